What follows belongs to an exercise in optimizing a design on an open flow for small area, a short achievable clock period and few clock cycles; a production flow would make more cautious choices. Only simulation tests tie the RTL to the original design; equivalence was not proved. Order is by start time. A run may have started before the one above it ended, and the first run may already hold edits. Some runs may be left out. An edit can pass the tests and still lose a function that they never use.

### config.mk
export PLATFORM = sky130hd
export DESIGN_NAME = sv_core
export DESIGN_NICKNAME = sv_core
export VERILOG_FILES = /design/flow/design.v
export SDC_FILE = /design/flow/constraint.sdc
export NUM_CORES = 4
export LEC_CHECK = 0
export CAP_MARGIN = 20
export CORE_MARGIN = 2
export CORE_UTILIZATION = 40
export SLEW_MARGIN = 20
### constraint.sdc
create_clock -name core_clock -period 24.0 [get_ports {clk}]
set_input_delay 4.8000 -clock core_clock [delete_from_list [all_inputs] [get_ports {clk}]]
set_output_delay 4.8000 -clock core_clock [all_outputs]
set_load 0.01 [all_outputs]
### design.v
module sv_fp_mul (
    input  wire [31:0] a,
    input  wire [31:0] b,
    output reg  [31:0] y
);
    wire        sa = a[31];
    wire        sb = b[31];
    wire [7:0]  ea = a[30:23];
    wire [7:0]  eb = b[30:23];
    wire [22:0] fa = a[22:0];
    wire [22:0] fb = b[22:0];
    wire        sy = sa ^ sb;
    wire a_nan  = (ea == 8'hFF) && (fa != 0);
    wire b_nan  = (eb == 8'hFF) && (fb != 0);
    wire a_inf  = (ea == 8'hFF) && (fa == 0);
    wire b_inf  = (eb == 8'hFF) && (fb == 0);
    wire a_zero = (ea == 8'h00) && (fa == 0);
    wire b_zero = (eb == 8'h00) && (fb == 0);
    wire [23:0] ma = {(ea != 0), fa};
    wire [23:0] mb = {(eb != 0), fb};
    wire [9:0]  xa = (ea == 0) ? 10'd1 : {2'b00, ea};
    wire [9:0]  xb = (eb == 0) ? 10'd1 : {2'b00, eb};
    wire [47:0] prod = ma * mb;
    reg [5:0] lead;
    integer i;
    always @(*) begin
        lead = 6'd0;
        for (i = 0; i < 48; i = i + 1)
            if (prod[i]) lead = i[5:0];
    end
    wire signed [11:0] e_norm = $signed({6'b0, lead}) + $signed({2'b0, xa}) + $signed({2'b0, xb}) - 12'sd173;
    reg [47:0] pn;        
    reg [47:0] pd;        
    reg        sticky;
    reg [7:0]  e_field;
    reg [11:0] rsh;
    reg [30:0] mag;
    reg        rnd;
    integer    k;
    always @(*) begin
        pn = prod << (6'd47 - lead);
        sticky = 1'b0;
        pd = pn;
        e_field = 8'd0;
        rsh = 12'd0;
        if (e_norm >= 12'sd1) begin
            e_field = (e_norm >= 12'sd255) ? 8'hFF : e_norm[7:0];
        end else begin
            rsh = 12'd1 - e_norm;
            if (rsh > 12'd48) rsh = 12'd48;
            pd = pn >> rsh;
            for (k = 0; k < 48; k = k + 1)
                if ((k < rsh) && pn[k]) sticky = 1'b1;
        end
        rnd = pd[23] & ((|pd[22:0]) | sticky | pd[24]);
        mag = {e_field, pd[46:24]} + {30'd0, rnd};
        if (a_nan || b_nan || (a_inf && b_zero) || (b_inf && a_zero))
            y = 32'h7FC00000;
        else if (a_inf || b_inf)
            y = {sy, 8'hFF, 23'd0};
        else if (a_zero || b_zero)
            y = {sy, 31'd0};
        else if (e_norm >= 12'sd255)
            y = {sy, 8'hFF, 23'd0};
        else
            y = {sy, mag};
    end
endmodule
module sv_fp_add (
    input  wire [31:0] a,
    input  wire [31:0] b,
    input  wire        sub,
    output reg  [31:0] y
);
    wire [31:0] bb = {b[31] ^ sub, b[30:0]};
    wire a_nan = (a[30:23] == 8'hFF) && (a[22:0] != 0);
    wire b_nan = (bb[30:23] == 8'hFF) && (bb[22:0] != 0);
    wire a_inf = (a[30:23] == 8'hFF) && (a[22:0] == 0);
    wire b_inf = (bb[30:23] == 8'hFF) && (bb[22:0] == 0);
    wire        swap = bb[30:0] > a[30:0];
    wire [31:0] p = swap ? bb : a;
    wire [31:0] q = swap ? a : bb;
    wire [7:0]  ep = (p[30:23] == 0) ? 8'd1 : p[30:23];
    wire [7:0]  eq = (q[30:23] == 0) ? 8'd1 : q[30:23];
    wire [23:0] mp = {(p[30:23] != 0), p[22:0]};
    wire [23:0] mq = {(q[30:23] != 0), q[22:0]};
    wire [7:0]  d  = ep - eq;
    wire        eff_sub = p[31] ^ q[31];
    reg [53:0] qsh;
    reg [26:0] qal;
    reg [27:0] sum;
    reg [4:0]  lz;
    reg [4:0]  sh;
    reg [26:0] mn;
    reg [8:0]  en;
    reg [7:0]  e_field;
    reg        rnd;
    reg [30:0] mag;
    integer    i;
    always @(*) begin
        qsh = {mq, 3'b000, 27'd0} >> d;
        if (d >= 8'd27) begin
            qal = {26'd0, (mq != 0)};
        end else begin
            qal = qsh[53:27];
            qal[0] = qal[0] | (qsh[26:0] != 0);
        end
        if (eff_sub)
            sum = {1'b0, mp, 3'b000} - {1'b0, qal};
        else
            sum = {1'b0, mp, 3'b000} + {1'b0, qal};
        lz = 5'd27;
        for (i = 0; i < 27; i = i + 1)
            if (sum[i]) lz = 5'd26 - i[4:0];
        sh = 5'd0;
        if (sum[27]) begin
            mn = {sum[27:2], sum[1] | sum[0]};
            en = {1'b0, ep} + 9'd1;
        end else begin
            if ({3'b0, lz} > (ep - 8'd1)) sh = ep[4:0] - 5'd1;
            else sh = lz;
            mn = sum[26:0] << sh;
            en = {1'b0, ep} - {4'd0, sh};
        end
        e_field = mn[26] ? en[7:0] : 8'd0;
        rnd = mn[2] & (mn[1] | mn[0] | mn[3]);
        mag = {e_field, mn[25:3]} + {30'd0, rnd};
        if (a_nan || b_nan || (a_inf && b_inf && (a[31] != bb[31])))
            y = 32'h7FC00000;
        else if (a_inf)
            y = a;
        else if (b_inf)
            y = bb;
        else if (sum == 0)
            y = {a[31] & bb[31], 31'd0};
        else if (en >= 9'd255)
            y = {p[31], 8'hFF, 23'd0};
        else
            y = {p[31], mag};
    end
endmodule
module sv_fp_recip (
    input  wire        clk,
    input  wire        rst,
    input  wire        start,
    input  wire [31:0] v,
    output reg         busy,
    output reg         done,
    output reg  [31:0] y
);
    reg [7:0]  ev;
    reg [23:0] mv;
    reg [24:0] rem;
    reg [27:0] q;
    reg [4:0]  cnt;
    reg        fin;      
    reg [27:0] pn;
    reg [27:0] pd;
    reg signed [9:0] e;
    reg [3:0]  rsh;
    reg        st;
    reg [7:0]  e_field;
    reg        rnd;
    reg [30:0] mag;
    integer    k;
    always @(*) begin
        st = (rem != 0);
        if (q[27]) begin
            pn = q;
            e  = 10'sd254 - $signed({2'b0, ev});
        end else begin
            pn = {q[26:0], 1'b0};
            e  = 10'sd253 - $signed({2'b0, ev});
        end
        pd = pn;
        rsh = 4'd0;
        e_field = 8'd0;
        if (e >= 10'sd1) begin
            e_field = e[7:0];
        end else begin
            rsh = (e < -10'sd12) ? 4'd13 : (4'd1 - e[3:0]);
            pd = pn >> rsh;
            for (k = 0; k < 28; k = k + 1)
                if ((k < rsh) && pn[k]) st = 1'b1;
        end
        rnd = pd[3] & ((|pd[2:0]) | st | pd[4]);
        mag = {e_field, pd[26:4]} + {30'd0, rnd};
    end
    always @(posedge clk) begin
        if (rst) begin
            busy <= 1'b0;
            done <= 1'b0;
            fin  <= 1'b0;
            y    <= 32'd0;
            ev   <= 8'd0;
            mv   <= 24'd0;
            rem  <= 25'd0;
            q    <= 28'd0;
            cnt  <= 5'd0;
        end else begin
            done <= 1'b0;
            if (!busy) begin
                if (start) begin
                    if (v[30:23] == 8'hFF) begin
                        y    <= 32'd0;
                        done <= 1'b1;
                    end else begin
                        busy <= 1'b1;
                        ev   <= v[30:23];
                        mv   <= {1'b1, v[22:0]};
                        rem  <= 25'h0800000;
                        q    <= 28'd0;
                        cnt  <= 5'd0;
                        fin  <= 1'b0;
                    end
                end
            end else if (!fin) begin
                if (rem >= {1'b0, mv}) begin
                    q   <= {q[26:0], 1'b1};
                    rem <= {rem[23:0] - mv[23:0], 1'b0};
                end else begin
                    q   <= {q[26:0], 1'b0};
                    rem <= {rem[23:0], 1'b0};
                end
                cnt <= cnt + 5'd1;
                if (cnt == 5'd27) fin <= 1'b1;
            end else begin
                y    <= {1'b0, mag};
                done <= 1'b1;
                busy <= 1'b0;
                fin  <= 1'b0;
            end
        end
    end
endmodule
module sv_core (
    input  wire        clk,
    input  wire        rst,
    input  wire        cmd_valid,
    output wire        cmd_ready,
    input  wire [1:0]  cmd_op,
    input  wire [31:0] cmd_x,
    input  wire [31:0] cmd_g,
    input  wire [31:0] cmd_k,
    output reg         rsp_valid,
    output reg  [7:0]  rsp_status,
    output reg  [31:0] rsp_lp,
    output reg  [31:0] rsp_hp,
    output reg  [31:0] rsp_bp
);
    localparam OP_PROCESS = 2'd0;
    localparam OP_RESET   = 2'd1;
    localparam OP_SETCOEF = 2'd2;
    localparam ST_OK      = 8'd0;
    localparam ST_INVALID = 8'd1;
    localparam ST_ILLEGAL = 8'd4;
    localparam [31:0] ONE   = 32'h3F800000;    
    localparam [31:0] TWO   = 32'h40000000;    
    localparam [31:0] K_MIN = 32'h3B800000;    
    reg [31:0] g, k;
    reg [31:0] s1, s2;
    reg        busy;
    reg [3:0]  step;
    reg [31:0] x;
    reg [31:0] gk, d, t, hp, bp, lp, v1, v2;
    reg        div_wait;
    assign cmd_ready = !busy;
    reg  [31:0] mul_a, mul_b;
    reg  [31:0] add_a, add_b;
    reg         add_sub;
    wire [31:0] mul_y, add_y;
    wire        div_busy, div_done;
    wire [31:0] div_y;
    reg         div_start;
    sv_fp_mul   u_mul (.a(mul_a), .b(mul_b), .y(mul_y));
    sv_fp_add   u_add (.a(add_a), .b(add_b), .sub(add_sub), .y(add_y));
    sv_fp_recip u_div (.clk(clk), .rst(rst), .start(div_start), .v(t),
                       .busy(div_busy), .done(div_done), .y(div_y));
    always @(*) begin
        mul_a   = g;
        mul_b   = gk;
        add_a   = g;
        add_b   = k;
        add_sub = 1'b0;
        case (step)
            4'd0:  begin add_a = g;   add_b = k;  end
            4'd1:  begin mul_a = g;   mul_b = gk; end
            4'd2:  begin add_a = ONE; add_b = t;  end
            4'd4:  begin mul_a = gk;  mul_b = s1; end
            4'd5:  begin add_a = x;   add_b = t;  add_sub = 1'b1; end
            4'd6:  begin add_a = t;   add_b = s2; add_sub = 1'b1; end
            4'd7:  begin mul_a = t;   mul_b = d;  end
            4'd8:  begin mul_a = g;   mul_b = hp; end
            4'd9:  begin add_a = v1;  add_b = s1; end
            4'd10: begin add_a = bp;  add_b = v1; end
            4'd11: begin mul_a = g;   mul_b = bp; end
            4'd12: begin add_a = v2;  add_b = s2; end
            4'd13: begin add_a = lp;  add_b = v2; end
            default: ;
        endcase
    end
    wire g_ok = !cmd_g[31] && (cmd_g[30:23] != 8'hFF) && (cmd_g[30:0] != 31'd0);
    wire k_ok = !cmd_k[31] && (cmd_k[30:23] != 8'hFF) && (cmd_k[30:0] >= K_MIN[30:0]);
    always @(*) begin
        div_start = busy && (step == 4'd3) && !div_wait;
    end
    always @(posedge clk) begin
        if (rst) begin
            g <= ONE; k <= TWO;
            s1 <= 32'd0; s2 <= 32'd0;
            busy <= 1'b0;
            step <= 4'd0;
            div_wait <= 1'b0;
            x <= 32'd0; gk <= 32'd0; d <= 32'd0; t <= 32'd0;
            hp <= 32'd0; bp <= 32'd0; lp <= 32'd0; v1 <= 32'd0; v2 <= 32'd0;
            rsp_valid <= 1'b0;
            rsp_status <= 8'd0;
            rsp_lp <= 32'd0; rsp_hp <= 32'd0; rsp_bp <= 32'd0;
        end else begin
            rsp_valid <= 1'b0;
            if (!busy) begin
                if (cmd_valid) begin
                    rsp_lp <= 32'd0; rsp_hp <= 32'd0; rsp_bp <= 32'd0;
                    case (cmd_op)
                        OP_PROCESS: begin
                            x <= cmd_x;
                            busy <= 1'b1;
                            step <= 4'd0;
                        end
                        OP_RESET: begin
                            s1 <= 32'd0;
                            s2 <= 32'd0;
                            rsp_valid <= 1'b1;
                            rsp_status <= ST_OK;
                        end
                        OP_SETCOEF: begin
                            if (g_ok && k_ok) begin
                                g <= cmd_g;
                                k <= cmd_k;
                                rsp_status <= ST_OK;
                            end else begin
                                rsp_status <= ST_INVALID;
                            end
                            rsp_valid <= 1'b1;
                        end
                        default: begin
                            rsp_valid <= 1'b1;
                            rsp_status <= ST_ILLEGAL;
                        end
                    endcase
                end
            end else begin
                if (step == 4'd3) begin
                    if (!div_wait) begin
                        div_wait <= 1'b1;
                    end else if (div_done) begin
                        d <= div_y;
                        div_wait <= 1'b0;
                        step <= 4'd4;
                    end
                end else begin
                    step <= step + 4'd1;
                end
                case (step)
                    4'd0:  gk <= add_y;
                    4'd1:  t  <= mul_y;
                    4'd2:  t  <= add_y;
                    4'd4:  t  <= mul_y;
                    4'd5:  t  <= add_y;
                    4'd6:  t  <= add_y;
                    4'd7:  hp <= mul_y;
                    4'd8:  v1 <= mul_y;
                    4'd9:  bp <= add_y;
                    4'd10: s1 <= add_y;
                    4'd11: v2 <= mul_y;
                    4'd12: lp <= add_y;
                    4'd13: begin
                        s2 <= add_y;
                        busy <= 1'b0;
                        rsp_valid <= 1'b1;
                        rsp_status <= ST_OK;
                        rsp_lp <= lp;
                        rsp_hp <= hp;
                        rsp_bp <= bp;
                    end
                    default: ;
                endcase
            end
        end
    end
endmodule
### run.sh
#!/bin/bash
# synth_recipe.tcl (not shown) runs the flow's synth.tcl, then flattens the netlist and writes it again
# the make line also repeats each setting of config.mk as NAME=value (left out here)
make -C /OpenROAD-flow-scripts/flow DESIGN_CONFIG=/design/flow/config.mk WORK_HOME=/design/flow/orfs CLKGATE_MAP_FILE= SYNTH_SCRIPT=/design/flow/synth_recipe.tcl finish
==> notes.md, run 1 <==
* FP Rows at 157
* Worst path arrival time at 22.31 ns
* Crit-path most repeated cell: fa_1
* Worst Hold Class: reg -> reg
* Slew HR at 0.178
* Root Buffer: clkbuf_16
* FFs w/ async S/R, synth at 0
* Vias/cell at 6.52
* Setup TNS at 0 ns
* Worst slew pin tran at 1.23 ns
* Status: timing/DRC/antenna clean
* Sink Count at 643
* Max_cap viols at 0
* Share of layout cells above drive strength 1 at 0.0803
* H-tree depth at 3
* Clock Latency Late Sink at 0.69 ns
* Via count of the first global-routing pass at 77465
* Final worst slack at 2.25 ns
* Post-CTS setup buffers at 0
* Ranking of synthesized cells by area: dfxtp_1, fa_1, nand2_1, a21oi_1, ha_1
* Number of synthesized flops with an enable pin at 0
* Final ANT Viol Nets at 0
* Worst EP required at 24.57 ns
* Most used DFF post-synth: dfxtp_1
* Residual DRC at 0
* Syn Std Cell Area at 73600 um2
* Reg2Reg Launch Point: step[2]$_SDFFE_PP0P_
* CP Capture Type: flop
* Utilization after layout at 0.448
* Initial Util at 0.402
* Fin crit share at 0.906
* Nets at 11007
* End of the worst hold path: s2[22]$_SDFFE_PP0P_
* Total global routing overflow at 0
* IO Count at 207
* Largest net degree at the start of global routing at 179
* Worst hold path depth at 2
* Yosys Warn Count at 4
* Hold-fix buffers, CTS at 0
* CP max FO at 59
* GRT Overall Usage at 0.405
* Initial DRC Count at 10931
* Syn-to-layout area delta at 11.5%
* Worst slack, placed at 2.71 ns
* Hpwl dp at 309000 um
* # placed instances at 12464
* Slowest stage delay, CP at 0.80 ns
* Slowest stage cell, crit path: dfxtp_4
* Avg Synthesized Cell Area at 7.29 um2
* Die X at 433 um
* Cts repair resizes at 0
* DIE AREA at 187000 um2
* Largest area contributor in the netlist: dfxtp_1
* Flop2flop setup slack at 2.25 ns
* FF+latch count, synth at 643
* DR vias at 82134
* Final Non-Filler Cells at 12605
* Final Skew at 0.0429 ns
* Endpoints failing setup at 0
* CP Launch Type: flop
* Die height at 433 um
* Crit Path Category: reg -> reg
* Minimum clock period at 21.75 ns
* Routed WL at 392000 um
* Max clock buf depth at 3
* Max frequency at 46.0 MHz
* Antenna violations before repair at 18
* CTS tree: done
* DR WL/cell at 31.1 um
* Synthesized instance count at 10085
* GP Congestion at 1.08
* Core Area at 183000 um2
* Synth top area share at 0.175
* Worst-path clk slew at 0.06 ns
* Final Max Slew Viols at 0
* Hold wc startpoint: s2[22]$_SDFFE_PP0P_
* Global-route wire length before repair at 561000 um
* RSZ-0062 raised after global routing: false
* PortBufs at 200
* TritonRoute pass-1 iters at 9
* FF-to-FF End: t[22]$_SDFFE_PP0P_
* Cell variety after synth at 123
* Register area share after synthesis at 0.175
* Worst R2R Path Depth at 66
* Endpoints failing hold at 0
* CTS Buf Count at 74
## how the worst max path moves through the flow
stage	startpoint	endpoint	slack (ns)	cells past startpoint
4_1_cts	step[2]$_SDFFE_PP0P_	t[22]$_SDFFE_PP0P_	2.68	66
3_5_place_dp	step[2]$_SDFFE_PP0P_	t[22]$_SDFFE_PP0P_	2.71	66
3_3_place_gp	step[2]$_SDFFE_PP0P_	s1[0]$_SDFFE_PP0P_	2.84	74
5_1_grt	step[0]$_SDFFE_PP0P_	s1[0]$_SDFFE_PP0P_	1.03	78
6_report	step[2]$_SDFFE_PP0P_	t[22]$_SDFFE_PP0P_	2.25	66
2_1_floorplan	step[0]$_SDFFE_PP0P_	t[22]$_SDFFE_PP0P_	3.90	79
## metrics by stage
stage,area (um2),hold WS (ns)
4_1_cts,82000,0.455
3_3_place_gp,79500,0.438
2_1_floorplan,73600,0.431
6_report,82000,0.452
5_1_grt,82000,0.467
3_5_place_dp,79500,0.446
## cells in the final DEF, fill, tap and decap left out, types with 100 or more instances in the layout
cell type,count
a211oi_1,128
o21ai_0,397
nor2_1,937
a21o_1,100
a22oi_1,212
dfxtp_1,639
nand2_1,1571
ha_1,339
and2_1,111
nor3_1,231
nand3_1,407
clkdlybuf4s50_1,199
buf_4,390
inv_1,742
mux2i_1,239
a21oi_1,914
fa_1,488
## Yosys cell counts (all sizes together), types with 242 or more instances
library cell and number:
mux2i 242, nand3 409, ha 342, o21ai 426, nand2 1580, fa 488, clkbuf 561, inv 749
a21oi 926, dfxtp 643, nor2 950, nor3 245
## cell type report
cell class              instances  area, um2
fillers                     18831     101000
multi-input cells            8003      55600
flip-flops and latches        643      12900
repair buffers                601       5140
well taps                    2464       3080
inverters                     753       2830
clock buffers                  98       2030
clock inverters                34        443
diodes                          9       22.5
## worst max-delay path, delay by kind of cell (launching register included)
kind / cells / cell delay, ns
flip-flops: 1 / 0.80
buffers and inverters: 10 / 2.41
AO/OA/AOI/OAI: 20 / 5.65
multiplexers: 1 / 0.57
AND/OR/NAND/NOR: 19 / 5.89
adder cells (fa/ha/maj): 13 / 5.68
XOR/XNOR: 3 / 0.52
## cells by family after synthesis
kind of cell             after synthesis  synth area share
other                                  1         0.0000510
adder cells (fa/ha/maj)              833             0.191
XOR/XNOR                             162            0.0195
AO/OA/AOI/OAI                       2828             0.257
flip-flops                           643             0.175
multiplexers                         300            0.0430
buffers and inverters               1444            0.0756
AND/OR/NAND/NOR                     3874             0.238
## layer usage
layer  GRT usage  routed length (um)  share of wire
met2       0.614              169000           0.43
met3      0.0883               40200           0.10
met4       0.194               22900          0.058
met5           0                 149        0.00038
met1       0.545              160000           0.41
Testbench counts, summed over its fixed seeds: cycles 276,304.
Power of run 1 is not shown: the default activity estimate is doubtful for this run.
==> inputs of run 2 (changes only) <==
==> design.v (replaced) <==
module sv_fp_mul (
    input  wire [31:0] a,
    input  wire [31:0] b,
    output reg  [31:0] y
);
    wire        sy = a[31] ^ b[31];
    wire [7:0]  ea = a[30:23];
    wire [7:0]  eb = b[30:23];
    wire        a_hid = |ea;
    wire        b_hid = |eb;
    wire        a_fz = ~|a[22:0];
    wire        b_fz = ~|b[22:0];
    wire        a_nan  = (&ea) & ~a_fz;
    wire        b_nan  = (&eb) & ~b_fz;
    wire        a_inf  = (&ea) & a_fz;
    wire        b_inf  = (&eb) & b_fz;
    wire        a_zero = ~a_hid & a_fz;
    wire        b_zero = ~b_hid & b_fz;
    wire [23:0] ma = {a_hid, a[22:0]};
    wire [23:0] mb = {b_hid, b[22:0]};
    wire [47:0] prod = ma * mb;
    reg  [4:0]  lza, lzb, tza, tzb;
    integer     i;
    always @(*) begin
        lza = 5'd0; lzb = 5'd0; tza = 5'd23; tzb = 5'd23;
        for (i = 0; i < 23; i = i + 1) begin
            if (a[i]) lza = 5'd23 - i[4:0];
            if (b[i]) lzb = 5'd23 - i[4:0];
        end
        if (a_hid) lza = 5'd0;
        if (b_hid) lzb = 5'd0;
        for (i = 23; i >= 0; i = i - 1) begin
            if (ma[i]) tza = i[4:0];
            if (mb[i]) tzb = i[4:0];
        end
    end
    wire signed [10:0] xa = {3'b000, ea[7:1], ea[0] | ~a_hid};
    wire signed [10:0] xb = {3'b000, eb[7:1], eb[0] | ~b_hid};
    wire signed [10:0] K  = xa + xb - 11'sd127;
    wire signed [10:0] lz = {6'd0, lza} + {6'd0, lzb};
    wire               nrm = K > lz;
    wire signed [10:0] S1 = nrm ? (lz + 11'sd1) : K;
    wire signed [10:0] rs = 11'sd24 - S1;          
    wire [5:0]         rs6 = (rs > 11'sd49) ? 6'd63 : rs[5:0];
    wire [48:0]        pw  = {prod, 1'b0};
    wire [25:0]        win = pw >> rs6;            
    wire signed [10:0] tz = {6'd0, tza} + {6'd0, tzb};
    wire               st22 = (tz + S1) < 11'sd23;
    wire               st23 = (tz + S1) < 11'sd24;
    wire signed [10:0] E1 = K - S1 + 11'sd1;       
    wire        top = win[25];
    wire [22:0] man = top ? win[24:2] : win[23:1];
    wire        g   = top ? win[1] : win[0];
    wire        st  = top ? (win[0] | st23) : st22;
    wire [7:0]  e_field = top ? (E1[7:0] + 8'd1) : (win[24] ? E1[7:0] : 8'd0);
    wire        ovf = top ? (E1 >= 11'sd254) : (E1 >= 11'sd255);
    wire        rnd = g & (st | man[0]);
    wire [30:0] mag = {e_field, man} + {30'd0, rnd};
    always @(*) begin
        if (a_nan || b_nan || (a_inf && b_zero) || (b_inf && a_zero))
            y = 32'h7FC00000;
        else if (a_inf || b_inf)
            y = {sy, 8'hFF, 23'd0};
        else if (a_zero || b_zero)
            y = {sy, 31'd0};
        else if (ovf)
            y = {sy, 8'hFF, 23'd0};
        else
            y = {sy, mag};
    end
endmodule
module sv_fp_add (
    input  wire [31:0] a,
    input  wire [31:0] b,
    input  wire        sub,
    output reg  [31:0] y
);
    wire        sa = a[31];
    wire        sb = b[31] ^ sub;
    wire [7:0]  ea = a[30:23];
    wire [7:0]  eb = b[30:23];
    wire        a_emax = &ea;
    wire        b_emax = &eb;
    wire        a_fz = ~|a[22:0];
    wire        b_fz = ~|b[22:0];
    wire        a_nan = a_emax & ~a_fz;
    wire        b_nan = b_emax & ~b_fz;
    wire        a_inf = a_emax & a_fz;
    wire        b_inf = b_emax & b_fz;
    wire        eff_sub = sa ^ sb;
    wire        a_hid = |ea;
    wire        b_hid = |eb;
    wire [7:0]  xa = {ea[7:1], ea[0] | ~a_hid};
    wire [7:0]  xb = {eb[7:1], eb[0] | ~b_hid};
    wire [7:0]  dab = xa - xb;
    wire [7:0]  dba = xb - xa;
    wire        swap = b[30:0] > a[30:0];
    wire [23:0] mp = swap ? {b_hid, b[22:0]} : {a_hid, a[22:0]};
    wire [23:0] mq = swap ? {a_hid, a[22:0]} : {b_hid, b[22:0]};
    wire [7:0]  ep = swap ? xb : xa;
    wire [7:0]  d  = swap ? dba : dab;
    wire        sp = swap ? sb : sa;
    wire        dbig = |d[7:5];
    wire [26:0] qsh = {mq, 3'b000} >> d[4:0];
    reg  [23:0] lowmask;
    integer     i;
    always @(*) begin
        for (i = 0; i < 24; i = i + 1)
            lowmask[i] = dbig | ({3'b000, d[4:0]} > (i + 3));
    end
    wire        st_al = |(mq & lowmask);
    wire [26:0] qal = dbig ? 27'd0 : qsh;
    wire [27:0] qx  = {1'b0, qal[26:1], qal[0] | st_al};
    wire [27:0] px  = {1'b0, mp, 3'b000};
    wire [27:0] sum = eff_sub ? (px - qx) : (px + qx);
    reg  [26:0] marker;
    always @(*) begin
        for (i = 0; i < 27; i = i + 1)
            marker[i] = ({1'b0, ep} == (9'd27 - i));
    end
    wire [31:0] lzin = {sum[26:0] | marker, 5'b10000};
    wire [15:0] l16 = (|lzin[31:16]) ? lzin[31:16] : lzin[15:0];
    wire        z4  = ~|lzin[31:16];
    wire [7:0]  l8  = (|l16[15:8]) ? l16[15:8] : l16[7:0];
    wire        z3  = ~|l16[15:8];
    wire [3:0]  l4  = (|l8[7:4]) ? l8[7:4] : l8[3:0];
    wire        z2  = ~|l8[7:4];
    wire [1:0]  l2  = (|l4[3:2]) ? l4[3:2] : l4[1:0];
    wire        z1  = ~|l4[3:2];
    wire        z0  = ~l2[1];
    wire [4:0]  lz  = {z4, z3, z2, z1, z0};
    wire [26:0] nsh = sum[26:0] << lz;
    wire [26:0] mn  = sum[27] ? {sum[27:2], sum[1] | sum[0]} : nsh;
    wire [8:0]  en  = sum[27] ? ({1'b0, ep} + 9'd1) : ({1'b0, ep} - {4'd0, lz});
    wire [7:0]  e_field = mn[26] ? en[7:0] : 8'd0;
    wire        rnd = mn[2] & (mn[1] | mn[0] | mn[3]);
    wire [30:0] mag = {e_field, mn[25:3]} + {30'd0, rnd};
    wire        mag_eq = (a[30:0] == b[30:0]);
    wire        zero_res = mag_eq & (eff_sub | ~|a[30:0]);
    wire        ovf = sum[27] & (&ep[7:1]);    
    always @(*) begin
        if (a_nan || b_nan || (a_inf && b_inf && eff_sub))
            y = 32'h7FC00000;
        else if (a_inf)
            y = a;
        else if (b_inf)
            y = {sb, b[30:0]};
        else if (zero_res)
            y = {sa & sb, 31'd0};
        else if (ovf)
            y = {sp, 8'hFF, 23'd0};
        else
            y = {sp, mag};
    end
endmodule
module sv_fp_recip_step (
    input  wire [24:0] rem,
    input  wire [22:0] frac,
    output wire [24:0] rem_o,
    output wire [1:0]  q
);
    wire [24:0] mv = {2'b01, frac};
    wire [24:0] d1 = rem - mv;
    wire        q1 = ~d1[24];                   
    wire [24:0] r1 = q1 ? {d1[23:0], 1'b0} : {rem[23:0], 1'b0};
    wire [24:0] d2 = r1 - mv;
    wire        q2 = ~d2[24];
    assign rem_o = q2 ? {d2[23:0], 1'b0} : {r1[23:0], 1'b0};
    assign q = {q1, q2};
endmodule
module sv_fp_recip (
    input  wire [7:0]  ev,
    input  wire        q0,
    input  wire [25:0] q,
    input  wire        rem_nz,
    output reg  [31:0] y
);
    wire [27:0] qq = {q0, q, 1'b0};
    reg [27:0] pn;
    reg [27:0] pd;
    reg signed [9:0] e;
    reg [3:0]  rsh;
    reg        st;
    reg [7:0]  e_field;
    reg        rnd;
    reg [30:0] mag;
    integer    k;
    always @(*) begin
        st = rem_nz;
        if (qq[27]) begin
            pn = qq;
            e  = 10'sd254 - $signed({2'b0, ev});
        end else begin
            pn = {qq[26:0], 1'b0};
            e  = 10'sd253 - $signed({2'b0, ev});
        end
        pd = pn;
        rsh = 4'd0;
        e_field = 8'd0;
        if (e >= 10'sd1) begin
            e_field = e[7:0];
        end else begin
            rsh = (e < -10'sd12) ? 4'd13 : (4'd1 - e[3:0]);
            pd = pn >> rsh;
            for (k = 0; k < 28; k = k + 1)
                if ((k < rsh) && pn[k]) st = 1'b1;
        end
        rnd = pd[3] & ((|pd[2:0]) | st | pd[4]);
        mag = {e_field, pd[26:4]} + {30'd0, rnd};
        y = (ev == 8'hFF) ? 32'd0 : {1'b0, mag};
    end
endmodule
module sv_core (
    input  wire        clk,
    input  wire        rst,
    input  wire        cmd_valid,
    output wire        cmd_ready,
    input  wire [1:0]  cmd_op,
    input  wire [31:0] cmd_x,
    input  wire [31:0] cmd_g,
    input  wire [31:0] cmd_k,
    output reg         rsp_valid,
    output wire [7:0]  rsp_status,
    output wire [31:0] rsp_lp,
    output wire [31:0] rsp_hp,
    output wire [31:0] rsp_bp
);
    localparam OP_PROCESS = 2'd0;
    localparam OP_RESET   = 2'd1;
    localparam OP_SETCOEF = 2'd2;
    localparam [31:0] ONE    = 32'h3F800000;    
    localparam [31:0] G_RST  = 32'h3F800000;    
    localparam [31:0] GK_RST = 32'h40400000;    
    localparam [31:0] D_RST  = 32'h3E800000;    
    localparam [7:0]  K_MIN_E = 8'h77;          
    localparam [3:0] IDLE = 4'd0, R  = 4'd1,
                     S1 = 4'd2, S2 = 4'd3, S3 = 4'd4, S4 = 4'd5,
                     S5 = 4'd6, S6 = 4'd7, S7 = 4'd8,
                     C1 = 4'd9, C2 = 4'd10, C3 = 4'd11, DV = 4'd12, DR = 4'd13;
    reg  [3:0]  state;
    reg  [3:0]  cnt;
    reg  [31:0] g, gk, d;
    reg  [31:0] s1, s2;
    reg  [31:0] xr, mr, ar, bpr;
    reg  [24:0] rem;
    reg         st_inv, st_ill;
    assign cmd_ready  = (state == IDLE) || (state == R);
    assign rsp_status = {5'd0, st_ill, 1'b0, st_inv};
    assign rsp_lp = ar;
    assign rsp_hp = xr;
    assign rsp_bp = bpr;
    wire acc = cmd_valid && cmd_ready;
    reg  [31:0] mul_a, mul_b, add_a, add_b;
    reg         add_sub;
    wire [31:0] mul_y, add_y;
    sv_fp_mul u_mul (.a(mul_a), .b(mul_b), .y(mul_y));
    sv_fp_add u_add (.a(add_a), .b(add_b), .sub(add_sub), .y(add_y));
    always @(*) begin
        case (state)
            IDLE, R: begin mul_a = gk; mul_b = s1;  end
            S3:      begin mul_a = d;  mul_b = ar;  end
            S4, S5:  begin mul_a = g;  mul_b = xr;  end
            default: begin mul_a = g;  mul_b = ar;  end
        endcase
        add_sub = 1'b0;
        case (state)
            S1:      begin add_a = xr; add_b = mr; add_sub = 1'b1; end
            S2:      begin add_a = ar; add_b = s2; add_sub = 1'b1; end
            S5:      begin add_a = mr; add_b = s1; end
            S7:      begin add_a = mr; add_b = s2; end
            C1:      begin add_a = xr; add_b = g;  end
            C3:      begin add_a = mr; add_b = ONE; end
            default: begin add_a = ar; add_b = mr; end    
        endcase
    end
    wire [24:0] rem_in = (cnt == 4'd0) ? ((ar[22:0] == 23'd0) ? 25'd0 : 25'h1000000) : rem;
    wire [24:0] rem_nx;
    wire [1:0]  qb;
    wire [31:0] d_rnd;
    sv_fp_recip_step u_step (.rem(rem_in), .frac(ar[22:0]), .rem_o(rem_nx), .q(qb));
    sv_fp_recip      u_rnd  (.ev(ar[30:23]), .q0(ar[22:0] == 23'd0), .q(d[25:0]),
                             .rem_nz(rem != 25'd0), .y(d_rnd));
    wire g_ok = !cmd_g[31] && (cmd_g[30:23] != 8'hFF) && (cmd_g[30:0] != 31'd0);
    wire k_ok = !cmd_k[31] && (cmd_k[30:23] != 8'hFF) && (cmd_k[30:23] >= K_MIN_E);
    wire coef_ok = g_ok && k_ok;
    always @(posedge clk) begin
        if (rst) begin
            state <= IDLE;
            cnt <= 4'd0;
            g <= G_RST; gk <= GK_RST; d <= D_RST;
            s1 <= 32'd0; s2 <= 32'd0;
            xr <= 32'd0; ar <= 32'd0; bpr <= 32'd0;
            rem <= 25'd0;
            rsp_valid <= 1'b0;
            st_inv <= 1'b0; st_ill <= 1'b0;
        end else begin
            rsp_valid <= 1'b0;
            case (state)
                S1: state <= S2;
                S2: state <= S3;
                S3: state <= S4;
                S4: state <= S5;
                S5: state <= S6;
                S6: state <= S7;
                S7: begin state <= R; rsp_valid <= 1'b1; st_inv <= 1'b0; st_ill <= 1'b0; end
                C1: state <= C2;
                C2: state <= C3;
                C3: begin state <= DV; cnt <= 4'd0; end
                DV: begin
                    cnt <= cnt + 4'd1;
                    if (cnt == 4'd12) state <= DR;
                end
                DR: state <= IDLE;
                default: begin    
                    state <= IDLE;
                    if (cmd_valid) begin
                        rsp_valid <= (cmd_op != OP_PROCESS);
                        st_inv <= (cmd_op == OP_SETCOEF) && !coef_ok;
                        st_ill <= (cmd_op == 2'd3);
                        if (cmd_op == OP_PROCESS) state <= S1;
                        if (cmd_op == OP_SETCOEF && coef_ok) state <= C1;
                    end
                end
            endcase
            if (cmd_ready)
                xr <= (cmd_op == OP_SETCOEF) ? cmd_k : cmd_x;
            else if (state == S3)
                xr <= mul_y;
            case (state)
                S1, S2, S7, C1, C3: ar <= add_y;
                S5: begin ar <= add_y; bpr <= add_y; end
                default: ;
            endcase
            if (state == S6) s1 <= add_y;
            if (state == R)  s2 <= add_y;
            if (acc && cmd_op == OP_RESET) begin
                s1 <= 32'd0;
                s2 <= 32'd0;
            end
            if (acc && cmd_op == OP_SETCOEF && coef_ok) g <= cmd_g;
            if (state == C1) gk <= add_y;
            if (state == DV) begin
                rem <= rem_nx;
                d <= {d[29:0], qb};
            end
            if (state == DR) d <= d_rnd;
        end
    end
    always @(posedge clk) mr <= mul_y;
endmodule
==> notes.md, run 2 <==
* TritonRoute pass-1 iters at 8
* RSZ-0062 raised after global routing: false
* Most frequent cells in the layout: nor2_1, nand2_1, inv_1
* Root Buffer: clkbuf_16
* Synth cell count leaders: nor2_1, nand2_1, inv_1
* Worst Hold Class: reg -> reg
* Cell variety after synth at 127
* Cts repair resizes at 0
* Worst slew pin tran at 1.30 ns
* Max clock buf depth at 3
* Routed WL at 304000 um
* CP Capture Type: flop
* Status: timing/DRC/antenna clean
* Slew HR at 0.132
* Global-route wire length before repair at 438000 um
* Most common cell after layout, fill and taps aside: nor2_1
* Fill cells at 15130
* Nets at 9115
* FP Rows at 141
* Max frequency at 55.3 MHz
* Die X at 391 um
* Hold-fix buffers, CTS at 0
* Endpoints failing setup at 0
* Post-CTS setup buffers at 0
* Residual DRC at 0
* Total global routing overflow at 0
* Antenna violations before repair at 30
* DR vias at 65522
* Syn Std Cell Area at 59900 um2
* CP max FO at 64
* Largest net degree at the start of global routing at 86
* IO Count at 207
* Final Hold Slack at 0.461 ns
* Top-count cell post-synth: nor2_1
* GRT Overall Usage at 0.387
* Die height at 391 um
* Setup TNS at 0 ns
* Hpwl dp at 236000 um
* CTS tree: done
* Synth top area share at 0.164
* Number of synthesized flops with an enable pin at 0
* Register area share after synthesis at 0.108
* Syn-to-layout area delta at 9.95%
* Ranking of synthesized cells by area: fa_1, dfxtp_1, ha_1, nor2_1, nand2_1
* Worst R2R Path Depth at 49
* Slowest stage cell, crit path: a221o_1
* PortBufs at 200
* Yosys Warn Count at 4
* Clock Latency Late Sink at 0.63 ns
* GP Congestion at 1.10
* Vias/cell at 6.48
* Worst-path clk slew at 0.07 ns
* Sink Count at 323
* Share of layout cells above drive strength 1 at 0.0733
* Final ANT Viol Nets at 0
* Worst path arrival time at 18.57 ns
* Avg Synthesized Cell Area at 7.31 um2
* Endpoints failing hold at 0
* Crit Path Category: reg -> reg
* Crit-path most repeated cell: inv_1
* Core Area at 148000 um2
* Final Skew at 0.0268 ns
* Synthesized instance count at 8190
* FFs w/ async S/R, synth at 0
* Final Max Slew Viols at 0
* Slowest stage delay, CP at 1.04 ns
* Minimum clock period at 18.10 ns
* Worst hold path depth at 2
* Initial Util at 0.404
* DR WL/cell at 30.1 um
* Max_cap viols at 0
* Via count of the first global-routing pass at 61555
* FF+latch count, synth at 323
* DIE AREA at 153000 um2
* Largest area contributor in the netlist: fa_1
* H-tree depth at 2
* Initial DRC Count at 8334
* CTS Buf Count at 39
* Most used DFF post-synth: dfxtp_1
* Worst EP required at 24.48 ns
* CP Launch Type: flop
* Fin crit share at 0.754
## run 2: cell types whose count changed in the layout (fill, tap and decap cells not counted), sizes merged, moves of 60 or more
| cell | change |
|---|---|
| nor3 | -60 |
| a21oi | -305 |
| dfxtp | -320 |
| nand2 | -571 |
| nor2 | +68 |
| a22oi | -157 |
| nand3 | -237 |
| xnor2 | +64 |
| buf | -160 |
## run 2: cell type report
type / instances / area, um2 / share of cell area
multi-input cells: 6551 / 48800 / 0.741
flip-flops and latches: 323 / 6470 / 0.0983
repair buffers: 442 / 3820 / 0.0580
inverters: 790 / 2970 / 0.0451
well taps: 1930 / 2410 / 0.0367
clock buffers: 51 / 1090 / 0.0166
clock inverters: 19 / 274 / 0.00416
diodes: 9 / 22.5 / 0.000342
## run 2: path summary, 6_finish.rpt
path | slack (ns) | start | endpoint
worst max-delay path | 5.90 | state[2]$_SDFFE_PP0P_ | xr[22]$_SDFFE_PP0N_
worst min-delay path | 0.46 | bpr[16]$_SDFFE_PP0N_ | bpr[16]$_SDFFE_PP0N_
worst max register to register | 5.90 | state[2]$_SDFFE_PP0P_ | xr[22]$_SDFFE_PP0N_
worst min register to register | 0.46 | bpr[16]$_SDFFE_PP0N_ | bpr[16]$_SDFFE_PP0N_
## run 2: metrics by stage
| step | setup slack [ns] | std cells | util | area, um2 |
|---|---|---|---|---|
| 4_1_cts | 6.35 | 10103 | 0.444 | 65800 |
| 5_1_grt | 5.14 | 10106 | 0.444 | 65800 |
| 2_1_floorplan | 9.68 | 8195 | - | 59900 |
| 6_report | 5.90 | 10115 | 0.444 | 65900 |
| 3_5_place_dp | 6.49 | 10033 | 0.435 | 64400 |
| 3_3_place_gp | 6.07 | 10031 | 0.434 | 64400 |
## run 2: metal layers
metal  wire (um)  part of all wire  global-route usage
met2      124000              0.41               0.554
met1      125000              0.41               0.519
met4       18700             0.062               0.198
met3       36900              0.12               0.122
met5         244           0.00080            0.000957
## run 2: cell families after synthesis
group,Yosys count,synth area share
AND/OR/NAND/NOR,2906,0.219
buffers and inverters,1321,0.0868
AO/OA/AOI/OAI,2164,0.242
other,1,0.0000626
multiplexers,367,0.0662
XOR/XNOR,241,0.0354
adder cells (fa/ha/maj),867,0.243
flip-flops,323,0.108
## run 2: worst max-delay path, delay by kind of cell (launching register included)
kind | cells | cell delay (ns)
AO/OA/AOI/OAI | 15 | 6.33
adder cells (fa/ha/maj) | 9 | 4.16
XOR/XNOR | 1 | 0.23
buffers and inverters | 12 | 2.81
AND/OR/NAND/NOR | 11 | 3.18
flip-flops | 1 | 0.56
multiplexers | 1 | 0.58
Testbench counts for the RTL of run 2, summed over its fixed seeds: cycles 53,018.
Power of run 2 is left out: the tool's default activity adds up to more than one toggle a clock period on the data nets, which glitch-free logic cannot reach.
==> inputs of run 3 (changes only) <==
--- a/design.v
+++ b/design.v
@@ -19,24 +19,20 @@
     wire [23:0] ma = {a_hid, a[22:0]};
     wire [23:0] mb = {b_hid, b[22:0]};
-    wire [47:0] prod = ma * mb;
-    reg  [4:0]  lza, lzb, tza, tzb;
-    integer     i;
-    always @(*) begin
-        lza = 5'd0; lzb = 5'd0; tza = 5'd23; tzb = 5'd23;
-        for (i = 0; i < 23; i = i + 1) begin
-            if (a[i]) lza = 5'd23 - i[4:0];
-            if (b[i]) lzb = 5'd23 - i[4:0];
-        end
-        if (a_hid) lza = 5'd0;
-        if (b_hid) lzb = 5'd0;
-        for (i = 23; i >= 0; i = i - 1) begin
-            if (ma[i]) tza = i[4:0];
-            if (mb[i]) tzb = i[4:0];
-        end
-    end
+    wire [47:0] prod;
+    sv_mul24 u_m (.a(ma), .b(mb), .p(prod));
+    wire [22:0] fs = a_hid ? b[22:0] : a[22:0];
+    wire [4:0]  lzf, tza, tzb;
+    sv_lzc32 u_lz  (.v({fs, 1'b1, 8'd0}), .n(lzf));
+    sv_lzc32 u_tza (.v({rev24(ma), 8'h80}), .n(tza));
+    sv_lzc32 u_tzb (.v({rev24(mb), 8'h80}), .n(tzb));
+    wire [4:0]  lza = (a_hid & b_hid) ? 5'd0 : lzf + 5'd1;
+    function [23:0] rev24(input [23:0] x);
+        integer j;
+        for (j = 0; j < 24; j = j + 1) rev24[j] = x[23 - j];
+    endfunction
     wire signed [10:0] xa = {3'b000, ea[7:1], ea[0] | ~a_hid};
     wire signed [10:0] xb = {3'b000, eb[7:1], eb[0] | ~b_hid};
     wire signed [10:0] K  = xa + xb - 11'sd127;
-    wire signed [10:0] lz = {6'd0, lza} + {6'd0, lzb};
+    wire signed [10:0] lz = {6'd0, lza};
     wire               nrm = K > lz;
     wire signed [10:0] S1 = nrm ? (lz + 11'sd1) : K;
@@ -70,4 +66,1955 @@
     end
 endmodule
+module sv_mul24 (
+    input  wire [23:0] a,
+    input  wire [23:0] b,
+    output wire [47:0] p
+);
+    wire one0;
+    wire two0;
+    wire neg0;
+    wire pp0_0;
+    wire pp0_1;
+    wire pp0_2;
+    wire pp0_3;
+    wire pp0_4;
+    wire pp0_5;
+    wire pp0_6;
+    wire pp0_7;
+    wire pp0_8;
+    wire pp0_9;
+    wire pp0_10;
+    wire pp0_11;
+    wire pp0_12;
+    wire pp0_13;
+    wire pp0_14;
+    wire pp0_15;
+    wire pp0_16;
+    wire pp0_17;
+    wire pp0_18;
+    wire pp0_19;
+    wire pp0_20;
+    wire pp0_21;
+    wire pp0_22;
+    wire pp0_23;
+    wire pp0_24;
+    wire ns0;
+    wire one1;
+    wire two1;
+    wire neg1;
+    wire pp1_0;
+    wire pp1_1;
+    wire pp1_2;
+    wire pp1_3;
+    wire pp1_4;
+    wire pp1_5;
+    wire pp1_6;
+    wire pp1_7;
+    wire pp1_8;
+    wire pp1_9;
+    wire pp1_10;
+    wire pp1_11;
+    wire pp1_12;
+    wire pp1_13;
+    wire pp1_14;
+    wire pp1_15;
+    wire pp1_16;
+    wire pp1_17;
+    wire pp1_18;
+    wire pp1_19;
+    wire pp1_20;
+    wire pp1_21;
+    wire pp1_22;
+    wire pp1_23;
+    wire pp1_24;
+    wire ns1;
+    wire one2;
+    wire two2;
+    wire neg2;
+    wire pp2_0;
+    wire pp2_1;
+    wire pp2_2;
+    wire pp2_3;
+    wire pp2_4;
+    wire pp2_5;
+    wire pp2_6;
+    wire pp2_7;
+    wire pp2_8;
+    wire pp2_9;
+    wire pp2_10;
+    wire pp2_11;
+    wire pp2_12;
+    wire pp2_13;
+    wire pp2_14;
+    wire pp2_15;
+    wire pp2_16;
+    wire pp2_17;
+    wire pp2_18;
+    wire pp2_19;
+    wire pp2_20;
+    wire pp2_21;
+    wire pp2_22;
+    wire pp2_23;
+    wire pp2_24;
+    wire ns2;
+    wire one3;
+    wire two3;
+    wire neg3;
+    wire pp3_0;
+    wire pp3_1;
+    wire pp3_2;
+    wire pp3_3;
+    wire pp3_4;
+    wire pp3_5;
+    wire pp3_6;
+    wire pp3_7;
+    wire pp3_8;
+    wire pp3_9;
+    wire pp3_10;
+    wire pp3_11;
+    wire pp3_12;
+    wire pp3_13;
+    wire pp3_14;
+    wire pp3_15;
+    wire pp3_16;
+    wire pp3_17;
+    wire pp3_18;
+    wire pp3_19;
+    wire pp3_20;
+    wire pp3_21;
+    wire pp3_22;
+    wire pp3_23;
+    wire pp3_24;
+    wire ns3;
+    wire one4;
+    wire two4;
+    wire neg4;
+    wire pp4_0;
+    wire pp4_1;
+    wire pp4_2;
+    wire pp4_3;
+    wire pp4_4;
+    wire pp4_5;
+    wire pp4_6;
+    wire pp4_7;
+    wire pp4_8;
+    wire pp4_9;
+    wire pp4_10;
+    wire pp4_11;
+    wire pp4_12;
+    wire pp4_13;
+    wire pp4_14;
+    wire pp4_15;
+    wire pp4_16;
+    wire pp4_17;
+    wire pp4_18;
+    wire pp4_19;
+    wire pp4_20;
+    wire pp4_21;
+    wire pp4_22;
+    wire pp4_23;
+    wire pp4_24;
+    wire ns4;
+    wire one5;
+    wire two5;
+    wire neg5;
+    wire pp5_0;
+    wire pp5_1;
+    wire pp5_2;
+    wire pp5_3;
+    wire pp5_4;
+    wire pp5_5;
+    wire pp5_6;
+    wire pp5_7;
+    wire pp5_8;
+    wire pp5_9;
+    wire pp5_10;
+    wire pp5_11;
+    wire pp5_12;
+    wire pp5_13;
+    wire pp5_14;
+    wire pp5_15;
+    wire pp5_16;
+    wire pp5_17;
+    wire pp5_18;
+    wire pp5_19;
+    wire pp5_20;
+    wire pp5_21;
+    wire pp5_22;
+    wire pp5_23;
+    wire pp5_24;
+    wire ns5;
+    wire one6;
+    wire two6;
+    wire neg6;
+    wire pp6_0;
+    wire pp6_1;
+    wire pp6_2;
+    wire pp6_3;
+    wire pp6_4;
+    wire pp6_5;
+    wire pp6_6;
+    wire pp6_7;
+    wire pp6_8;
+    wire pp6_9;
+    wire pp6_10;
+    wire pp6_11;
+    wire pp6_12;
+    wire pp6_13;
+    wire pp6_14;
+    wire pp6_15;
+    wire pp6_16;
+    wire pp6_17;
+    wire pp6_18;
+    wire pp6_19;
+    wire pp6_20;
+    wire pp6_21;
+    wire pp6_22;
+    wire pp6_23;
+    wire pp6_24;
+    wire ns6;
+    wire one7;
+    wire two7;
+    wire neg7;
+    wire pp7_0;
+    wire pp7_1;
+    wire pp7_2;
+    wire pp7_3;
+    wire pp7_4;
+    wire pp7_5;
+    wire pp7_6;
+    wire pp7_7;
+    wire pp7_8;
+    wire pp7_9;
+    wire pp7_10;
+    wire pp7_11;
+    wire pp7_12;
+    wire pp7_13;
+    wire pp7_14;
+    wire pp7_15;
+    wire pp7_16;
+    wire pp7_17;
+    wire pp7_18;
+    wire pp7_19;
+    wire pp7_20;
+    wire pp7_21;
+    wire pp7_22;
+    wire pp7_23;
+    wire pp7_24;
+    wire ns7;
+    wire one8;
+    wire two8;
+    wire neg8;
+    wire pp8_0;
+    wire pp8_1;
+    wire pp8_2;
+    wire pp8_3;
+    wire pp8_4;
+    wire pp8_5;
+    wire pp8_6;
+    wire pp8_7;
+    wire pp8_8;
+    wire pp8_9;
+    wire pp8_10;
+    wire pp8_11;
+    wire pp8_12;
+    wire pp8_13;
+    wire pp8_14;
+    wire pp8_15;
+    wire pp8_16;
+    wire pp8_17;
+    wire pp8_18;
+    wire pp8_19;
+    wire pp8_20;
+    wire pp8_21;
+    wire pp8_22;
+    wire pp8_23;
+    wire pp8_24;
+    wire ns8;
+    wire one9;
+    wire two9;
+    wire neg9;
+    wire pp9_0;
+    wire pp9_1;
+    wire pp9_2;
+    wire pp9_3;
+    wire pp9_4;
+    wire pp9_5;
+    wire pp9_6;
+    wire pp9_7;
+    wire pp9_8;
+    wire pp9_9;
+    wire pp9_10;
+    wire pp9_11;
+    wire pp9_12;
+    wire pp9_13;
+    wire pp9_14;
+    wire pp9_15;
+    wire pp9_16;
+    wire pp9_17;
+    wire pp9_18;
+    wire pp9_19;
+    wire pp9_20;
+    wire pp9_21;
+    wire pp9_22;
+    wire pp9_23;
+    wire pp9_24;
+    wire ns9;
+    wire one10;
+    wire two10;
+    wire neg10;
+    wire pp10_0;
+    wire pp10_1;
+    wire pp10_2;
+    wire pp10_3;
+    wire pp10_4;
+    wire pp10_5;
+    wire pp10_6;
+    wire pp10_7;
+    wire pp10_8;
+    wire pp10_9;
+    wire pp10_10;
+    wire pp10_11;
+    wire pp10_12;
+    wire pp10_13;
+    wire pp10_14;
+    wire pp10_15;
+    wire pp10_16;
+    wire pp10_17;
+    wire pp10_18;
+    wire pp10_19;
+    wire pp10_20;
+    wire pp10_21;
+    wire pp10_22;
+    wire pp10_23;
+    wire pp10_24;
+    wire ns10;
+    wire one11;
+    wire two11;
+    wire neg11;
+    wire pp11_0;
+    wire pp11_1;
+    wire pp11_2;
+    wire pp11_3;
+    wire pp11_4;
+    wire pp11_5;
+    wire pp11_6;
+    wire pp11_7;
+    wire pp11_8;
+    wire pp11_9;
+    wire pp11_10;
+    wire pp11_11;
+    wire pp11_12;
+    wire pp11_13;
+    wire pp11_14;
+    wire pp11_15;
+    wire pp11_16;
+    wire pp11_17;
+    wire pp11_18;
+    wire pp11_19;
+    wire pp11_20;
+    wire pp11_21;
+    wire pp11_22;
+    wire pp11_23;
+    wire pp11_24;
+    wire ns11;
+    wire one12;
+    wire two12;
+    wire neg12;
+    wire pp12_0;
+    wire pp12_1;
+    wire pp12_2;
+    wire pp12_3;
+    wire pp12_4;
+    wire pp12_5;
+    wire pp12_6;
+    wire pp12_7;
+    wire pp12_8;
+    wire pp12_9;
+    wire pp12_10;
+    wire pp12_11;
+    wire pp12_12;
+    wire pp12_13;
+    wire pp12_14;
+    wire pp12_15;
+    wire pp12_16;
+    wire pp12_17;
+    wire pp12_18;
+    wire pp12_19;
+    wire pp12_20;
+    wire pp12_21;
+    wire pp12_22;
+    wire pp12_23;
+    wire s1;
+    wire c2;
+    wire s3;
+    wire c4;
+    wire s5;
+    wire c6;
+    wire s7;
+    wire c8;
+    wire s9;
+    wire c10;
+    wire s11;
+    wire c12;
+    wire s13;
+    wire c14;
+    wire s15;
+    wire c16;
+    wire s17;
+    wire c18;
+    wire s19;
+    wire c20;
+    wire s21;
+    wire c22;
+    wire s23;
+    wire c24;
+    wire s25;
+    wire c26;
+    wire s27;
+    wire c28;
+    wire s29;
+    wire c30;
+    wire s31;
+    wire c32;
+    wire s33;
+    wire c34;
+    wire s35;
+    wire c36;
+    wire s37;
+    wire c38;
+    wire s39;
+    wire c40;
+    wire s41;
+    wire c42;
+    wire s43;
+    wire c44;
+    wire s45;
+    wire c46;
+    wire s47;
+    wire c48;
+    wire s49;
+    wire c50;
+    wire s51;
+    wire c52;
+    wire s53;
+    wire c54;
+    wire s55;
+    wire c56;
+    wire s57;
+    wire c58;
+    wire s59;
+    wire c60;
+    wire s61;
+    wire c62;
+    wire s63;
+    wire c64;
+    wire s65;
+    wire c66;
+    wire s67;
+    wire c68;
+    wire s69;
+    wire c70;
+    wire s71;
+    wire c72;
+    wire s73;
+    wire c74;
+    wire s75;
+    wire c76;
+    wire s77;
+    wire c78;
+    wire s79;
+    wire c80;
+    wire s81;
+    wire c82;
+    wire s83;
+    wire c84;
+    wire s85;
+    wire c86;
+    wire s87;
+    wire c88;
+    wire s89;
+    wire c90;
+    wire s91;
+    wire c92;
+    wire s93;
+    wire c94;
+    wire s95;
+    wire c96;
+    wire s97;
+    wire c98;
+    wire s99;
+    wire c100;
+    wire s101;
+    wire c102;
+    wire s103;
+    wire c104;
+    wire s105;
+    wire c106;
+    wire s107;
+    wire c108;
+    wire s109;
+    wire c110;
+    wire s111;
+    wire c112;
+    wire s113;
+    wire c114;
+    wire s115;
+    wire c116;
+    wire s117;
+    wire c118;
+    wire s119;
+    wire c120;
+    wire s121;
+    wire c122;
+    wire s123;
+    wire c124;
+    wire s125;
+    wire c126;
+    wire s127;
+    wire c128;
+    wire s129;
+    wire c130;
+    wire s131;
+    wire c132;
+    wire s133;
+    wire c134;
+    wire s135;
+    wire c136;
+    wire s137;
+    wire c138;
+    wire s139;
+    wire c140;
+    wire s141;
+    wire c142;
+    wire s143;
+    wire c144;
+    wire s145;
+    wire c146;
+    wire s147;
+    wire c148;
+    wire s149;
+    wire c150;
+    wire s151;
+    wire c152;
+    wire s153;
+    wire c154;
+    wire s155;
+    wire c156;
+    wire s157;
+    wire c158;
+    wire s159;
+    wire c160;
+    wire s161;
+    wire c162;
+    wire s163;
+    wire c164;
+    wire s165;
+    wire c166;
+    wire s167;
+    wire c168;
+    wire s169;
+    wire c170;
+    wire s171;
+    wire c172;
+    wire s173;
+    wire c174;
+    wire s175;
+    wire c176;
+    wire s177;
+    wire c178;
+    wire s179;
+    wire c180;
+    wire s181;
+    wire c182;
+    wire s183;
+    wire c184;
+    wire s185;
+    wire c186;
+    wire s187;
+    wire c188;
+    wire s189;
+    wire c190;
+    wire s191;
+    wire c192;
+    wire s193;
+    wire c194;
+    wire s195;
+    wire c196;
+    wire s197;
+    wire c198;
+    wire s199;
+    wire c200;
+    wire s201;
+    wire c202;
+    wire s203;
+    wire c204;
+    wire s205;
+    wire c206;
+    wire s207;
+    wire c208;
+    wire s209;
+    wire c210;
+    wire s211;
+    wire c212;
+    wire s213;
+    wire c214;
+    wire s215;
+    wire c216;
+    wire s217;
+    wire c218;
+    wire s219;
+    wire c220;
+    wire s221;
+    wire c222;
+    wire s223;
+    wire c224;
+    wire s225;
+    wire c226;
+    wire s227;
+    wire c228;
+    wire s229;
+    wire c230;
+    wire s231;
+    wire c232;
+    wire s233;
+    wire c234;
+    wire s235;
+    wire c236;
+    wire s237;
+    wire c238;
+    wire s239;
+    wire c240;
+    wire s241;
+    wire c242;
+    wire s243;
+    wire c244;
+    wire s245;
+    wire c246;
+    wire s247;
+    wire c248;
+    wire s249;
+    wire c250;
+    wire s251;
+    wire c252;
+    wire s253;
+    wire c254;
+    wire s255;
+    wire c256;
+    wire s257;
+    wire c258;
+    wire s259;
+    wire c260;
+    wire s261;
+    wire c262;
+    wire s263;
+    wire c264;
+    wire s265;
+    wire c266;
+    wire s267;
+    wire c268;
+    wire s269;
+    wire c270;
+    wire s271;
+    wire c272;
+    wire s273;
+    wire c274;
+    wire s275;
+    wire c276;
+    wire s277;
+    wire c278;
+    wire s279;
+    wire c280;
+    wire s281;
+    wire c282;
+    wire s283;
+    wire c284;
+    wire s285;
+    wire c286;
+    wire s287;
+    wire c288;
+    wire s289;
+    wire c290;
+    wire s291;
+    wire c292;
+    wire s293;
+    wire c294;
+    wire s295;
+    wire c296;
+    wire s297;
+    wire c298;
+    wire s299;
+    wire c300;
+    wire s301;
+    wire c302;
+    wire s303;
+    wire c304;
+    wire s305;
+    wire c306;
+    wire s307;
+    wire c308;
+    wire s309;
+    wire c310;
+    wire s311;
+    wire c312;
+    wire s313;
+    wire c314;
+    wire s315;
+    wire c316;
+    wire s317;
+    wire c318;
+    wire s319;
+    wire c320;
+    wire s321;
+    wire c322;
+    wire s323;
+    wire c324;
+    wire s325;
+    wire c326;
+    wire s327;
+    wire c328;
+    wire s329;
+    wire c330;
+    wire s331;
+    wire c332;
+    wire s333;
+    wire c334;
+    wire s335;
+    wire c336;
+    wire s337;
+    wire c338;
+    wire s339;
+    wire c340;
+    wire s341;
+    wire c342;
+    wire s343;
+    wire c344;
+    wire s345;
+    wire c346;
+    wire s347;
+    wire c348;
+    wire s349;
+    wire c350;
+    wire s351;
+    wire c352;
+    wire s353;
+    wire c354;
+    wire s355;
+    wire c356;
+    wire s357;
+    wire c358;
+    wire s359;
+    wire c360;
+    wire s361;
+    wire c362;
+    wire s363;
+    wire c364;
+    wire s365;
+    wire c366;
+    wire s367;
+    wire c368;
+    wire s369;
+    wire c370;
+    wire s371;
+    wire c372;
+    wire s373;
+    wire c374;
+    wire s375;
+    wire c376;
+    wire s377;
+    wire c378;
+    wire s379;
+    wire c380;
+    wire s381;
+    wire c382;
+    wire s383;
+    wire c384;
+    wire s385;
+    wire c386;
+    wire s387;
+    wire c388;
+    wire s389;
+    wire c390;
+    wire s391;
+    wire c392;
+    wire s393;
+    wire c394;
+    wire s395;
+    wire c396;
+    wire s397;
+    wire c398;
+    wire s399;
+    wire c400;
+    wire s401;
+    wire c402;
+    wire s403;
+    wire c404;
+    wire s405;
+    wire c406;
+    wire s407;
+    wire c408;
+    wire s409;
+    wire c410;
+    wire s411;
+    wire c412;
+    wire s413;
+    wire c414;
+    wire s415;
+    wire c416;
+    wire s417;
+    wire c418;
+    wire s419;
+    wire c420;
+    wire s421;
+    wire c422;
+    wire s423;
+    wire c424;
+    wire s425;
+    wire c426;
+    wire s427;
+    wire c428;
+    wire s429;
+    wire c430;
+    wire s431;
+    wire c432;
+    wire s433;
+    wire c434;
+    wire s435;
+    wire c436;
+    wire s437;
+    wire c438;
+    wire s439;
+    wire c440;
+    wire s441;
+    wire c442;
+    wire s443;
+    wire c444;
+    wire s445;
+    wire c446;
+    wire s447;
+    wire c448;
+    wire s449;
+    wire c450;
+    wire s451;
+    wire c452;
+    wire s453;
+    wire c454;
+    wire s455;
+    wire c456;
+    wire s457;
+    wire c458;
+    wire s459;
+    wire c460;
+    wire s461;
+    wire c462;
+    wire s463;
+    wire c464;
+    wire s465;
+    wire c466;
+    wire s467;
+    wire c468;
+    wire s469;
+    wire c470;
+    wire s471;
+    wire c472;
+    wire s473;
+    wire c474;
+    wire s475;
+    wire c476;
+    wire s477;
+    wire c478;
+    wire s479;
+    wire c480;
+    wire s481;
+    wire c482;
+    wire s483;
+    wire c484;
+    wire s485;
+    wire c486;
+    wire s487;
+    wire c488;
+    wire s489;
+    wire c490;
+    wire s491;
+    wire c492;
+    wire s493;
+    wire c494;
+    wire s495;
+    wire c496;
+    wire s497;
+    wire c498;
+    wire s499;
+    wire c500;
+    wire s501;
+    wire c502;
+    wire s503;
+    wire c504;
+    wire s505;
+    wire c506;
+    wire s507;
+    wire c508;
+    wire s509;
+    wire c510;
+    wire s511;
+    wire c512;
+    wire s513;
+    wire c514;
+    wire s515;
+    wire c516;
+    wire s517;
+    wire c518;
+    wire s519;
+    wire c520;
+    wire s521;
+    wire c522;
+    wire s523;
+    wire c524;
+    wire s525;
+    wire c526;
+    wire s527;
+    wire c528;
+    wire s529;
+    wire c530;
+    wire s531;
+    wire c532;
+    wire s533;
+    wire c534;
+    wire s535;
+    wire c536;
+    wire s537;
+    wire c538;
+    wire s539;
+    wire c540;
+    wire s541;
+    wire c542;
+    wire s543;
+    wire c544;
+    wire s545;
+    wire c546;
+    wire s547;
+    wire c548;
+    wire s549;
+    wire c550;
+    wire s551;
+    wire c552;
+    wire s553;
+    wire c554;
+    wire s555;
+    wire c556;
+    wire s557;
+    wire c558;
+    wire s559;
+    wire c560;
+    wire s561;
+    wire c562;
+    wire s563;
+    wire c564;
+    wire s565;
+    wire c566;
+    wire s567;
+    wire c568;
+    wire s569;
+    wire c570;
+    wire s571;
+    wire c572;
+    wire s573;
+    wire c574;
+    wire s575;
+    wire c576;
+    wire s577;
+    wire c578;
+    wire s579;
+    wire c580;
+    wire s581;
+    wire c582;
+    wire s583;
+    wire c584;
+    wire s585;
+    wire c586;
+    wire s587;
+    wire c588;
+    wire s589;
+    wire c590;
+    wire s591;
+    wire c592;
+    wire s593;
+    wire c594;
+    wire s595;
+    wire c596;
+    assign one0 = b[0] ^ 1'b0;
+    assign two0 = (b[1] & ~b[0] & ~1'b0) | (~b[1] & b[0] & 1'b0);
+    assign neg0 = b[1];
+    assign pp0_0 = ((one0 & a[0]) | (two0 & 1'b0)) ^ neg0;
+    assign pp0_1 = ((one0 & a[1]) | (two0 & a[0])) ^ neg0;
+    assign pp0_2 = ((one0 & a[2]) | (two0 & a[1])) ^ neg0;
+    assign pp0_3 = ((one0 & a[3]) | (two0 & a[2])) ^ neg0;
+    assign pp0_4 = ((one0 & a[4]) | (two0 & a[3])) ^ neg0;
+    assign pp0_5 = ((one0 & a[5]) | (two0 & a[4])) ^ neg0;
+    assign pp0_6 = ((one0 & a[6]) | (two0 & a[5])) ^ neg0;
+    assign pp0_7 = ((one0 & a[7]) | (two0 & a[6])) ^ neg0;
+    assign pp0_8 = ((one0 & a[8]) | (two0 & a[7])) ^ neg0;
+    assign pp0_9 = ((one0 & a[9]) | (two0 & a[8])) ^ neg0;
+    assign pp0_10 = ((one0 & a[10]) | (two0 & a[9])) ^ neg0;
+    assign pp0_11 = ((one0 & a[11]) | (two0 & a[10])) ^ neg0;
+    assign pp0_12 = ((one0 & a[12]) | (two0 & a[11])) ^ neg0;
+    assign pp0_13 = ((one0 & a[13]) | (two0 & a[12])) ^ neg0;
+    assign pp0_14 = ((one0 & a[14]) | (two0 & a[13])) ^ neg0;
+    assign pp0_15 = ((one0 & a[15]) | (two0 & a[14])) ^ neg0;
+    assign pp0_16 = ((one0 & a[16]) | (two0 & a[15])) ^ neg0;
+    assign pp0_17 = ((one0 & a[17]) | (two0 & a[16])) ^ neg0;
+    assign pp0_18 = ((one0 & a[18]) | (two0 & a[17])) ^ neg0;
+    assign pp0_19 = ((one0 & a[19]) | (two0 & a[18])) ^ neg0;
+    assign pp0_20 = ((one0 & a[20]) | (two0 & a[19])) ^ neg0;
+    assign pp0_21 = ((one0 & a[21]) | (two0 & a[20])) ^ neg0;
+    assign pp0_22 = ((one0 & a[22]) | (two0 & a[21])) ^ neg0;
+    assign pp0_23 = ((one0 & a[23]) | (two0 & a[22])) ^ neg0;
+    assign pp0_24 = ((one0 & 1'b0) | (two0 & a[23])) ^ neg0;
+    assign ns0 = ~neg0;
+    assign one1 = b[2] ^ b[1];
+    assign two1 = (b[3] & ~b[2] & ~b[1]) | (~b[3] & b[2] & b[1]);
+    assign neg1 = b[3];
+    assign pp1_0 = ((one1 & a[0]) | (two1 & 1'b0)) ^ neg1;
+    assign pp1_1 = ((one1 & a[1]) | (two1 & a[0])) ^ neg1;
+    assign pp1_2 = ((one1 & a[2]) | (two1 & a[1])) ^ neg1;
+    assign pp1_3 = ((one1 & a[3]) | (two1 & a[2])) ^ neg1;
+    assign pp1_4 = ((one1 & a[4]) | (two1 & a[3])) ^ neg1;
+    assign pp1_5 = ((one1 & a[5]) | (two1 & a[4])) ^ neg1;
+    assign pp1_6 = ((one1 & a[6]) | (two1 & a[5])) ^ neg1;
+    assign pp1_7 = ((one1 & a[7]) | (two1 & a[6])) ^ neg1;
+    assign pp1_8 = ((one1 & a[8]) | (two1 & a[7])) ^ neg1;
+    assign pp1_9 = ((one1 & a[9]) | (two1 & a[8])) ^ neg1;
+    assign pp1_10 = ((one1 & a[10]) | (two1 & a[9])) ^ neg1;
+    assign pp1_11 = ((one1 & a[11]) | (two1 & a[10])) ^ neg1;
+    assign pp1_12 = ((one1 & a[12]) | (two1 & a[11])) ^ neg1;
+    assign pp1_13 = ((one1 & a[13]) | (two1 & a[12])) ^ neg1;
+    assign pp1_14 = ((one1 & a[14]) | (two1 & a[13])) ^ neg1;
+    assign pp1_15 = ((one1 & a[15]) | (two1 & a[14])) ^ neg1;
+    assign pp1_16 = ((one1 & a[16]) | (two1 & a[15])) ^ neg1;
+    assign pp1_17 = ((one1 & a[17]) | (two1 & a[16])) ^ neg1;
+    assign pp1_18 = ((one1 & a[18]) | (two1 & a[17])) ^ neg1;
+    assign pp1_19 = ((one1 & a[19]) | (two1 & a[18])) ^ neg1;
+    assign pp1_20 = ((one1 & a[20]) | (two1 & a[19])) ^ neg1;
+    assign pp1_21 = ((one1 & a[21]) | (two1 & a[20])) ^ neg1;
+    assign pp1_22 = ((one1 & a[22]) | (two1 & a[21])) ^ neg1;
+    assign pp1_23 = ((one1 & a[23]) | (two1 & a[22])) ^ neg1;
+    assign pp1_24 = ((one1 & 1'b0) | (two1 & a[23])) ^ neg1;
+    assign ns1 = ~neg1;
+    assign one2 = b[4] ^ b[3];
+    assign two2 = (b[5] & ~b[4] & ~b[3]) | (~b[5] & b[4] & b[3]);
+    assign neg2 = b[5];
+    assign pp2_0 = ((one2 & a[0]) | (two2 & 1'b0)) ^ neg2;
+    assign pp2_1 = ((one2 & a[1]) | (two2 & a[0])) ^ neg2;
+    assign pp2_2 = ((one2 & a[2]) | (two2 & a[1])) ^ neg2;
+    assign pp2_3 = ((one2 & a[3]) | (two2 & a[2])) ^ neg2;
+    assign pp2_4 = ((one2 & a[4]) | (two2 & a[3])) ^ neg2;
+    assign pp2_5 = ((one2 & a[5]) | (two2 & a[4])) ^ neg2;
+    assign pp2_6 = ((one2 & a[6]) | (two2 & a[5])) ^ neg2;
+    assign pp2_7 = ((one2 & a[7]) | (two2 & a[6])) ^ neg2;
+    assign pp2_8 = ((one2 & a[8]) | (two2 & a[7])) ^ neg2;
+    assign pp2_9 = ((one2 & a[9]) | (two2 & a[8])) ^ neg2;
+    assign pp2_10 = ((one2 & a[10]) | (two2 & a[9])) ^ neg2;
+    assign pp2_11 = ((one2 & a[11]) | (two2 & a[10])) ^ neg2;
+    assign pp2_12 = ((one2 & a[12]) | (two2 & a[11])) ^ neg2;
+    assign pp2_13 = ((one2 & a[13]) | (two2 & a[12])) ^ neg2;
+    assign pp2_14 = ((one2 & a[14]) | (two2 & a[13])) ^ neg2;
+    assign pp2_15 = ((one2 & a[15]) | (two2 & a[14])) ^ neg2;
+    assign pp2_16 = ((one2 & a[16]) | (two2 & a[15])) ^ neg2;
+    assign pp2_17 = ((one2 & a[17]) | (two2 & a[16])) ^ neg2;
+    assign pp2_18 = ((one2 & a[18]) | (two2 & a[17])) ^ neg2;
+    assign pp2_19 = ((one2 & a[19]) | (two2 & a[18])) ^ neg2;
+    assign pp2_20 = ((one2 & a[20]) | (two2 & a[19])) ^ neg2;
+    assign pp2_21 = ((one2 & a[21]) | (two2 & a[20])) ^ neg2;
+    assign pp2_22 = ((one2 & a[22]) | (two2 & a[21])) ^ neg2;
+    assign pp2_23 = ((one2 & a[23]) | (two2 & a[22])) ^ neg2;
+    assign pp2_24 = ((one2 & 1'b0) | (two2 & a[23])) ^ neg2;
+    assign ns2 = ~neg2;
+    assign one3 = b[6] ^ b[5];
+    assign two3 = (b[7] & ~b[6] & ~b[5]) | (~b[7] & b[6] & b[5]);
+    assign neg3 = b[7];
+    assign pp3_0 = ((one3 & a[0]) | (two3 & 1'b0)) ^ neg3;
+    assign pp3_1 = ((one3 & a[1]) | (two3 & a[0])) ^ neg3;
+    assign pp3_2 = ((one3 & a[2]) | (two3 & a[1])) ^ neg3;
+    assign pp3_3 = ((one3 & a[3]) | (two3 & a[2])) ^ neg3;
+    assign pp3_4 = ((one3 & a[4]) | (two3 & a[3])) ^ neg3;
+    assign pp3_5 = ((one3 & a[5]) | (two3 & a[4])) ^ neg3;
+    assign pp3_6 = ((one3 & a[6]) | (two3 & a[5])) ^ neg3;
+    assign pp3_7 = ((one3 & a[7]) | (two3 & a[6])) ^ neg3;
+    assign pp3_8 = ((one3 & a[8]) | (two3 & a[7])) ^ neg3;
+    assign pp3_9 = ((one3 & a[9]) | (two3 & a[8])) ^ neg3;
+    assign pp3_10 = ((one3 & a[10]) | (two3 & a[9])) ^ neg3;
+    assign pp3_11 = ((one3 & a[11]) | (two3 & a[10])) ^ neg3;
+    assign pp3_12 = ((one3 & a[12]) | (two3 & a[11])) ^ neg3;
+    assign pp3_13 = ((one3 & a[13]) | (two3 & a[12])) ^ neg3;
+    assign pp3_14 = ((one3 & a[14]) | (two3 & a[13])) ^ neg3;
+    assign pp3_15 = ((one3 & a[15]) | (two3 & a[14])) ^ neg3;
+    assign pp3_16 = ((one3 & a[16]) | (two3 & a[15])) ^ neg3;
+    assign pp3_17 = ((one3 & a[17]) | (two3 & a[16])) ^ neg3;
+    assign pp3_18 = ((one3 & a[18]) | (two3 & a[17])) ^ neg3;
+    assign pp3_19 = ((one3 & a[19]) | (two3 & a[18])) ^ neg3;
+    assign pp3_20 = ((one3 & a[20]) | (two3 & a[19])) ^ neg3;
+    assign pp3_21 = ((one3 & a[21]) | (two3 & a[20])) ^ neg3;
+    assign pp3_22 = ((one3 & a[22]) | (two3 & a[21])) ^ neg3;
+    assign pp3_23 = ((one3 & a[23]) | (two3 & a[22])) ^ neg3;
+    assign pp3_24 = ((one3 & 1'b0) | (two3 & a[23])) ^ neg3;
+    assign ns3 = ~neg3;
+    assign one4 = b[8] ^ b[7];
+    assign two4 = (b[9] & ~b[8] & ~b[7]) | (~b[9] & b[8] & b[7]);
+    assign neg4 = b[9];
+    assign pp4_0 = ((one4 & a[0]) | (two4 & 1'b0)) ^ neg4;
+    assign pp4_1 = ((one4 & a[1]) | (two4 & a[0])) ^ neg4;
+    assign pp4_2 = ((one4 & a[2]) | (two4 & a[1])) ^ neg4;
+    assign pp4_3 = ((one4 & a[3]) | (two4 & a[2])) ^ neg4;
+    assign pp4_4 = ((one4 & a[4]) | (two4 & a[3])) ^ neg4;
+    assign pp4_5 = ((one4 & a[5]) | (two4 & a[4])) ^ neg4;
+    assign pp4_6 = ((one4 & a[6]) | (two4 & a[5])) ^ neg4;
+    assign pp4_7 = ((one4 & a[7]) | (two4 & a[6])) ^ neg4;
+    assign pp4_8 = ((one4 & a[8]) | (two4 & a[7])) ^ neg4;
+    assign pp4_9 = ((one4 & a[9]) | (two4 & a[8])) ^ neg4;
+    assign pp4_10 = ((one4 & a[10]) | (two4 & a[9])) ^ neg4;
+    assign pp4_11 = ((one4 & a[11]) | (two4 & a[10])) ^ neg4;
+    assign pp4_12 = ((one4 & a[12]) | (two4 & a[11])) ^ neg4;
+    assign pp4_13 = ((one4 & a[13]) | (two4 & a[12])) ^ neg4;
+    assign pp4_14 = ((one4 & a[14]) | (two4 & a[13])) ^ neg4;
+    assign pp4_15 = ((one4 & a[15]) | (two4 & a[14])) ^ neg4;
+    assign pp4_16 = ((one4 & a[16]) | (two4 & a[15])) ^ neg4;
+    assign pp4_17 = ((one4 & a[17]) | (two4 & a[16])) ^ neg4;
+    assign pp4_18 = ((one4 & a[18]) | (two4 & a[17])) ^ neg4;
+    assign pp4_19 = ((one4 & a[19]) | (two4 & a[18])) ^ neg4;
+    assign pp4_20 = ((one4 & a[20]) | (two4 & a[19])) ^ neg4;
+    assign pp4_21 = ((one4 & a[21]) | (two4 & a[20])) ^ neg4;
+    assign pp4_22 = ((one4 & a[22]) | (two4 & a[21])) ^ neg4;
+    assign pp4_23 = ((one4 & a[23]) | (two4 & a[22])) ^ neg4;
+    assign pp4_24 = ((one4 & 1'b0) | (two4 & a[23])) ^ neg4;
+    assign ns4 = ~neg4;
+    assign one5 = b[10] ^ b[9];
+    assign two5 = (b[11] & ~b[10] & ~b[9]) | (~b[11] & b[10] & b[9]);
+    assign neg5 = b[11];
+    assign pp5_0 = ((one5 & a[0]) | (two5 & 1'b0)) ^ neg5;
+    assign pp5_1 = ((one5 & a[1]) | (two5 & a[0])) ^ neg5;
+    assign pp5_2 = ((one5 & a[2]) | (two5 & a[1])) ^ neg5;
+    assign pp5_3 = ((one5 & a[3]) | (two5 & a[2])) ^ neg5;
+    assign pp5_4 = ((one5 & a[4]) | (two5 & a[3])) ^ neg5;
+    assign pp5_5 = ((one5 & a[5]) | (two5 & a[4])) ^ neg5;
+    assign pp5_6 = ((one5 & a[6]) | (two5 & a[5])) ^ neg5;
+    assign pp5_7 = ((one5 & a[7]) | (two5 & a[6])) ^ neg5;
+    assign pp5_8 = ((one5 & a[8]) | (two5 & a[7])) ^ neg5;
+    assign pp5_9 = ((one5 & a[9]) | (two5 & a[8])) ^ neg5;
+    assign pp5_10 = ((one5 & a[10]) | (two5 & a[9])) ^ neg5;
+    assign pp5_11 = ((one5 & a[11]) | (two5 & a[10])) ^ neg5;
+    assign pp5_12 = ((one5 & a[12]) | (two5 & a[11])) ^ neg5;
+    assign pp5_13 = ((one5 & a[13]) | (two5 & a[12])) ^ neg5;
+    assign pp5_14 = ((one5 & a[14]) | (two5 & a[13])) ^ neg5;
+    assign pp5_15 = ((one5 & a[15]) | (two5 & a[14])) ^ neg5;
+    assign pp5_16 = ((one5 & a[16]) | (two5 & a[15])) ^ neg5;
+    assign pp5_17 = ((one5 & a[17]) | (two5 & a[16])) ^ neg5;
+    assign pp5_18 = ((one5 & a[18]) | (two5 & a[17])) ^ neg5;
+    assign pp5_19 = ((one5 & a[19]) | (two5 & a[18])) ^ neg5;
+    assign pp5_20 = ((one5 & a[20]) | (two5 & a[19])) ^ neg5;
+    assign pp5_21 = ((one5 & a[21]) | (two5 & a[20])) ^ neg5;
+    assign pp5_22 = ((one5 & a[22]) | (two5 & a[21])) ^ neg5;
+    assign pp5_23 = ((one5 & a[23]) | (two5 & a[22])) ^ neg5;
+    assign pp5_24 = ((one5 & 1'b0) | (two5 & a[23])) ^ neg5;
+    assign ns5 = ~neg5;
+    assign one6 = b[12] ^ b[11];
+    assign two6 = (b[13] & ~b[12] & ~b[11]) | (~b[13] & b[12] & b[11]);
+    assign neg6 = b[13];
+    assign pp6_0 = ((one6 & a[0]) | (two6 & 1'b0)) ^ neg6;
+    assign pp6_1 = ((one6 & a[1]) | (two6 & a[0])) ^ neg6;
+    assign pp6_2 = ((one6 & a[2]) | (two6 & a[1])) ^ neg6;
+    assign pp6_3 = ((one6 & a[3]) | (two6 & a[2])) ^ neg6;
+    assign pp6_4 = ((one6 & a[4]) | (two6 & a[3])) ^ neg6;
+    assign pp6_5 = ((one6 & a[5]) | (two6 & a[4])) ^ neg6;
+    assign pp6_6 = ((one6 & a[6]) | (two6 & a[5])) ^ neg6;
+    assign pp6_7 = ((one6 & a[7]) | (two6 & a[6])) ^ neg6;
+    assign pp6_8 = ((one6 & a[8]) | (two6 & a[7])) ^ neg6;
+    assign pp6_9 = ((one6 & a[9]) | (two6 & a[8])) ^ neg6;
+    assign pp6_10 = ((one6 & a[10]) | (two6 & a[9])) ^ neg6;
+    assign pp6_11 = ((one6 & a[11]) | (two6 & a[10])) ^ neg6;
+    assign pp6_12 = ((one6 & a[12]) | (two6 & a[11])) ^ neg6;
+    assign pp6_13 = ((one6 & a[13]) | (two6 & a[12])) ^ neg6;
+    assign pp6_14 = ((one6 & a[14]) | (two6 & a[13])) ^ neg6;
+    assign pp6_15 = ((one6 & a[15]) | (two6 & a[14])) ^ neg6;
+    assign pp6_16 = ((one6 & a[16]) | (two6 & a[15])) ^ neg6;
+    assign pp6_17 = ((one6 & a[17]) | (two6 & a[16])) ^ neg6;
+    assign pp6_18 = ((one6 & a[18]) | (two6 & a[17])) ^ neg6;
+    assign pp6_19 = ((one6 & a[19]) | (two6 & a[18])) ^ neg6;
+    assign pp6_20 = ((one6 & a[20]) | (two6 & a[19])) ^ neg6;
+    assign pp6_21 = ((one6 & a[21]) | (two6 & a[20])) ^ neg6;
+    assign pp6_22 = ((one6 & a[22]) | (two6 & a[21])) ^ neg6;
+    assign pp6_23 = ((one6 & a[23]) | (two6 & a[22])) ^ neg6;
+    assign pp6_24 = ((one6 & 1'b0) | (two6 & a[23])) ^ neg6;
+    assign ns6 = ~neg6;
+    assign one7 = b[14] ^ b[13];
+    assign two7 = (b[15] & ~b[14] & ~b[13]) | (~b[15] & b[14] & b[13]);
+    assign neg7 = b[15];
+    assign pp7_0 = ((one7 & a[0]) | (two7 & 1'b0)) ^ neg7;
+    assign pp7_1 = ((one7 & a[1]) | (two7 & a[0])) ^ neg7;
+    assign pp7_2 = ((one7 & a[2]) | (two7 & a[1])) ^ neg7;
+    assign pp7_3 = ((one7 & a[3]) | (two7 & a[2])) ^ neg7;
+    assign pp7_4 = ((one7 & a[4]) | (two7 & a[3])) ^ neg7;
+    assign pp7_5 = ((one7 & a[5]) | (two7 & a[4])) ^ neg7;
+    assign pp7_6 = ((one7 & a[6]) | (two7 & a[5])) ^ neg7;
+    assign pp7_7 = ((one7 & a[7]) | (two7 & a[6])) ^ neg7;
+    assign pp7_8 = ((one7 & a[8]) | (two7 & a[7])) ^ neg7;
+    assign pp7_9 = ((one7 & a[9]) | (two7 & a[8])) ^ neg7;
+    assign pp7_10 = ((one7 & a[10]) | (two7 & a[9])) ^ neg7;
+    assign pp7_11 = ((one7 & a[11]) | (two7 & a[10])) ^ neg7;
+    assign pp7_12 = ((one7 & a[12]) | (two7 & a[11])) ^ neg7;
+    assign pp7_13 = ((one7 & a[13]) | (two7 & a[12])) ^ neg7;
+    assign pp7_14 = ((one7 & a[14]) | (two7 & a[13])) ^ neg7;
+    assign pp7_15 = ((one7 & a[15]) | (two7 & a[14])) ^ neg7;
+    assign pp7_16 = ((one7 & a[16]) | (two7 & a[15])) ^ neg7;
+    assign pp7_17 = ((one7 & a[17]) | (two7 & a[16])) ^ neg7;
+    assign pp7_18 = ((one7 & a[18]) | (two7 & a[17])) ^ neg7;
+    assign pp7_19 = ((one7 & a[19]) | (two7 & a[18])) ^ neg7;
+    assign pp7_20 = ((one7 & a[20]) | (two7 & a[19])) ^ neg7;
+    assign pp7_21 = ((one7 & a[21]) | (two7 & a[20])) ^ neg7;
+    assign pp7_22 = ((one7 & a[22]) | (two7 & a[21])) ^ neg7;
+    assign pp7_23 = ((one7 & a[23]) | (two7 & a[22])) ^ neg7;
+    assign pp7_24 = ((one7 & 1'b0) | (two7 & a[23])) ^ neg7;
+    assign ns7 = ~neg7;
+    assign one8 = b[16] ^ b[15];
+    assign two8 = (b[17] & ~b[16] & ~b[15]) | (~b[17] & b[16] & b[15]);
+    assign neg8 = b[17];
+    assign pp8_0 = ((one8 & a[0]) | (two8 & 1'b0)) ^ neg8;
+    assign pp8_1 = ((one8 & a[1]) | (two8 & a[0])) ^ neg8;
+    assign pp8_2 = ((one8 & a[2]) | (two8 & a[1])) ^ neg8;
+    assign pp8_3 = ((one8 & a[3]) | (two8 & a[2])) ^ neg8;
+    assign pp8_4 = ((one8 & a[4]) | (two8 & a[3])) ^ neg8;
+    assign pp8_5 = ((one8 & a[5]) | (two8 & a[4])) ^ neg8;
+    assign pp8_6 = ((one8 & a[6]) | (two8 & a[5])) ^ neg8;
+    assign pp8_7 = ((one8 & a[7]) | (two8 & a[6])) ^ neg8;
+    assign pp8_8 = ((one8 & a[8]) | (two8 & a[7])) ^ neg8;
+    assign pp8_9 = ((one8 & a[9]) | (two8 & a[8])) ^ neg8;
+    assign pp8_10 = ((one8 & a[10]) | (two8 & a[9])) ^ neg8;
+    assign pp8_11 = ((one8 & a[11]) | (two8 & a[10])) ^ neg8;
+    assign pp8_12 = ((one8 & a[12]) | (two8 & a[11])) ^ neg8;
+    assign pp8_13 = ((one8 & a[13]) | (two8 & a[12])) ^ neg8;
+    assign pp8_14 = ((one8 & a[14]) | (two8 & a[13])) ^ neg8;
+    assign pp8_15 = ((one8 & a[15]) | (two8 & a[14])) ^ neg8;
+    assign pp8_16 = ((one8 & a[16]) | (two8 & a[15])) ^ neg8;
+    assign pp8_17 = ((one8 & a[17]) | (two8 & a[16])) ^ neg8;
+    assign pp8_18 = ((one8 & a[18]) | (two8 & a[17])) ^ neg8;
+    assign pp8_19 = ((one8 & a[19]) | (two8 & a[18])) ^ neg8;
+    assign pp8_20 = ((one8 & a[20]) | (two8 & a[19])) ^ neg8;
+    assign pp8_21 = ((one8 & a[21]) | (two8 & a[20])) ^ neg8;
+    assign pp8_22 = ((one8 & a[22]) | (two8 & a[21])) ^ neg8;
+    assign pp8_23 = ((one8 & a[23]) | (two8 & a[22])) ^ neg8;
+    assign pp8_24 = ((one8 & 1'b0) | (two8 & a[23])) ^ neg8;
+    assign ns8 = ~neg8;
+    assign one9 = b[18] ^ b[17];
+    assign two9 = (b[19] & ~b[18] & ~b[17]) | (~b[19] & b[18] & b[17]);
+    assign neg9 = b[19];
+    assign pp9_0 = ((one9 & a[0]) | (two9 & 1'b0)) ^ neg9;
+    assign pp9_1 = ((one9 & a[1]) | (two9 & a[0])) ^ neg9;
+    assign pp9_2 = ((one9 & a[2]) | (two9 & a[1])) ^ neg9;
+    assign pp9_3 = ((one9 & a[3]) | (two9 & a[2])) ^ neg9;
+    assign pp9_4 = ((one9 & a[4]) | (two9 & a[3])) ^ neg9;
+    assign pp9_5 = ((one9 & a[5]) | (two9 & a[4])) ^ neg9;
+    assign pp9_6 = ((one9 & a[6]) | (two9 & a[5])) ^ neg9;
+    assign pp9_7 = ((one9 & a[7]) | (two9 & a[6])) ^ neg9;
+    assign pp9_8 = ((one9 & a[8]) | (two9 & a[7])) ^ neg9;
+    assign pp9_9 = ((one9 & a[9]) | (two9 & a[8])) ^ neg9;
+    assign pp9_10 = ((one9 & a[10]) | (two9 & a[9])) ^ neg9;
+    assign pp9_11 = ((one9 & a[11]) | (two9 & a[10])) ^ neg9;
+    assign pp9_12 = ((one9 & a[12]) | (two9 & a[11])) ^ neg9;
+    assign pp9_13 = ((one9 & a[13]) | (two9 & a[12])) ^ neg9;
+    assign pp9_14 = ((one9 & a[14]) | (two9 & a[13])) ^ neg9;
+    assign pp9_15 = ((one9 & a[15]) | (two9 & a[14])) ^ neg9;
+    assign pp9_16 = ((one9 & a[16]) | (two9 & a[15])) ^ neg9;
+    assign pp9_17 = ((one9 & a[17]) | (two9 & a[16])) ^ neg9;
+    assign pp9_18 = ((one9 & a[18]) | (two9 & a[17])) ^ neg9;
+    assign pp9_19 = ((one9 & a[19]) | (two9 & a[18])) ^ neg9;
+    assign pp9_20 = ((one9 & a[20]) | (two9 & a[19])) ^ neg9;
+    assign pp9_21 = ((one9 & a[21]) | (two9 & a[20])) ^ neg9;
+    assign pp9_22 = ((one9 & a[22]) | (two9 & a[21])) ^ neg9;
+    assign pp9_23 = ((one9 & a[23]) | (two9 & a[22])) ^ neg9;
+    assign pp9_24 = ((one9 & 1'b0) | (two9 & a[23])) ^ neg9;
+    assign ns9 = ~neg9;
+    assign one10 = b[20] ^ b[19];
+    assign two10 = (b[21] & ~b[20] & ~b[19]) | (~b[21] & b[20] & b[19]);
+    assign neg10 = b[21];
+    assign pp10_0 = ((one10 & a[0]) | (two10 & 1'b0)) ^ neg10;
+    assign pp10_1 = ((one10 & a[1]) | (two10 & a[0])) ^ neg10;
+    assign pp10_2 = ((one10 & a[2]) | (two10 & a[1])) ^ neg10;
+    assign pp10_3 = ((one10 & a[3]) | (two10 & a[2])) ^ neg10;
+    assign pp10_4 = ((one10 & a[4]) | (two10 & a[3])) ^ neg10;
+    assign pp10_5 = ((one10 & a[5]) | (two10 & a[4])) ^ neg10;
+    assign pp10_6 = ((one10 & a[6]) | (two10 & a[5])) ^ neg10;
+    assign pp10_7 = ((one10 & a[7]) | (two10 & a[6])) ^ neg10;
+    assign pp10_8 = ((one10 & a[8]) | (two10 & a[7])) ^ neg10;
+    assign pp10_9 = ((one10 & a[9]) | (two10 & a[8])) ^ neg10;
+    assign pp10_10 = ((one10 & a[10]) | (two10 & a[9])) ^ neg10;
+    assign pp10_11 = ((one10 & a[11]) | (two10 & a[10])) ^ neg10;
+    assign pp10_12 = ((one10 & a[12]) | (two10 & a[11])) ^ neg10;
+    assign pp10_13 = ((one10 & a[13]) | (two10 & a[12])) ^ neg10;
+    assign pp10_14 = ((one10 & a[14]) | (two10 & a[13])) ^ neg10;
+    assign pp10_15 = ((one10 & a[15]) | (two10 & a[14])) ^ neg10;
+    assign pp10_16 = ((one10 & a[16]) | (two10 & a[15])) ^ neg10;
+    assign pp10_17 = ((one10 & a[17]) | (two10 & a[16])) ^ neg10;
+    assign pp10_18 = ((one10 & a[18]) | (two10 & a[17])) ^ neg10;
+    assign pp10_19 = ((one10 & a[19]) | (two10 & a[18])) ^ neg10;
+    assign pp10_20 = ((one10 & a[20]) | (two10 & a[19])) ^ neg10;
+    assign pp10_21 = ((one10 & a[21]) | (two10 & a[20])) ^ neg10;
+    assign pp10_22 = ((one10 & a[22]) | (two10 & a[21])) ^ neg10;
+    assign pp10_23 = ((one10 & a[23]) | (two10 & a[22])) ^ neg10;
+    assign pp10_24 = ((one10 & 1'b0) | (two10 & a[23])) ^ neg10;
+    assign ns10 = ~neg10;
+    assign one11 = b[22] ^ b[21];
+    assign two11 = (b[23] & ~b[22] & ~b[21]) | (~b[23] & b[22] & b[21]);
+    assign neg11 = b[23];
+    assign pp11_0 = ((one11 & a[0]) | (two11 & 1'b0)) ^ neg11;
+    assign pp11_1 = ((one11 & a[1]) | (two11 & a[0])) ^ neg11;
+    assign pp11_2 = ((one11 & a[2]) | (two11 & a[1])) ^ neg11;
+    assign pp11_3 = ((one11 & a[3]) | (two11 & a[2])) ^ neg11;
+    assign pp11_4 = ((one11 & a[4]) | (two11 & a[3])) ^ neg11;
+    assign pp11_5 = ((one11 & a[5]) | (two11 & a[4])) ^ neg11;
+    assign pp11_6 = ((one11 & a[6]) | (two11 & a[5])) ^ neg11;
+    assign pp11_7 = ((one11 & a[7]) | (two11 & a[6])) ^ neg11;
+    assign pp11_8 = ((one11 & a[8]) | (two11 & a[7])) ^ neg11;
+    assign pp11_9 = ((one11 & a[9]) | (two11 & a[8])) ^ neg11;
+    assign pp11_10 = ((one11 & a[10]) | (two11 & a[9])) ^ neg11;
+    assign pp11_11 = ((one11 & a[11]) | (two11 & a[10])) ^ neg11;
+    assign pp11_12 = ((one11 & a[12]) | (two11 & a[11])) ^ neg11;
+    assign pp11_13 = ((one11 & a[13]) | (two11 & a[12])) ^ neg11;
+    assign pp11_14 = ((one11 & a[14]) | (two11 & a[13])) ^ neg11;
+    assign pp11_15 = ((one11 & a[15]) | (two11 & a[14])) ^ neg11;
+    assign pp11_16 = ((one11 & a[16]) | (two11 & a[15])) ^ neg11;
+    assign pp11_17 = ((one11 & a[17]) | (two11 & a[16])) ^ neg11;
+    assign pp11_18 = ((one11 & a[18]) | (two11 & a[17])) ^ neg11;
+    assign pp11_19 = ((one11 & a[19]) | (two11 & a[18])) ^ neg11;
+    assign pp11_20 = ((one11 & a[20]) | (two11 & a[19])) ^ neg11;
+    assign pp11_21 = ((one11 & a[21]) | (two11 & a[20])) ^ neg11;
+    assign pp11_22 = ((one11 & a[22]) | (two11 & a[21])) ^ neg11;
+    assign pp11_23 = ((one11 & a[23]) | (two11 & a[22])) ^ neg11;
+    assign pp11_24 = ((one11 & 1'b0) | (two11 & a[23])) ^ neg11;
+    assign ns11 = ~neg11;
+    assign one12 = 1'b0 ^ b[23];
+    assign two12 = (1'b0 & ~1'b0 & ~b[23]) | (~1'b0 & 1'b0 & b[23]);
+    assign neg12 = 1'b0;
+    assign pp12_0 = one12 & a[0];
+    assign pp12_1 = one12 & a[1];
+    assign pp12_2 = one12 & a[2];
+    assign pp12_3 = one12 & a[3];
+    assign pp12_4 = one12 & a[4];
+    assign pp12_5 = one12 & a[5];
+    assign pp12_6 = one12 & a[6];
+    assign pp12_7 = one12 & a[7];
+    assign pp12_8 = one12 & a[8];
+    assign pp12_9 = one12 & a[9];
+    assign pp12_10 = one12 & a[10];
+    assign pp12_11 = one12 & a[11];
+    assign pp12_12 = one12 & a[12];
+    assign pp12_13 = one12 & a[13];
+    assign pp12_14 = one12 & a[14];
+    assign pp12_15 = one12 & a[15];
+    assign pp12_16 = one12 & a[16];
+    assign pp12_17 = one12 & a[17];
+    assign pp12_18 = one12 & a[18];
+    assign pp12_19 = one12 & a[19];
+    assign pp12_20 = one12 & a[20];
+    assign pp12_21 = one12 & a[21];
+    assign pp12_22 = one12 & a[22];
+    assign pp12_23 = one12 & a[23];
+    assign s1 = ns0 ^ pp1_23;
+    assign c2 = ns0 & pp1_23;
+    assign s3 = pp1_24 ^ pp2_22;
+    assign c4 = pp1_24 & pp2_22;
+    assign s5 = pp0_16 ^ pp1_14;
+    assign c6 = pp0_16 & pp1_14;
+    assign s7 = pp0_17 ^ pp1_15;
+    assign c8 = pp0_17 & pp1_15;
+    assign s9 = pp0_18 ^ pp1_16 ^ pp2_14;
+    assign c10 = (pp0_18 & pp1_16) | (pp0_18 & pp2_14) | (pp1_16 & pp2_14);
+    assign s11 = pp3_12 ^ pp4_10;
+    assign c12 = pp3_12 & pp4_10;
+    assign s13 = pp0_19 ^ pp1_17 ^ pp2_15;
+    assign c14 = (pp0_19 & pp1_17) | (pp0_19 & pp2_15) | (pp1_17 & pp2_15);
+    assign s15 = pp3_13 ^ pp4_11;
+    assign c16 = pp3_13 & pp4_11;
+    assign s17 = pp0_20 ^ pp1_18 ^ pp2_16;
+    assign c18 = (pp0_20 & pp1_18) | (pp0_20 & pp2_16) | (pp1_18 & pp2_16);
+    assign s19 = pp3_14 ^ pp4_12 ^ pp5_10;
+    assign c20 = (pp3_14 & pp4_12) | (pp3_14 & pp5_10) | (pp4_12 & pp5_10);
+    assign s21 = pp6_8 ^ pp7_6;
+    assign c22 = pp6_8 & pp7_6;
+    assign s23 = pp0_21 ^ pp1_19 ^ pp2_17;
+    assign c24 = (pp0_21 & pp1_19) | (pp0_21 & pp2_17) | (pp1_19 & pp2_17);
+    assign s25 = pp3_15 ^ pp4_13 ^ pp5_11;
+    assign c26 = (pp3_15 & pp4_13) | (pp3_15 & pp5_11) | (pp4_13 & pp5_11);
+    assign s27 = pp6_9 ^ pp7_7;
+    assign c28 = pp6_9 & pp7_7;
+    assign s29 = pp0_22 ^ pp1_20 ^ pp2_18;
+    assign c30 = (pp0_22 & pp1_20) | (pp0_22 & pp2_18) | (pp1_20 & pp2_18);
+    assign s31 = pp3_16 ^ pp4_14 ^ pp5_12;
+    assign c32 = (pp3_16 & pp4_14) | (pp3_16 & pp5_12) | (pp4_14 & pp5_12);
+    assign s33 = pp6_10 ^ pp7_8 ^ pp8_6;
+    assign c34 = (pp6_10 & pp7_8) | (pp6_10 & pp8_6) | (pp7_8 & pp8_6);
+    assign s35 = pp9_4 ^ pp10_2;
+    assign c36 = pp9_4 & pp10_2;
+    assign s37 = pp0_23 ^ pp1_21 ^ pp2_19;
+    assign c38 = (pp0_23 & pp1_21) | (pp0_23 & pp2_19) | (pp1_21 & pp2_19);
+    assign s39 = pp3_17 ^ pp4_15 ^ pp5_13;
+    assign c40 = (pp3_17 & pp4_15) | (pp3_17 & pp5_13) | (pp4_15 & pp5_13);
+    assign s41 = pp6_11 ^ pp7_9 ^ pp8_7;
+    assign c42 = (pp6_11 & pp7_9) | (pp6_11 & pp8_7) | (pp7_9 & pp8_7);
+    assign s43 = pp9_5 ^ pp10_3;
+    assign c44 = pp9_5 & pp10_3;
+    assign s45 = pp0_24 ^ pp1_22 ^ pp2_20;
+    assign c46 = (pp0_24 & pp1_22) | (pp0_24 & pp2_20) | (pp1_22 & pp2_20);
+    assign s47 = pp3_18 ^ pp4_16 ^ pp5_14;
+    assign c48 = (pp3_18 & pp4_16) | (pp3_18 & pp5_14) | (pp4_16 & pp5_14);
+    assign s49 = pp6_12 ^ pp7_10 ^ pp8_8;
+    assign c50 = (pp6_12 & pp7_10) | (pp6_12 & pp8_8) | (pp7_10 & pp8_8);
+    assign s51 = pp9_6 ^ pp10_4 ^ pp11_2;
+    assign c52 = (pp9_6 & pp10_4) | (pp9_6 & pp11_2) | (pp10_4 & pp11_2);
+    assign s53 = s1 ^ pp2_21 ^ pp3_19;
+    assign c54 = (s1 & pp2_21) | (s1 & pp3_19) | (pp2_21 & pp3_19);
+    assign s55 = pp4_17 ^ pp5_15 ^ pp6_13;
+    assign c56 = (pp4_17 & pp5_15) | (pp4_17 & pp6_13) | (pp5_15 & pp6_13);
+    assign s57 = pp7_11 ^ pp8_9 ^ pp9_7;
+    assign c58 = (pp7_11 & pp8_9) | (pp7_11 & pp9_7) | (pp8_9 & pp9_7);
+    assign s59 = pp10_5 ^ pp11_3 ^ pp12_1;
+    assign c60 = (pp10_5 & pp11_3) | (pp10_5 & pp12_1) | (pp11_3 & pp12_1);
+    assign s61 = c2 ^ s3 ^ pp3_20;
+    assign c62 = (c2 & s3) | (c2 & pp3_20) | (s3 & pp3_20);
+    assign s63 = pp4_18 ^ pp5_16 ^ pp6_14;
+    assign c64 = (pp4_18 & pp5_16) | (pp4_18 & pp6_14) | (pp5_16 & pp6_14);
+    assign s65 = pp7_12 ^ pp8_10 ^ pp9_8;
+    assign c66 = (pp7_12 & pp8_10) | (pp7_12 & pp9_8) | (pp8_10 & pp9_8);
+    assign s67 = pp10_6 ^ pp11_4 ^ pp12_2;
+    assign c68 = (pp10_6 & pp11_4) | (pp10_6 & pp12_2) | (pp11_4 & pp12_2);
+    assign s69 = c4 ^ ns1 ^ pp2_23;
+    assign c70 = (c4 & ns1) | (c4 & pp2_23) | (ns1 & pp2_23);
+    assign s71 = pp3_21 ^ pp4_19 ^ pp5_17;
+    assign c72 = (pp3_21 & pp4_19) | (pp3_21 & pp5_17) | (pp4_19 & pp5_17);
+    assign s73 = pp6_15 ^ pp7_13 ^ pp8_11;
+    assign c74 = (pp6_15 & pp7_13) | (pp6_15 & pp8_11) | (pp7_13 & pp8_11);
+    assign s75 = pp9_9 ^ pp10_7 ^ pp11_5;
+    assign c76 = (pp9_9 & pp10_7) | (pp9_9 & pp11_5) | (pp10_7 & pp11_5);
+    assign s77 = pp2_24 ^ pp3_22 ^ pp4_20;
+    assign c78 = (pp2_24 & pp3_22) | (pp2_24 & pp4_20) | (pp3_22 & pp4_20);
+    assign s79 = pp5_18 ^ pp6_16 ^ pp7_14;
+    assign c80 = (pp5_18 & pp6_16) | (pp5_18 & pp7_14) | (pp6_16 & pp7_14);
+    assign s81 = pp8_12 ^ pp9_10 ^ pp10_8;
+    assign c82 = (pp8_12 & pp9_10) | (pp8_12 & pp10_8) | (pp9_10 & pp10_8);
+    assign s83 = pp11_6 ^ pp12_4;
+    assign c84 = pp11_6 & pp12_4;
+    assign s85 = ns2 ^ pp3_23 ^ pp4_21;
+    assign c86 = (ns2 & pp3_23) | (ns2 & pp4_21) | (pp3_23 & pp4_21);
+    assign s87 = pp5_19 ^ pp6_17 ^ pp7_15;
+    assign c88 = (pp5_19 & pp6_17) | (pp5_19 & pp7_15) | (pp6_17 & pp7_15);
+    assign s89 = pp8_13 ^ pp9_11 ^ pp10_9;
+    assign c90 = (pp8_13 & pp9_11) | (pp8_13 & pp10_9) | (pp9_11 & pp10_9);
+    assign s91 = pp3_24 ^ pp4_22 ^ pp5_20;
+    assign c92 = (pp3_24 & pp4_22) | (pp3_24 & pp5_20) | (pp4_22 & pp5_20);
+    assign s93 = pp6_18 ^ pp7_16 ^ pp8_14;
+    assign c94 = (pp6_18 & pp7_16) | (pp6_18 & pp8_14) | (pp7_16 & pp8_14);
+    assign s95 = pp9_12 ^ pp10_10;
+    assign c96 = pp9_12 & pp10_10;
+    assign s97 = ns3 ^ pp4_23 ^ pp5_21;
+    assign c98 = (ns3 & pp4_23) | (ns3 & pp5_21) | (pp4_23 & pp5_21);
+    assign s99 = pp6_19 ^ pp7_17 ^ pp8_15;
+    assign c100 = (pp6_19 & pp7_17) | (pp6_19 & pp8_15) | (pp7_17 & pp8_15);
+    assign s101 = pp4_24 ^ pp5_22 ^ pp6_20;
+    assign c102 = (pp4_24 & pp5_22) | (pp4_24 & pp6_20) | (pp5_22 & pp6_20);
+    assign s103 = pp7_18 ^ pp8_16;
+    assign c104 = pp7_18 & pp8_16;
+    assign s105 = ns4 ^ pp5_23 ^ pp6_21;
+    assign c106 = (ns4 & pp5_23) | (ns4 & pp6_21) | (pp5_23 & pp6_21);
+    assign s107 = pp5_24 ^ pp6_22;
+    assign c108 = pp5_24 & pp6_22;
+    assign s109 = pp0_10 ^ pp1_8;
+    assign c110 = pp0_10 & pp1_8;
+    assign s111 = pp0_11 ^ pp1_9;
+    assign c112 = pp0_11 & pp1_9;
+    assign s113 = pp0_12 ^ pp1_10 ^ pp2_8;
+    assign c114 = (pp0_12 & pp1_10) | (pp0_12 & pp2_8) | (pp1_10 & pp2_8);
+    assign s115 = pp3_6 ^ pp4_4;
+    assign c116 = pp3_6 & pp4_4;
+    assign s117 = pp0_13 ^ pp1_11 ^ pp2_9;
+    assign c118 = (pp0_13 & pp1_11) | (pp0_13 & pp2_9) | (pp1_11 & pp2_9);
+    assign s119 = pp3_7 ^ pp4_5;
+    assign c120 = pp3_7 & pp4_5;
+    assign s121 = pp0_14 ^ pp1_12 ^ pp2_10;
+    assign c122 = (pp0_14 & pp1_12) | (pp0_14 & pp2_10) | (pp1_12 & pp2_10);
+    assign s123 = pp3_8 ^ pp4_6 ^ pp5_4;
+    assign c124 = (pp3_8 & pp4_6) | (pp3_8 & pp5_4) | (pp4_6 & pp5_4);
+    assign s125 = pp6_2 ^ pp7_0;
+    assign c126 = pp6_2 & pp7_0;
+    assign s127 = pp0_15 ^ pp1_13 ^ pp2_11;
+    assign c128 = (pp0_15 & pp1_13) | (pp0_15 & pp2_11) | (pp1_13 & pp2_11);
+    assign s129 = pp3_9 ^ pp4_7 ^ pp5_5;
+    assign c130 = (pp3_9 & pp4_7) | (pp3_9 & pp5_5) | (pp4_7 & pp5_5);
+    assign s131 = pp6_3 ^ pp7_1;
+    assign c132 = pp6_3 & pp7_1;
+    assign s133 = s5 ^ pp2_12 ^ pp3_10;
+    assign c134 = (s5 & pp2_12) | (s5 & pp3_10) | (pp2_12 & pp3_10);
+    assign s135 = pp4_8 ^ pp5_6 ^ pp6_4;
+    assign c136 = (pp4_8 & pp5_6) | (pp4_8 & pp6_4) | (pp5_6 & pp6_4);
+    assign s137 = pp7_2 ^ pp8_0 ^ neg8;
+    assign c138 = (pp7_2 & pp8_0) | (pp7_2 & neg8) | (pp8_0 & neg8);
+    assign s139 = c6 ^ s7 ^ pp2_13;
+    assign c140 = (c6 & s7) | (c6 & pp2_13) | (s7 & pp2_13);
+    assign s141 = pp3_11 ^ pp4_9 ^ pp5_7;
+    assign c142 = (pp3_11 & pp4_9) | (pp3_11 & pp5_7) | (pp4_9 & pp5_7);
+    assign s143 = pp6_5 ^ pp7_3 ^ pp8_1;
+    assign c144 = (pp6_5 & pp7_3) | (pp6_5 & pp8_1) | (pp7_3 & pp8_1);
+    assign s145 = c8 ^ s9 ^ s11;
+    assign c146 = (c8 & s9) | (c8 & s11) | (s9 & s11);
+    assign s147 = pp5_8 ^ pp6_6 ^ pp7_4;
+    assign c148 = (pp5_8 & pp6_6) | (pp5_8 & pp7_4) | (pp6_6 & pp7_4);
+    assign s149 = pp8_2 ^ pp9_0 ^ neg9;
+    assign c150 = (pp8_2 & pp9_0) | (pp8_2 & neg9) | (pp9_0 & neg9);
+    assign s151 = c10 ^ c12 ^ s13;
+    assign c152 = (c10 & c12) | (c10 & s13) | (c12 & s13);
+    assign s153 = s15 ^ pp5_9 ^ pp6_7;
+    assign c154 = (s15 & pp5_9) | (s15 & pp6_7) | (pp5_9 & pp6_7);
+    assign s155 = pp7_5 ^ pp8_3 ^ pp9_1;
+    assign c156 = (pp7_5 & pp8_3) | (pp7_5 & pp9_1) | (pp8_3 & pp9_1);
+    assign s157 = c14 ^ c16 ^ s17;
+    assign c158 = (c14 & c16) | (c14 & s17) | (c16 & s17);
+    assign s159 = s19 ^ s21 ^ pp8_4;
+    assign c160 = (s19 & s21) | (s19 & pp8_4) | (s21 & pp8_4);
+    assign s161 = pp9_2 ^ pp10_0 ^ neg10;
+    assign c162 = (pp9_2 & pp10_0) | (pp9_2 & neg10) | (pp10_0 & neg10);
+    assign s163 = c18 ^ c20 ^ c22;
+    assign c164 = (c18 & c20) | (c18 & c22) | (c20 & c22);
+    assign s165 = s23 ^ s25 ^ s27;
+    assign c166 = (s23 & s25) | (s23 & s27) | (s25 & s27);
+    assign s167 = pp8_5 ^ pp9_3 ^ pp10_1;
+    assign c168 = (pp8_5 & pp9_3) | (pp8_5 & pp10_1) | (pp9_3 & pp10_1);
+    assign s169 = c24 ^ c26 ^ c28;
+    assign c170 = (c24 & c26) | (c24 & c28) | (c26 & c28);
+    assign s171 = s29 ^ s31 ^ s33;
+    assign c172 = (s29 & s31) | (s29 & s33) | (s31 & s33);
+    assign s173 = s35 ^ pp11_0 ^ neg11;
+    assign c174 = (s35 & pp11_0) | (s35 & neg11) | (pp11_0 & neg11);
+    assign s175 = c30 ^ c32 ^ c34;
+    assign c176 = (c30 & c32) | (c30 & c34) | (c32 & c34);
+    assign s177 = c36 ^ s37 ^ s39;
+    assign c178 = (c36 & s37) | (c36 & s39) | (s37 & s39);
+    assign s179 = s41 ^ s43 ^ pp11_1;
+    assign c180 = (s41 & s43) | (s41 & pp11_1) | (s43 & pp11_1);
+    assign s181 = c38 ^ c40 ^ c42;
+    assign c182 = (c38 & c40) | (c38 & c42) | (c40 & c42);
+    assign s183 = c44 ^ s45 ^ s47;
+    assign c184 = (c44 & s45) | (c44 & s47) | (s45 & s47);
+    assign s185 = s49 ^ s51 ^ pp12_0;
+    assign c186 = (s49 & s51) | (s49 & pp12_0) | (s51 & pp12_0);
+    assign s187 = c46 ^ c48 ^ c50;
+    assign c188 = (c46 & c48) | (c46 & c50) | (c48 & c50);
+    assign s189 = c52 ^ s53 ^ s55;
+    assign c190 = (c52 & s53) | (c52 & s55) | (s53 & s55);
+    assign s191 = s57 ^ s59 ^ 1'b1;
+    assign c192 = (s57 & s59) | (s57 & 1'b1) | (s59 & 1'b1);
+    assign s193 = c54 ^ c56 ^ c58;
+    assign c194 = (c54 & c56) | (c54 & c58) | (c56 & c58);
+    assign s195 = c60 ^ s61 ^ s63;
+    assign c196 = (c60 & s61) | (c60 & s63) | (s61 & s63);
+    assign s197 = s65 ^ s67 ^ 1'b1;
+    assign c198 = (s65 & s67) | (s65 & 1'b1) | (s67 & 1'b1);
+    assign s199 = c62 ^ c64 ^ c66;
+    assign c200 = (c62 & c64) | (c62 & c66) | (c64 & c66);
+    assign s201 = c68 ^ s69 ^ s71;
+    assign c202 = (c68 & s69) | (c68 & s71) | (s69 & s71);
+    assign s203 = s73 ^ s75 ^ pp12_3;
+    assign c204 = (s73 & s75) | (s73 & pp12_3) | (s75 & pp12_3);
+    assign s205 = c70 ^ c72 ^ c74;
+    assign c206 = (c70 & c72) | (c70 & c74) | (c72 & c74);
+    assign s207 = c76 ^ s77 ^ s79;
+    assign c208 = (c76 & s77) | (c76 & s79) | (s77 & s79);
+    assign s209 = s81 ^ s83 ^ 1'b1;
+    assign c210 = (s81 & s83) | (s81 & 1'b1) | (s83 & 1'b1);
+    assign s211 = c78 ^ c80 ^ c82;
+    assign c212 = (c78 & c80) | (c78 & c82) | (c80 & c82);
+    assign s213 = c84 ^ s85 ^ s87;
+    assign c214 = (c84 & s85) | (c84 & s87) | (s85 & s87);
+    assign s215 = s89 ^ pp11_7 ^ pp12_5;
+    assign c216 = (s89 & pp11_7) | (s89 & pp12_5) | (pp11_7 & pp12_5);
+    assign s217 = c86 ^ c88 ^ c90;
+    assign c218 = (c86 & c88) | (c86 & c90) | (c88 & c90);
+    assign s219 = s91 ^ s93 ^ s95;
+    assign c220 = (s91 & s93) | (s91 & s95) | (s93 & s95);
+    assign s221 = pp11_8 ^ pp12_6 ^ 1'b1;
+    assign c222 = (pp11_8 & pp12_6) | (pp11_8 & 1'b1) | (pp12_6 & 1'b1);
+    assign s223 = c92 ^ c94 ^ c96;
+    assign c224 = (c92 & c94) | (c92 & c96) | (c94 & c96);
+    assign s225 = s97 ^ s99 ^ pp9_13;
+    assign c226 = (s97 & s99) | (s97 & pp9_13) | (s99 & pp9_13);
+    assign s227 = pp10_11 ^ pp11_9 ^ pp12_7;
+    assign c228 = (pp10_11 & pp11_9) | (pp10_11 & pp12_7) | (pp11_9 & pp12_7);
+    assign s229 = c98 ^ c100 ^ s101;
+    assign c230 = (c98 & c100) | (c98 & s101) | (c100 & s101);
+    assign s231 = s103 ^ pp9_14 ^ pp10_12;
+    assign c232 = (s103 & pp9_14) | (s103 & pp10_12) | (pp9_14 & pp10_12);
+    assign s233 = pp11_10 ^ pp12_8 ^ 1'b1;
+    assign c234 = (pp11_10 & pp12_8) | (pp11_10 & 1'b1) | (pp12_8 & 1'b1);
+    assign s235 = c102 ^ c104 ^ s105;
+    assign c236 = (c102 & c104) | (c102 & s105) | (c104 & s105);
+    assign s237 = pp7_19 ^ pp8_17 ^ pp9_15;
+    assign c238 = (pp7_19 & pp8_17) | (pp7_19 & pp9_15) | (pp8_17 & pp9_15);
+    assign s239 = pp10_13 ^ pp11_11 ^ pp12_9;
+    assign c240 = (pp10_13 & pp11_11) | (pp10_13 & pp12_9) | (pp11_11 & pp12_9);
+    assign s241 = c106 ^ s107 ^ pp7_20;
+    assign c242 = (c106 & s107) | (c106 & pp7_20) | (s107 & pp7_20);
+    assign s243 = pp8_18 ^ pp9_16 ^ pp10_14;
+    assign c244 = (pp8_18 & pp9_16) | (pp8_18 & pp10_14) | (pp9_16 & pp10_14);
+    assign s245 = pp11_12 ^ pp12_10 ^ 1'b1;
+    assign c246 = (pp11_12 & pp12_10) | (pp11_12 & 1'b1) | (pp12_10 & 1'b1);
+    assign s247 = c108 ^ ns5 ^ pp6_23;
+    assign c248 = (c108 & ns5) | (c108 & pp6_23) | (ns5 & pp6_23);
+    assign s249 = pp7_21 ^ pp8_19 ^ pp9_17;
+    assign c250 = (pp7_21 & pp8_19) | (pp7_21 & pp9_17) | (pp8_19 & pp9_17);
+    assign s251 = pp10_15 ^ pp11_13 ^ pp12_11;
+    assign c252 = (pp10_15 & pp11_13) | (pp10_15 & pp12_11) | (pp11_13 & pp12_11);
+    assign s253 = pp6_24 ^ pp7_22 ^ pp8_20;
+    assign c254 = (pp6_24 & pp7_22) | (pp6_24 & pp8_20) | (pp7_22 & pp8_20);
+    assign s255 = pp9_18 ^ pp10_16 ^ pp11_14;
+    assign c256 = (pp9_18 & pp10_16) | (pp9_18 & pp11_14) | (pp10_16 & pp11_14);
+    assign s257 = pp12_12 ^ 1'b1;
+    assign c258 = pp12_12 & 1'b1;
+    assign s259 = ns6 ^ pp7_23 ^ pp8_21;
+    assign c260 = (ns6 & pp7_23) | (ns6 & pp8_21) | (pp7_23 & pp8_21);
+    assign s261 = pp9_19 ^ pp10_17 ^ pp11_15;
+    assign c262 = (pp9_19 & pp10_17) | (pp9_19 & pp11_15) | (pp10_17 & pp11_15);
+    assign s263 = pp7_24 ^ pp8_22 ^ pp9_20;
+    assign c264 = (pp7_24 & pp8_22) | (pp7_24 & pp9_20) | (pp8_22 & pp9_20);
+    assign s265 = pp10_18 ^ pp11_16;
+    assign c266 = pp10_18 & pp11_16;
+    assign s267 = ns7 ^ pp8_23 ^ pp9_21;
+    assign c268 = (ns7 & pp8_23) | (ns7 & pp9_21) | (pp8_23 & pp9_21);
+    assign s269 = pp8_24 ^ pp9_22;
+    assign c270 = pp8_24 & pp9_22;
+    assign s271 = pp0_6 ^ pp1_4;
+    assign c272 = pp0_6 & pp1_4;
+    assign s273 = pp0_7 ^ pp1_5;
+    assign c274 = pp0_7 & pp1_5;
+    assign s275 = pp0_8 ^ pp1_6 ^ pp2_4;
+    assign c276 = (pp0_8 & pp1_6) | (pp0_8 & pp2_4) | (pp1_6 & pp2_4);
+    assign s277 = pp3_2 ^ pp4_0;
+    assign c278 = pp3_2 & pp4_0;
+    assign s279 = pp0_9 ^ pp1_7 ^ pp2_5;
+    assign c280 = (pp0_9 & pp1_7) | (pp0_9 & pp2_5) | (pp1_7 & pp2_5);
+    assign s281 = pp3_3 ^ pp4_1;
+    assign c282 = pp3_3 & pp4_1;
+    assign s283 = s109 ^ pp2_6 ^ pp3_4;
+    assign c284 = (s109 & pp2_6) | (s109 & pp3_4) | (pp2_6 & pp3_4);
+    assign s285 = pp4_2 ^ pp5_0 ^ neg5;
+    assign c286 = (pp4_2 & pp5_0) | (pp4_2 & neg5) | (pp5_0 & neg5);
+    assign s287 = c110 ^ s111 ^ pp2_7;
+    assign c288 = (c110 & s111) | (c110 & pp2_7) | (s111 & pp2_7);
+    assign s289 = pp3_5 ^ pp4_3 ^ pp5_1;
+    assign c290 = (pp3_5 & pp4_3) | (pp3_5 & pp5_1) | (pp4_3 & pp5_1);
+    assign s291 = c112 ^ s113 ^ s115;
+    assign c292 = (c112 & s113) | (c112 & s115) | (s113 & s115);
+    assign s293 = pp5_2 ^ pp6_0 ^ neg6;
+    assign c294 = (pp5_2 & pp6_0) | (pp5_2 & neg6) | (pp6_0 & neg6);
+    assign s295 = c114 ^ c116 ^ s117;
+    assign c296 = (c114 & c116) | (c114 & s117) | (c116 & s117);
+    assign s297 = s119 ^ pp5_3 ^ pp6_1;
+    assign c298 = (s119 & pp5_3) | (s119 & pp6_1) | (pp5_3 & pp6_1);
+    assign s299 = c118 ^ c120 ^ s121;
+    assign c300 = (c118 & c120) | (c118 & s121) | (c120 & s121);
+    assign s301 = s123 ^ s125 ^ neg7;
+    assign c302 = (s123 & s125) | (s123 & neg7) | (s125 & neg7);
+    assign s303 = c122 ^ c124 ^ c126;
+    assign c304 = (c122 & c124) | (c122 & c126) | (c124 & c126);
+    assign s305 = s127 ^ s129 ^ s131;
+    assign c306 = (s127 & s129) | (s127 & s131) | (s129 & s131);
+    assign s307 = c128 ^ c130 ^ c132;
+    assign c308 = (c128 & c130) | (c128 & c132) | (c130 & c132);
+    assign s309 = s133 ^ s135 ^ s137;
+    assign c310 = (s133 & s135) | (s133 & s137) | (s135 & s137);
+    assign s311 = c134 ^ c136 ^ c138;
+    assign c312 = (c134 & c136) | (c134 & c138) | (c136 & c138);
+    assign s313 = s139 ^ s141 ^ s143;
+    assign c314 = (s139 & s141) | (s139 & s143) | (s141 & s143);
+    assign s315 = c140 ^ c142 ^ c144;
+    assign c316 = (c140 & c142) | (c140 & c144) | (c142 & c144);
+    assign s317 = s145 ^ s147 ^ s149;
+    assign c318 = (s145 & s147) | (s145 & s149) | (s147 & s149);
+    assign s319 = c146 ^ c148 ^ c150;
+    assign c320 = (c146 & c148) | (c146 & c150) | (c148 & c150);
+    assign s321 = s151 ^ s153 ^ s155;
+    assign c322 = (s151 & s153) | (s151 & s155) | (s153 & s155);
+    assign s323 = c152 ^ c154 ^ c156;
+    assign c324 = (c152 & c154) | (c152 & c156) | (c154 & c156);
+    assign s325 = s157 ^ s159 ^ s161;
+    assign c326 = (s157 & s159) | (s157 & s161) | (s159 & s161);
+    assign s327 = c158 ^ c160 ^ c162;
+    assign c328 = (c158 & c160) | (c158 & c162) | (c160 & c162);
+    assign s329 = s163 ^ s165 ^ s167;
+    assign c330 = (s163 & s165) | (s163 & s167) | (s165 & s167);
+    assign s331 = c164 ^ c166 ^ c168;
+    assign c332 = (c164 & c166) | (c164 & c168) | (c166 & c168);
+    assign s333 = s169 ^ s171 ^ s173;
+    assign c334 = (s169 & s171) | (s169 & s173) | (s171 & s173);
+    assign s335 = c170 ^ c172 ^ c174;
+    assign c336 = (c170 & c172) | (c170 & c174) | (c172 & c174);
+    assign s337 = s175 ^ s177 ^ s179;
+    assign c338 = (s175 & s177) | (s175 & s179) | (s177 & s179);
+    assign s339 = c176 ^ c178 ^ c180;
+    assign c340 = (c176 & c178) | (c176 & c180) | (c178 & c180);
+    assign s341 = s181 ^ s183 ^ s185;
+    assign c342 = (s181 & s183) | (s181 & s185) | (s183 & s185);
+    assign s343 = c182 ^ c184 ^ c186;
+    assign c344 = (c182 & c184) | (c182 & c186) | (c184 & c186);
+    assign s345 = s187 ^ s189 ^ s191;
+    assign c346 = (s187 & s189) | (s187 & s191) | (s189 & s191);
+    assign s347 = c188 ^ c190 ^ c192;
+    assign c348 = (c188 & c190) | (c188 & c192) | (c190 & c192);
+    assign s349 = s193 ^ s195 ^ s197;
+    assign c350 = (s193 & s195) | (s193 & s197) | (s195 & s197);
+    assign s351 = c194 ^ c196 ^ c198;
+    assign c352 = (c194 & c196) | (c194 & c198) | (c196 & c198);
+    assign s353 = s199 ^ s201 ^ s203;
+    assign c354 = (s199 & s201) | (s199 & s203) | (s201 & s203);
+    assign s355 = c200 ^ c202 ^ c204;
+    assign c356 = (c200 & c202) | (c200 & c204) | (c202 & c204);
+    assign s357 = s205 ^ s207 ^ s209;
+    assign c358 = (s205 & s207) | (s205 & s209) | (s207 & s209);
+    assign s359 = c206 ^ c208 ^ c210;
+    assign c360 = (c206 & c208) | (c206 & c210) | (c208 & c210);
+    assign s361 = s211 ^ s213 ^ s215;
+    assign c362 = (s211 & s213) | (s211 & s215) | (s213 & s215);
+    assign s363 = c212 ^ c214 ^ c216;
+    assign c364 = (c212 & c214) | (c212 & c216) | (c214 & c216);
+    assign s365 = s217 ^ s219 ^ s221;
+    assign c366 = (s217 & s219) | (s217 & s221) | (s219 & s221);
+    assign s367 = c218 ^ c220 ^ c222;
+    assign c368 = (c218 & c220) | (c218 & c222) | (c220 & c222);
+    assign s369 = s223 ^ s225 ^ s227;
+    assign c370 = (s223 & s225) | (s223 & s227) | (s225 & s227);
+    assign s371 = c224 ^ c226 ^ c228;
+    assign c372 = (c224 & c226) | (c224 & c228) | (c226 & c228);
+    assign s373 = s229 ^ s231 ^ s233;
+    assign c374 = (s229 & s231) | (s229 & s233) | (s231 & s233);
+    assign s375 = c230 ^ c232 ^ c234;
+    assign c376 = (c230 & c232) | (c230 & c234) | (c232 & c234);
+    assign s377 = s235 ^ s237 ^ s239;
+    assign c378 = (s235 & s237) | (s235 & s239) | (s237 & s239);
+    assign s379 = c236 ^ c238 ^ c240;
+    assign c380 = (c236 & c238) | (c236 & c240) | (c238 & c240);
+    assign s381 = s241 ^ s243 ^ s245;
+    assign c382 = (s241 & s243) | (s241 & s245) | (s243 & s245);
+    assign s383 = c242 ^ c244 ^ c246;
+    assign c384 = (c242 & c244) | (c242 & c246) | (c244 & c246);
+    assign s385 = s247 ^ s249 ^ s251;
+    assign c386 = (s247 & s249) | (s247 & s251) | (s249 & s251);
+    assign s387 = c248 ^ c250 ^ c252;
+    assign c388 = (c248 & c250) | (c248 & c252) | (c250 & c252);
+    assign s389 = s253 ^ s255 ^ s257;
+    assign c390 = (s253 & s255) | (s253 & s257) | (s255 & s257);
+    assign s391 = c254 ^ c256 ^ c258;
+    assign c392 = (c254 & c256) | (c254 & c258) | (c256 & c258);
+    assign s393 = s259 ^ s261 ^ pp12_13;
+    assign c394 = (s259 & s261) | (s259 & pp12_13) | (s261 & pp12_13);
+    assign s395 = c260 ^ c262 ^ s263;
+    assign c396 = (c260 & c262) | (c260 & s263) | (c262 & s263);
+    assign s397 = s265 ^ pp12_14 ^ 1'b1;
+    assign c398 = (s265 & pp12_14) | (s265 & 1'b1) | (pp12_14 & 1'b1);
+    assign s399 = c264 ^ c266 ^ s267;
+    assign c400 = (c264 & c266) | (c264 & s267) | (c266 & s267);
+    assign s401 = pp10_19 ^ pp11_17 ^ pp12_15;
+    assign c402 = (pp10_19 & pp11_17) | (pp10_19 & pp12_15) | (pp11_17 & pp12_15);
+    assign s403 = c268 ^ s269 ^ pp10_20;
+    assign c404 = (c268 & s269) | (c268 & pp10_20) | (s269 & pp10_20);
+    assign s405 = pp11_18 ^ pp12_16 ^ 1'b1;
+    assign c406 = (pp11_18 & pp12_16) | (pp11_18 & 1'b1) | (pp12_16 & 1'b1);
+    assign s407 = c270 ^ ns8 ^ pp9_23;
+    assign c408 = (c270 & ns8) | (c270 & pp9_23) | (ns8 & pp9_23);
+    assign s409 = pp10_21 ^ pp11_19 ^ pp12_17;
+    assign c410 = (pp10_21 & pp11_19) | (pp10_21 & pp12_17) | (pp11_19 & pp12_17);
+    assign s411 = pp9_24 ^ pp10_22 ^ pp11_20;
+    assign c412 = (pp9_24 & pp10_22) | (pp9_24 & pp11_20) | (pp10_22 & pp11_20);
+    assign s413 = pp12_18 ^ 1'b1;
+    assign c414 = pp12_18 & 1'b1;
+    assign s415 = ns9 ^ pp10_23 ^ pp11_21;
+    assign c416 = (ns9 & pp10_23) | (ns9 & pp11_21) | (pp10_23 & pp11_21);
+    assign s417 = pp10_24 ^ pp11_22;
+    assign c418 = pp10_24 & pp11_22;
+    assign s419 = pp0_4 ^ pp1_2;
+    assign c420 = pp0_4 & pp1_2;
+    assign s421 = pp0_5 ^ pp1_3;
+    assign c422 = pp0_5 & pp1_3;
+    assign s423 = s271 ^ pp2_2 ^ pp3_0;
+    assign c424 = (s271 & pp2_2) | (s271 & pp3_0) | (pp2_2 & pp3_0);
+    assign s425 = c272 ^ s273 ^ pp2_3;
+    assign c426 = (c272 & s273) | (c272 & pp2_3) | (s273 & pp2_3);
+    assign s427 = c274 ^ s275 ^ s277;
+    assign c428 = (c274 & s275) | (c274 & s277) | (s275 & s277);
+    assign s429 = c276 ^ c278 ^ s279;
+    assign c430 = (c276 & c278) | (c276 & s279) | (c278 & s279);
+    assign s431 = c280 ^ c282 ^ s283;
+    assign c432 = (c280 & c282) | (c280 & s283) | (c282 & s283);
+    assign s433 = c284 ^ c286 ^ s287;
+    assign c434 = (c284 & c286) | (c284 & s287) | (c286 & s287);
+    assign s435 = c288 ^ c290 ^ s291;
+    assign c436 = (c288 & c290) | (c288 & s291) | (c290 & s291);
+    assign s437 = c292 ^ c294 ^ s295;
+    assign c438 = (c292 & c294) | (c292 & s295) | (c294 & s295);
+    assign s439 = c296 ^ c298 ^ s299;
+    assign c440 = (c296 & c298) | (c296 & s299) | (c298 & s299);
+    assign s441 = c300 ^ c302 ^ s303;
+    assign c442 = (c300 & c302) | (c300 & s303) | (c302 & s303);
+    assign s443 = c304 ^ c306 ^ s307;
+    assign c444 = (c304 & c306) | (c304 & s307) | (c306 & s307);
+    assign s445 = c308 ^ c310 ^ s311;
+    assign c446 = (c308 & c310) | (c308 & s311) | (c310 & s311);
+    assign s447 = c312 ^ c314 ^ s315;
+    assign c448 = (c312 & c314) | (c312 & s315) | (c314 & s315);
+    assign s449 = c316 ^ c318 ^ s319;
+    assign c450 = (c316 & c318) | (c316 & s319) | (c318 & s319);
+    assign s451 = c320 ^ c322 ^ s323;
+    assign c452 = (c320 & c322) | (c320 & s323) | (c322 & s323);
+    assign s453 = c324 ^ c326 ^ s327;
+    assign c454 = (c324 & c326) | (c324 & s327) | (c326 & s327);
+    assign s455 = c328 ^ c330 ^ s331;
+    assign c456 = (c328 & c330) | (c328 & s331) | (c330 & s331);
+    assign s457 = c332 ^ c334 ^ s335;
+    assign c458 = (c332 & c334) | (c332 & s335) | (c334 & s335);
+    assign s459 = c336 ^ c338 ^ s339;
+    assign c460 = (c336 & c338) | (c336 & s339) | (c338 & s339);
+    assign s461 = c340 ^ c342 ^ s343;
+    assign c462 = (c340 & c342) | (c340 & s343) | (c342 & s343);
+    assign s463 = c344 ^ c346 ^ s347;
+    assign c464 = (c344 & c346) | (c344 & s347) | (c346 & s347);
+    assign s465 = c348 ^ c350 ^ s351;
+    assign c466 = (c348 & c350) | (c348 & s351) | (c350 & s351);
+    assign s467 = c352 ^ c354 ^ s355;
+    assign c468 = (c352 & c354) | (c352 & s355) | (c354 & s355);
+    assign s469 = c356 ^ c358 ^ s359;
+    assign c470 = (c356 & c358) | (c356 & s359) | (c358 & s359);
+    assign s471 = c360 ^ c362 ^ s363;
+    assign c472 = (c360 & c362) | (c360 & s363) | (c362 & s363);
+    assign s473 = c364 ^ c366 ^ s367;
+    assign c474 = (c364 & c366) | (c364 & s367) | (c366 & s367);
+    assign s475 = c368 ^ c370 ^ s371;
+    assign c476 = (c368 & c370) | (c368 & s371) | (c370 & s371);
+    assign s477 = c372 ^ c374 ^ s375;
+    assign c478 = (c372 & c374) | (c372 & s375) | (c374 & s375);
+    assign s479 = c376 ^ c378 ^ s379;
+    assign c480 = (c376 & c378) | (c376 & s379) | (c378 & s379);
+    assign s481 = c380 ^ c382 ^ s383;
+    assign c482 = (c380 & c382) | (c380 & s383) | (c382 & s383);
+    assign s483 = c384 ^ c386 ^ s387;
+    assign c484 = (c384 & c386) | (c384 & s387) | (c386 & s387);
+    assign s485 = c388 ^ c390 ^ s391;
+    assign c486 = (c388 & c390) | (c388 & s391) | (c390 & s391);
+    assign s487 = c392 ^ c394 ^ s395;
+    assign c488 = (c392 & c394) | (c392 & s395) | (c394 & s395);
+    assign s489 = c396 ^ c398 ^ s399;
+    assign c490 = (c396 & c398) | (c396 & s399) | (c398 & s399);
+    assign s491 = c400 ^ c402 ^ s403;
+    assign c492 = (c400 & c402) | (c400 & s403) | (c402 & s403);
+    assign s493 = c404 ^ c406 ^ s407;
+    assign c494 = (c404 & c406) | (c404 & s407) | (c406 & s407);
+    assign s495 = c408 ^ c410 ^ s411;
+    assign c496 = (c408 & c410) | (c408 & s411) | (c410 & s411);
+    assign s497 = c412 ^ c414 ^ s415;
+    assign c498 = (c412 & c414) | (c412 & s415) | (c414 & s415);
+    assign s499 = c416 ^ s417 ^ pp12_20;
+    assign c500 = (c416 & s417) | (c416 & pp12_20) | (s417 & pp12_20);
+    assign s501 = c418 ^ ns10 ^ pp11_23;
+    assign c502 = (c418 & ns10) | (c418 & pp11_23) | (ns10 & pp11_23);
+    assign s503 = pp11_24 ^ pp12_22;
+    assign c504 = pp11_24 & pp12_22;
+    assign s505 = pp0_2 ^ pp1_0;
+    assign c506 = pp0_2 & pp1_0;
+    assign s507 = pp0_3 ^ pp1_1;
+    assign c508 = pp0_3 & pp1_1;
+    assign s509 = s419 ^ pp2_0 ^ neg2;
+    assign c510 = (s419 & pp2_0) | (s419 & neg2) | (pp2_0 & neg2);
+    assign s511 = c420 ^ s421 ^ pp2_1;
+    assign c512 = (c420 & s421) | (c420 & pp2_1) | (s421 & pp2_1);
+    assign s513 = c422 ^ s423 ^ neg3;
+    assign c514 = (c422 & s423) | (c422 & neg3) | (s423 & neg3);
+    assign s515 = c424 ^ s425 ^ pp3_1;
+    assign c516 = (c424 & s425) | (c424 & pp3_1) | (s425 & pp3_1);
+    assign s517 = c426 ^ s427 ^ neg4;
+    assign c518 = (c426 & s427) | (c426 & neg4) | (s427 & neg4);
+    assign s519 = c428 ^ s429 ^ s281;
+    assign c520 = (c428 & s429) | (c428 & s281) | (s429 & s281);
+    assign s521 = c430 ^ s431 ^ s285;
+    assign c522 = (c430 & s431) | (c430 & s285) | (s431 & s285);
+    assign s523 = c432 ^ s433 ^ s289;
+    assign c524 = (c432 & s433) | (c432 & s289) | (s433 & s289);
+    assign s525 = c434 ^ s435 ^ s293;
+    assign c526 = (c434 & s435) | (c434 & s293) | (s435 & s293);
+    assign s527 = c436 ^ s437 ^ s297;
+    assign c528 = (c436 & s437) | (c436 & s297) | (s437 & s297);
+    assign s529 = c438 ^ s439 ^ s301;
+    assign c530 = (c438 & s439) | (c438 & s301) | (s439 & s301);
+    assign s531 = c440 ^ s441 ^ s305;
+    assign c532 = (c440 & s441) | (c440 & s305) | (s441 & s305);
+    assign s533 = c442 ^ s443 ^ s309;
+    assign c534 = (c442 & s443) | (c442 & s309) | (s443 & s309);
+    assign s535 = c444 ^ s445 ^ s313;
+    assign c536 = (c444 & s445) | (c444 & s313) | (s445 & s313);
+    assign s537 = c446 ^ s447 ^ s317;
+    assign c538 = (c446 & s447) | (c446 & s317) | (s447 & s317);
+    assign s539 = c448 ^ s449 ^ s321;
+    assign c540 = (c448 & s449) | (c448 & s321) | (s449 & s321);
+    assign s541 = c450 ^ s451 ^ s325;
+    assign c542 = (c450 & s451) | (c450 & s325) | (s451 & s325);
+    assign s543 = c452 ^ s453 ^ s329;
+    assign c544 = (c452 & s453) | (c452 & s329) | (s453 & s329);
+    assign s545 = c454 ^ s455 ^ s333;
+    assign c546 = (c454 & s455) | (c454 & s333) | (s455 & s333);
+    assign s547 = c456 ^ s457 ^ s337;
+    assign c548 = (c456 & s457) | (c456 & s337) | (s457 & s337);
+    assign s549 = c458 ^ s459 ^ s341;
+    assign c550 = (c458 & s459) | (c458 & s341) | (s459 & s341);
+    assign s551 = c460 ^ s461 ^ s345;
+    assign c552 = (c460 & s461) | (c460 & s345) | (s461 & s345);
+    assign s553 = c462 ^ s463 ^ s349;
+    assign c554 = (c462 & s463) | (c462 & s349) | (s463 & s349);
+    assign s555 = c464 ^ s465 ^ s353;
+    assign c556 = (c464 & s465) | (c464 & s353) | (s465 & s353);
+    assign s557 = c466 ^ s467 ^ s357;
+    assign c558 = (c466 & s467) | (c466 & s357) | (s467 & s357);
+    assign s559 = c468 ^ s469 ^ s361;
+    assign c560 = (c468 & s469) | (c468 & s361) | (s469 & s361);
+    assign s561 = c470 ^ s471 ^ s365;
+    assign c562 = (c470 & s471) | (c470 & s365) | (s471 & s365);
+    assign s563 = c472 ^ s473 ^ s369;
+    assign c564 = (c472 & s473) | (c472 & s369) | (s473 & s369);
+    assign s565 = c474 ^ s475 ^ s373;
+    assign c566 = (c474 & s475) | (c474 & s373) | (s475 & s373);
+    assign s567 = c476 ^ s477 ^ s377;
+    assign c568 = (c476 & s477) | (c476 & s377) | (s477 & s377);
+    assign s569 = c478 ^ s479 ^ s381;
+    assign c570 = (c478 & s479) | (c478 & s381) | (s479 & s381);
+    assign s571 = c480 ^ s481 ^ s385;
+    assign c572 = (c480 & s481) | (c480 & s385) | (s481 & s385);
+    assign s573 = c482 ^ s483 ^ s389;
+    assign c574 = (c482 & s483) | (c482 & s389) | (s483 & s389);
+    assign s575 = c484 ^ s485 ^ s393;
+    assign c576 = (c484 & s485) | (c484 & s393) | (s485 & s393);
+    assign s577 = c486 ^ s487 ^ s397;
+    assign c578 = (c486 & s487) | (c486 & s397) | (s487 & s397);
+    assign s579 = c488 ^ s489 ^ s401;
+    assign c580 = (c488 & s489) | (c488 & s401) | (s489 & s401);
+    assign s581 = c490 ^ s491 ^ s405;
+    assign c582 = (c490 & s491) | (c490 & s405) | (s491 & s405);
+    assign s583 = c492 ^ s493 ^ s409;
+    assign c584 = (c492 & s493) | (c492 & s409) | (s493 & s409);
+    assign s585 = c494 ^ s495 ^ s413;
+    assign c586 = (c494 & s495) | (c494 & s413) | (s495 & s413);
+    assign s587 = c496 ^ s497 ^ pp12_19;
+    assign c588 = (c496 & s497) | (c496 & pp12_19) | (s497 & pp12_19);
+    assign s589 = c498 ^ s499 ^ 1'b1;
+    assign c590 = (c498 & s499) | (c498 & 1'b1) | (s499 & 1'b1);
+    assign s591 = c500 ^ s501 ^ pp12_21;
+    assign c592 = (c500 & s501) | (c500 & pp12_21) | (s501 & pp12_21);
+    assign s593 = c502 ^ s503 ^ 1'b1;
+    assign c594 = (c502 & s503) | (c502 & 1'b1) | (s503 & 1'b1);
+    assign s595 = c504 ^ ns11 ^ pp12_23;
+    assign c596 = (c504 & ns11) | (c504 & pp12_23) | (ns11 & pp12_23);
+    wire [47:0] r0 = {c594, c592, c590, c588, c586, c584, c582, c580, c578, c576, c574, c572, c570, c568, c566, c564, c562, c560, c558, c556, c554, c552, c550, c548, c546, c544, c542, c540, c538, c536, c534, c532, c530, c528, c526, c524, c522, c520, c518, c516, c514, c512, c510, c508, c506, s505, pp0_1, pp0_0};
+    wire [47:0] r1 = {s595, s593, s591, s589, s587, s585, s583, s581, s579, s577, s575, s573, s571, s569, s567, s565, s563, s561, s559, s557, s555, s553, s551, s549, s547, s545, s543, s541, s539, s537, s535, s533, s531, s529, s527, s525, s523, s521, s519, s517, s515, s513, s511, s509, s507, neg1, 1'b0, neg0};
+    assign p = r0 + r1;
+endmodule
 module sv_fp_add (
     input  wire [31:0] a,
@@ -113,5 +2060,6 @@
     wire [27:0] qx  = {1'b0, qal[26:1], qal[0] | st_al};
     wire [27:0] px  = {1'b0, mp, 3'b000};
-    wire [27:0] sum = eff_sub ? (px - qx) : (px + qx);
+    wire [28:0] sum1 = {px, 1'b1} + {qx ^ {28{eff_sub}}, eff_sub};
+    wire [27:0] sum = sum1[28:1];
     reg  [26:0] marker;
     always @(*) begin
@@ -119,18 +2067,9 @@
             marker[i] = ({1'b0, ep} == (9'd27 - i));
     end
-    wire [31:0] lzin = {sum[26:0] | marker, 5'b10000};
-    wire [15:0] l16 = (|lzin[31:16]) ? lzin[31:16] : lzin[15:0];
-    wire        z4  = ~|lzin[31:16];
-    wire [7:0]  l8  = (|l16[15:8]) ? l16[15:8] : l16[7:0];
-    wire        z3  = ~|l16[15:8];
-    wire [3:0]  l4  = (|l8[7:4]) ? l8[7:4] : l8[3:0];
-    wire        z2  = ~|l8[7:4];
-    wire [1:0]  l2  = (|l4[3:2]) ? l4[3:2] : l4[1:0];
-    wire        z1  = ~|l4[3:2];
-    wire        z0  = ~l2[1];
-    wire [4:0]  lz  = {z4, z3, z2, z1, z0};
+    wire [4:0]  lz;
+    sv_lzc32 u_lzc (.v({sum[26:0] | marker, 5'b10000}), .n(lz));
     wire [26:0] nsh = sum[26:0] << lz;
     wire [26:0] mn  = sum[27] ? {sum[27:2], sum[1] | sum[0]} : nsh;
-    wire [8:0]  en  = sum[27] ? ({1'b0, ep} + 9'd1) : ({1'b0, ep} - {4'd0, lz});
+    wire [8:0]  en  = {1'b0, ep} - (sum[27] ? 9'h1FF : {4'd0, lz});
     wire [7:0]  e_field = mn[26] ? en[7:0] : 8'd0;
     wire        rnd = mn[2] & (mn[1] | mn[0] | mn[3]);
@@ -154,4 +2093,14 @@
     end
 endmodule
+module sv_lzc32 (
+    input  wire [31:0] v,
+    output wire [4:0]  n
+);
+    wire [15:0] l16 = (|v[31:16]) ? v[31:16] : v[15:0];
+    wire [7:0]  l8  = (|l16[15:8]) ? l16[15:8] : l16[7:0];
+    wire [3:0]  l4  = (|l8[7:4]) ? l8[7:4] : l8[3:0];
+    wire [1:0]  l2  = (|l4[3:2]) ? l4[3:2] : l4[1:0];
+    assign n = {~|v[31:16], ~|l16[15:8], ~|l8[7:4], ~|l4[3:2], ~l2[1]};
+endmodule
 module sv_fp_recip_step (
     input  wire [24:0] rem,
--- a/config.mk
+++ b/config.mk
@@ -6,4 +6,5 @@
 export NUM_CORES = 4
 export LEC_CHECK = 0
+export ABC_AREA = 1
 export CAP_MARGIN = 20
 export CORE_MARGIN = 2
==> notes.md, run 3 <==
* Most used DFF post-synth: dfxtp_1
* CP Capture Type: flop
* Top-count cell post-synth: nand2_1
* Largest net degree at the start of global routing at 87
* DR WL/cell at 25.1 um
* CTS Buf Count at 41
* Slew HR at 0.142
* DIE AREA at 132000 um2
* Slowest stage delay, CP at 0.78 ns
* H-tree depth at 2
* Vias/cell at 5.97
* Crit-path most repeated cell: nand2_1
* Clock Latency Late Sink at 0.63 ns
* Cell variety after synth at 83
* PortBufs at 200
* Total global routing overflow at 0
* FF+latch count, synth at 323
* Reg2Reg Launch Point: state[0]$_SDFFE_PP0P_
* GP Congestion at 1.07
* Fin crit share at 0.714
* Final Skew at 0.0548 ns
* Nets at 8914
* Final ANT Viol Nets at 0
* Post-CTS setup buffers at 0
* Die X at 364 um
* Sink Count at 323
* Worst EP required at 24.48 ns
* Max frequency at 58.4 MHz
* Root Buffer: clkbuf_16
* TritonRoute pass-1 iters at 8
* Via count of the first global-routing pass at 55842
* Initial Util at 0.404
* Utilization after layout at 0.441
* Status: timing/DRC/antenna clean
* Worst-path clk slew at 0.06 ns
* Flop2flop setup slack at 6.87 ns
* Avg Synthesized Cell Area at 6.17 um2
* Die height at 364 um
* DR vias at 60085
* Synth top area share at 0.125
* Synthesized instance count at 8379
* Minimum clock period at 17.13 ns
* Final Max Slew Viols at 0
* Syn Std Cell Area at 51700 um2
* Most frequent cells in the layout: nand2_1, inv_1, nand3_1
* Core Area at 128000 um2
* Ranking of synthesized cells by area: dfxtp_1, nand2_1, fa_1, inv_1, nand3_1
* Initial DRC Count at 8044
* Endpoints failing hold at 0
* Register area share after synthesis at 0.125
* Largest area contributor in the netlist: dfxtp_1
* Hold-fix buffers, CTS at 0
* RSZ-0062 raised after global routing: false
* Cts repair resizes at 0
* Syn-to-layout area delta at 9.09%
* Crit Path Category: reg -> reg
* IO Count at 207
* Worst path arrival time at 17.61 ns
* Synth cell count leaders: nand2_1, inv_1, nand3_1
* CP max FO at 86
* FFs w/ async S/R, synth at 0
* Residual DRC at 0
* Worst Hold Class: reg -> reg
* Setup TNS at 0 ns
* Worst slew pin tran at 1.27 ns
* Yosys Warn Count at 4
* Max_cap viols at 0
* Global-route wire length before repair at 366000 um
* Slowest stage cell, crit path: nor3b_2
* Hpwl dp at 197000 um
* Routed WL at 253000 um
* Share of layout cells above drive strength 1 at 0.0524
* Worst setup path startpoint: state[0]$_SDFFE_PP0P_
* CTS tree: done
* Most common cell after layout, fill and taps aside: nand2_1
* Max clock buf depth at 3
* FP Rows at 131
* Number of buffers and inverters on the critical path at 11
* GRT Overall Usage at 0.368
* Hold wc startpoint: rem[15]$_SDFFE_PP0P_
* Antenna violations before repair at 17
* Endpoints failing setup at 0
* Top Family by Delay on Critical Path: simple AND/OR/NAND/NOR gates
* CP Launch Type: flop
* Number of synthesized flops with an enable pin at 0
## run 3: changes by cell type in the layout (fill, tap and decap cells not counted), moves of 287 or more
| cell | change |
|---|---|
| mux2i_1 | -287 |
| nor2_1 | -335 |
| xor2_1 | +330 |
| o21ai_0 | +307 |
| nand2_1 | +620 |
| nand3_1 | +642 |
| inv_1 | +349 |
## run 3: stage by stage
step	setup WS [ns]	hold slack [ns]	instance area [um2]	cells
finish	6.87	0.463	56400	10072
detailed placement	7.41	0.457	55100	9991
global route	5.50	0.485	56400	10066
floorplan	13.54	0.439	51700	8384
CTS	7.33	0.467	56400	10065
global placement	7.46	0.453	55100	9991
## run 3: final timing paths
kind                               end  cells past startpoint
setup / recovery   s1[30]$_SDFFE_PP0P_                     77
hold / removal    rem[15]$_SDFFE_PP0P_                      2
setup reg to reg   s1[30]$_SDFFE_PP0P_                     77
hold reg to reg   rem[15]$_SDFFE_PP0P_                      2
## run 3: final cells by class
cell class	instances	area (um2)
Inverter	1190	4470
Sequential cell	323	6470
Timing Repair Buffer	331	2980
Clock buffer	57	1160
Tap cell	1729	2160
Clock inverter	17	170
Antenna cell	6	15.0
Multi-Input combinational cell	6419	39000
Fill cell	13764	71600
## run 3: cell families (layout without fill, tap and decap cells)
family	count (synthesis)	count (layout)	synth area share
multiplexers	7	7	0.00135
buffers and inverters	1642	1595	0.126
AO/OA/AOI/OAI	1954	1954	0.214
adder cells (fa/ha/maj)	509	509	0.159
other	1	12	0.0000725
XOR/XNOR	477	477	0.0811
AND/OR/NAND/NOR	3466	3466	0.292
flip-flops	323	323	0.125
## run 3: worst min-delay path, delay by kind of cell, from the launching register on
kind | cells | cell delay [ns]
AO/OA/AOI/OAI | 1 | 0.05
AND/OR/NAND/NOR | 1 | 0.06
flip-flops | 1 | 0.31
## run 3: metal layers
layer | track usage | wire (um) | vias up
met5 | 0 | 193 | -
met4 | 0.185 | 14900 | 30
met3 | 0.102 | 29300 | 743
met2 | 0.561 | 108000 | 3376
met1 | 0.473 | 101000 | 28311
li1 | - | - | 27625
Testbench counts for the RTL of run 3, summed over its fixed seeds: cycles 53,018.
Power of run 3 is not shown: the default activity estimate is doubtful for this run.
==> inputs of run 4 (changes only) <==
--- a/design.v
+++ b/design.v
@@ -2123,40 +2123,17 @@
     input  wire [25:0] q,
     input  wire        rem_nz,
-    output reg  [31:0] y
+    output wire [31:0] y
 );
-    wire [27:0] qq = {q0, q, 1'b0};
-    reg [27:0] pn;
-    reg [27:0] pd;
-    reg signed [9:0] e;
-    reg [3:0]  rsh;
-    reg        st;
-    reg [7:0]  e_field;
-    reg        rnd;
-    reg [30:0] mag;
-    integer    k;
-    always @(*) begin
-        st = rem_nz;
-        if (qq[27]) begin
-            pn = qq;
-            e  = 10'sd254 - $signed({2'b0, ev});
-        end else begin
-            pn = {qq[26:0], 1'b0};
-            e  = 10'sd253 - $signed({2'b0, ev});
-        end
-        pd = pn;
-        rsh = 4'd0;
-        e_field = 8'd0;
-        if (e >= 10'sd1) begin
-            e_field = e[7:0];
-        end else begin
-            rsh = (e < -10'sd12) ? 4'd13 : (4'd1 - e[3:0]);
-            pd = pn >> rsh;
-            for (k = 0; k < 28; k = k + 1)
-                if ((k < rsh) && pn[k]) st = 1'b1;
-        end
-        rnd = pd[3] & ((|pd[2:0]) | st | pd[4]);
-        mag = {e_field, pd[26:4]} + {30'd0, rnd};
-        y = (ev == 8'hFF) ? 32'd0 : {1'b0, mag};
-    end
+    wire [7:0]  ep = 8'd254 - ev;                   
+    wire [31:0] y_pow = (ev == 8'd254) ? 32'h00400000 : {1'b0, ep, 23'd0};
+    wire        sub1 = (ev == 8'd253);
+    wire        sub2 = (ev == 8'd254);
+    wire [22:0] man = sub2 ? {1'b0, q[25:4]} : sub1 ? q[25:3] : q[24:2];
+    wire        gb  = sub2 ? q[3] : sub1 ? q[2] : q[1];
+    wire        st  = rem_nz | q[0] | ((sub1 | sub2) & q[1]) | (sub2 & q[2]);
+    wire [7:0]  ef  = (sub1 | sub2) ? 8'd0 : (ep - 8'd1);
+    wire        rnd = gb & (st | man[0]);
+    wire [30:0] mag = {ef, man} + {30'd0, rnd};
+    assign y = (ev == 8'hFF) ? 32'd0 : q0 ? y_pow : {1'b0, mag};
 endmodule
 module sv_core (
@@ -2183,116 +2160,99 @@
     localparam [31:0] D_RST  = 32'h3E800000;    
     localparam [7:0]  K_MIN_E = 8'h77;          
-    localparam [3:0] IDLE = 4'd0, R  = 4'd1,
-                     S1 = 4'd2, S2 = 4'd3, S3 = 4'd4, S4 = 4'd5,
-                     S5 = 4'd6, S6 = 4'd7, S7 = 4'd8,
-                     C1 = 4'd9, C2 = 4'd10, C3 = 4'd11, DV = 4'd12, DR = 4'd13;
-    reg  [3:0]  state;
+    reg  st_idle, st_r, st_s1, st_s2, st_s3, st_s4, st_s5, st_s6, st_s7;
+    reg  st_c1, st_c2, st_c3, st_dv;
     reg  [3:0]  cnt;
     reg  [31:0] g, gk, d;
     reg  [31:0] s1, s2;
-    reg  [31:0] xr, mr, ar, bpr;
-    reg  [24:0] rem;
+    reg  [31:0] xr, mr, ar;
     reg         st_inv, st_ill;
-    assign cmd_ready  = (state == IDLE) || (state == R);
+    wire dv_last;
+    wire ready = st_idle | st_r | dv_last;
+    assign cmd_ready  = ready;
     assign rsp_status = {5'd0, st_ill, 1'b0, st_inv};
-    assign rsp_lp = ar;
+    assign rsp_lp = s2;
     assign rsp_hp = xr;
-    assign rsp_bp = bpr;
-    wire acc = cmd_valid && cmd_ready;
-    reg  [31:0] mul_a, mul_b, add_a, add_b;
-    reg         add_sub;
+    assign rsp_bp = ar;
+    wire acc = cmd_valid & ready;
     wire [31:0] mul_y, add_y;
+    wire        m_tg = ~(ready | st_s3 | st_s4 | st_s5);    
+    wire [31:0] mul_a = ({32{ready}} & gk) | ({32{st_s3}} & d) | ({32{~(ready | st_s3)}} & g);
+    wire [31:0] mul_b = ({32{ready}} & s1) | ({32{st_s4 | st_s5}} & xr) | ({32{st_s3 | m_tg}} & ar);
+    wire        a_x  = st_s1 | st_c1;
+    wire        a_m  = st_s5 | st_s7 | st_r | st_c3;
+    wire [31:0] add_a = ({32{a_x}} & xr) | ({32{a_m}} & mr) | ({32{~(a_x | a_m)}} & ar);
+    wire        b_s2 = st_s2 | st_s7 | st_r;
+    wire        b_m  = ~(b_s2 | st_s5 | st_c1 | st_c3);
+    wire [31:0] add_b = ({32{b_m}} & mr) | ({32{b_s2}} & s2) | ({32{st_s5}} & s1) |
+                        ({32{st_c1}} & g) | ({32{st_c3}} & ONE);
+    wire        add_sub = st_s1 | st_s2;
     sv_fp_mul u_mul (.a(mul_a), .b(mul_b), .y(mul_y));
     sv_fp_add u_add (.a(add_a), .b(add_b), .sub(add_sub), .y(add_y));
-    always @(*) begin
-        case (state)
-            IDLE, R: begin mul_a = gk; mul_b = s1;  end
-            S3:      begin mul_a = d;  mul_b = ar;  end
-            S4, S5:  begin mul_a = g;  mul_b = xr;  end
-            default: begin mul_a = g;  mul_b = ar;  end
-        endcase
-        add_sub = 1'b0;
-        case (state)
-            S1:      begin add_a = xr; add_b = mr; add_sub = 1'b1; end
-            S2:      begin add_a = ar; add_b = s2; add_sub = 1'b1; end
-            S5:      begin add_a = mr; add_b = s1; end
-            S7:      begin add_a = mr; add_b = s2; end
-            C1:      begin add_a = xr; add_b = g;  end
-            C3:      begin add_a = mr; add_b = ONE; end
-            default: begin add_a = ar; add_b = mr; end    
-        endcase
-    end
-    wire [24:0] rem_in = (cnt == 4'd0) ? ((ar[22:0] == 23'd0) ? 25'd0 : 25'h1000000) : rem;
+    wire [24:0] rem_in = (cnt == 4'd0) ? ((ar[22:0] == 23'd0) ? 25'd0 : 25'h1000000) : xr[24:0];
     wire [24:0] rem_nx;
     wire [1:0]  qb;
     wire [31:0] d_rnd;
     sv_fp_recip_step u_step (.rem(rem_in), .frac(ar[22:0]), .rem_o(rem_nx), .q(qb));
-    sv_fp_recip      u_rnd  (.ev(ar[30:23]), .q0(ar[22:0] == 23'd0), .q(d[25:0]),
-                             .rem_nz(rem != 25'd0), .y(d_rnd));
+    sv_fp_recip      u_rnd  (.ev(ar[30:23]), .q0(ar[22:0] == 23'd0), .q({d[23:0], qb}),
+                             .rem_nz(rem_nx != 25'd0), .y(d_rnd));
+    assign dv_last = st_dv & (cnt == 4'd12);
     wire g_ok = !cmd_g[31] && (cmd_g[30:23] != 8'hFF) && (cmd_g[30:0] != 31'd0);
     wire k_ok = !cmd_k[31] && (cmd_k[30:23] != 8'hFF) && (cmd_k[30:23] >= K_MIN_E);
     wire coef_ok = g_ok && k_ok;
+    wire acc_p = acc & (cmd_op == OP_PROCESS);
+    wire acc_r = acc & (cmd_op == OP_RESET);
+    wire acc_c = acc & (cmd_op == OP_SETCOEF) & coef_ok;
     always @(posedge clk) begin
         if (rst) begin
-            state <= IDLE;
-            cnt <= 4'd0;
+            st_idle <= 1'b1; st_r <= 1'b0;
+            st_s1 <= 1'b0; st_s2 <= 1'b0; st_s3 <= 1'b0; st_s4 <= 1'b0;
+            st_s5 <= 1'b0; st_s6 <= 1'b0; st_s7 <= 1'b0;
+            st_c1 <= 1'b0; st_c2 <= 1'b0; st_c3 <= 1'b0; st_dv <= 1'b0;
             g <= G_RST; gk <= GK_RST; d <= D_RST;
             s1 <= 32'd0; s2 <= 32'd0;
-            xr <= 32'd0; ar <= 32'd0; bpr <= 32'd0;
-            rem <= 25'd0;
             rsp_valid <= 1'b0;
-            st_inv <= 1'b0; st_ill <= 1'b0;
         end else begin
-            rsp_valid <= 1'b0;
-            case (state)
-                S1: state <= S2;
-                S2: state <= S3;
-                S3: state <= S4;
-                S4: state <= S5;
-                S5: state <= S6;
-                S6: state <= S7;
-                S7: begin state <= R; rsp_valid <= 1'b1; st_inv <= 1'b0; st_ill <= 1'b0; end
-                C1: state <= C2;
-                C2: state <= C3;
-                C3: begin state <= DV; cnt <= 4'd0; end
-                DV: begin
-                    cnt <= cnt + 4'd1;
-                    if (cnt == 4'd12) state <= DR;
-                end
-                DR: state <= IDLE;
-                default: begin    
-                    state <= IDLE;
-                    if (cmd_valid) begin
-                        rsp_valid <= (cmd_op != OP_PROCESS);
-                        st_inv <= (cmd_op == OP_SETCOEF) && !coef_ok;
-                        st_ill <= (cmd_op == 2'd3);
-                        if (cmd_op == OP_PROCESS) state <= S1;
-                        if (cmd_op == OP_SETCOEF && coef_ok) state <= C1;
-                    end
-                end
-            endcase
-            if (cmd_ready)
-                xr <= (cmd_op == OP_SETCOEF) ? cmd_k : cmd_x;
-            else if (state == S3)
-                xr <= mul_y;
-            case (state)
-                S1, S2, S7, C1, C3: ar <= add_y;
-                S5: begin ar <= add_y; bpr <= add_y; end
-                default: ;
-            endcase
-            if (state == S6) s1 <= add_y;
-            if (state == R)  s2 <= add_y;
-            if (acc && cmd_op == OP_RESET) begin
+            st_idle <= ready & ~acc_p & ~acc_c;
+            st_r  <= st_s7;
+            st_s1 <= acc_p;
+            st_s2 <= st_s1;
+            st_s3 <= st_s2;
+            st_s4 <= st_s3;
+            st_s5 <= st_s4;
+            st_s6 <= st_s5;
+            st_s7 <= st_s6;
+            st_c1 <= acc_c;
+            st_c2 <= st_c1;
+            st_c3 <= st_c2;
+            st_dv <= st_c3 | (st_dv & ~dv_last);
+            rsp_valid <= st_s7 | (acc & (cmd_op != OP_PROCESS));
+            if (acc_r) begin
                 s1 <= 32'd0;
                 s2 <= 32'd0;
+            end else begin
+                if (st_s6) s1 <= add_y;
+                if (st_s7 | st_r) s2 <= add_y;
             end
-            if (acc && cmd_op == OP_SETCOEF && coef_ok) g <= cmd_g;
-            if (state == C1) gk <= add_y;
-            if (state == DV) begin
-                rem <= rem_nx;
-                d <= {d[29:0], qb};
-            end
-            if (state == DR) d <= d_rnd;
+            if (acc_c) g <= cmd_g;
+            if (st_c1) gk <= add_y;
+            if (st_dv) d <= dv_last ? d_rnd : {d[29:0], qb};
+        end
+    end
+    always @(posedge clk) begin
+        cnt <= st_dv ? cnt + 4'd1 : 4'd0;
+        if (st_s7) begin
+            st_inv <= 1'b0;
+            st_ill <= 1'b0;
+        end else if (ready) begin
+            st_inv <= (cmd_op == OP_SETCOEF) && !coef_ok;
+            st_ill <= (cmd_op == 2'd3);
         end
+        if (ready)
+            xr <= (cmd_op == OP_SETCOEF) ? cmd_k : cmd_x;
+        else if (st_s3)
+            xr <= mul_y;
+        else if (st_dv)
+            xr <= {7'd0, rem_nx};
+        if (st_s1 | st_s2 | st_s5 | st_c1 | st_c3) ar <= add_y;
     end
     always @(posedge clk) mr <= mul_y;
==> flow/run.sh (new file) <==
#!/bin/bash
# Layout: the standard flow (standard.sh, unchanged synthesis and steps),
# with ORFS's repair_timing asked to leave a setup slack margin of 15.5 ns, so
# that it sizes and buffers the critical paths for a short achieved period.
# The clock, its period and the constraints are the standard flow's.
set -euo pipefail
bash standard.sh SETUP_SLACK_MARGIN=15.5 finish > standard_finish.log 2>&1
==> standard.sh (new file) <==
#!/bin/bash
# synth_recipe.tcl (not shown) runs the flow's synth.tcl, then flattens the netlist and writes it again
# the make line also repeats each setting of config.mk as NAME=value (left out here)
make -C /OpenROAD-flow-scripts/flow DESIGN_CONFIG=/design/flow/config.mk WORK_HOME=/design/flow/orfs CLKGATE_MAP_FILE= SYNTH_SCRIPT=/design/flow/synth_recipe.tcl "${@:-finish}"
--- a/config.mk
+++ b/config.mk
@@ -9,4 +9,5 @@
 export CAP_MARGIN = 20
 export CORE_MARGIN = 2
-export CORE_UTILIZATION = 40
+export CORE_UTILIZATION = 55
+export PLACE_DENSITY = 0.65
 export SLEW_MARGIN = 20
removed: run.sh
==> notes.md, run 4 <==
* Status: aborted with a tool error
* Stop stage: global routing (5_1_grt)
* Stop Error: [ERROR GRT-0232] Routing congestion too high. Check the congestion heatmap in the GUI.
* Worst_ep kind: sequential cell input
* GR repair worst EP: ar[30]$_DFFE_PP_/D
* Max clock buf depth at 3
* IO Count at 207
* Register area share after synthesis at 0.125
* CTS Buf Count at 30
* Top-count cell post-synth: nand2_1
* Cell variety after synth at 78
* Most used DFF post-synth: dfxtp_1
* Complex-gate fraction of the synthesized area at 0.181
* Total global routing overflow at 41
* Mux contribution to synthesized area at 0.000607
* Largest area contributor in the netlist: nand2_1
* Ranking of synthesized cells by area: nand2_1, fa_1, nand3_1, dfxtp_1, inv_1
* Simple-Gate Fraction of Synth Area at 0.317
* Yosys Warn Count at 3
* Xor-xnor portion of the synthesized cell area at 0.0858
* FFs w/ async S/R, synth at 0
* FP Rows at 110
* Synth cell count leaders: nand2_1, inv_1, nand3_1
* Sink Count at 276
* Main combinational cell family by area after synthesis: simple AND/OR/NAND/NOR gates
* Number of synthesized flops with an enable pin at 64
* Die height at 304 um
* Hpwl dp at 170000 um
* Root Buffer: clkbuf_16
* Avg Synthesized Cell Area at 6.25 um2
* GRT Overall Usage at 0.680
* Largest net degree at the start of global routing at 65
* FF+latch count, synth at 276
* Synthesized instance count at 7923
* Synth top area share at 0.129
* H-tree depth at 1
* Adder-Cell Fraction of Synth Area at 0.167
* Syn Std Cell Area at 49500 um2
* Initial Util at 0.552
* PortBufs at 200
* Die X at 304 um
* GP Congestion at 1.11
## run 4: cell types whose count changed after synthesis, sizes merged, moves of 28 or more
cell / delta
nor2: -59
edfxtp: +64
a21oi: -193
nand2: +63
clkbuf: -36
o21ai: -264
a22oi: +59
o22ai: -28
nand3: +61
dfxtp: -111
inv: -53
## run 4: kinds of logic after synthesis
family	count (synthesis)
other	1
AO/OA/AOI/OAI	1527
multiplexers	3
adder cells (fa/ha/maj)	511
XOR/XNOR	485
buffers and inverters	1546
flip-flops	276
AND/OR/NAND/NOR	3574
## run 4: per-layer routing
| layer | GRT overflow | GRT usage |
|---|---|---|
| met1 | 0 | 0.698 |
| met2 | 23 | 0.869 |
| met3 | 2 | 0.485 |
| met4 | 16 | 0.641 |
| met5 | 0 | 0.241 |
## run 4: repair_timing
action                     in CTS
setup buffers                 493
pin swaps                     469
hold buffers                    0
setup endpoints to repair     188
resized for setup            1571
gates cloned                   76
## run 4: through the flow
stage	hold slack, ns	setup slack (ns)	area, um2	instances
after floorplan	0.388	14.93	50500	7928
after global placement	0.393	10.01	52600	8974
after detailed placement	0.398	9.70	52600	8974
after CTS	0.408	14.20	65200	9598
## run 4: how the worst min path moves through the flow
| stage | from | endpoint | cells past startpoint |
|---|---|---|---|
| 3_5_place_dp | st_c2$_SDFF_PP0_ | st_c3$_SDFF_PP0_ | 2 |
| 2_1_floorplan | st_c2$_SDFF_PP0_ | st_c3$_SDFF_PP0_ | 2 |
| 3_3_place_gp | st_c2$_SDFF_PP0_ | st_c3$_SDFF_PP0_ | 2 |
| 4_1_cts | st_c2$_SDFF_PP0_ | st_c3$_SDFF_PP0_ | 2 |
Testbench counts for the RTL of run 4, summed over its fixed seeds: cycles 52,586.
==> inputs of run 5 (changes only) <==
--- a/design.v
+++ b/design.v
@@ -22,13 +22,7 @@
     sv_mul24 u_m (.a(ma), .b(mb), .p(prod));
     wire [22:0] fs = a_hid ? b[22:0] : a[22:0];
-    wire [4:0]  lzf, tza, tzb;
+    wire [4:0]  lzf;
     sv_lzc32 u_lz  (.v({fs, 1'b1, 8'd0}), .n(lzf));
-    sv_lzc32 u_tza (.v({rev24(ma), 8'h80}), .n(tza));
-    sv_lzc32 u_tzb (.v({rev24(mb), 8'h80}), .n(tzb));
     wire [4:0]  lza = (a_hid & b_hid) ? 5'd0 : lzf + 5'd1;
-    function [23:0] rev24(input [23:0] x);
-        integer j;
-        for (j = 0; j < 24; j = j + 1) rev24[j] = x[23 - j];
-    endfunction
     wire signed [10:0] xa = {3'b000, ea[7:1], ea[0] | ~a_hid};
     wire signed [10:0] xb = {3'b000, eb[7:1], eb[0] | ~b_hid};
@@ -41,12 +35,18 @@
     wire [48:0]        pw  = {prod, 1'b0};
     wire [25:0]        win = pw >> rs6;            
-    wire signed [10:0] tz = {6'd0, tza} + {6'd0, tzb};
-    wire               st22 = (tz + S1) < 11'sd23;
-    wire               st23 = (tz + S1) < 11'sd24;
+    wire signed [10:0] th  = 11'sd23 - S1;
+    wire [5:0]         th6 = th[10] ? 6'd0 : (th > 11'sd48) ? 6'd48 : th[5:0];
+    reg  [47:0]        stmask;
+    integer            j;
+    always @(*) begin
+        for (j = 0; j < 48; j = j + 1)
+            stmask[j] = (j < th6);
+    end
+    wire               st22 = |(prod & stmask);
     wire signed [10:0] E1 = K - S1 + 11'sd1;       
     wire        top = win[25];
     wire [22:0] man = top ? win[24:2] : win[23:1];
     wire        g   = top ? win[1] : win[0];
-    wire        st  = top ? (win[0] | st23) : st22;
+    wire        st  = top ? (win[0] | st22) : st22;
     wire [7:0]  e_field = top ? (E1[7:0] + 8'd1) : (win[24] ? E1[7:0] : 8'd0);
     wire        ovf = top ? (E1 >= 11'sd254) : (E1 >= 11'sd255);
==> flow/run.sh (replaced) <==
#!/bin/bash
# Layout: the standard flow (standard.sh: unchanged synthesis and steps),
# with ORFS's repair_timing asked to leave a setup slack margin of 14 ns, so
# that it sizes and buffers the critical paths for a short achieved period.
# The clock, its period and the constraints are the standard flow's.
set -euo pipefail
bash standard.sh SETUP_SLACK_MARGIN=14 finish > standard_finish.log 2>&1
--- a/config.mk
+++ b/config.mk
@@ -9,5 +9,5 @@
 export CAP_MARGIN = 20
 export CORE_MARGIN = 2
-export CORE_UTILIZATION = 55
-export PLACE_DENSITY = 0.65
+export CORE_UTILIZATION = 45
+export PLACE_DENSITY = 0.58
 export SLEW_MARGIN = 20
==> notes.md, run 5 <==
* Initial DRC Count at 9533
* Residual DRC at 0
* Routed WL at 294000 um
* Crit-path most repeated cell: nand2_2
* Total global routing overflow at 0
* Synthesized instance count at 7875
* Worst EP required at 24.41 ns
* Complex-gate fraction of the synthesized area at 0.179
* RSZ-0062 raised after global routing: true
* H-tree depth at 1
* Minimum clock period at 10.91 ns
* Sink Count at 276
* Hold-fix buffers, CTS at 0
* FP Rows at 121
* Worst path arrival time at 11.32 ns
* Setup TNS at 0 ns
* Most common cell after layout, fill and taps aside: nand2_1
* CTS Buf Count at 29
* Synth top area share at 0.133
* Syn Std Cell Area at 49100 um2
* Xor-xnor portion of the synthesized cell area at 0.0847
* Initial Util at 0.453
* Share of layout cells above drive strength 1 at 0.280
* PortBufs at 200
* Worst slew pin tran at 1.19 ns
* FFs w/ async S/R, synth at 0
* Adder-Cell Fraction of Synth Area at 0.166
* CP Launch Type: flop
* Max frequency at 91.7 MHz
* TritonRoute pass-1 iters at 11
* Status: timing/DRC/antenna clean
* GRT Overall Usage at 0.481
* Yosys Warn Count at 3
* Root Buffer: clkbuf_16
* Main combinational cell family by area after synthesis: simple AND/OR/NAND/NOR gates
* Hpwl dp at 194000 um
* Syn-to-layout area delta at 41.1%
* GP Congestion at 1.09
* Max clock buf depth at 3
* Via count of the first global-routing pass at 58944
* Synth cell count leaders: nand2_1, inv_1, nand3_1
* Simple-Gate Fraction of Synth Area at 0.323
* Die X at 334 um
* Cell variety after synth at 85
* Core Area at 109000 um2
* Register area share after synthesis at 0.125
* DR vias at 64967
* Number of synthesized flops with an enable pin at 64
* Largest net degree at the start of global routing at 62
* IO Count at 207
* Nets at 9182
* Mux contribution to synthesized area at 0.000407
* Max_cap viols at 0
* Largest area contributor in the netlist: nand2_1
* Vias/cell at 6.48
* Slowest stage cell, crit path: inv_1
* Final Max Slew Viols at 0
* Worst Hold Class: reg -> reg
* CP Capture Type: flop
* Slew HR at 0.206
* Worst-path clk slew at 0.07 ns
* Fill cells at 9672
* Clock Latency Late Sink at 0.65 ns
* Global-route wire length before repair at 399000 um
* Fin crit share at 0.454
* DIE AREA at 112000 um2
* FF+latch count, synth at 276
* Ranking of synthesized cells by area: nand2_1, fa_1, nand3_1, dfxtp_1, inv_1
* Most used DFF post-synth: dfxtp_1
* CTS tree: done
* Crit Path Category: reg -> reg
* Die height at 334 um
* Endpoints failing setup at 0
* Antenna violations before repair at 16
* Top-count cell post-synth: nand2_1
* Final Skew at 0.0309 ns
* Avg Synthesized Cell Area at 6.24 um2
* Most frequent cells in the layout: nand2_1, inv_1, nand3_1
* CP max FO at 10
* Slowest stage delay, CP at 0.65 ns
* DR WL/cell at 29.4 um
* Final ANT Viol Nets at 0
* Endpoints failing hold at 0
run 5: cell types whose count changed after synthesis, moves of 14 or more:
| cell | before | now |
|---|---|---|
| nand2_1 | 1698 | 1744 |
| buf_2 | 81 | 56 |
| nand4_1 | 90 | 111 |
| o211ai_1 | 58 | 43 |
| inv_1 | 1075 | 1014 |
| nor2_1 | 608 | 649 |
| buf_4 | 23 | 38 |
| o21ai_0 | 419 | 443 |
| a21oi_1 | 415 | 368 |
| xnor2_1 | 63 | 47 |
| o21a_1 | 49 | 35 |
run 5: logic make-up after synthesis:
kind of cell,after synthesis
AOI/OAI and AO/OA,1499
xor gates and xnor gates,475
adders and majority gates,503
buffers and inverters,1461
DFF,276
muxes,2
other,1
and+or+nand+nor,3658
run 5: per-layer routing:
layer	track usage	up-vias	share of wire
met5	0.00695	-	0.00070
met4	0.442	18	0.13
met3	0.148	2016	0.13
met2	0.743	5394	0.42
met1	0.530	29962	0.33
li1	-	27577	-
run 5: path summary, 6_finish.rpt:
path / end / slack (ns) / cells after the start / start
hold reg to reg: st_c3$_SDFF_PP0_ / 0.43 / 2 / st_c2$_SDFF_PP0_
setup / recovery: ar[11]$_DFFE_PP_ / 13.09 / 61 / st_c1$_SDFF_PP0_
setup reg to reg: ar[11]$_DFFE_PP_ / 13.09 / 61 / st_c1$_SDFF_PP0_
hold / removal: st_c3$_SDFF_PP0_ / 0.43 / 2 / st_c2$_SDFF_PP0_
run 5: timing repair:
action / CTS / global route
gates resized for setup: 1169 / 1110
endpoints found under the setup margin: 187 / 187
pin swaps: 318 / 421
setup buffers: 385 / 270
hold endpoints to repair: 0 / 0
gates cloned: 84 / 15
run 5: per-stage QoR:
stage	instance area [um2]	setup slack (ns)	std cells	hold slack, ns	utilization
finish	69300	13.09	10022	0.430	0.639
global route	69300	12.93	10018	0.422	0.639
CTS	62400	13.90	9730	0.409	0.575
detailed placement	52000	9.56	9207	0.394	0.479
global placement	52000	9.61	9207	0.389	0.479
floorplan	49200	14.00	7880	0.388	-
run 5: worst max-delay path, delay by kind of cell (launching register included):
kind,cells,cell delay [ns]
AOI/OAI and AO/OA,6,1.23
xor gates and xnor gates,2,0.48
adders and majority gates,2,0.87
buffers and inverters,17,2.70
DFF,1,0.37
and+or+nand+nor,34,4.94
run 5: final cells by class:
| class | count | area, um2 | share of cell area |
|---|---|---|---|
| multi-input cells | 6164 | 44900 | 0.647 |
| repair buffers | 1037 | 11000 | 0.159 |
| diodes | 6 | 15.0 | 0.000217 |
| well taps | 1414 | 1770 | 0.0255 |
| clock buffers | 39 | 868 | 0.0125 |
| repair inverters | 15 | 124 | 0.00179 |
| clock inverters | 15 | 183 | 0.00263 |
| flip-flops and latches | 276 | 6180 | 0.0892 |
| inverters | 1056 | 4300 | 0.0621 |
Testbench counts for the RTL of run 5, summed over its fixed seeds: cycles 52,586.
Power of run 5 is not shown: default switching activity piles up to over one toggle a cycle in this logic, so the estimate is an artifact.
==> inputs of run 6 (changes only) <==
--- a/design.v
+++ b/design.v
@@ -2176,15 +2176,14 @@
     wire acc = cmd_valid & ready;
     wire [31:0] mul_y, add_y;
-    wire        m_tg = ~(ready | st_s3 | st_s4 | st_s5);    
-    wire [31:0] mul_a = ({32{ready}} & gk) | ({32{st_s3}} & d) | ({32{~(ready | st_s3)}} & g);
-    wire [31:0] mul_b = ({32{ready}} & s1) | ({32{st_s4 | st_s5}} & xr) | ({32{st_s3 | m_tg}} & ar);
-    wire        a_x  = st_s1 | st_c1;
-    wire        a_m  = st_s5 | st_s7 | st_r | st_c3;
-    wire [31:0] add_a = ({32{a_x}} & xr) | ({32{a_m}} & mr) | ({32{~(a_x | a_m)}} & ar);
-    wire        b_s2 = st_s2 | st_s7 | st_r;
-    wire        b_m  = ~(b_s2 | st_s5 | st_c1 | st_c3);
-    wire [31:0] add_b = ({32{b_m}} & mr) | ({32{b_s2}} & s2) | ({32{st_s5}} & s1) |
+    reg  sm_rdy, sm_x, sm_ar;              
+    reg  sa_x, sa_m, sa_ar;                
+    reg  sb_m, sb_s2;                      
+    reg  s_sub;
+    wire [31:0] mul_a = ({32{sm_rdy}} & gk) | ({32{st_s3}} & d) | ({32{~(sm_rdy | st_s3)}} & g);
+    wire [31:0] mul_b = ({32{sm_rdy}} & s1) | ({32{sm_x}} & xr) | ({32{sm_ar}} & ar);
+    wire [31:0] add_a = ({32{sa_x}} & xr) | ({32{sa_m}} & mr) | ({32{sa_ar}} & ar);
+    wire [31:0] add_b = ({32{sb_m}} & mr) | ({32{sb_s2}} & s2) | ({32{st_s5}} & s1) |
                         ({32{st_c1}} & g) | ({32{st_c3}} & ONE);
-    wire        add_sub = st_s1 | st_s2;
+    wire        add_sub = s_sub;
     sv_fp_mul u_mul (.a(mul_a), .b(mul_b), .y(mul_y));
     sv_fp_add u_add (.a(add_a), .b(add_b), .sub(add_sub), .y(add_y));
@@ -2203,4 +2202,5 @@
     wire acc_r = acc & (cmd_op == OP_RESET);
     wire acc_c = acc & (cmd_op == OP_SETCOEF) & coef_ok;
+    wire rdy_n = (ready & ~acc_p & ~acc_c) | st_s7 | (st_dv & (cnt == 4'd11));
     always @(posedge clk) begin
         if (rst) begin
@@ -2209,4 +2209,7 @@
             st_s5 <= 1'b0; st_s6 <= 1'b0; st_s7 <= 1'b0;
             st_c1 <= 1'b0; st_c2 <= 1'b0; st_c3 <= 1'b0; st_dv <= 1'b0;
+            sm_rdy <= 1'b1; sm_x <= 1'b0; sm_ar <= 1'b0;
+            sa_x <= 1'b0; sa_m <= 1'b0; sa_ar <= 1'b1;
+            sb_s2 <= 1'b0; sb_m <= 1'b1; s_sub <= 1'b0;
             g <= G_RST; gk <= GK_RST; d <= D_RST;
             s1 <= 32'd0; s2 <= 32'd0;
@@ -2227,4 +2230,13 @@
             st_dv <= st_c3 | (st_dv & ~dv_last);
             rsp_valid <= st_s7 | (acc & (cmd_op != OP_PROCESS));
+            sm_rdy <= rdy_n;
+            sm_x   <= st_s3 | st_s4;
+            sm_ar  <= ~(rdy_n | st_s3 | st_s4);
+            sa_x   <= acc_p | acc_c;
+            sa_m   <= st_s4 | st_s6 | st_s7 | st_c2;
+            sa_ar  <= ~(acc_p | acc_c | st_s4 | st_s6 | st_s7 | st_c2);
+            sb_s2  <= st_s1 | st_s6 | st_s7;
+            sb_m   <= ~(st_s1 | st_s6 | st_s7 | st_s4 | acc_c | st_c2);
+            s_sub  <= acc_p | st_s1;
             if (acc_r) begin
                 s1 <= 32'd0;
==> flow/run.sh (replaced) <==
#!/bin/bash
# Layout: the standard flow (standard.sh: unchanged synthesis and steps),
# with ORFS's repair_timing asked to leave a setup slack margin of 13.5 ns,
# so that it sizes and buffers the critical paths for a short achieved
# period. The clock, its period and the constraints are the standard flow's.
set -euo pipefail
bash standard.sh SETUP_SLACK_MARGIN=13.5 finish > standard_finish.log 2>&1
--- a/config.mk
+++ b/config.mk
@@ -9,5 +9,6 @@
 export CAP_MARGIN = 20
 export CORE_MARGIN = 2
-export CORE_UTILIZATION = 45
-export PLACE_DENSITY = 0.58
+export CORE_UTILIZATION = 42
+export PLACE_DENSITY = 0.55
 export SLEW_MARGIN = 20
+export TNS_END_PERCENT = 10
==> notes.md, run 6 <==
* Status: timing/DRC/antenna clean
* IO Count at 207
* Die height at 349 um
* FFs w/ async S/R, synth at 0
* Hold wc startpoint: st_s2$_SDFF_PP0_
* Vias/cell at 6.11
* FF-to-FF End: ar[7]$_DFFE_PP_
* Residual DRC at 0
* CP Capture Type: flop
* Core Area at 118000 um2
* Endpoints failing hold at 0
* Crit Path Category: reg -> reg
* Simple-Gate Fraction of Synth Area at 0.338
* Initial Util at 0.423
* Synth cell count leaders: nand2_1, inv_1, nand3_1
* Reg2Reg Launch Point: ar[10]$_DFFE_PP_
* Fin crit share at 0.433
* Worst hold path depth at 2
* Met2 usage at 0.589
* Max frequency at 96.3 MHz
* Slowest stage cell, crit path: edfxtp_1
* Slew HR at 0.153
* Slowest stage delay, CP at 0.61 ns
* Syn Std Cell Area at 49900 um2
* CP Launch Type: flop
* Worst slew pin tran at 1.27 ns
* GRT met1 Usage at 0.582
* Complex-gate fraction of the synthesized area at 0.167
* CTS tree: done
* CP max FO at 8
* DIE AREA at 122000 um2
* Xor-xnor portion of the synthesized cell area at 0.0828
* Hpwl dp at 194000 um
* DR WL/cell at 26.7 um
* Global-route wire length before repair at 369000 um
* Root Buffer: clkbuf_16
* Worst-path clk slew at 0.07 ns
* Fill cells at 12204
* Top-count cell post-synth: nand2_1
* Initial DRC Count at 8128
* Max clock buf depth at 3
* Mux contribution to synthesized area at 0.000827
* RSZ-0062 raised after global routing: true
* Clock Latency Late Sink at 0.59 ns
* Syn-to-layout area delta at 21.9%
* Worst Hold Class: reg -> reg
* Avg Synthesized Cell Area at 6.26 um2
* Via count of the first global-routing pass at 54577
* Sink Count at 285
* Share of layout cells above drive strength 1 at 0.155
* Worst EP required at 24.31 ns
* Worst path arrival time at 10.70 ns
* Final ANT Viol Nets at 0
* Final Skew at 0.0159 ns
* Largest net degree at the start of global routing at 66
* Main combinational cell family by area after synthesis: simple AND/OR/NAND/NOR gates
* Global route hottest layer: met2
* Endpoints failing setup at 0
* DR vias at 59936
* Met3 usage at 0.0803
* Adder-Cell Fraction of Synth Area at 0.163
* # placed instances at 9430
* Synth top area share at 0.140
* Most common cell after layout, fill and taps aside: nand2_1
* Routed WL at 262000 um
* Most used DFF post-synth: dfxtp_1
* Final Hold Slack at 0.413 ns
* H-tree depth at 1
* Max_cap viols at 0
* Nets at 8850
* Register area share after synthesis at 0.127
* Die X at 349 um
* FF+latch count, synth at 285
* Largest area contributor in the netlist: nand2_1
* Ranking of synthesized cells by area: nand2_1, fa_1, nand3_1, dfxtp_1, inv_1
* Setup TNS at 0 ns
* Number of synthesized flops with an enable pin at 64
* Yosys Warn Count at 3
* Most frequent cells in the layout: nand2_1, inv_1, nand3_1
* Minimum clock period at 10.38 ns
* CTS Buf Count at 29
* Final Non-Filler Cells at 9806
* Crit-path most repeated cell: nand2_2
* End of the worst hold path: st_s3$_SDFF_PP0_
* TritonRoute pass-1 iters at 7
* Worst R2R Path Depth at 68
* Cell variety after synth at 83
* Flop2flop setup slack at 13.62 ns
* Antenna violations before repair at 5
* GRT Overall Usage at 0.404
* PortBufs at 200
* Total global routing overflow at 0
* Final Max Slew Viols at 0
* FP Rows at 126
* Synthesized instance count at 7969
* GP Congestion at 1.04
run 6: stage by stage:
step / util / setup WS [ns] / instance area, um2
after CTS: 0.479 / 13.46 / 56400
after floorplan: - / 14.59 / 49900
final: 0.516 / 13.62 / 60800
after detailed placement: 0.449 / 8.79 / 52900
after global placement: 0.449 / 8.87 / 52900
after global routing: 0.516 / 13.24 / 60800
run 6: cells by family after synthesis:
group	Yosys count
DFF	285
xor gates and xnor gates	472
AOI/OAI and AO/OA	1411
other	1
muxes	4
adders and majority gates	503
buffers and inverters	1469
and+or+nand+nor	3824
run 6: worst max path at each step:
stage                            from          endpoint  slack, ns  cells after the start
finish               ar[10]$_DFFE_PP_   ar[7]$_DFFE_PP_      13.62                     68
global route        sm_rdy$_SDFF_PP1_   xr[6]$_DFFE_PP_      13.24                     64
CTS                 sm_rdy$_SDFF_PP1_  xr[22]$_DFFE_PP_      13.46                     72
detailed placement   st_s3$_SDFF_PP0_  xr[22]$_DFFE_PP_       8.79                     63
global placement     st_s3$_SDFF_PP0_  xr[22]$_DFFE_PP_       8.87                     63
floorplan            st_s5$_SDFF_PP0_  ar[30]$_DFFE_PP_      14.59                     72
run 6: final cells by class:
type | count | area, um2 | share of cell area
clock buffer | 35 | 779 | 0.0128
timing repair inverter | 10 | 80.1 | 0.00132
timing repair buffer | 612 | 6050 | 0.0995
sequential | 285 | 6380 | 0.105
antenna | 1 | 2.50 | 0.0000411
inverter | 1065 | 4280 | 0.0703
multi-input combinational | 6245 | 41100 | 0.677
tap | 1536 | 1920 | 0.0316
clock inverter | 17 | 181 | 0.00298
run 6: timing repair:
item | CTS | global route
setup buffers | 106 | 164
setup endpoints to repair | 187 | 186
hold buffers | 0 | 0
endpoints found under the hold margin | 0 | 0
pin swaps | 45 | 204
cloned | 30 | 23
gates resized for setup | 326 | 600
run 6: metal layers:
layer | wire [um] | share of wire
met5 | 126 | 0.00048
met4 | 12600 | 0.048
met3 | 33100 | 0.13
met2 | 107000 | 0.41
met1 | 109000 | 0.42
run 6: worst max-delay path: cells and delay by family, from the launching register on:
family | cells | cell delay (ns)
buf+inv | 17 | 2.17
simple gates | 42 | 5.48
flops | 1 | 0.61
fa+ha+maj | 2 | 0.57
compound gates | 7 | 1.23
Testbench counts for the RTL of run 6, summed over its fixed seeds: cycles 52,586.
Power of run 6 is left out for the same reason.
==> inputs of run 7 (changes only) <==
--- a/config.mk
+++ b/config.mk
@@ -9,6 +9,6 @@
 export CAP_MARGIN = 20
 export CORE_MARGIN = 2
-export CORE_UTILIZATION = 42
-export PLACE_DENSITY = 0.55
+export CORE_UTILIZATION = 40
+export PLACE_DENSITY = 0.5
 export SLEW_MARGIN = 20
-export TNS_END_PERCENT = 10
+export TNS_END_PERCENT = 5
==> notes.md, run 7 <==
* Avg Synthesized Cell Area at 6.26 um2
* Minimum clock period at 10.27 ns
* Worst-path clk slew at 0.07 ns
* Hpwl dp at 209000 um
* H-tree depth at 2
* Setup TNS at 0 ns
* Slowest stage cell, crit path: a2111oi_4
* Most common cell after layout, fill and taps aside: nand2_1
* DIE AREA at 128000 um2
* Max frequency at 97.4 MHz
* Sink Count at 285
* Most used DFF post-synth: dfxtp_1
* Status: timing/DRC/antenna clean
* CTS tree: done
* Crit Path Category: reg -> reg
* Final Hold Slack at 0.422 ns
* Die height at 357 um
* Worst Hold Class: reg -> reg
* Die X at 357 um
* PortBufs at 200
* CP Capture Type: flop
* Max_cap viols at 0
* DR vias at 60282
* DR WL/cell at 28.2 um
* Initial DRC Count at 7626
* Hold-fix buffers, CTS at 0
* GRT Overall Usage at 0.417
* Most frequent cells in the layout: nand2_1, inv_1, nand3_1
* FFs w/ async S/R, synth at 0
* Global-route wire length before repair at 389000 um
* Slowest stage delay, CP at 0.42 ns
* Endpoints failing hold at 0
* Slew HR at 0.153
* Worst path arrival time at 10.73 ns
* CTS Buf Count at 34
* Initial Util at 0.403
* Number of synthesized flops with an enable pin at 64
* Ranking of synthesized cells by area: nand2_1, fa_1, nand3_1, dfxtp_1, inv_1
* Worst EP required at 24.46 ns
* Worst slew pin tran at 1.26 ns
* Nets at 8869
* Synth top area share at 0.140
* FF+latch count, synth at 285
* CP Launch Type: flop
* Synthesized instance count at 7969
* Max clock buf depth at 3
* CP max FO at 29
* RSZ-0062 raised after global routing: true
* Residual DRC at 0
* Synth cell count leaders: nand2_1, inv_1, nand3_1
* Register area share after synthesis at 0.127
* IO Count at 207
* Core Area at 124000 um2
* Routed WL at 280000 um
* GP Congestion at 1.09
* Crit-path most repeated cell: nand2_1
* Largest area contributor in the netlist: nand2_1
* TritonRoute pass-1 iters at 8
* Endpoints failing setup at 0
* Via count of the first global-routing pass at 55491
* Antenna violations before repair at 18
* Share of layout cells above drive strength 1 at 0.144
* Fin crit share at 0.428
* Largest net degree at the start of global routing at 66
* Fill cells at 13039
* Total global routing overflow at 0
* Clock Latency Late Sink at 0.61 ns
* Top-count cell post-synth: nand2_1
* Final Skew at 0.0490 ns
* Final ANT Viol Nets at 0
* Vias/cell at 6.07
* Yosys Warn Count at 3
* FP Rows at 129
* Syn-to-layout area delta at 21.5%
* Cell variety after synth at 83
* Syn Std Cell Area at 49900 um2
* Root Buffer: clkbuf_16
* Final Max Slew Viols at 0
==> run 7: repair_timing <==
action | CTS | global route
endpoints found under the setup margin | 187 | 186
cloned | 32 | 29
endpoints found under the hold margin | 0 | 0
resized for setup | 322 | 471
pin swaps | 45 | 149
setup buffers | 97 | 182
==> run 7: cell families after synthesis <==
kind of cell             after synthesis  synth area share
AO/OA/AOI/OAI                       1411             0.167
XOR/XNOR                             472            0.0828
adder cells (fa/ha/maj)              503             0.163
buffers and inverters               1469             0.121
flip-flops                           285             0.127
multiplexers                           4          0.000827
other                                  1         0.0000751
AND/OR/NAND/NOR                     3824             0.338
==> run 7: path summary, 6_finish.rpt <==
check	cells past startpoint	start	to	slack [ns]
max	64	st_s5$_SDFF_PP0_	s2[27]$_SDFFE_PP0P_	13.73
min reg2reg	2	st_s2$_SDFF_PP0_	st_s3$_SDFF_PP0_	0.42
max reg2reg	64	st_s5$_SDFF_PP0_	s2[27]$_SDFFE_PP0P_	13.73
min	2	st_s2$_SDFF_PP0_	st_s3$_SDFF_PP0_	0.42
==> run 7: worst max-delay path, delay by kind of cell (launching register included) <==
family / cells / cell delay (ns)
AO/OA/AOI/OAI: 9 / 2.04
adder cells (fa/ha/maj): 2 / 0.64
XOR/XNOR: 1 / 0.20
AND/OR/NAND/NOR: 44 / 5.59
flip-flops: 1 / 0.39
buffers and inverters: 8 / 1.20
==> run 7: area by class of cell <==
| type | instances | area, um2 | share of cell area |
|---|---|---|---|
| antenna | 4 | 10.0 | 0.000165 |
| sequential | 285 | 6370 | 0.105 |
| timing repair buffer | 623 | 6210 | 0.102 |
| clock buffer | 41 | 898 | 0.0148 |
| timing repair inverter | 12 | 83.8 | 0.00138 |
| inverter | 1065 | 4220 | 0.0696 |
| tap | 1637 | 2050 | 0.0338 |
| multi-input combinational | 6246 | 40500 | 0.667 |
| clock inverter | 21 | 325 | 0.00537 |
==> run 7: stage by stage <==
stage	util	cell area (um2)	instances	setup slack, ns
floorplan	-	49900	7974	14.59
global route	0.490	60600	9930	13.29
global placement	0.428	53000	9527	9.71
finish	0.490	60600	9934	13.73
CTS	0.458	56700	9718	13.49
detailed placement	0.428	53000	9527	9.68
==> run 7: routing by layer <==
metal,routed length (um),track usage,vias to the layer above
met3,28600,0.0826,973
met2,121000,0.657,3796
met5,208,0,-
li1,-,-,26979
met4,24500,0.289,20
met1,106000,0.513,28514
Power of run 7 is left out for the same reason.
==> inputs of run 8 (changes only) <==
==> flow/run.sh (replaced) <==
#!/bin/bash
# Layout: the standard flow (standard.sh: unchanged synthesis and steps),
# with ORFS's repair_timing asked to leave a setup slack margin of 14.2 ns,
# so that it sizes and buffers the critical paths for a short achieved
# period. The clock, its period and the constraints are the standard flow's.
set -euo pipefail
bash standard.sh SETUP_SLACK_MARGIN=14.2 finish > standard_finish.log 2>&1
--- a/config.mk
+++ b/config.mk
@@ -9,6 +9,6 @@
 export CAP_MARGIN = 20
 export CORE_MARGIN = 2
-export CORE_UTILIZATION = 40
-export PLACE_DENSITY = 0.5
+export CORE_UTILIZATION = 42
+export PLACE_DENSITY = 0.55
 export SLEW_MARGIN = 20
-export TNS_END_PERCENT = 5
+export TNS_END_PERCENT = 10
==> notes.md, run 8 <==
* Syn Std Cell Area at 49900 um2
* Worst EP required at 24.32 ns
* Yosys Warn Count at 3
* Worst setup path startpoint: st_c1$_SDFF_PP0_
* Final ANT Viol Nets at 0
* Register area share after synthesis at 0.127
* Synth cell count leaders: nand2_1, inv_1, nand3_1
* Via count of the first global-routing pass at 55260
* Fin crit share at 0.429
* Largest net degree at the start of global routing at 66
* TritonRoute pass-1 iters at 7
* Worst-path clk slew at 0.07 ns
* Endpoints failing hold at 0
* Hold wc startpoint: st_s2$_SDFF_PP0_
* GRT Overall Usage at 0.410
* Final Hold Slack at 0.414 ns
* Core Area at 118000 um2
* FF-to-FF End: ar[10]$_DFFE_PP_
* Largest area contributor in the netlist: nand2_1
* Crit Path Category: reg -> reg
* Total global routing overflow at 0
* Final Skew at 0.0176 ns
* Slowest stage cell, crit path: dfxtp_4
* DR vias at 60443
* PortBufs at 200
* CP Launch Type: flop
* RSZ-0062 raised after global routing: true
* Nets at 8915
* Initial Util at 0.423
* Antenna violations before repair at 5
* Max_cap viols at 0
* Hpwl dp at 194000 um
* Worst slew pin tran at 1.23 ns
* CP Capture Type: flop
* Worst hold path depth at 2
* Global-route wire length before repair at 373000 um
* Root Buffer: clkbuf_16
* Avg Synthesized Cell Area at 6.26 um2
* Slew HR at 0.180
* Reg2Reg Launch Point: st_c1$_SDFF_PP0_
* Die height at 349 um
* Slowest stage delay, CP at 0.39 ns
* Worst R2R Path Depth at 68
* Max frequency at 97.1 MHz
* Top-count cell post-synth: nand2_1
* GP Congestion at 1.04
* Most used DFF post-synth: dfxtp_1
* IO Count at 207
* Flop2flop setup slack at 13.70 ns
* Synthesized instance count at 7969
* Residual DRC at 0
* DR WL/cell at 26.8 um
* Vias/cell at 6.12
* FF+latch count, synth at 285
* Share of layout cells above drive strength 1 at 0.179
* Synth top area share at 0.140
* Worst path arrival time at 10.62 ns
* CTS tree: done
* Status: timing/DRC/antenna clean
* Ranking of synthesized cells by area: nand2_1, fa_1, nand3_1, dfxtp_1, inv_1
* CP max FO at 10
* End of the worst hold path: st_s3$_SDFF_PP0_
* Initial DRC Count at 7970
* Die X at 349 um
* Cell variety after synth at 83
* Routed WL at 264000 um
* Max clock buf depth at 3
* Worst Hold Class: reg -> reg
* Minimum clock period at 10.30 ns
* Number of synthesized flops with an enable pin at 64
* Most common cell after layout, fill and taps aside: nand2_1
* Sink Count at 285
* Syn-to-layout area delta at 24.9%
* DIE AREA at 122000 um2
* Most frequent cells in the layout: nand2_1, inv_1, nand3_1
* Endpoints failing setup at 0
* FFs w/ async S/R, synth at 0
* Final Max Slew Viols at 0
* CTS Buf Count at 29
* Clock Latency Late Sink at 0.59 ns
* H-tree depth at 1
* FP Rows at 126
* Setup TNS at 0 ns
* Hold-fix buffers, CTS at 0
-- run 8: worst max path at each step --
stage | depth (start not counted) | end | slack, ns
finish | 68 | ar[10]$_DFFE_PP_ | 13.70
global route | 76 | s1[30]$_SDFFE_PP0P_ | 13.30
CTS | 70 | s1[30]$_SDFFE_PP0P_ | 13.73
detailed placement | 63 | xr[22]$_DFFE_PP_ | 8.79
global placement | 63 | xr[22]$_DFFE_PP_ | 8.87
floorplan | 72 | ar[30]$_DFFE_PP_ | 14.59
-- run 8: logic make-up (layout without fill, tap and decap cells) --
family	after synthesis	in the layout	synth area share
AND/OR/NAND/NOR	3824	3851	0.338
buffers and inverters	1469	1802	0.121
AO/OA/AOI/OAI	1411	1411	0.167
adder cells (fa/ha/maj)	503	503	0.163
XOR/XNOR	472	472	0.0828
flip-flops	285	285	0.127
multiplexers	4	4	0.000827
other	1	7	0.0000751
-- run 8: timing repair --
item,4_1_cts,5_1_grt
pin swaps,86,252
gates resized for setup,534,668
setup buffers,169,160
setup endpoints to repair,187,187
endpoints found under the hold margin,0,0
gates cloned,41,18
-- run 8: worst max-delay path: cells and delay by family, from the launching register on --
family / cells / cell delay [ns]
compound gates: 5 / 0.98
simple gates: 46 / 6.12
flops: 1 / 0.39
buf+inv: 14 / 1.66
fa+ha+maj: 3 / 0.83
-- run 8: stage by stage --
step                std cells  setup slack, ns  instance area (um2)   util
floorplan                7974            14.59                49900      -
finish                   9871            13.70                62300  0.529
global placement         9429             8.87                52900  0.449
detailed placement       9430             8.79                52900  0.449
global route             9870            13.30                62300  0.529
CTS                      9692            13.73                58000  0.492
-- run 8: area by class of cell --
type / instances / area [um2]
Sequential cell: 285 / 6370
Clock inverter: 17 / 181
Antenna cell: 1 / 2.50
Multi-Input combinational cell: 6247 / 42000
Tap cell: 1536 / 1920
Inverter: 1065 / 4280
Clock buffer: 35 / 779
Fill cell: 12068 / 55600
Timing Repair inverter: 13 / 116
Timing Repair Buffer: 672 / 6660
-- run 8: routing by layer --
metal	track usage	up-vias	part of all wire
li1	-	27057	-
met1	0.586	28845	0.42
met2	0.594	3929	0.41
met3	0.0881	604	0.12
met4	0.162	8	0.047
met5	0	-	0.00057
Power of run 8 is left out for the same reason.
==> inputs of run 9 (changes only) <==
==> flow/run.sh (replaced) <==
#!/bin/bash
# Layout: the standard flow (standard.sh: unchanged synthesis and steps),
# with ORFS's repair_timing asked to leave a setup slack margin of 13 ns,
# so that it sizes and buffers the critical paths for a short achieved
# period. The clock, its period and the constraints are the standard flow's.
set -euo pipefail
bash standard.sh SETUP_SLACK_MARGIN=13 finish > standard_finish.log 2>&1
--- a/config.mk
+++ b/config.mk
@@ -9,6 +9,6 @@
 export CAP_MARGIN = 20
 export CORE_MARGIN = 2
-export CORE_UTILIZATION = 42
-export PLACE_DENSITY = 0.55
+export CORE_UTILIZATION = 40
+export PLACE_DENSITY = 0.5
 export SLEW_MARGIN = 20
-export TNS_END_PERCENT = 10
+export TNS_END_PERCENT = 5
==> notes.md, run 9 <==
* Status: timing/DRC/antenna clean
* DR WL/cell at 28.0 um
* Setup TNS at 0 ns
* Ranking of synthesized cells by area: nand2_1, fa_1, nand3_1, dfxtp_1, inv_1
* Slowest stage cell, crit path: dfxtp_4
* Antenna violations before repair at 14
* Final Skew at 0.0502 ns
* IO Count at 207
* Synth cell count leaders: nand2_1, inv_1, nand3_1
* Endpoints failing hold at 0
* Flop2flop setup slack at 13.31 ns
* Die height at 357 um
* Worst-path clk slew at 0.06 ns
* Register area at 6370 um2
* Worst Hold Class: reg -> reg
* Max clock buf depth at 3
* Multi-input logic area at 39400 um2
* Most common cell after layout, fill and taps aside: nand2_1
* Fill cells at 13184
* Largest area contributor in the netlist: nand2_1
* Minimum clock period at 10.69 ns
* Worst EP required at 24.47 ns
* Crit Path Category: reg -> reg
* Yosys Warn Count at 3
* Syn Std Cell Area at 49900 um2
* Total global routing overflow at 0
* Worst setup path startpoint: st_s5$_SDFF_PP0_
* Reg2Reg Launch Point: st_s5$_SDFF_PP0_
* Avg Synthesized Cell Area at 6.26 um2
* Cell variety after synth at 83
* DR vias at 59063
* Most used DFF post-synth: dfxtp_1
* Vias/cell at 6.03
* DIE AREA at 128000 um2
* Final ANT Viol Nets at 0
* Number of synthesized flops with an enable pin at 64
* Share of layout cells above drive strength 1 at 0.111
* Global-route wire length before repair at 385000 um
* GP Congestion at 1.09
* FP Rows at 129
* Max_cap viols at 0
* FFs w/ async S/R, synth at 0
* Sink Count at 285
* Nets at 8729
* Hold-fix buffers, CTS at 0
* Residual DRC at 0
* Initial DRC Count at 7402
* Worst slew pin tran at 1.21 ns
* Endpoints failing setup at 0
* CP Capture Type: flop
* Fin crit share at 0.445
* Top-count cell post-synth: nand2_1
* Hold wc startpoint: st_s2$_SDFF_PP0_
* Clock Latency Late Sink at 0.62 ns
* CTS tree: done
* CP max FO at 28
* Via count of the first global-routing pass at 54980
* Hpwl dp at 209000 um
* Slowest stage delay, CP at 0.40 ns
* Synthesized instance count at 7969
* Largest net degree at the start of global routing at 66
* Routed WL at 274000 um
* Max frequency at 93.5 MHz
* RSZ-0062 raised after global routing: true
* CP Launch Type: flop
* PortBufs at 200
* Register area share after synthesis at 0.127
* Most frequent cells in the layout: nand2_1, inv_1, nand3_1
* GRT Overall Usage at 0.413
* Final Max Slew Viols at 0
* CTS Buf Count at 34
* Initial Util at 0.403
* Crit-path most repeated cell: nand2_1
* Syn-to-layout area delta at 16.6%
* Synth top area share at 0.140
* Worst path arrival time at 11.16 ns
* Die X at 357 um
* Root Buffer: clkbuf_16
* Core Area at 124000 um2
* Slew HR at 0.182
* H-tree depth at 2
* FF+latch count, synth at 285
* TritonRoute pass-1 iters at 8
==> run 9: changes by cell type in the layout (fill, tap and decap cells not counted), sizes merged <==
cell | previous run | this run
buf | 458 | 287
bufbuf | 6 | 4
bufinv | 3 | 6
clkbuf | 44 | 47
clkinv | 27 | 28
clkinvlp | 20 | 22
diode | 1 | 6
inv | 1045 | 1038
nand2 | 1960 | 1951
nor2 | 648 | 647
==> run 9: timing repair <==
action,CTS,global route
setup endpoints to repair,187,186
pin swaps,23,76
gates resized for setup,192,329
setup buffers,52,112
gates cloned,23,13
==> run 9: critical path: cells and delay by family (launching register included) <==
kind	cells	cell delay [ns]
buffers and inverters	9	1.25
and+or+nand+nor	44	5.67
adders and majority gates	2	0.70
AOI/OAI and AO/OA	10	2.12
xor gates and xnor gates	1	0.29
DFF	1	0.40
==> run 9: layout make-up <==
cell class              count  share of cell area
clock inverters            21             0.00559
inverters                1065              0.0719
well taps                1637              0.0352
repair buffers            496              0.0835
flip-flops and latches    285               0.109
multi-input cells        6237               0.678
diodes                      6            0.000258
clock buffers              41              0.0154
repair inverters            8            0.000903
==> run 9: per-layer routing <==
layer  vias to the layer above  routed length, um  GRT usage
met5                         -                 61          0
met4                         8              24300      0.289
met3                       901              26300     0.0767
met2                      3537             118000      0.650
met1                     27921             105000      0.510
li1                      26696                  -          -
==> run 9: kinds of logic after synthesis <==
| kind of cell | after synthesis | share of synthesized area |
|---|---|---|
| and+or+nand+nor | 3824 | 0.338 |
| buffers and inverters | 1469 | 0.121 |
| AOI/OAI and AO/OA | 1411 | 0.167 |
| adders and majority gates | 503 | 0.163 |
| xor gates and xnor gates | 472 | 0.0828 |
| DFF | 285 | 0.127 |
| muxes | 4 | 0.000827 |
| other | 1 | 0.0000751 |
==> run 9: final timing paths <==
path,end,cells past startpoint
max,s2[27]$_SDFFE_PP0P_,66
min,st_s3$_SDFF_PP0_,2
max reg2reg,s2[27]$_SDFFE_PP0P_,66
min reg2reg,st_s3$_SDFF_PP0_,2
==> run 9: through the flow <==
stage / utilization / hold slack (ns) / std cells / cell area [um2] / setup WS (ns)
after floorplan: - / 0.397 / 7974 / 49900 / 14.59
after global placement: 0.428 / 0.414 / 9527 / 53000 / 9.71
after detailed placement: 0.428 / 0.414 / 9527 / 53000 / 9.68
after CTS: 0.450 / 0.416 / 9664 / 55700 / 12.95
after global routing: 0.470 / 0.444 / 9790 / 58200 / 12.87
final: 0.470 / 0.415 / 9796 / 58200 / 13.31
Power of run 9 is left out for the same reason.
==> inputs of run 10 (changes only) <==
==> flow/run.sh (replaced) <==
#!/bin/bash
# Layout: the standard flow (standard.sh: unchanged synthesis and steps),
# with ORFS's repair_timing asked to leave a setup slack margin of 12.5 ns,
# so that it sizes and buffers the critical paths for a short achieved
# period. The clock, its period and the constraints are the standard flow's.
set -euo pipefail
bash standard.sh SETUP_SLACK_MARGIN=12.5 finish > standard_finish.log 2>&1
==> notes.md, run 10 <==
* Worst R2R Path Depth at 64
* Cell variety after synth at 83
* Max clock buf depth at 3
* Max_cap viols at 0
* Routed WL at 271000 um
* Root Buffer: clkbuf_16
* IO Count at 207
* Max frequency at 89.6 MHz
* Initial DRC Count at 7259
* CP Capture Type: flop
* Top Family by Delay on Critical Path: simple AND/OR/NAND/NOR gates
* Endpoints failing hold at 0
* Worst hold path depth at 2
* Largest area contributor in the netlist: nand2_1
* Synth cell count leaders: nand2_1, inv_1, nand3_1
* DIE AREA at 128000 um2
* Slowest stage delay, CP at 0.48 ns
* CTS Buf Count at 34
* Yosys Warn Count at 3
* RSZ-0062 raised after global routing: true
* Synthesized instance count at 7969
* Endpoints failing setup at 0
* Worst path arrival time at 11.62 ns
* GRT Overall Usage at 0.407
* Most common cell after layout, fill and taps aside: nand2_1
* Slew HR at 0.194
* Total global routing overflow at 0
* Minimum clock period at 11.16 ns
* Residual DRC at 0
* Utilization after layout at 0.458
* Antenna violations before repair at 11
* Syn-to-layout area delta at 13.5%
* Clock Latency Late Sink at 0.61 ns
* Final Skew at 0.0510 ns
* Most used DFF post-synth: dfxtp_1
* TritonRoute pass-1 iters at 8
* FF+latch count, synth at 285
* Crit-path most repeated cell: nand2_1
* Ranking of synthesized cells by area: nand2_1, fa_1, nand3_1, dfxtp_1, inv_1
* DR WL/cell at 27.9 um
* Avg Synthesized Cell Area at 6.26 um2
* Sink Count at 285
* Vias/cell at 6.02
* Worst EP required at 24.46 ns
* Number of synthesized flops with an enable pin at 64
* Setup TNS at 0 ns
* FFs w/ async S/R, synth at 0
* Fin crit share at 0.465
* Crit path depth at 64
* Initial Util at 0.403
* Number of buffers and inverters on the critical path at 11
* Nets at 8647
* Largest net degree at the start of global routing at 78
* Status: timing/DRC/antenna clean
* Synth top area share at 0.140
* Slowest stage cell, crit path: a2111oi_4
* Worst slew pin tran at 1.20 ns
* CTS tree: done
* Crit Path Category: reg -> reg
* Worst Hold Class: reg -> reg
* Worst-path clk slew at 0.06 ns
* Global-route wire length before repair at 380000 um
* GP Congestion at 1.09
* Worst slack, placed at 9.68 ns
* Most frequent cells in the layout: nand2_1, inv_1, nand3_1
* H-tree depth at 2
* Die X at 357 um
* FP Rows at 129
* Final Max Slew Viols at 0
* Fill cells at 13290
* Die height at 357 um
* Final worst slack at 12.84 ns
* Final ANT Viol Nets at 0
* CP max FO at 29
* Hold-fix buffers, CTS at 0
* Top-count cell post-synth: nand2_1
* PortBufs at 200
* Register area share after synthesis at 0.127
* CP Launch Type: flop
* Syn Std Cell Area at 49900 um2
* Share of layout cells above drive strength 1 at 0.0882
* Core Area at 124000 um2
* Via count of the first global-routing pass at 54472
* DR vias at 58496
* Hpwl dp at 209000 um
[run 10: area by class of cell]
cell class,count,area (um2),share of cell area
sequential,285,6360,0.112
clock inverter,21,325,0.00574
timing repair inverter,5,33.8,0.000596
multi-input combinational,6236,38800,0.685
clock buffer,41,898,0.0159
tap,1637,2050,0.0361
timing repair buffer,418,4000,0.0706
inverter,1065,4160,0.0734
antenna,6,15.0,0.000265
[run 10: repair_timing]
| item | 4_1_cts | 5_1_grt |
|---|---|---|
| pin swaps | 8 | 34 |
| cloned | 11 | 18 |
| endpoints found under the setup margin | 187 | 187 |
| setup buffers | 26 | 63 |
| gates resized for setup | 102 | 221 |
[run 10: cell families after synthesis]
family	after synthesis	synth area share
xor+xnor	472	0.0828
compound gates	1411	0.167
buf+inv	1469	0.121
other cells	1	0.0000751
mux	4	0.000827
fa+ha+maj	503	0.163
simple gates	3824	0.338
flops	285	0.127
[run 10: worst register-to-register path, delay by kind of cell (launching register included)]
kind                       cells  cell delay [ns]
buffers and inverters         11             1.55
xor gates and xnor gates       1             0.18
AOI/OAI and AO/OA              3             1.01
DFF                            1             0.40
and+or+nand+nor               47             7.19
adders and majority gates      2             0.68
[run 10: per-stage QoR]
stage          instances  hold slack (ns)  instance area [um2]
2_1_floorplan       7974            0.397                49900
3_3_place_gp        9527            0.414                53000
3_5_place_dp        9527            0.414                53000
4_1_cts             9626            0.416                55000
5_1_grt             9708            0.442                56600
6_report            9714            0.418                56700
[run 10: worst paths after layout]
path	from	to	slack [ns]
worst min-delay path	st_s2$_SDFF_PP0_	st_s3$_SDFF_PP0_	0.42
worst min register to register	st_s2$_SDFF_PP0_	st_s3$_SDFF_PP0_	0.42
worst max register to register	st_c1$_SDFF_PP0_	s2[29]$_SDFFE_PP0P_	12.84
worst max-delay path	st_c1$_SDFF_PP0_	s2[29]$_SDFFE_PP0P_	12.84
[run 10: metal layers]
metal	wire length, um	track usage	vias up	share of wire
li1	-	-	26534	-
met1	105000	0.506	27717	0.39
met2	118000	0.644	3444	0.44
met3	25400	0.0720	791	0.093
met4	22400	0.272	10	0.083
met5	76	0	-	0.00028
Power of run 10 is left out for the same reason.
==> inputs of run 11 (changes only) <==
==> flow/run.sh (replaced) <==
#!/bin/bash
# Layout: the standard flow (standard.sh: unchanged synthesis and steps),
# with ORFS's repair_timing asked to leave a setup slack margin of 13 ns,
# so that it sizes and buffers the critical paths for a short achieved
# period. The clock, its period and the constraints are the standard flow's.
set -euo pipefail
bash standard.sh SETUP_SLACK_MARGIN=13 finish > standard_finish.log 2>&1
--- a/config.mk
+++ b/config.mk
@@ -9,6 +9,6 @@
 export CAP_MARGIN = 20
 export CORE_MARGIN = 2
-export CORE_UTILIZATION = 40
-export PLACE_DENSITY = 0.5
+export CORE_UTILIZATION = 38
+export PLACE_DENSITY = 0.45
 export SLEW_MARGIN = 20
 export TNS_END_PERCENT = 5
==> notes.md, run 11 <==
* Status: timing/DRC/antenna clean
* Worst slew pin tran at 1.17 ns
* Die X at 366 um
* Number of buffers and inverters on the critical path at 12
* Total global routing overflow at 0
* TritonRoute pass-1 iters at 7
* Final Max Slew Viols at 0
* Fin crit share at 0.448
* Largest net degree at the start of global routing at 66
* CTS Buf Count at 37
* Crit Path Category: reg -> reg
* Hpwl dp at 218000 um
* Slowest stage cell, crit path: fa_2
* Syn-to-layout area delta at 18.0%
* Die height at 366 um
* Number of synthesized flops with an enable pin at 64
* Setup TNS at 0 ns
* CP max FO at 26
* H-tree depth at 2
* Avg Synthesized Cell Area at 6.26 um2
* Max frequency at 93.0 MHz
* PortBufs at 200
* Cell variety after synth at 83
* Slowest stage delay, CP at 0.68 ns
* Max clock buf depth at 3
* Crit path depth at 49
* Syn Std Cell Area at 49900 um2
* Endpoints failing setup at 0
* Most common cell after layout, fill and taps aside: nand2_1
* IO Count at 207
* DIE AREA at 134000 um2
* GRT Overall Usage at 0.398
* Antenna violations before repair at 15
* Endpoints failing hold at 0
* CP Capture Type: flop
* Synth top area share at 0.140
* Worst Hold Class: reg -> reg
* Minimum clock period at 10.76 ns
* Worst R2R Path Depth at 49
* Final ANT Viol Nets at 0
* Residual DRC at 0
* FP Rows at 132
* Most frequent cells in the layout: nand2_1, inv_1, nand3_1
* Crit-path most repeated cell: nand3_1
* Top Family by Delay on Critical Path: simple AND/OR/NAND/NOR gates
* Register area share after synthesis at 0.127
* FF+latch count, synth at 285
* Final Skew at 0.0526 ns
* Synthesized instance count at 7969
* Worst setup path startpoint: sm_rdy$_SDFF_PP1_
* Via count of the first global-routing pass at 54647
* Reg2Reg Launch Point: sm_rdy$_SDFF_PP1_
* Worst-path clk slew at 0.06 ns
* GP Congestion at 1.04
* Sink Count at 285
* FFs w/ async S/R, synth at 0
* Share of layout cells above drive strength 1 at 0.116
* CP Launch Type: flop
* DR WL/cell at 28.5 um
* Vias/cell at 5.97
* Core Area at 130000 um2
* DR vias at 59404
* Root Buffer: clkbuf_16
* Nets at 8779
* Fill cells at 13948
* Top-count cell post-synth: nand2_1
* CTS tree: done
* Worst EP required at 24.34 ns
* Hold wc startpoint: st_s2$_SDFF_PP0_
* Ranking of synthesized cells by area: nand2_1, fa_1, nand3_1, dfxtp_1, inv_1
* Largest area contributor in the netlist: nand2_1
* RSZ-0062 raised after global routing: true
* Initial DRC Count at 7024
* Clock Latency Late Sink at 0.63 ns
* Initial Util at 0.384
* Max_cap viols at 0
* Worst path arrival time at 11.10 ns
* Slew HR at 0.211
* Routed WL at 283000 um
* Most used DFF post-synth: dfxtp_1
* Synth cell count leaders: nand2_1, inv_1, nand3_1
* Worst hold path depth at 2
* Yosys Warn Count at 3
* Hold-fix buffers, CTS at 0
* Global-route wire length before repair at 394000 um
==> run 11: worst register-to-register path, delay by kind of cell, from the launching register on <==
kind	cells	cell delay, ns
xor gates and xnor gates	2	0.64
DFF	1	0.44
and+or+nand+nor	23	3.14
buffers and inverters	12	2.19
adders and majority gates	6	2.95
AOI/OAI and AO/OA	6	1.10
==> run 11: cell type report <==
cell class                      count  area [um2]  share of cell area
Tap cell                         1742        2180              0.0370
Clock inverter                     22         302             0.00512
Clock buffer                       46        1020              0.0173
Timing Repair Buffer              540        5310              0.0901
Inverter                         1065        4210              0.0716
Timing Repair inverter              8        55.1            0.000935
Sequential cell                   285        6360               0.108
Antenna cell                        5        12.5            0.000212
Multi-Input combinational cell   6240       39400               0.670
==> run 11: path summary, 6_finish.rpt <==
kind | endpoint | slack [ns]
max | xr[21]$_DFFE_PP_ | 13.24
min | st_s3$_SDFF_PP0_ | 0.42
max reg2reg | xr[21]$_DFFE_PP_ | 13.24
min reg2reg | st_s3$_SDFF_PP0_ | 0.42
==> run 11: timing repair <==
| action | CTS | global route |
|---|---|---|
| setup buffers | 60 | 134 |
| setup endpoints to repair | 187 | 186 |
| hold endpoints to repair | 0 | 0 |
| resized for setup | 175 | 340 |
| gates cloned | 19 | 20 |
| pin swaps | 25 | 73 |
==> run 11: cell families (layout without fill, tap and decap cells) <==
logic type,Yosys count,count (layout),share of synthesized area
AOI/OAI and AO/OA,1411,1411,0.167
xor gates and xnor gates,472,472,0.0828
adders and majority gates,503,503,0.163
buffers and inverters,1469,1681,0.121
DFF,285,285,0.127
muxes,4,4,0.000827
other,1,11,0.0000751
and+or+nand+nor,3824,3844,0.338
==> run 11: per-stage QoR <==
stage	utilization	worst slack [ns]	hold WS (ns)	cells	area, um2
after floorplan	-	14.59	0.397	7974	49900
after CTS	0.431	12.85	0.416	9794	56000
after global routing	0.453	12.78	0.436	9949	58900
final	0.453	13.24	0.415	9953	58900
after detailed placement	0.410	9.63	0.407	9647	53300
after global placement	0.410	9.54	0.403	9646	53200
==> run 11: per-layer routing <==
layer  wire length [um]  part of all wire  vias up  GRT usage
met1             110000              0.39    28393      0.492
met2             123000              0.43     3388      0.620
li1                   -                 -    26768          -
met5                 49           0.00017        -          0
met3              26500             0.093      847     0.0814
met4              23800             0.084        8      0.275
Power of run 11 is left out for the same reason.
==> inputs of run 12 (changes only) <==
--- a/config.mk
+++ b/config.mk
@@ -9,6 +9,7 @@
 export CAP_MARGIN = 20
 export CORE_MARGIN = 2
-export CORE_UTILIZATION = 38
-export PLACE_DENSITY = 0.45
+export CORE_UTILIZATION = 40
+export GPL_ROUTABILITY_DRIVEN = 0
+export PLACE_DENSITY = 0.5
 export SLEW_MARGIN = 20
 export TNS_END_PERCENT = 5
==> notes.md, run 12 <==
* Sink Count at 285
* Most common cell after layout, fill and taps aside: nand2_1
* Final worst slack at 13.15 ns
* Most frequent cells in the layout: nand2_1, inv_1, nand3_1
* CP Launch Type: flop
* Worst R2R Path Depth at 70
* Slowest stage cell, crit path: edfxtp_1
* Worst setup path startpoint: xr[8]$_DFFE_PP_
* Number of synthesized flops with an enable pin at 64
* Worst Hold Class: reg -> reg
* Root Buffer: clkbuf_16
* Total global routing overflow at 0
* Area of placed instances at 53000 um2
* Largest net degree at the start of global routing at 65
* Nets at 8715
* Synth top area share at 0.140
* Vias/cell at 6.06
* RSZ-0062 raised after global routing: true
* Max clock buf depth at 3
* DR vias at 59245
* Setup TNS at 0 ns
* Crit path depth at 70
* FFs w/ async S/R, synth at 0
* CTS Buf Count at 34
* Final Hold Slack at 0.416 ns
* Clock Latency Late Sink at 0.60 ns
* Most used DFF post-synth: dfxtp_1
* Syn Std Cell Area at 49900 um2
* Avg Synthesized Cell Area at 6.26 um2
* Worst slack, placed at 9.66 ns
* Initial Util at 0.403
* Routed WL at 266000 um
* Slew HR at 0.189
* Core Area at 124000 um2
* Worst-path clk slew at 0.07 ns
* Syn-to-layout area delta at 15.4%
* Register area share after synthesis at 0.127
* Minimum clock period at 10.85 ns
* Final Max Slew Viols at 0
* Die height at 357 um
* CP max FO at 17
* Number of buffers and inverters on the critical path at 11
* IO Count at 207
* Synth cell count leaders: nand2_1, inv_1, nand3_1
* FP Rows at 129
* Worst hold path depth at 2
* FF+latch count, synth at 285
* H-tree depth at 2
* Worst path arrival time at 11.40 ns
* Hold wc startpoint: st_s2$_SDFF_PP0_
* CP Capture Type: flop
* DR WL/cell at 27.1 um
* PortBufs at 200
* Largest area contributor in the netlist: nand2_1
* Final instance area at 57600 um2
* Fin crit share at 0.452
* Ranking of synthesized cells by area: nand2_1, fa_1, nand3_1, dfxtp_1, inv_1
* Slowest stage delay, CP at 0.61 ns
* Cell variety after synth at 83
* Max_cap viols at 0
* Endpoints failing hold at 0
* Status: timing/DRC/antenna clean
* Worst slew pin tran at 1.20 ns
* Share of layout cells above drive strength 1 at 0.101
* Global-route wire length before repair at 374000 um
* Top Family by Delay on Critical Path: simple AND/OR/NAND/NOR gates
* Yosys Warn Count at 3
* Crit-path most repeated cell: nand2_1
* Top-count cell post-synth: nand2_1
* Final Skew at 0.0340 ns
* GRT Overall Usage at 0.397
* CTS tree: done
* Max frequency at 92.2 MHz
* Initial DRC Count at 8265
* Fill cells at 13169
* Reg2Reg Launch Point: xr[8]$_DFFE_PP_
* Hold-fix buffers, CTS at 0
* Die X at 357 um
* Final ANT Viol Nets at 0
* Crit Path Category: reg -> reg
* Flop2flop setup slack at 13.15 ns
* Antenna violations before repair at 14
* Worst EP required at 24.54 ns
* Endpoints failing setup at 0
* Synthesized instance count at 7969
* Via count of the first global-routing pass at 54017
* DIE AREA at 128000 um2
* TritonRoute pass-1 iters at 8
* Residual DRC at 0
* Hpwl dp at 201000 um
-- run 12: path summary, 6_finish.rpt --
check / to
worst max-delay path: gk[24]$_SDFFE_PP0P_
worst max register to register: gk[24]$_SDFFE_PP0P_
worst min register to register: st_s3$_SDFF_PP0_
worst min-delay path: st_s3$_SDFF_PP0_
-- run 12: cell families (layout without fill, tap and decap cells) --
kind of cell    Yosys count  in the layout  synth area share
flops                   285            285             0.127
other cells               1             13         0.0000751
buf+inv                1469           1614             0.121
xor+xnor                472            472            0.0828
compound gates         1411           1411             0.167
fa+ha+maj               503            503             0.163
simple gates           3824           3843             0.338
mux                       4              4          0.000827
-- run 12: final cells by class --
type                       instances  area, um2  share of cell area
antenna                            7       17.5            0.000304
clock buffer                      44       1000              0.0174
clock inverter                    17        229             0.00398
sequential                       285       6360               0.111
multi-input combinational       6239      39100               0.678
inverter                        1065       4190              0.0727
timing repair buffer             480       4630              0.0805
timing repair inverter             8       58.8             0.00102
tap                             1637       2050              0.0356
-- run 12: stage by stage --
stage,instances,util
after floorplan,7974,-
after global placement,9526,0.428
after detailed placement,9526,0.428
after CTS,9661,0.447
after global routing,9775,0.465
final,9782,0.465
-- run 12: layer usage --
layer | track usage | up-vias | share of wire
li1 | - | 26667 | -
met5 | 0 | - | 0.00021
met3 | 0.0921 | 918 | 0.11
met1 | 0.503 | 27896 | 0.39
met4 | 0.272 | 8 | 0.086
met2 | 0.596 | 3756 | 0.42
-- run 12: worst register-to-register path: cells and delay by family (launching register included) --
family | cells | cell delay (ns)
and+or+nand+nor | 50 | 6.58
AOI/OAI and AO/OA | 7 | 1.58
buffers and inverters | 11 | 1.45
adders and majority gates | 2 | 0.62
DFF | 1 | 0.61
-- run 12: what timing repair did --
item / CTS / global route
resized for setup: 137 / 282
pin swaps: 25 / 56
endpoints found under the setup margin: 187 / 186
gates cloned: 22 / 14
setup buffers: 52 / 99
Power of run 12 is left out for the same reason.
==> inputs of run 13 (changes only) <==
--- a/config.mk
+++ b/config.mk
@@ -10,5 +10,5 @@
 export CORE_MARGIN = 2
 export CORE_UTILIZATION = 40
-export GPL_ROUTABILITY_DRIVEN = 0
+export GPL_TIMING_DRIVEN = 0
 export PLACE_DENSITY = 0.5
 export SLEW_MARGIN = 20
==> notes.md, run 13 <==
* Endpoints failing setup at 0
* Global-route wire length before repair at 383000 um
* Root Buffer: clkbuf_16
* CP max FO at 10
* Cell variety after synth at 83
* FF+latch count, synth at 285
* Yosys Warn Count at 3
* Met3 Wirelength at 27200 um
* Minimum clock period at 10.99 ns
* Most used DFF post-synth: dfxtp_1
* DR WL/cell at 27.0 um
* Met1 Routed Length at 108000 um
* Initial Util at 0.403
* Crit-path most repeated cell: nand2_1
* Number of buffers and inverters on the critical path at 8
* Synthesized instance count at 7969
* Top-count cell post-synth: nand2_1
* Via count of the first global-routing pass at 55928
* Final Skew at 0.0193 ns
* Simple-Gate Fraction of Synth Area at 0.338
* GRT Overall Usage at 0.407
* Status: timing/DRC/antenna clean
* Max clock buf depth at 3
* CP Launch Type: flop
* Residual DRC at 0
* Avg Synthesized Cell Area at 6.26 um2
* Hold wc startpoint: st_s2$_SDFF_PP0_
* FFs w/ async S/R, synth at 0
* PortBufs at 199
* Nets at 8929
* DIE AREA at 128000 um2
* Total global routing overflow at 0
* Crit Path Category: reg -> reg
* FP Rows at 129
* Main combinational cell family by area after synthesis: simple AND/OR/NAND/NOR gates
* CTS Buf Count at 30
* Worst-path clk slew at 0.07 ns
* Worst slew pin tran at 1.24 ns
* Final ANT Viol Nets at 0
* Largest net degree at the start of global routing at 33
* H-tree depth at 1
* Routed WL at 270000 um
* Setup TNS at 0 ns
* CTS tree: done
* Worst setup path startpoint: xr[15]$_DFFE_PP_
* Vias/cell at 5.98
* CP Capture Type: flop
* Register area share after synthesis at 0.127
* Final Max Slew Viols at 0
* Synth cell count leaders: nand2_1, inv_1, nand3_1
* Final Hold Slack at 0.427 ns
* Initial DRC Count at 7964
* Max_cap viols at 0
* Worst path arrival time at 11.34 ns
* Sink Count at 285
* Share of layout cells above drive strength 1 at 0.119
* Complex-gate fraction of the synthesized area at 0.167
* Most frequent cells in the layout: nand2_1, inv_1, nand3_1
* Fin crit share at 0.458
* Top Family by Delay on Critical Path: simple AND/OR/NAND/NOR gates
* Core Area at 124000 um2
* Reg2Reg Launch Point: xr[15]$_DFFE_PP_
* Routed wl met2 at 116000 um
* TritonRoute pass-1 iters at 13
* IO Count at 207
* GP Congestion at 1.05
* Worst EP required at 24.35 ns
* Most common cell after layout, fill and taps aside: nand2_1
* Number of synthesized flops with an enable pin at 64
* Top routing layer in use: met5
* Die height at 357 um
* Worst Hold Class: reg -> reg
* Largest area contributor in the netlist: nand2_1
* Syn Std Cell Area at 49900 um2
* Ranking of synthesized cells by area: nand2_1, fa_1, nand3_1, dfxtp_1, inv_1
* Die X at 357 um
* Slew HR at 0.170
* Mux contribution to synthesized area at 0.000827
* Slowest stage delay, CP at 0.64 ns
* DR vias at 59755
* Synth top area share at 0.140
* Endpoints failing hold at 0
* Clock Latency Late Sink at 0.60 ns
* Adder-Cell Fraction of Synth Area at 0.163
* Xor-xnor portion of the synthesized cell area at 0.0828
* Antenna violations before repair at 4
* Syn-to-layout area delta at 17.1%
* Slowest stage cell, crit path: edfxtp_1
* Max frequency at 91.0 MHz
* RSZ-0062 raised after global routing: true
* Hpwl dp at 223000 um
[run 13: cell counts after synthesis]
Identical to the previous run, type by type.
[run 13: repair_timing]
action,in CTS,in global routing
pin swaps,22,77
resized for setup,357,419
setup buffers,30,78
hold buffers,0,0
endpoints found under the setup margin,187,186
cloned,0,1
[run 13: area by class of cell]
class	instances	area (um2)
inverter	1065	4050
buffer	404	2480
multi-input combinational	6220	39500
clock inverter	14	90.1
sequential	285	6360
fill	13302	65400
antenna	5	12.5
clock buffer	42	876
timing repair buffer	321	3000
tap	1637	2050
[run 13: tightest hold or removal path, stage by stage (launching register included)]
cell and delay, ns:
dfxtp_1 0.31, inv_1 0.05, nor2_1 0.03
[run 13: cell families after synthesis]
group / count (synthesis)
compound gates: 1411
xor+xnor: 472
fa+ha+maj: 503
buf+inv: 1469
flops: 285
mux: 4
other cells: 1
simple gates: 3824
[run 13: layer usage]
| metal | global-route usage | vias up |
|---|---|---|
| li1 | - | 27047 |
| met1 | 0.531 | 28418 |
| met2 | 0.637 | 3486 |
| met3 | 0.0765 | 800 |
| met4 | 0.212 | 4 |
| met5 | 0.000741 | - |
[run 13: stage by stage]
stage | cell area (um2) | setup WS, ns | instances | util
2_1_floorplan | 49900 | 14.59 | 7974 | -
3_3_place_gp | 54000 | 10.15 | 9810 | 0.436
3_5_place_dp | 54200 | 10.58 | 9823 | 0.438
4_1_cts | 56500 | 12.91 | 9909 | 0.456
5_1_grt | 58400 | 12.67 | 9988 | 0.472
6_report | 58400 | 13.01 | 9993 | 0.472
[run 13: final timing paths]
path	endpoint	depth (start not counted)	slack [ns]
max	xr[29]$_DFFE_PP_	49	13.01
max reg2reg	xr[29]$_DFFE_PP_	49	13.01
min reg2reg	st_s3$_SDFF_PP0_	2	0.43
min	st_s3$_SDFF_PP0_	2	0.43
Power of run 13 is left out for the same reason.

==> afterwards: timing with drivers on the ports <==
In the flow no input, the clock included, has a driving cell. The finished layouts below were timed again as built, in two steps.
Step 1: set_driving_cell puts a clkbuf_16 on clk and a buf_2 on each other input, an assumption about the parent block.
Step 2, shift: input delay + t, output delay - t, t = (earliest + latest rising clock arrival at the registers) / 2. This alone moves slack from input paths to output paths.
a / b / c = ideal / step 1 / step 2; a / b = the first two.
run	t (ns)	setup WS [ns]	hold WS [ns]
run 1	0.740	2.254 / 2.254 / 2.254	0.452 / 0.452 / 0.452
run 2	0.698	5.905 / 5.905 / 5.905	0.461 / 0.461 / 0.461
run 3	0.681	6.873 / 6.873 / 6.873	0.463 / 0.463 / 0.463
run 5	0.710	13.093 / 13.093 / 13.093	0.430 / 0.430 / 0.430
run 6	0.637	13.618 / 13.618 / 13.618	0.413 / 0.413 / 0.413
run 7	0.661	13.729 / 13.729 / 13.729	0.422 / 0.422 / 0.422
run 8	0.638	13.700 / 13.700 / 13.700	0.414 / 0.414 / 0.414
run 9	0.676	13.311 / 13.311 / 13.311	0.415 / 0.415 / 0.415
run 10	0.667	12.840 / 12.840 / 12.840	0.418 / 0.418 / 0.418
run 11	0.672	13.242 / 13.242 / 13.242	0.415 / 0.415 / 0.415
run 12	0.657	13.148 / 13.148 / 13.148	0.416 / 0.416 / 0.416
run 13	0.653	13.011 / 13.011 / 13.011	0.427 / 0.427 / 0.427
After both steps setup and hold are still met in every run listed.
